This is an optimization exercise on Yosys and OpenROAD, whose aim is small area, a short achievable clock period and few clock cycles per item, not a production implementation.
RTL that was checked went through simulation tests only; none was proved equivalent to the original.
The runs stand in the order in which they began. Some may have run side by side, so a run need not build on the results above it, and the first need not be the original design.
Some runs may be left out. An edit can pass the tests and still lose a function that they never use.
No functional check of the RTL was part of run 3.
No activity file was given, so power comes from the tool's default toggle rates.

--- flow/design.v ---
module apt_link (
    input  wire        clk,
    input  wire        rst,           
    input  wire        cmd_valid,
    output wire        cmd_ready,
    input  wire [47:0] cmd_word,
    output reg         rsp_valid,
    output reg  [7:0]  rsp_cmd,
    output reg  [3:0]  rsp_err,
    output reg  [63:0] rsp_data,
    input  wire        rx_valid,
    output wire        rx_ready,
    input  wire [7:0]  rx_data,
    output wire        tx_valid,
    input  wire        tx_ready,
    output wire [7:0]  tx_data
);
    localparam [9:0] RX_DEPTH  = 10'd64;
    localparam [9:0] TXQ_DEPTH = 10'd64;
    localparam [7:0] MAX_PAYLOAD = 8'd32;    
    localparam KA_THRESH = 20;
    localparam N_KA      = 4;
    localparam [15:0] OP_KEEPALIVE      = 16'h0492;
    localparam [15:0] OP_MOVE_COMPLETED = 16'h0464;
    localparam [15:0] OP_MOVE_HOMED     = 16'h0444;
    localparam [7:0] C_NOP = 8'h00, C_RESET = 8'h01, C_OPEN = 8'h02, C_CLOSE = 8'h03,
                     C_KA_SET = 8'h04, C_KA_CLR = 8'h05, C_LOOKUP = 8'h06, C_ENCODE = 8'h07,
                     C_TXB_CLEAR = 8'h08, C_TXB_PUSH = 8'h09, C_WRITE = 8'h0A, C_READ = 8'h0B,
                     C_ABORT = 8'h0C, C_DECODE = 8'h0D, C_RXB_GET = 8'h0E, C_DSTATUS = 8'h0F,
                     C_REG_READ = 8'h10, C_EV_CLEAR = 8'h11, C_WARN_CLEAR = 8'h12;
    localparam [3:0] E_OK = 4'd0, E_UNKNOWN = 4'd1, E_INVOPC = 4'd2, E_MALFORMED = 4'd3,
                     E_INCOMPLETE = 4'd4, E_ABORTED = 4'd5, E_NOT_OPEN = 4'd6, E_POISONED = 4'd7,
                     E_BUSY = 4'd8, E_ILLEGAL = 4'd9, E_TXLEN = 4'd10, E_BAD_SLOT = 4'd11,
                     E_BAD_INDEX = 4'd12, E_TX_OVF = 4'd13, E_FAULTED = 4'd14;
    localparam [3:0] S_IDLE  = 4'd0,   
                     S_EXEC  = 4'd1,   
                     S_RWAIT = 4'd2,   
                     S_HDR   = 4'd3,   
                     S_CLASS = 4'd4,   
                     S_COPY  = 4'd5,   
                     S_FIN   = 4'd6,   
                     S_WHOLD = 4'd7,   
                     S_WCOPY = 4'd8,   
                     S_WFIN  = 4'd9,   
                     S_DSTAT = 4'd10,  
                     S_RESP2 = 4'd11;  
    reg [3:0]  state;
    reg [47:0] cq;                 
    reg        link_open, poisoned, fault, busy;
    reg [7:0]  ka_count;
    reg [7:0]  host_addr;
    reg [N_KA-1:0] ka_valid;
    reg [7:0]  ka_addr [0:N_KA-1];
    reg [15:0] exp_opcode;
    reg [7:0]  exp_src;
    reg        exp_any;
    reg        res_valid, res_has_payload;
    reg [7:0]  res_hdr [0:5];
    reg [7:0]  res_len;
    reg [7:0]  res_pay [0:MAX_PAYLOAD-1];
    reg [7:0]  tx_len;
    reg [7:0]  tx_pay [0:MAX_PAYLOAD-1];
    reg [15:0] warn_count, last_warn_opcode;
    reg [7:0]  last_warn_src;
    reg [3:0]  last_err;
    reg [7:0]  last_err_cmd;
    reg [N_KA-1:0] ev_done, ev_homed;
    reg [7:0]  rxf [0:RX_DEPTH-1];
    reg [8:0]  rx_head, rx_tail, rx_cnt;
    reg [7:0]  txq [0:TXQ_DEPTH-1];
    reg [8:0]  tq_head, tq_tail, tq_cnt;
    reg        dec_mode;           
    reg        hdr_ok;             
    reg [2:0]  hi;                 
    reg [7:0]  hdr [0:5];
    reg [7:0]  cj;                 
    reg [1:0]  wph;                
    reg [1:0]  ws;                 
    reg [2:0]  wb;                 
    reg [7:0]  wi;                 
    reg        w_burst;
    reg [2:0]  w_nka;
    reg [8:0]  w_need;
    reg [1:0]  dk;
    reg [7:0]  dw [0:2];
    reg [7:0]  r2_cmd;
    integer i;
    wire [7:0]  c_cmd  = cq[47:40];
    wire [15:0] c_opc  = cq[39:24];
    wire [7:0]  c_p1   = cq[23:16];
    wire [7:0]  c_p2   = cq[15:8];
    wire [7:0]  c_dst  = cq[7:0];
    wire [7:0]  c_b    = cq[7:0];
    wire [7:0]  c_slot = cq[15:8];
    wire [15:0] c_idx  = cq[15:0];
    wire [7:0]  c_off  = cq[15:8];
    wire [7:0]  c_len  = cq[7:0];
    wire [1:0]  c_sel  = cq[9:8];
    wire [7:0]  c_mask = cq[7:0];
    reg c_legal;
    always @* begin
        case (c_cmd)
            C_NOP, C_RESET, C_CLOSE, C_TXB_CLEAR, C_ABORT, C_DECODE, C_WARN_CLEAR:
                c_legal = (cq[39:0] == 40'd0);                              
            C_ENCODE, C_WRITE:
                c_legal = 1'b1;                                             
            C_READ:
                c_legal = (cq[15:9] == 7'd0) && (cq[7:0] == 8'd0);          
            C_OPEN, C_TXB_PUSH, C_REG_READ:
                c_legal = (cq[39:8] == 32'd0);                              
            C_KA_SET, C_LOOKUP, C_RXB_GET, C_DSTATUS:
                c_legal = (cq[39:16] == 24'd0);                             
            C_KA_CLR:
                c_legal = (cq[39:16] == 24'd0) && (cq[7:0] == 8'd0);        
            C_EV_CLEAR:
                c_legal = (cq[39:10] == 30'd0);                             
            default:
                c_legal = 1'b0;
        endcase
    end
    function [15:0] table_opcode(input [3:0] idx);
        case (idx)
            4'd0:  table_opcode = 16'h0453;   
            4'd1:  table_opcode = 16'h0443;   
            4'd2:  table_opcode = 16'h0464;   
            4'd3:  table_opcode = 16'h0491;   
            4'd4:  table_opcode = 16'h0413;   
            4'd5:  table_opcode = 16'h0490;   
            4'd6:  table_opcode = 16'h0492;   
            4'd7:  table_opcode = 16'h0444;   
            4'd8:  table_opcode = 16'h040A;   
            4'd9:  table_opcode = 16'h040B;   
            4'd10: table_opcode = 16'h0414;   
            4'd11: table_opcode = 16'h0415;   
            4'd12: table_opcode = 16'h0210;   
            4'd13: table_opcode = 16'h0211;   
            4'd14: table_opcode = 16'h0212;   
            default: table_opcode = 16'h0000;
        endcase
    endfunction
    reg opc_valid;
    always @* begin
        opc_valid = 1'b0;
        for (i = 0; i < 15; i = i + 1)
            if (table_opcode(i[3:0]) == c_opc)
                opc_valid = 1'b1;
    end
    reg        reg_ok;
    reg [31:0] reg_val;
    always @* begin
        reg_ok  = 1'b1;
        reg_val = 32'd0;
        case (c_b)
            8'h00: reg_val = {20'd0, last_err, 1'b0, (rx_cnt != 9'd0), (tq_cnt != 9'd0),
                              res_valid, busy, fault, poisoned, link_open};
            8'h01: reg_val = {24'd0, ka_count};
            8'h02: reg_val = {24'd0, host_addr};
            8'h03: reg_val = {23'd0, rx_cnt};
            8'h04: reg_val = {23'd0, tq_cnt};
            8'h05: reg_val = {24'd0, tx_len};
            8'h06: reg_val = {res_hdr[3], res_hdr[2], res_hdr[1], res_hdr[0]};
            8'h07: reg_val = {15'd0, res_has_payload, res_hdr[5], res_hdr[4]};
            8'h08: reg_val = {24'd0, res_len};
            8'h09: reg_val = {7'd0, exp_any, exp_src, exp_opcode};
            8'h0A: reg_val = {16'd0, warn_count};
            8'h0B: reg_val = {8'd0, last_warn_src, last_warn_opcode};
            8'h0C: reg_val = {24'd0, {(8-N_KA){1'b0}}, ev_done};
            8'h0D: reg_val = {24'd0, {(8-N_KA){1'b0}}, ev_homed};
            8'h0E: reg_val = {16'd0, last_err_cmd, 4'd0, last_err};
            8'h0F: reg_val = {16'd15, 4'd0, 4'd4, 8'd20};       
            8'h10: reg_val = {23'd0, ka_valid[0], ka_addr[0]};
            8'h11: reg_val = {23'd0, ka_valid[1], ka_addr[1]};
            8'h12: reg_val = {23'd0, ka_valid[2], ka_addr[2]};
            8'h13: reg_val = {23'd0, ka_valid[3], ka_addr[3]};
            default: reg_ok = 1'b0;
        endcase
    end
    reg  [8:0] rx_off;
    always @* begin
        if (state == S_COPY)
            rx_off = 9'd6 + {1'b0, cj};
        else
            rx_off = {6'd0, hi};
    end
    wire [9:0] rx_sum = {1'b0, rx_head} + {1'b0, rx_off};
    wire [9:0] rx_wrap = rx_sum - RX_DEPTH[9:0];
    wire [8:0] rx_ridx = (rx_sum >= RX_DEPTH[9:0]) ? rx_wrap[8:0] : rx_sum[8:0];
    wire [7:0] rx_rbyte = rxf[rx_ridx];
    wire [7:0] rp_addr = (state == S_DSTAT) ? (c_off + {6'd0, dk}) : c_idx[7:0];
    wire [7:0] rp_byte = res_pay[rp_addr];
    wire [7:0] tp_byte = tx_pay[wi];
    assign tx_valid = (tq_cnt != 9'd0);
    assign tx_data  = txq[tq_head];
    wire   tq_pop   = tx_valid && tx_ready;
    assign rx_ready = link_open && (rx_cnt < RX_DEPTH);
    wire   rx_push  = rx_valid && rx_ready;
    wire [15:0] f_opc  = {hdr[1], hdr[0]};
    wire [7:0]  f_src  = hdr[5];
    wire        f_long = hdr[4][7];
    wire [7:0]  f_plen = f_long ? hdr[2] : 8'd0;
    wire [8:0]  f_len  = 9'd6 + {1'b0, f_plen};
    wire        f_complete = hdr_ok && (rx_cnt >= f_len);
    wire f_match = (f_opc == exp_opcode) && (exp_any || (f_src == exp_src));
    reg [N_KA-1:0] f_slots;
    always @* begin
        for (i = 0; i < N_KA; i = i + 1)
            f_slots[i] = ka_valid[i] && (ka_addr[i] == f_src);
    end
    wire f_unsol = ((f_opc == OP_MOVE_COMPLETED) || (f_opc == OP_MOVE_HOMED)) &&
                   (f_slots != {N_KA{1'b0}}) && (exp_any || (f_src != exp_src));
    wire rd_frame_work = hdr_ok ? f_complete : (rx_cnt >= 9'd6);
    assign cmd_ready = !rst && ((state == S_IDLE) || ((state == S_RWAIT) && !rd_frame_work));
    wire       burst_now = (ka_count > KA_THRESH);
    wire [2:0] nvalid    = {2'd0, ka_valid[0]} + {2'd0, ka_valid[1]} +
                           {2'd0, ka_valid[2]} + {2'd0, ka_valid[3]};
    wire [2:0] nka_now   = burst_now ? nvalid : 3'd0;
    wire [8:0] need_now  = ({6'd0, nka_now} * 9'd6) + 9'd6 + {1'b0, tx_len};
    reg [7:0] w_byte;
    always @* begin
        case (wph)
            2'd0: case (wb)
                      3'd0: w_byte = OP_KEEPALIVE[7:0];
                      3'd1: w_byte = OP_KEEPALIVE[15:8];
                      3'd2: w_byte = 8'h00;
                      3'd3: w_byte = 8'h00;
                      3'd4: w_byte = ka_addr[ws];
                      default: w_byte = host_addr;
                  endcase
            2'd1: case (wb)
                      3'd0: w_byte = c_opc[7:0];
                      3'd1: w_byte = c_opc[15:8];
                      3'd2: w_byte = c_p1;
                      3'd3: w_byte = c_p2;
                      3'd4: w_byte = c_dst;
                      default: w_byte = host_addr;
                  endcase
            default: w_byte = tp_byte;
        endcase
    end
    wire w_push = (state == S_WCOPY) && !((wph == 2'd0) && !ka_valid[ws]) &&
                  !((wph == 2'd2) && (wi == tx_len));
    wire [31:0] sw = {rp_byte, dw[2], dw[1], dw[0]};    
    wire [12:0] sflags = {sw[31], sw[24], sw[14], sw[13], sw[12], sw[10], sw[9],
                          sw[7], sw[6], sw[5], sw[4], sw[1], sw[0]};
    reg        rx_flush, tq_flush;
    reg [8:0]  rx_popn;
    task rec_err(input [3:0] e, input [7:0] c);
        begin
            if (e != E_OK && e != E_FAULTED) begin
                last_err     <= e;
                last_err_cmd <= c;
            end
            case (e)
                E_UNKNOWN, E_INVOPC, E_MALFORMED, E_BUSY, E_ILLEGAL,
                E_TXLEN, E_BAD_SLOT, E_BAD_INDEX, E_TX_OVF: fault <= 1'b1;
                E_INCOMPLETE, E_ABORTED: poisoned <= 1'b1;
                default: ;
            endcase
        end
    endtask
    task respond(input [7:0] c, input [3:0] e, input [63:0] d);
        begin
            rsp_valid <= 1'b1;
            rsp_cmd   <= c;
            rsp_err   <= e;
            rsp_data  <= (e == E_OK) ? d : 64'd0;
        end
    endtask
    task fail(input [3:0] e);
        begin
            rec_err(e, c_cmd);
            respond(c_cmd, e, 64'd0);
        end
    endtask
    task apply_reset;
        begin
            link_open <= 1'b0; poisoned <= 1'b0; fault <= 1'b0; busy <= 1'b0;
            ka_count <= 8'd0; host_addr <= 8'd0;
            ka_valid <= {N_KA{1'b0}};
            for (i = 0; i < N_KA; i = i + 1) ka_addr[i] <= 8'd0;
            exp_opcode <= 16'd0; exp_src <= 8'd0; exp_any <= 1'b0;
            res_valid <= 1'b0; res_has_payload <= 1'b0; res_len <= 8'd0;
            for (i = 0; i < 6; i = i + 1) res_hdr[i] <= 8'd0;
            tx_len <= 8'd0;
            warn_count <= 16'd0; last_warn_opcode <= 16'd0; last_warn_src <= 8'd0;
            last_err <= 4'd0; last_err_cmd <= 8'd0;
            ev_done <= {N_KA{1'b0}}; ev_homed <= {N_KA{1'b0}};
            hdr_ok <= 1'b0;
        end
    endtask
    always @(posedge clk) begin
        rsp_valid <= 1'b0;
        rx_flush  = 1'b0;
        tq_flush  = 1'b0;
        rx_popn   = 9'd0;
        if (rst) begin
            apply_reset;
            state    <= S_IDLE;
            rx_flush = 1'b1;
            tq_flush = 1'b1;
            rsp_cmd  <= 8'd0;
            rsp_err  <= 4'd0;
            rsp_data <= 64'd0;
        end else begin
            case (state)
            S_IDLE: begin
                if (cmd_valid) begin
                    cq    <= cmd_word;
                    state <= S_EXEC;
                end
            end
            S_RWAIT: begin
                if (hdr_ok) begin
                    if (f_complete)
                        state <= S_CLASS;
                    else if (cmd_valid) begin
                        cq    <= cmd_word;
                        state <= S_EXEC;
                    end
                end else if (rx_cnt >= 9'd6) begin
                    hi    <= 3'd0;
                    state <= S_HDR;
                end else if (cmd_valid) begin
                    cq    <= cmd_word;
                    state <= S_EXEC;
                end
            end
            S_EXEC: begin
                state <= busy ? S_RWAIT : S_IDLE;
                if (fault && !(c_legal && (c_cmd == C_RESET || c_cmd == C_REG_READ)))
                    fail(E_FAULTED);
                else if (busy && !(c_legal && (c_cmd == C_RESET || c_cmd == C_REG_READ ||
                                               c_cmd == C_ABORT)))
                    fail(E_BUSY);
                else if (!c_legal)
                    fail(E_ILLEGAL);
                else begin
                    case (c_cmd)
                    C_NOP: respond(c_cmd, E_OK, 64'd0);
                    C_RESET: begin
                        apply_reset;
                        rx_flush = 1'b1;
                        tq_flush = 1'b1;
                        if (busy) begin
                            respond(C_READ, E_ABORTED, 64'd0);
                            r2_cmd <= C_RESET;
                            state  <= S_RESP2;
                        end else begin
                            respond(C_RESET, E_OK, 64'd0);
                            state <= S_IDLE;
                        end
                    end
                    C_OPEN: begin
                        link_open <= 1'b1;
                        poisoned  <= 1'b0;
                        ka_count  <= 8'd0;
                        host_addr <= c_b;
                        rx_flush  = 1'b1;
                        tq_flush  = 1'b1;
                        respond(c_cmd, E_OK, 64'd0);
                    end
                    C_CLOSE: begin
                        link_open <= 1'b0;
                        rx_flush  = 1'b1;
                        tq_flush  = 1'b1;
                        respond(c_cmd, E_OK, 64'd0);
                    end
                    C_KA_SET: begin
                        if (c_slot >= N_KA)
                            fail(E_BAD_SLOT);
                        else if (c_b[7])
                            fail(E_ILLEGAL);
                        else begin
                            ka_addr[c_slot[1:0]]  <= c_b;
                            ka_valid[c_slot[1:0]] <= 1'b1;
                            respond(c_cmd, E_OK, 64'd0);
                        end
                    end
                    C_KA_CLR: begin
                        if (c_slot >= N_KA)
                            fail(E_BAD_SLOT);
                        else begin
                            ka_addr[c_slot[1:0]]  <= 8'd0;
                            ka_valid[c_slot[1:0]] <= 1'b0;
                            respond(c_cmd, E_OK, 64'd0);
                        end
                    end
                    C_LOOKUP: begin
                        if (c_idx >= 16'd15)
                            fail(E_UNKNOWN);
                        else
                            respond(c_cmd, E_OK, {48'd0, table_opcode(c_idx[3:0])});
                    end
                    C_ENCODE: begin
                        if (!opc_valid)
                            fail(E_INVOPC);
                        else
                            respond(c_cmd, E_OK, {16'd0, host_addr, c_dst, c_p2, c_p1,
                                                  c_opc[15:8], c_opc[7:0]});
                    end
                    C_TXB_CLEAR: begin
                        tx_len <= 8'd0;
                        respond(c_cmd, E_OK, 64'd0);
                    end
                    C_TXB_PUSH: begin
                        if (tx_len == MAX_PAYLOAD)
                            fail(E_TX_OVF);
                        else begin
                            tx_pay[tx_len] <= c_b;
                            tx_len <= tx_len + 8'd1;
                            respond(c_cmd, E_OK, 64'd0);
                        end
                    end
                    C_WRITE: begin
                        if (!link_open)
                            fail(E_NOT_OPEN);
                        else if (poisoned)
                            fail(E_POISONED);
                        else if (!opc_valid)
                            fail(E_INVOPC);
                        else if (c_dst[7] ? (tx_len != c_p1) : (tx_len != 8'd0))
                            fail(E_TXLEN);
                        else begin
                            w_burst <= burst_now;
                            w_nka   <= nka_now;
                            w_need  <= need_now;
                            wph     <= burst_now ? 2'd0 : 2'd1;
                            ws      <= 2'd0;
                            wb      <= 3'd0;
                            wi      <= 8'd0;
                            state   <= S_WHOLD;
                        end
                    end
                    C_READ: begin
                        if (!link_open)
                            fail(E_NOT_OPEN);
                        else if (poisoned)
                            fail(E_POISONED);
                        else begin
                            exp_opcode <= c_opc;
                            exp_src    <= cq[23:16];
                            exp_any    <= cq[8];
                            busy       <= 1'b1;
                            dec_mode   <= 1'b0;
                            hdr_ok     <= 1'b0;
                            state      <= S_RWAIT;
                        end
                    end
                    C_ABORT: begin
                        if (busy) begin
                            busy     <= 1'b0;
                            poisoned <= 1'b1;
                            hdr_ok   <= 1'b0;
                            if (rx_cnt != 9'd0) begin
                                rec_err(E_INCOMPLETE, C_READ);
                                respond(C_READ, E_INCOMPLETE, 64'd0);
                            end else begin
                                rec_err(E_ABORTED, C_READ);
                                respond(C_READ, E_ABORTED, 64'd0);
                            end
                            r2_cmd <= C_ABORT;
                            state  <= S_RESP2;
                        end else
                            respond(c_cmd, E_OK, 64'd0);
                    end
                    C_DECODE: begin
                        if (!link_open)
                            fail(E_NOT_OPEN);
                        else if (poisoned)
                            fail(E_POISONED);
                        else if (rx_cnt < 9'd6)
                            fail(E_INCOMPLETE);
                        else begin
                            dec_mode <= 1'b1;
                            hi       <= 3'd0;
                            state    <= S_HDR;
                        end
                    end
                    C_RXB_GET: begin
                        if (!res_valid || (c_idx >= {8'd0, res_len}))
                            fail(E_BAD_INDEX);
                        else
                            respond(c_cmd, E_OK, {56'd0, rp_byte});
                    end
                    C_DSTATUS: begin
                        if (c_len != 8'd4)
                            fail(E_MALFORMED);
                        else if (!res_valid || ({1'b0, c_off} + 9'd4 > {1'b0, res_len}))
                            fail(E_MALFORMED);
                        else begin
                            dk    <= 2'd0;
                            state <= S_DSTAT;
                        end
                    end
                    C_REG_READ: begin
                        if (!reg_ok)
                            fail(E_ILLEGAL);
                        else
                            respond(c_cmd, E_OK, {32'd0, reg_val});
                    end
                    C_EV_CLEAR: begin
                        if (c_sel == 2'd0)
                            fail(E_ILLEGAL);
                        else begin
                            if (c_sel[0]) ev_done  <= ev_done  & ~c_mask[N_KA-1:0];
                            if (c_sel[1]) ev_homed <= ev_homed & ~c_mask[N_KA-1:0];
                            respond(c_cmd, E_OK, 64'd0);
                        end
                    end
                    C_WARN_CLEAR: begin
                        warn_count       <= 16'd0;
                        last_warn_opcode <= 16'd0;
                        last_warn_src    <= 8'd0;
                        respond(c_cmd, E_OK, 64'd0);
                    end
                    default: fail(E_ILLEGAL);
                    endcase
                end
            end
            S_RESP2: begin
                respond(r2_cmd, E_OK, 64'd0);
                state <= S_IDLE;
            end
            S_HDR: begin
                hdr[hi] <= rx_rbyte;
                if (hi == 3'd5) begin
                    hdr_ok <= 1'b1;
                    state  <= dec_mode ? S_CLASS : S_RWAIT;
                end else
                    hi <= hi + 3'd1;
            end
            S_CLASS: begin
                cj <= 8'd0;
                if (dec_mode) begin
                    if (!f_complete) begin
                        hdr_ok <= 1'b0;
                        rec_err(E_INCOMPLETE, C_DECODE);
                        respond(C_DECODE, E_INCOMPLETE, 64'd0);
                        state  <= S_IDLE;
                    end else
                        state <= (f_plen == 8'd0) ? S_FIN : S_COPY;
                end else if (f_match) begin
                    state <= (f_plen == 8'd0) ? S_FIN : S_COPY;
                end else begin
                    if (f_unsol) begin
                        for (i = 0; i < N_KA; i = i + 1) begin
                            if (f_slots[i] && f_opc == OP_MOVE_COMPLETED) ev_done[i]  <= 1'b1;
                            if (f_slots[i] && f_opc == OP_MOVE_HOMED)     ev_homed[i] <= 1'b1;
                        end
                    end else begin
                        if (warn_count != 16'hFFFF)
                            warn_count <= warn_count + 16'd1;
                        last_warn_opcode <= f_opc;
                        last_warn_src    <= f_src;
                    end
                    rx_popn = f_len;
                    hdr_ok  <= 1'b0;
                    state   <= S_RWAIT;
                end
            end
            S_COPY: begin
                res_pay[cj] <= rx_rbyte;
                if (cj == f_plen - 8'd1)
                    state <= S_FIN;
                else
                    cj <= cj + 8'd1;
            end
            S_FIN: begin
                rx_popn = f_len;
                hdr_ok  <= 1'b0;
                for (i = 0; i < 6; i = i + 1) res_hdr[i] <= hdr[i];
                res_has_payload <= f_long;
                res_len         <= f_plen;
                res_valid       <= 1'b1;
                busy            <= 1'b0;
                respond(dec_mode ? C_DECODE : C_READ, E_OK,
                        {7'd0, f_long, f_plen, hdr[5], hdr[4], hdr[3], hdr[2], hdr[1], hdr[0]});
                state <= S_IDLE;
            end
            S_WHOLD: begin
                if ((TXQ_DEPTH - tq_cnt) >= w_need)
                    state <= S_WCOPY;
            end
            S_WCOPY: begin
                case (wph)
                    2'd0: begin
                        if (!ka_valid[ws] || wb == 3'd5) begin
                            wb <= 3'd0;
                            if (ws == 2'd3)
                                wph <= 2'd1;
                            ws <= ws + 2'd1;
                        end else
                            wb <= wb + 3'd1;
                    end
                    2'd1: begin
                        if (wb == 3'd5) begin
                            wb  <= 3'd0;
                            wph <= 2'd2;
                        end else
                            wb <= wb + 3'd1;
                    end
                    default: begin
                        if (wi == tx_len)
                            state <= S_WFIN;
                        else
                            wi <= wi + 8'd1;
                    end
                endcase
            end
            S_WFIN: begin
                ka_count <= w_burst ? 8'd1 : ka_count + 8'd1;
                tx_len   <= 8'd0;
                respond(C_WRITE, E_OK, {32'd0, 7'd0, w_need, 13'd0, w_nka});
                state    <= S_IDLE;
            end
            S_DSTAT: begin
                dw[dk] <= rp_byte;
                dk     <= dk + 2'd1;
                if (dk == 2'd3) begin
                    respond(C_DSTATUS, E_OK, {sw, 19'd0, sflags});
                    state <= S_IDLE;
                end
            end
            default: state <= S_IDLE;
            endcase
        end
        if (rx_flush) begin
            rx_head <= 9'd0;
            rx_tail <= 9'd0;
            rx_cnt  <= 9'd0;
        end else begin
            if (rx_push) begin
                rxf[rx_tail] <= rx_data;
                rx_tail <= (rx_tail == RX_DEPTH - 1) ? 9'd0 : rx_tail + 9'd1;
            end
            if (rx_popn != 9'd0)
                rx_head <= ({1'b0, rx_head} + {1'b0, rx_popn} >= RX_DEPTH) ?
                           (rx_head + rx_popn - RX_DEPTH) : (rx_head + rx_popn);
            rx_cnt <= rx_cnt + {8'd0, rx_push} - rx_popn;
        end
        if (tq_flush) begin
            tq_head <= 9'd0;
            tq_tail <= 9'd0;
            tq_cnt  <= 9'd0;
        end else begin
            if (w_push) begin
                txq[tq_tail] <= w_byte;
                tq_tail <= (tq_tail == TXQ_DEPTH - 1) ? 9'd0 : tq_tail + 9'd1;
            end
            if (tq_pop)
                tq_head <= (tq_head == TXQ_DEPTH - 1) ? 9'd0 : tq_head + 9'd1;
            tq_cnt <= tq_cnt + {8'd0, w_push} - {8'd0, tq_pop};
        end
    end
endmodule
--- flow/run.sh ---
#!/bin/bash
# synth_recipe.tcl (not shown) runs the flow's synth.tcl, then flattens the netlist and writes it again
# the make line also repeats each setting of config.mk as NAME=value (left out here)
make -C /OpenROAD-flow-scripts/flow DESIGN_CONFIG=/design/flow/config.mk WORK_HOME=/design/flow/orfs CLKGATE_MAP_FILE= SYNTH_SCRIPT=/design/flow/synth_recipe.tcl finish
--- flow/config.mk ---
export PLATFORM = sky130hd
export DESIGN_NAME = apt_link
export DESIGN_NICKNAME = apt_link
export VERILOG_FILES = /design/flow/design.v
export SDC_FILE = /design/flow/constraint.sdc
export NUM_CORES = 4
export LEC_CHECK = 0
export CAP_MARGIN = 20
export CORE_MARGIN = 2
export CORE_UTILIZATION = 30
export SLEW_MARGIN = 20
--- flow/constraint.sdc ---
create_clock -name core_clock -period 10.0 [get_ports {clk}]
set_input_delay 2.0000 -clock core_clock [delete_from_list [all_inputs] [get_ports {clk}]]
set_output_delay 2.0000 -clock core_clock [all_outputs]
set_load 0.01 [all_outputs]
==> results of run 1 <==
cells in the mapped netlist (19+ instances only):
cell,instances,area [sq um]
and3_1,60,375.4
clkbuf_1,245,919.6
a31oi_1,42,262.8
a22o_1,19,166.4
nor2b_1,37,231.5
a22oi_1,124,930.9
nand4_1,45,281.5
o22ai_1,24,150.1
o211ai_1,25,187.7
mux2_2,22,247.7
mux4_2,451,10160
mux2i_1,69,690.7
nor4_1,84,525.5
or3_1,32,200.2
edfxtp_1,1728,51890
nand2b_1,42,262.8
ha_1,132,1652
buf_2,57,285.3
o21ai_0,151,755.7
nor2_1,443,1663
dfxtp_1,330,6606
nor3_1,98,490.5
xor2_1,78,683.2
a221oi_1,31,271.5
nand3_1,140,700.7
a211oi_1,39,292.8
a222oi_1,25,250.2
and2_1,23,143.9
buf_1,64,240.2
inv_1,117,439.2
a21oi_1,303,1516
xnor2_1,104,910.9
nand2_1,382,1434
a21o_1,23,172.7
critical path, delay by kind of cell (launching register included):
| kind | cells | cell delay [ns] |
|---|---|---|
| AO/OA/AOI/OAI | 4 | 0.77 |
| XOR/XNOR | 1 | 0.19 |
| adder cells (fa/ha/maj) | 2 | 0.68 |
| buffers and inverters | 2 | 0.76 |
| flip-flops | 1 | 0.75 |
| AND/OR/NAND/NOR | 5 | 1.60 |
flip-flops by register name (all words and copies together), names as in the netlist, 9 cells and up, named ones only:
signal and cells:
cq 48, dw 24, exp_opcode 16, hdr 48, ka_addr 28, last_warn_opcode 16
res_hdr 47, res_pay 256, rsp_data 64, rx_cnt 9, rx_tail 9, rxf 512
tq_cnt 9, tq_head 9, tq_tail 9, tx_pay 256, txq 512, w_need 9
warn_count 16
metrics by stage:
step                hold slack, ns  utilization [%]  instance area (sq um)  worst slack (ns)
floorplan                   0.4285                -                  88880             4.849
global placement            0.4393            32.39                  95330             3.252
detailed placement          0.4436            32.45                  95510             3.450
CTS                         0.4406            34.87                 102600             2.498
global route                0.4659            34.91                 102700             2.206
finish                      0.4449            34.91                 102800             2.375
layout make-up:
type / instances / area, sq um / share of cell area [%]
tap: 3919 / 4903 / 4.772
sequential: 2058 / 58510 / 56.94
clock inverter: 118 / 1125 / 1.095
inverter: 120 / 450.4 / 0.4384
timing repair buffer: 332 / 2925 / 2.847
clock buffer: 280 / 5974 / 5.814
multi-input combinational: 3335 / 28850 / 28.07
antenna: 9 / 22.52 / 0.02192
power by group:
group	switching, uW	total (uW)	internal (uW)
clock	3400	8090	4680
sequential	111	9410	9300
combinational	699	1200	505
total	4210	18700	14500
cell families after synthesis:
kind of cell             Yosys count  share of synthesized area, %
buffers and inverters            503                         2.307
AO/OA/AOI/OAI                    970                         7.298
adder cells (fa/ha/maj)          140                         2.038
flip-flops                      2058                         65.82
AND/OR/NAND/NOR                 1500                         8.238
multiplexers                     543                         12.51
XOR/XNOR                         182                         1.793
how the worst min path moves through the flow:
| stage | startpoint | to | slack, ns | cells past startpoint |
|---|---|---|---|---|
| 2_1_floorplan | last_warn_opcode[6] | last_warn_opcode[6] | 0.43 | 2 |
| 3_3_place_gp | last_warn_opcode[15] | last_warn_opcode[15] | 0.44 | 2 |
| 3_5_place_dp | last_warn_opcode[5] | last_warn_opcode[5] | 0.44 | 2 |
| 4_1_cts | tq_head[1] | flop | 0.44 | 2 |
| 5_1_grt | last_warn_opcode[5] | last_warn_opcode[5] | 0.47 | 2 |
| 6_report | tq_head[1] | flop | 0.44 | 2 |
layer usage:
metal	vias to the layer above	global-route usage (%)	wire length, um
li1	23524	-	-
met1	28326	23.10	109000
met2	2688	29.34	132600
met3	622	3.363	22120
met4	6	8.792	15100
met5	-	0	36
==> impl_metrics.yaml, run 1 <==
worst_setup_path:
  rr_endpoint: "res_pay[23][2]"
  ff2ff_path_depth: 12
  cp-start-kind: "flop"
  required_ns: 8.00
  cp_slowest_cell: "nor4_2"
  crit_path_end_kind: "primary output"
  endpoint: "cmd_ready"
  critPathLaunch: "hdr[4][7]"
  crit_top_cell: "ha_1"
  arrival_ns: 5.62
  critical-path-max-stage-delay_ns: 0.79
  crit_type: "reg2out"
  r2r-start: "state[2]"
  r2r_slack_ns: 3.37
  crit_fanout: 22
  crit_chain: "nand2_1 > ha_1 > nor2b_1 > nand4_1 > xnor2_1 > and2_1 > inv_1 > ha_1 > a21oi_1 > o31ai_1 > o21ai_0 > a31oi_1 > nor4_2 > clkdlybuf4s50_1"
die:
  core_sq_um: 294300
  rows: 199
  die_height_um: 548.3
  ioPinCount: 149
  fp.dieW_um: 548.3
  initial_core_util_pct: 30.20
  die_area_sq_um: 300600
sta:
  tightest_slew_ns: 1.224
  relSlewSlack_pct: 17.51
  finalClockSkew_ns: 0.1344
  tns_ns: 0
  hold_violations: 0
  rsz0062_at_grt: "no"
  finalCritPeriodShare_pct: 76.25
  min_period_ns: 7.625
  finalSetupViolations: 0
  slew_viol_final: 0
  fmax_ghz: 0.1312
clock_network:
  post_cts.repair.setup_buffers: 0
  postCtsHoldBufs: 0
  cts_root_buffer: "clkbuf_16"
  cts.reportedPaths.clkPinSlew_ns: 0.06
  cts_sinks: 2058
  clk_latency_ns: 0.95
  cts_tree: "done"
  ctsResizeCount: 0
  numCtsBuffers: 217
  cts_max_level: 4
  clk_path_buf_depth: 4
layout:
  layout_common_cells: "edfxtp_1, mux4_2, nor2_1, nand2_1, dfxtp_1"
  layout_commonest_cell: "edfxtp_1"
  nets: 6265
  fill_cells: 27973
  fin_cells: 10171
  area_growth_pct: 15.61
  drive_gt1_share_pct: 18.56
drt:
  first_pass_iters: 10
  drt-initial-drc-count: 7199
  via_count: 55166
  viasPerCell: 5.424
  wirelength_mm: 278.8
  final_antenna_net_count: 0
  wl_per_cell_um: 27.41
  drc_errors: 0
pwr:
  powerDensity_nw_per_um2: 182.0
  ir_worst_vdd_mv: 0.1499
  p_leak_uw: 0.03228
  power_uw: 18700
synth:
  synthesis.nets: 6097
  avgSynthCellArea_sq_um: 15.07
  synth_enable_flop_cells: 1728
  ys_seq_area_share_pct: 65.82
  syn_area_sq_um: 88880
  async_reset_ff_share_pct: 0
  ys_ff_latch: 2058
  ys_types: 108
  synthCells: 5896
  yosysWarnings: 2
  synth_ff_type: "edfxtp_1"
global_routing:
  grt_max_degree: 99
  antenna_found_initial: 20
  grt_usage_pct: 18.03
  grt-ovfl-total: 0
  grt_pass1_wl_mm: 396.4
  grt_pass1_vias: 53757
hold_path:
  hold_class: "reg2reg"
placement:
  placed_cells: 9760
  place_congestion: 0.9754
  port_buffers: 148
  place.detailed.hpwl_mm: 185.5
flow_run:
  drv_cap: 0
outcome:
  status: "timing/DRC/antenna clean"
Testbench counts, summed over its fixed seeds: cycles 80,092, items 1,200.
==> run 2: changes to the inputs <==
==> flow/design.v (replaced) <==
module apt_link (
    input  wire        clk,
    input  wire        rst,           
    input  wire        cmd_valid,
    output wire        cmd_ready,
    input  wire [47:0] cmd_word,
    output reg         rsp_valid,
    output reg  [7:0]  rsp_cmd,
    output reg  [3:0]  rsp_err,
    output reg  [63:0] rsp_data,
    input  wire        rx_valid,
    output wire        rx_ready,
    input  wire [7:0]  rx_data,
    output wire        tx_valid,
    input  wire        tx_ready,
    output wire [7:0]  tx_data
);
    localparam [7:0] MAX_PAYLOAD = 8'd32;
    localparam KA_THRESH = 20;
    localparam N_KA      = 4;
    localparam [15:0] OP_KEEPALIVE      = 16'h0492;
    localparam [15:0] OP_MOVE_COMPLETED = 16'h0464;
    localparam [15:0] OP_MOVE_HOMED     = 16'h0444;
    localparam [7:0] C_NOP = 8'h00, C_RESET = 8'h01, C_OPEN = 8'h02, C_CLOSE = 8'h03,
                     C_KA_SET = 8'h04, C_KA_CLR = 8'h05, C_LOOKUP = 8'h06, C_ENCODE = 8'h07,
                     C_TXB_CLEAR = 8'h08, C_TXB_PUSH = 8'h09, C_WRITE = 8'h0A, C_READ = 8'h0B,
                     C_ABORT = 8'h0C, C_DECODE = 8'h0D, C_RXB_GET = 8'h0E, C_DSTATUS = 8'h0F,
                     C_REG_READ = 8'h10, C_EV_CLEAR = 8'h11, C_WARN_CLEAR = 8'h12;
    localparam [3:0] E_OK = 4'd0, E_UNKNOWN = 4'd1, E_INVOPC = 4'd2, E_MALFORMED = 4'd3,
                     E_INCOMPLETE = 4'd4, E_ABORTED = 4'd5, E_NOT_OPEN = 4'd6, E_POISONED = 4'd7,
                     E_BUSY = 4'd8, E_ILLEGAL = 4'd9, E_TXLEN = 4'd10, E_BAD_SLOT = 4'd11,
                     E_BAD_INDEX = 4'd12, E_TX_OVF = 4'd13, E_FAULTED = 4'd14;
    localparam [1:0] EM_RUN = 2'd0, EM_COPY = 2'd1, EM_RESTORE = 2'd2;
    localparam [1:0] WP_KA = 2'd0, WP_HDR = 2'd1, WP_PAY = 2'd2;
    reg        ex_v;               
    reg [47:0] cq;                 
    reg        r2_v;               
    reg [7:0]  r2_cmd;
    reg        link_open, poisoned, fault, busy;
    reg [7:0]  ka_count;
    reg [7:0]  host_addr;
    reg [N_KA-1:0] ka_valid;
    reg [7:0]  ka_addr [0:N_KA-1];
    reg [15:0] exp_opcode;
    reg [7:0]  exp_src;
    reg        exp_any;
    reg        res_valid, res_has_payload;
    reg [7:0]  res_hdr [0:5];
    reg [7:0]  res_len;
    reg [7:0]  rp0 [0:7];          
    reg [7:0]  rp1 [0:7];
    reg [7:0]  rp2 [0:7];
    reg [7:0]  rp3 [0:7];
    reg [7:0]  tx_len;
    reg [7:0]  tx_pay [0:MAX_PAYLOAD-1];
    reg [15:0] warn_count, last_warn_opcode;
    reg [7:0]  last_warn_src;
    reg [3:0]  last_err;
    reg [7:0]  last_err_cmd;
    reg [N_KA-1:0] ev_done, ev_homed;
    reg [7:0]  rxf [0:63];
    reg [5:0]  rx_head, rx_tail;
    reg [6:0]  rx_cnt;
    reg        rx_ready_r;
    reg [7:0]  txq [0:63];
    reg [5:0]  tq_head, tq_tail;
    reg [6:0]  tq_rc;              
    reg [6:0]  tq_cnt;             
    reg        tx_valid_r;
    reg [7:0]  tx_data_r;
    reg [2:0]  hk;                 
    reg [7:0]  hdr [0:5];
    reg [5:0]  fptr;               
    reg [5:0]  j;                  
    reg [1:0]  em;
    reg [5:0]  rcount;             
    reg        dec_act;            
    reg        want_r;             
    reg        w_act, w_hold;
    reg [1:0]  w_ph;
    reg [3:0]  w_mask;
    reg [2:0]  w_b;
    reg [5:0]  w_i;
    reg        w_burst;
    reg [2:0]  w_nka;
    reg [8:0]  w_need;
    integer i;
    assign cmd_ready = !ex_v && !w_act && !dec_act && (em == EM_RUN) && !r2_v && !want_r;
    assign rx_ready  = rx_ready_r;
    assign tx_valid  = tx_valid_r;
    assign tx_data   = tx_data_r;
    wire accept = cmd_valid && cmd_ready;
    wire push   = rx_valid && rx_ready_r;
    wire tq_pop = tx_valid_r && tx_ready;
    wire [7:0]  c_cmd  = cq[47:40];
    wire [15:0] c_opc  = cq[39:24];
    wire [7:0]  c_p1   = cq[23:16];
    wire [7:0]  c_p2   = cq[15:8];
    wire [7:0]  c_dst  = cq[7:0];
    wire [7:0]  c_b    = cq[7:0];
    wire [7:0]  c_slot = cq[15:8];
    wire [15:0] c_idx  = cq[15:0];
    wire [7:0]  c_off  = cq[15:8];
    wire [7:0]  c_len  = cq[7:0];
    wire [1:0]  c_sel  = cq[9:8];
    wire [7:0]  c_mask = cq[7:0];
    reg c_legal;
    always @* begin
        case (c_cmd)
            C_NOP, C_RESET, C_CLOSE, C_TXB_CLEAR, C_ABORT, C_DECODE, C_WARN_CLEAR:
                c_legal = (cq[39:0] == 40'd0);
            C_ENCODE, C_WRITE:
                c_legal = 1'b1;
            C_READ:
                c_legal = (cq[15:9] == 7'd0) && (cq[7:0] == 8'd0);
            C_OPEN, C_TXB_PUSH, C_REG_READ:
                c_legal = (cq[39:8] == 32'd0);
            C_KA_SET, C_LOOKUP, C_RXB_GET, C_DSTATUS:
                c_legal = (cq[39:16] == 24'd0);
            C_KA_CLR:
                c_legal = (cq[39:16] == 24'd0) && (cq[7:0] == 8'd0);
            C_EV_CLEAR:
                c_legal = (cq[39:10] == 30'd0);
            default:
                c_legal = 1'b0;
        endcase
    end
    function [15:0] table_opcode(input [3:0] idx);
        case (idx)
            4'd0:  table_opcode = 16'h0453;
            4'd1:  table_opcode = 16'h0443;
            4'd2:  table_opcode = 16'h0464;
            4'd3:  table_opcode = 16'h0491;
            4'd4:  table_opcode = 16'h0413;
            4'd5:  table_opcode = 16'h0490;
            4'd6:  table_opcode = 16'h0492;
            4'd7:  table_opcode = 16'h0444;
            4'd8:  table_opcode = 16'h040A;
            4'd9:  table_opcode = 16'h040B;
            4'd10: table_opcode = 16'h0414;
            4'd11: table_opcode = 16'h0415;
            4'd12: table_opcode = 16'h0210;
            4'd13: table_opcode = 16'h0211;
            4'd14: table_opcode = 16'h0212;
            default: table_opcode = 16'h0000;
        endcase
    endfunction
    reg opc_valid;
    always @* begin
        opc_valid = 1'b0;
        for (i = 0; i < 15; i = i + 1)
            if (table_opcode(i[3:0]) == c_opc)
                opc_valid = 1'b1;
    end
    reg        reg_ok;
    reg [31:0] reg_val;
    always @* begin
        reg_ok  = 1'b1;
        reg_val = 32'd0;
        case (c_b)
            8'h00: reg_val = {20'd0, last_err, 1'b0, (rx_cnt != 7'd0), (tq_cnt != 7'd0),
                              res_valid, busy, fault, poisoned, link_open};
            8'h01: reg_val = {24'd0, ka_count};
            8'h02: reg_val = {24'd0, host_addr};
            8'h03: reg_val = {25'd0, rx_cnt};
            8'h04: reg_val = {25'd0, tq_cnt};
            8'h05: reg_val = {24'd0, tx_len};
            8'h06: reg_val = {res_hdr[3], res_hdr[2], res_hdr[1], res_hdr[0]};
            8'h07: reg_val = {15'd0, res_has_payload, res_hdr[5], res_hdr[4]};
            8'h08: reg_val = {24'd0, res_len};
            8'h09: reg_val = {7'd0, exp_any, exp_src, exp_opcode};
            8'h0A: reg_val = {16'd0, warn_count};
            8'h0B: reg_val = {8'd0, last_warn_src, last_warn_opcode};
            8'h0C: reg_val = {24'd0, {(8-N_KA){1'b0}}, ev_done};
            8'h0D: reg_val = {24'd0, {(8-N_KA){1'b0}}, ev_homed};
            8'h0E: reg_val = {16'd0, last_err_cmd, 4'd0, last_err};
            8'h0F: reg_val = {16'd15, 4'd0, 4'd4, 8'd20};
            8'h10: reg_val = {23'd0, ka_valid[0], ka_addr[0]};
            8'h11: reg_val = {23'd0, ka_valid[1], ka_addr[1]};
            8'h12: reg_val = {23'd0, ka_valid[2], ka_addr[2]};
            8'h13: reg_val = {23'd0, ka_valid[3], ka_addr[3]};
            default: reg_ok = 1'b0;
        endcase
    end
    wire [4:0] ra = busy ? j[4:0] : ((c_cmd == C_DSTATUS) ? c_off[4:0] : c_idx[4:0]);
    wire [2:0] ra_r1 = ra[4:2] + 3'd1;
    wire [7:0] bk0 = rp0[(ra[1:0] > 2'd0) ? ra_r1 : ra[4:2]];
    wire [7:0] bk1 = rp1[(ra[1:0] > 2'd1) ? ra_r1 : ra[4:2]];
    wire [7:0] bk2 = rp2[(ra[1:0] > 2'd2) ? ra_r1 : ra[4:2]];
    wire [7:0] bk3 = rp3[ra[4:2]];
    reg  [7:0] win0, win1, win2, win3;
    always @* begin
        case (ra[1:0])
            2'd0: begin win0 = bk0; win1 = bk1; win2 = bk2; win3 = bk3; end
            2'd1: begin win0 = bk1; win1 = bk2; win2 = bk3; win3 = bk0; end
            2'd2: begin win0 = bk2; win1 = bk3; win2 = bk0; win3 = bk1; end
            default: begin win0 = bk3; win1 = bk0; win2 = bk1; win3 = bk2; end
        endcase
    end
    wire [31:0] sw = {win3, win2, win1, win0};
    wire [12:0] sflags = {sw[31], sw[24], sw[14], sw[13], sw[12], sw[10], sw[9],
                          sw[7], sw[6], sw[5], sw[4], sw[1], sw[0]};
    wire        hdr_ok = (hk == 3'd6);
    wire [15:0] f_opc  = {hdr[1], hdr[0]};
    wire [7:0]  f_src  = hdr[5];
    wire        f_long = hdr[4][7];
    wire [7:0]  f_plen = f_long ? hdr[2] : 8'd0;
    wire [8:0]  f_len  = 9'd6 + {1'b0, f_plen};
    wire        f_complete = hdr_ok && ({2'd0, rx_cnt} >= f_len);
    wire f_match = (f_opc == exp_opcode) && (exp_any || (f_src == exp_src));
    reg [N_KA-1:0] f_slots;
    always @* begin
        for (i = 0; i < N_KA; i = i + 1)
            f_slots[i] = ka_valid[i] && (ka_addr[i] == f_src);
    end
    wire f_unsol = ((f_opc == OP_MOVE_COMPLETED) || (f_opc == OP_MOVE_HOMED)) &&
                   (f_slots != {N_KA{1'b0}}) && (exp_any || (f_src != exp_src));
    wire pl_done = ({2'd0, j} == f_plen);
    wire rd_match = busy && hdr_ok && f_match && (em == EM_RUN) && !dec_act;
    wire live     = rd_match && !pl_done && (rx_cnt == (7'd6 + {1'b0, j}));
    wire want     = rd_match && !pl_done && f_complete;
    wire eng_free = !ex_v && !r2_v;        
    wire do_commit = hdr_ok && (em == EM_RUN) && eng_free && pl_done &&
                     ((busy && f_match) || (dec_act && f_complete));
    wire do_drop   = busy && hdr_ok && !f_match && f_complete && (em == EM_RUN) &&
                     eng_free && !dec_act;
    wire do_decinc = dec_act && hdr_ok && !f_complete && (em == EM_RUN);
    wire start_copy = (em == EM_RUN) && !ex_v && !r2_v &&
                      ((want && want_r) || (dec_act && hdr_ok && f_complete && !pl_done));
    wire pop = do_commit || do_drop;
    wire [7:0] rx_rd = rxf[fptr];
    wire cap_fifo = !hdr_ok && ({4'd0, hk} < rx_cnt);
    wire cap0     = !hdr_ok && (cap_fifo || push);
    wire cap1     = !hdr_ok && (hk != 3'd5) && push && (rx_cnt == {4'd0, hk} + 7'd1);
    wire [7:0] cap0_b = cap_fifo ? rx_rd : rx_data;
    wire       burst_now = (ka_count > KA_THRESH);
    wire [2:0] nvalid    = {2'd0, ka_valid[0]} + {2'd0, ka_valid[1]} +
                           {2'd0, ka_valid[2]} + {2'd0, ka_valid[3]};
    wire [2:0] nka_now   = burst_now ? nvalid : 3'd0;
    wire [8:0] need_now  = ({6'd0, nka_now} * 9'd6) + 9'd6 + {1'b0, tx_len};
    wire       fits_now  = ({2'd0, tq_cnt} + need_now) <= 9'd64;
    wire       fits_w    = ({2'd0, tq_cnt} + w_need) <= 9'd64;
    wire [1:0] w_slot = w_mask[0] ? 2'd0 : w_mask[1] ? 2'd1 : w_mask[2] ? 2'd2 : 2'd3;
    wire [3:0] w_mask_nx = w_mask & ~(4'd1 << w_slot);
    wire [7:0] tp_byte = tx_pay[w_i[4:0]];
    reg [7:0] w_byte;
    always @* begin
        case (w_ph)
            WP_KA: case (w_b)
                      3'd0: w_byte = OP_KEEPALIVE[7:0];
                      3'd1: w_byte = OP_KEEPALIVE[15:8];
                      3'd2: w_byte = 8'h00;
                      3'd3: w_byte = 8'h00;
                      3'd4: w_byte = ka_addr[w_slot];
                      default: w_byte = host_addr;
                  endcase
            WP_HDR: case (w_b)
                      3'd0: w_byte = c_opc[7:0];
                      3'd1: w_byte = c_opc[15:8];
                      3'd2: w_byte = c_p1;
                      3'd3: w_byte = c_p2;
                      3'd4: w_byte = c_dst;
                      default: w_byte = host_addr;
                  endcase
            default: w_byte = tp_byte;
        endcase
    end
    wire w_step = w_act && !(w_hold && !fits_w);
    wire w_last = (w_ph == WP_PAY) ? ({2'd0, w_i} + 8'd1 == tx_len)
                                   : ((w_ph == WP_HDR) && (w_b == 3'd5) && (tx_len == 8'd0));
    wire w_ka0   = burst_now && (ka_valid != 4'd0);
    wire wr_ok   = ex_v && (c_cmd == C_WRITE) && !fault && !busy && link_open && !poisoned &&
                   opc_valid && (c_dst[7] ? (tx_len == c_p1) : (tx_len == 8'd0));
    wire wr_push0 = wr_ok && fits_now;
    wire       tq_push  = w_step || wr_push0;
    wire [7:0] tq_pbyte = w_act ? w_byte : (w_ka0 ? OP_KEEPALIVE[7:0] : c_opc[7:0]);
    task rec_err(input [3:0] e, input [7:0] c);
        begin
            if (e != E_OK && e != E_FAULTED) begin
                last_err     <= e;
                last_err_cmd <= c;
            end
            case (e)
                E_UNKNOWN, E_INVOPC, E_MALFORMED, E_BUSY, E_ILLEGAL,
                E_TXLEN, E_BAD_SLOT, E_BAD_INDEX, E_TX_OVF: fault <= 1'b1;
                E_INCOMPLETE, E_ABORTED: poisoned <= 1'b1;
                default: ;
            endcase
        end
    endtask
    task respond(input [7:0] c, input [3:0] e, input [63:0] d);
        begin
            rsp_valid <= 1'b1;
            rsp_cmd   <= c;
            rsp_err   <= e;
            rsp_data  <= (e == E_OK) ? d : 64'd0;
        end
    endtask
    task fail(input [3:0] e);
        begin
            rec_err(e, c_cmd);
            respond(c_cmd, e, 64'd0);
        end
    endtask
    task apply_reset;
        begin
            link_open <= 1'b0; poisoned <= 1'b0; fault <= 1'b0; busy <= 1'b0;
            ka_count <= 8'd0; host_addr <= 8'd0;
            ka_valid <= {N_KA{1'b0}};
            for (i = 0; i < N_KA; i = i + 1) ka_addr[i] <= 8'd0;
            exp_opcode <= 16'd0; exp_src <= 8'd0; exp_any <= 1'b0;
            res_valid <= 1'b0; res_has_payload <= 1'b0; res_len <= 8'd0;
            for (i = 0; i < 6; i = i + 1) res_hdr[i] <= 8'd0;
            tx_len <= 8'd0;
            warn_count <= 16'd0; last_warn_opcode <= 16'd0; last_warn_src <= 8'd0;
            last_err <= 4'd0; last_err_cmd <= 8'd0;
            ev_done <= {N_KA{1'b0}}; ev_homed <= {N_KA{1'b0}};
        end
    endtask
    task flush_rx;
        begin
            rx_head <= 6'd0; rx_tail <= 6'd0; rx_cnt <= 7'd0;
            hk <= 3'd0; fptr <= 6'd0; j <= 6'd0; em <= EM_RUN; dec_act <= 1'b0;
        end
    endtask
    task flush_tx;
        begin
            tq_head <= 6'd0; tq_tail <= 6'd0; tq_rc <= 7'd0; tq_cnt <= 7'd0;
            tx_valid_r <= 1'b0;
        end
    endtask
    task rp_write(input [4:0] a, input [7:0] d);
        begin
            case (a[1:0])
                2'd0: rp0[a[4:2]] <= d;
                2'd1: rp1[a[4:2]] <= d;
                2'd2: rp2[a[4:2]] <= d;
                default: rp3[a[4:2]] <= d;
            endcase
        end
    endtask
    wire [6:0] rx_popn   = pop ? f_len[6:0] : 7'd0;
    wire [6:0] rx_cnt_m  = rx_cnt - rx_popn;
    wire [6:0] rx_cnt_p  = rx_cnt_m + 7'd1;
    wire [5:0] pbase     = rx_head + 6'd6;
    wire [5:0] j_eff     = j + {5'd0, live && push};
    always @(posedge clk) begin
        rsp_valid <= 1'b0;
        if (push) begin
            rxf[rx_tail] <= live ? win0 : rx_data;
            rx_tail      <= rx_tail + 6'd1;
        end
        rx_cnt     <= push ? rx_cnt_p : rx_cnt_m;
        rx_ready_r <= link_open && ((rx_cnt + {6'd0, push}) < 7'd64);
        if (pop)
            rx_head <= rx_head + f_len[5:0];
        want_r <= want;
        if (!hdr_ok) begin
            if (cap0) hdr[hk] <= cap0_b;
            if (cap1) hdr[hk + 3'd1] <= rx_data;
            hk   <= hk + {2'd0, cap0} + {2'd0, cap1};
            fptr <= fptr + {5'd0, cap0} + {5'd0, cap1};
        end else begin
            case (em)
            EM_RUN: begin
                if (live && push) begin
                    rp_write(j[4:0], rx_data);
                    j    <= j + 6'd1;
                    fptr <= fptr + 6'd1;
                end
                if (do_commit) begin
                    for (i = 0; i < 6; i = i + 1) res_hdr[i] <= hdr[i];
                    res_has_payload <= f_long;
                    res_len         <= f_plen;
                    res_valid       <= 1'b1;
                    busy            <= 1'b0;
                    dec_act         <= 1'b0;
                    respond(dec_act ? C_DECODE : C_READ, E_OK,
                            {7'd0, f_long, f_plen, hdr[5], hdr[4], hdr[3], hdr[2], hdr[1], hdr[0]});
                    hk   <= 3'd0;
                    j    <= 6'd0;
                    fptr <= rx_head + f_len[5:0];
                end else if (do_drop) begin
                    if (f_unsol) begin
                        for (i = 0; i < N_KA; i = i + 1) begin
                            if (f_slots[i] && f_opc == OP_MOVE_COMPLETED) ev_done[i]  <= 1'b1;
                            if (f_slots[i] && f_opc == OP_MOVE_HOMED)     ev_homed[i] <= 1'b1;
                        end
                    end else begin
                        if (warn_count != 16'hFFFF)
                            warn_count <= warn_count + 16'd1;
                        last_warn_opcode <= f_opc;
                        last_warn_src    <= f_src;
                    end
                    hk   <= 3'd0;
                    j    <= 6'd0;
                    fptr <= rx_head + f_len[5:0];
                end else if (do_decinc) begin
                    dec_act <= 1'b0;
                    rec_err(E_INCOMPLETE, C_DECODE);
                    respond(C_DECODE, E_INCOMPLETE, 64'd0);
                end else if (start_copy) begin
                    em <= EM_COPY;
                end
            end
            EM_COPY: begin
                rp_write(j[4:0], rx_rd);
                j    <= j + 6'd1;
                fptr <= fptr + 6'd1;
                if ({2'd0, j} + 8'd1 == f_plen)
                    em <= EM_RUN;
            end
            default: begin       
                rp_write(j[4:0], rx_rd);
                j    <= j + 6'd1;
                fptr <= fptr + 6'd1;
                if (j + 6'd1 == rcount) begin
                    em   <= EM_RUN;
                    j    <= 6'd0;
                    fptr <= pbase;
                end
            end
            endcase
        end
        if (tq_push) begin
            txq[tq_tail] <= tq_pbyte;
            tq_tail      <= tq_tail + 6'd1;
        end
        if (!tx_valid_r || tx_ready) begin
            if (tq_rc != 7'd0) begin
                tx_data_r  <= txq[tq_head];
                tx_valid_r <= 1'b1;
                tq_head    <= tq_head + 6'd1;
                tq_rc      <= tq_rc + {6'd0, tq_push} - 7'd1;
            end else if (tq_push) begin
                tx_data_r  <= tq_pbyte;
                tx_valid_r <= 1'b1;
                tq_head    <= tq_head + 6'd1;
            end else
                tx_valid_r <= 1'b0;
        end else
            tq_rc <= tq_rc + {6'd0, tq_push};
        tq_cnt <= tq_cnt + {6'd0, tq_push} - {6'd0, tq_pop};
        if (w_step) begin
            w_hold <= 1'b0;
            if (w_last) begin
                w_act    <= 1'b0;
                ka_count <= w_burst ? 8'd1 : ka_count + 8'd1;
                tx_len   <= 8'd0;
                respond(C_WRITE, E_OK, {32'd0, 7'd0, w_need, 13'd0, w_nka});
            end
            case (w_ph)
                WP_KA: begin
                    if (w_b == 3'd5) begin
                        w_b    <= 3'd0;
                        w_mask <= w_mask_nx;
                        if (w_mask_nx == 4'd0) w_ph <= WP_HDR;
                    end else
                        w_b <= w_b + 3'd1;
                end
                WP_HDR: begin
                    if (w_b == 3'd5) begin
                        w_b  <= 3'd0;
                        w_ph <= WP_PAY;
                    end else
                        w_b <= w_b + 3'd1;
                end
                default: w_i <= w_i + 6'd1;
            endcase
        end
        if (r2_v) begin
            r2_v <= 1'b0;
            respond(r2_cmd, E_OK, 64'd0);
        end
        ex_v <= accept;
        if (accept)
            cq <= cmd_word;
        if (ex_v) begin
            if (fault && !(c_legal && (c_cmd == C_RESET || c_cmd == C_REG_READ)))
                fail(E_FAULTED);
            else if (busy && !(c_legal && (c_cmd == C_RESET || c_cmd == C_REG_READ ||
                                           c_cmd == C_ABORT)))
                fail(E_BUSY);
            else if (!c_legal)
                fail(E_ILLEGAL);
            else begin
                case (c_cmd)
                C_NOP: respond(c_cmd, E_OK, 64'd0);
                C_RESET: begin
                    apply_reset;
                    flush_rx;
                    flush_tx;
                    rx_ready_r <= 1'b0;
                    if (busy) begin
                        respond(C_READ, E_ABORTED, 64'd0);
                        r2_cmd <= C_RESET;
                        r2_v   <= 1'b1;
                    end else
                        respond(C_RESET, E_OK, 64'd0);
                end
                C_OPEN: begin
                    link_open <= 1'b1;
                    poisoned  <= 1'b0;
                    ka_count  <= 8'd0;
                    host_addr <= c_b;
                    flush_rx;
                    flush_tx;
                    rx_ready_r <= 1'b1;
                    respond(c_cmd, E_OK, 64'd0);
                end
                C_CLOSE: begin
                    link_open <= 1'b0;
                    flush_rx;
                    flush_tx;
                    rx_ready_r <= 1'b0;
                    respond(c_cmd, E_OK, 64'd0);
                end
                C_KA_SET: begin
                    if (c_slot >= N_KA)
                        fail(E_BAD_SLOT);
                    else if (c_b[7])
                        fail(E_ILLEGAL);
                    else begin
                        ka_addr[c_slot[1:0]]  <= c_b;
                        ka_valid[c_slot[1:0]] <= 1'b1;
                        respond(c_cmd, E_OK, 64'd0);
                    end
                end
                C_KA_CLR: begin
                    if (c_slot >= N_KA)
                        fail(E_BAD_SLOT);
                    else begin
                        ka_addr[c_slot[1:0]]  <= 8'd0;
                        ka_valid[c_slot[1:0]] <= 1'b0;
                        respond(c_cmd, E_OK, 64'd0);
                    end
                end
                C_LOOKUP: begin
                    if (c_idx >= 16'd15)
                        fail(E_UNKNOWN);
                    else
                        respond(c_cmd, E_OK, {48'd0, table_opcode(c_idx[3:0])});
                end
                C_ENCODE: begin
                    if (!opc_valid)
                        fail(E_INVOPC);
                    else
                        respond(c_cmd, E_OK, {16'd0, host_addr, c_dst, c_p2, c_p1,
                                              c_opc[15:8], c_opc[7:0]});
                end
                C_TXB_CLEAR: begin
                    tx_len <= 8'd0;
                    respond(c_cmd, E_OK, 64'd0);
                end
                C_TXB_PUSH: begin
                    if (tx_len == MAX_PAYLOAD)
                        fail(E_TX_OVF);
                    else begin
                        tx_pay[tx_len[4:0]] <= c_b;
                        tx_len <= tx_len + 8'd1;
                        respond(c_cmd, E_OK, 64'd0);
                    end
                end
                C_WRITE: begin
                    if (!link_open)
                        fail(E_NOT_OPEN);
                    else if (poisoned)
                        fail(E_POISONED);
                    else if (!opc_valid)
                        fail(E_INVOPC);
                    else if (c_dst[7] ? (tx_len != c_p1) : (tx_len != 8'd0))
                        fail(E_TXLEN);
                    else begin
                        w_act   <= 1'b1;
                        w_burst <= burst_now;
                        w_nka   <= nka_now;
                        w_need  <= need_now;
                        w_mask  <= burst_now ? ka_valid : 4'd0;
                        w_ph    <= w_ka0 ? WP_KA : WP_HDR;
                        w_i     <= 6'd0;
                        w_hold  <= !fits_now;
                        w_b     <= fits_now ? 3'd1 : 3'd0;
                    end
                end
                C_READ: begin
                    if (!link_open)
                        fail(E_NOT_OPEN);
                    else if (poisoned)
                        fail(E_POISONED);
                    else begin
                        exp_opcode <= c_opc;
                        exp_src    <= cq[23:16];
                        exp_any    <= cq[8];
                        busy       <= 1'b1;
                    end
                end
                C_ABORT: begin
                    if (busy) begin
                        busy     <= 1'b0;
                        poisoned <= 1'b1;
                        if (rx_cnt != 7'd0) begin
                            rec_err(E_INCOMPLETE, C_READ);
                            respond(C_READ, E_INCOMPLETE, 64'd0);
                        end else begin
                            rec_err(E_ABORTED, C_READ);
                            respond(C_READ, E_ABORTED, 64'd0);
                        end
                        r2_cmd <= C_ABORT;
                        r2_v   <= 1'b1;
                        if (j_eff != 6'd0) begin
                            em     <= EM_RESTORE;
                            rcount <= j_eff;
                            j      <= 6'd0;
                            fptr   <= pbase;
                        end
                    end else
                        respond(c_cmd, E_OK, 64'd0);
                end
                C_DECODE: begin
                    if (!link_open)
                        fail(E_NOT_OPEN);
                    else if (poisoned)
                        fail(E_POISONED);
                    else if (rx_cnt < 7'd6)
                        fail(E_INCOMPLETE);
                    else
                        dec_act <= 1'b1;
                end
                C_RXB_GET: begin
                    if (!res_valid || (c_idx >= {8'd0, res_len}))
                        fail(E_BAD_INDEX);
                    else
                        respond(c_cmd, E_OK, {56'd0, win0});
                end
                C_DSTATUS: begin
                    if (c_len != 8'd4)
                        fail(E_MALFORMED);
                    else if (!res_valid || ({1'b0, c_off} + 9'd4 > {1'b0, res_len}))
                        fail(E_MALFORMED);
                    else
                        respond(C_DSTATUS, E_OK, {sw, 19'd0, sflags});
                end
                C_REG_READ: begin
                    if (!reg_ok)
                        fail(E_ILLEGAL);
                    else
                        respond(c_cmd, E_OK, {32'd0, reg_val});
                end
                C_EV_CLEAR: begin
                    if (c_sel == 2'd0)
                        fail(E_ILLEGAL);
                    else begin
                        if (c_sel[0]) ev_done  <= ev_done  & ~c_mask[N_KA-1:0];
                        if (c_sel[1]) ev_homed <= ev_homed & ~c_mask[N_KA-1:0];
                        respond(c_cmd, E_OK, 64'd0);
                    end
                end
                C_WARN_CLEAR: begin
                    warn_count       <= 16'd0;
                    last_warn_opcode <= 16'd0;
                    last_warn_src    <= 8'd0;
                    respond(c_cmd, E_OK, 64'd0);
                end
                default: fail(E_ILLEGAL);
                endcase
            end
        end
        if (rst) begin
            apply_reset;
            flush_rx;
            flush_tx;
            ex_v       <= 1'b0;
            r2_v       <= 1'b0;
            w_act      <= 1'b0;
            want_r     <= 1'b0;
            rx_ready_r <= 1'b0;
            rsp_valid  <= 1'b0;
            rsp_cmd    <= 8'd0;
            rsp_err    <= 4'd0;
            rsp_data   <= 64'd0;
        end
    end
endmodule
==> run 2 against run 1 <==
Net effect: non-clock buffer count decreased by 51; global-route usage increased by 0.97 points; critical path depth increased by 1; sequential share of layout area decreased by 2.1 points; maximum frequency decreased by 2.0%; synthesized cell count increased by 9.5%; hold slack improved by 0.011 ns; highest routed layer unchanged; flip-flop and latch count decreased by 22; clock-buffer cell count decreased by 25; sequential power increased by 0.7%.
==> impl_metrics.yaml, run 2 <==
placement:
  place_ws_ns: 2.225
  placed_cells: 10404
  place_congestion: 0.9618
  place.detailed.hpwl_mm: 207.2
  dpl-instance-area_sq_um: 97910
  port_buffers: 148
clock_network:
  cts_tree: "done"
  cts_sinks: 2036
  postCtsHoldBufs: 0
  cts_root_buffer: "clkbuf_16"
  cts.reportedPaths.clkPinSlew_ns: 0.06
  post_cts.repair.setup_buffers: 0
  cts_max_level: 4
  ctsResizeCount: 0
  numCtsBuffers: 210
  clk_latency_ns: 0.91
  clk_path_buf_depth: 3
die:
  core_sq_um: 303500
  die_area_sq_um: 310000
  initial_core_util_pct: 30.20
  ioPinCount: 149
  fp.dieW_um: 556.8
  die_height_um: 556.8
  rows: 202
drt:
  wl_per_cell_um: 27.95
  first_pass_iters: 7
  wirelength_mm: 302.1
  final_antenna_net_count: 0
  drt-initial-drc-count: 8630
  drc_errors: 0
  viasPerCell: 5.585
  via_count: 60369
worst_setup_path:
  crit_path_end_kind: "flop"
  crit_fanout: 64
  arrival_ns: 8.32
  required_ns: 10.54
  crit_type: "reg2reg"
  cp-start-kind: "flop"
sta:
  tns_ns: 0
  min_period_ns: 7.784
  hold_violations: 0
  rsz0062_at_grt: "no"
  fmax_ghz: 0.1285
  relSlewSlack_pct: 20.72
  slew_viol_final: 0
  tightest_slew_ns: 1.185
  finalSetupViolations: 0
  finalCritPeriodShare_pct: 77.84
  finalClockSkew_ns: 0.08535
  timing.final.ws_setup_ns: 2.216
synth:
  synth_enable_flop_cells: 1689
  yosysWarnings: 2
  synthesis.nets: 6642
  ys_types: 116
  yosysTopAreaCell: "edfxtp_1"
  ys_ff_latch: 2036
  synthTopCellsByCount: "edfxtp_1, nor2_1, nand2_1"
  avgSynthCellArea_sq_um: 14.20
  async_reset_ff_share_pct: 0
  synth_ff_type: "edfxtp_1"
  synthCells: 6455
  syn_area_sq_um: 91670
  ys_seq_area_share_pct: 62.90
  synth_top_area_share_pct: 55.33
  synth.top_cells.by_area: "edfxtp_1, mux4_2, dfxtp_1, nor2_1, nand2_1"
  yosysMostFrequentCell: "edfxtp_1"
hold_path:
  hold_class: "reg2reg"
flow_run:
  drv_cap: 0
global_routing:
  antenna_found_initial: 13
  grt_usage_pct: 19.00
  grt-ovfl-total: 0
  grt_pass1_vias: 58206
  grt_max_degree: 73
  grt_pass1_wl_mm: 430.0
layout:
  nets: 6727
  area_growth_pct: 14.84
  ff_latch_area_sq_um: 57690
  fin_cells: 10810
  multi_input_area_sq_um: 32220
  layout_commonest_cell: "edfxtp_1"
  fill_cells: 28805
  drive_gt1_share_pct: 17.28
  postLayoutCellArea_sq_um: 105300
  utilization_pct: 34.68
  layout_common_cells: "edfxtp_1, nor2_1, nand2_1, mux4_2, dfxtp_1"
pwr:
  powerDensity_nw_per_um2: 185.3
  ir_worst_vdd_mv: 0.1582
  p_leak_uw: 0.03279
outcome:
  status: "timing/DRC/antenna clean"
==> run 2: power by group <==
group | internal, uW | total [uW] | switching, uW
clock network | 4680 | 8180 | 3490
registers | 9260 | 9480 | 218
logic | 785 | 1850 | 1060
total | 14700 | 19500 | 4770
==> run 2: final timing paths <==
| kind | from | to | cells after the start | slack, ns |
|---|---|---|---|---|
| setup / recovery | cq[42] | rxf[27][3] | 15 | 2.22 |
| hold / removal | res_hdr[3][5] | res_hdr[3][5] | 2 | 0.46 |
| hold reg to reg | res_hdr[3][5] | res_hdr[3][5] | 2 | 0.46 |
| setup reg to reg | cq[42] | rxf[27][3] | 15 | 2.22 |
==> run 2: worst max-delay path: stages, from the launching register on <==
cell	delay, ns
edfxtp_1	0.79
nand4_1	0.68
o21ai_0	0.45
nand3_1	0.79
inv_1	0.67
ha_1	0.40
inv_1	0.25
a21oi_1	0.09
and3_1	0.27
a21oi_1	0.83
mux2i_1	0.21
a221oi_1	0.76
nor2_1	0.09
a21oi_1	0.71
o21ai_4	0.05
buf_4	0.34
==> run 2: area by class of cell <==
cell class | instances | area share [%]
Inverter | 125 | 0.4469
Tap cell | 4080 | 4.849
Clock buffer | 255 | 5.258
Sequential cell | 2036 | 54.80
Antenna cell | 5 | 0.01189
Clock inverter | 142 | 1.646
Multi-Input combinational cell | 3886 | 30.61
Timing Repair Buffer | 281 | 2.381
==> run 2: stage by stage <==
stage	total power, uW	hold slack [ns]
2_1_floorplan	10760	0.4289
3_3_place_gp	11460	0.4413
3_5_place_dp	11480	0.4474
4_1_cts	19600	0.4557
5_1_grt	20060	0.4756
6_report	19510	0.4561
==> run 2: cells by family after synthesis <==
| family | after synthesis | share of synthesized area (%) |
|---|---|---|
| buffers and inverters | 533 | 2.297 |
| DFF | 2036 | 62.90 |
| muxes | 717 | 13.98 |
| AOI/OAI and AO/OA | 1136 | 8.294 |
| xor gates and xnor gates | 194 | 1.890 |
| and+or+nand+nor | 1712 | 8.824 |
| adders and majority gates | 127 | 1.813 |
==> run 2: routing by layer <==
metal	GRT usage (%)	vias up	share of wire, %
met5	0	-	0.024
met4	8.071	10	4.7
met3	4.511	670	10
met2	28.75	3595	44
met1	25.99	30690	41
li1	-	25404	-
Testbench counts for the RTL of run 2, summed over its fixed seeds: cycles 58,592, items 1,200.
==> run 3: changes to the inputs <==
--- a/flow/design.v
+++ b/flow/design.v
@@ -35,4 +35,5 @@
     reg        ex_v;               
     reg [47:0] cq;                 
+    reg [4:0]  cq_ra;              
     reg        r2_v;               
     reg [7:0]  r2_cmd;
@@ -183,5 +184,5 @@
         endcase
     end
-    wire [4:0] ra = busy ? j[4:0] : ((c_cmd == C_DSTATUS) ? c_off[4:0] : c_idx[4:0]);
+    wire [4:0] ra = busy ? j[4:0] : cq_ra;
     wire [2:0] ra_r1 = ra[4:2] + 3'd1;
     wire [7:0] bk0 = rp0[(ra[1:0] > 2'd0) ? ra_r1 : ra[4:2]];
@@ -474,6 +475,8 @@
         end
         ex_v <= accept;
-        if (accept)
-            cq <= cmd_word;
+        if (accept) begin
+            cq    <= cmd_word;
+            cq_ra <= (cmd_word[47:40] == C_DSTATUS) ? cmd_word[12:8] : cmd_word[4:0];
+        end
         if (ex_v) begin
             if (fault && !(c_legal && (c_cmd == C_RESET || c_cmd == C_REG_READ)))
--- a/flow/config.mk
+++ b/flow/config.mk
@@ -6,6 +6,8 @@
 export NUM_CORES = 4
 export LEC_CHECK = 0
+export ABC_CLOCK_PERIOD_IN_PS = 4000
 export CAP_MARGIN = 20
 export CORE_MARGIN = 2
 export CORE_UTILIZATION = 30
+export SETUP_SLACK_MARGIN = 5
 export SLEW_MARGIN = 20
==> run 3 against run 2 <==
Net effect: still clean; via count fell by 0.57%; sequential power hardly changed; synthesized cell count down 0.76%; sequential share of layout area shrank 0.92 points; synthesized area about the same; global-route usage grew 0.11 points; combinational power grew 9%; core utilization is 0.73 points higher; maximum frequency grew 22%; clock power decreased by 0.5%; critical path type unchanged; largest power group unchanged.
==> impl_metrics.yaml, run 3 <==
layout:
  fin_cells: 10764
  drive_gt1_share_pct: 21.57
  layout_commonest_cell: "edfxtp_1"
  postLayoutCellArea_sq_um: 107400
  layout_common_cells: "edfxtp_1, nand2_1, mux4_2, nor2_1, dfxtp_1"
  nets: 6781
  utilization_pct: 35.41
  area_growth_pct: 17.25
flow_run:
  drv_cap: 0
pwr:
  pwr-share-clk_pct: 41.4
  swShare_pct: 24.33
  power.switching_uw: 4779
  power_frac_comb_pct: 10.3
  p_leak_uw: 0.03416
  p_int_uw: 14860
  ir_worst_vdd_mv: 0.1879
  pwr-share-seq_pct: 48.3
  powerDensity_nw_per_um2: 182.9
drt:
  final_antenna_net_count: 0
  drt-initial-drc-count: 8049
  drc_errors: 0
  viasPerCell: 5.576
  wl_per_cell_um: 28.31
  first_pass_iters: 10
  via_count: 60024
  wirelength_mm: 304.7
worst_setup_path:
  crit_path_end_kind: "flop"
  cp_num_buf_inv: 4
  crit_type: "reg2reg"
  crit_top_cell: "ha_4"
  cp-start-kind: "flop"
  rr_endpoint: "tq_cnt[6]"
  path_delay_family: "adder cells"
  critical-path-max-stage-delay_ns: 0.57
  r2r-start: "ka_valid[0]"
  cp_slowest_cell: "fa_1"
  arrival_ns: 7.14
  ff2ff_path_depth: 31
  required_ns: 10.78
  crit_fanout: 4
  r2r_slack_ns: 3.64
clock_network:
  clk_latency_ns: 0.91
  clk_path_buf_depth: 3
  cts_tree: "done"
  cts_sinks: 2041
  cts.reportedPaths.clkPinSlew_ns: 0.06
  numCtsBuffers: 209
  cts_root_buffer: "clkbuf_16"
  cts_max_level: 4
sta:
  min_period_ns: 6.356
  finalCritPeriodShare_pct: 63.56
  tightest_slew_ns: 1.208
  fmax_ghz: 0.1573
  relSlewSlack_pct: 19.18
  finalSetupViolations: 0
  tns_ns: 0
  hold_violations: 0
  rsz0062_at_grt: "yes"
  slew_viol_final: 0
  finalClockSkew_ns: 0.05637
  hold-worst-slack_ns: 0.4555
synth:
  ys_ff_latch: 2041
  synth_ff_type: "edfxtp_1"
  synth_enable_flop_cells: 1694
  synth.top_cells.by_area: "edfxtp_1, mux4_2, dfxtp_1, nor2_1, nand2_1"
  synthTopCellsByCount: "edfxtp_1, nor2_1, nand2_1"
  synthCells: 6406
  ys_types: 113
  avgSynthCellArea_sq_um: 14.30
  ys_seq_area_share_pct: 63.12
  async_reset_ff_share_pct: 0
  syn_area_sq_um: 91590
  yosysMostFrequentCell: "edfxtp_1"
  synthesis.nets: 6593
  yosysTopAreaCell: "edfxtp_1"
  synth_top_area_share_pct: 55.54
  yosysWarnings: 2
global_routing:
  grt-ovfl-total: 0
  grt_pass1_vias: 57945
  grt_usage_pct: 19.11
  antenna_found_initial: 26
  grt_pass1_wl_mm: 430.4
  grt_max_degree: 105
die:
  fp.dieW_um: 556.5
  ioPinCount: 149
  initial_core_util_pct: 30.20
  core_sq_um: 303300
  rows: 202
  die_area_sq_um: 309700
  die_height_um: 556.5
hold_path:
  hold_start: "res_hdr[4][7]"
  hold_class: "reg2reg"
  timing.hold.worst_path_depth: 2
  hold_end: "res_hdr[4][7]"
outcome:
  status: "timing/DRC/antenna clean"
placement:
  placed_cells: 10265
  place.detailed.hpwl_mm: 207.6
  place_congestion: 0.9718
  dpl-instance-area_sq_um: 98460
  port_buffers: 148
==> run 3: changes by cell type after synthesis, sizes merged, moves of 23 or more <==
cell | previous run | this run
a21oi | 331 | 302
clkbuf | 307 | 268
o31ai | 38 | 15
nand3 | 197 | 277
and3 | 37 | 70
a22oi | 80 | 49
a211oi | 67 | 33
buf | 101 | 135
==> run 3: worst max path at each step <==
| stage | start | endpoint | slack, ns | cells past startpoint |
|---|---|---|---|---|
| 2_1_floorplan | ka_valid[1] | tq_cnt[6] | 4.04 | 30 |
| 3_3_place_gp | ka_valid[1] | tq_cnt[6] | 3.48 | 30 |
| 3_5_place_dp | ka_valid[1] | tq_cnt[6] | 3.47 | 30 |
| 4_1_cts | ka_valid[0] | tq_cnt[6] | 3.66 | 32 |
| 5_1_grt | ka_valid[0] | tq_cnt[6] | 3.46 | 31 |
| 6_report | ka_valid[0] | tq_cnt[6] | 3.64 | 31 |
==> run 3: area by class of cell <==
cell class | instances | area (sq um)
clock buffers | 261 | 5557
fillers | 28643 | 195900
well taps | 3978 | 4977
repair buffers | 379 | 3570
multi-input cells | 3843 | 33270
inverters | 120 | 484.2
clock inverters | 134 | 1660
diodes | 8 | 20.02
flip-flops and latches | 2041 | 57860
==> run 3: cells by family (layout without fill, tap and decap cells) <==
family / Yosys count / in the layout / synth area share (%)
compound gates: 1018 / 1019 / 7.281
xor+xnor: 191 / 191 / 1.878
fa+ha+maj: 127 / 127 / 1.814
buf+inv: 523 / 894 / 2.315
flops: 2041 / 2041 / 63.12
mux: 732 / 732 / 14.33
other cells: 0 / 8 / 0
simple gates: 1774 / 1774 / 9.257
==> run 3: power by group through the flow <==
stage	Clock [uW]	Combinational, uW	Sequential (uW)
5_1_grt	8580	2130	9490
4_1_cts	8240	1950	9490
6_report	8140	2020	9490
3_5_place_dp	0	1860	9670
3_3_place_gp	0	1840	9660
2_1_floorplan	0	1290	9540
==> run 3: what timing repair did <==
action | 4_1_cts | 5_1_grt
gates cloned | 0 | 1
endpoints found under the setup margin | 1597 | 1491
resized for setup | 68 | 106
pin swaps | 49 | 38
endpoints found under the hold margin | 0 | 0
hold buffers | 0 | 0
setup buffers | 71 | 23
==> run 3: metal layers <==
| metal | routed length, um | GRT usage [%] | vias to the layer above | share of wire [%] |
|---|---|---|---|---|
| li1 | - | - | 25342 | - |
| met1 | 122400 | 25.48 | 30791 | 40 |
| met2 | 137700 | 29.25 | 3224 | 45 |
| met3 | 27710 | 4.283 | 657 | 9.1 |
| met4 | 16810 | 9.455 | 10 | 5.5 |
| met5 | 65 | 0 | - | 0.021 |
==> run 3: worst reg2reg max path: cells and delay by family, from the launching register on <==
kind                       cells  cell delay [ns]
AOI/OAI and AO/OA             10             1.35
adders and majority gates     11             3.21
and+or+nand+nor                5             0.96
buffers and inverters          4             0.30
xor gates and xnor gates       1             0.10
DFF                            1             0.35
==> run 3: metrics by stage <==
| stage | setup slack (ns) | total power, uW |
|---|---|---|
| after detailed placement | 3.472 | 11530 |
| final | 3.644 | 19640 |
| after floorplan | 4.040 | 10820 |
| after global placement | 3.484 | 11500 |
| after CTS | 3.660 | 19670 |
| after global routing | 3.459 | 20210 |
==> run 4: changes to the inputs <==
--- a/flow/design.v
+++ b/flow/design.v
@@ -34,4 +34,5 @@
     localparam [1:0] WP_KA = 2'd0, WP_HDR = 2'd1, WP_PAY = 2'd2;
     reg        ex_v;               
+    reg        ex_fast;            
     reg [47:0] cq;                 
     reg [4:0]  cq_ra;              
@@ -92,4 +93,11 @@
     assign tx_data   = tx_data_r;
     wire accept = cmd_valid && cmd_ready;
+    wire [7:0] in_code = cmd_word[47:40];
+    wire in_z_hi = (cmd_word[39:8] == 32'd0);
+    wire in_z_lo = (cmd_word[7:0] == 8'd0);
+    wire fast_ok = !fault && !busy && in_z_hi &&
+                   ((((in_code == C_TXB_CLEAR) || (in_code == C_NOP)) && in_z_lo) ||
+                    ((in_code == C_TXB_PUSH) && (tx_len != MAX_PAYLOAD)));
+    wire fast_acc = accept && fast_ok;
     wire push   = rx_valid && rx_ready_r;
     wire tq_pop = tx_valid_r && tx_ready;
@@ -106,25 +114,27 @@
     wire [1:0]  c_sel  = cq[9:8];
     wire [7:0]  c_mask = cq[7:0];
-    reg c_legal;
-    always @* begin
-        case (c_cmd)
+    function legal_of(input [47:0] w);
+        case (w[47:40])
             C_NOP, C_RESET, C_CLOSE, C_TXB_CLEAR, C_ABORT, C_DECODE, C_WARN_CLEAR:
-                c_legal = (cq[39:0] == 40'd0);
+                legal_of = (w[39:0] == 40'd0);
             C_ENCODE, C_WRITE:
-                c_legal = 1'b1;
+                legal_of = 1'b1;
             C_READ:
-                c_legal = (cq[15:9] == 7'd0) && (cq[7:0] == 8'd0);
+                legal_of = (w[15:9] == 7'd0) && (w[7:0] == 8'd0);
             C_OPEN, C_TXB_PUSH, C_REG_READ:
-                c_legal = (cq[39:8] == 32'd0);
+                legal_of = (w[39:8] == 32'd0);
             C_KA_SET, C_LOOKUP, C_RXB_GET, C_DSTATUS:
-                c_legal = (cq[39:16] == 24'd0);
+                legal_of = (w[39:16] == 24'd0);
             C_KA_CLR:
-                c_legal = (cq[39:16] == 24'd0) && (cq[7:0] == 8'd0);
+                legal_of = (w[39:16] == 24'd0) && (w[7:0] == 8'd0);
             C_EV_CLEAR:
-                c_legal = (cq[39:10] == 30'd0);
+                legal_of = (w[39:10] == 30'd0);
             default:
-                c_legal = 1'b0;
+                legal_of = 1'b0;
         endcase
-    end
+    endfunction
+    reg c_legal;                   
+    reg opc_valid;                 
+    reg len_ok;                    
     function [15:0] table_opcode(input [3:0] idx);
         case (idx)
@@ -147,10 +157,10 @@
         endcase
     endfunction
-    reg opc_valid;
+    reg in_opc_valid;
     always @* begin
-        opc_valid = 1'b0;
+        in_opc_valid = 1'b0;
         for (i = 0; i < 15; i = i + 1)
-            if (table_opcode(i[3:0]) == c_opc)
-                opc_valid = 1'b1;
+            if (table_opcode(i[3:0]) == cmd_word[39:24])
+                in_opc_valid = 1'b1;
     end
     reg        reg_ok;
@@ -208,5 +218,14 @@
     wire [7:0]  f_plen = f_long ? hdr[2] : 8'd0;
     wire [8:0]  f_len  = 9'd6 + {1'b0, f_plen};
-    wire        f_complete = hdr_ok && ({2'd0, rx_cnt} >= f_len);
+    reg         hv;
+    reg  [7:0]  plen_r;
+    reg  [8:0]  flen_r;
+    always @(posedge clk) begin
+        hv     <= hdr_ok;
+        plen_r <= f_plen;
+        flen_r <= f_len;
+    end
+    wire        hvv = hv && hdr_ok;
+    wire        f_complete = hvv && ({2'd0, rx_cnt} >= flen_r);
     wire f_match = (f_opc == exp_opcode) && (exp_any || (f_src == exp_src));
     reg [N_KA-1:0] f_slots;
@@ -217,16 +236,17 @@
     wire f_unsol = ((f_opc == OP_MOVE_COMPLETED) || (f_opc == OP_MOVE_HOMED)) &&
                    (f_slots != {N_KA{1'b0}}) && (exp_any || (f_src != exp_src));
-    wire pl_done = ({2'd0, j} == f_plen);
-    wire rd_match = busy && hdr_ok && f_match && (em == EM_RUN) && !dec_act;
-    wire live     = rd_match && !pl_done && (rx_cnt == (7'd6 + {1'b0, j}));
-    wire want     = rd_match && !pl_done && f_complete;
+    wire pl_done_c = ({2'd0, j} == f_plen);      
+    wire pl_done   = ({2'd0, j} == plen_r);      
+    wire rd_match = busy && f_match && (em == EM_RUN) && !dec_act;
+    wire live     = rd_match && hdr_ok && !pl_done_c && (rx_cnt == (7'd6 + {1'b0, j}));
+    wire want     = rd_match && hvv && !pl_done && f_complete;
     wire eng_free = !ex_v && !r2_v;        
-    wire do_commit = hdr_ok && (em == EM_RUN) && eng_free && pl_done &&
+    wire do_commit = hvv && (em == EM_RUN) && eng_free && pl_done &&
                      ((busy && f_match) || (dec_act && f_complete));
-    wire do_drop   = busy && hdr_ok && !f_match && f_complete && (em == EM_RUN) &&
+    wire do_drop   = busy && hvv && !f_match && f_complete && (em == EM_RUN) &&
                      eng_free && !dec_act;
-    wire do_decinc = dec_act && hdr_ok && !f_complete && (em == EM_RUN);
+    wire do_decinc = dec_act && hvv && !f_complete && (em == EM_RUN);
     wire start_copy = (em == EM_RUN) && !ex_v && !r2_v &&
-                      ((want && want_r) || (dec_act && hdr_ok && f_complete && !pl_done));
+                      ((want && want_r) || (dec_act && hvv && f_complete && !pl_done));
     wire pop = do_commit || do_drop;
     wire [7:0] rx_rd = rxf[fptr];
@@ -235,11 +255,21 @@
     wire cap1     = !hdr_ok && (hk != 3'd5) && push && (rx_cnt == {4'd0, hk} + 7'd1);
     wire [7:0] cap0_b = cap_fifo ? rx_rd : rx_data;
-    wire       burst_now = (ka_count > KA_THRESH);
-    wire [2:0] nvalid    = {2'd0, ka_valid[0]} + {2'd0, ka_valid[1]} +
-                           {2'd0, ka_valid[2]} + {2'd0, ka_valid[3]};
-    wire [2:0] nka_now   = burst_now ? nvalid : 3'd0;
-    wire [8:0] need_now  = ({6'd0, nka_now} * 9'd6) + 9'd6 + {1'b0, tx_len};
-    wire       fits_now  = ({2'd0, tq_cnt} + need_now) <= 9'd64;
-    wire       fits_w    = ({2'd0, tq_cnt} + w_need) <= 9'd64;
+    wire       burst_c = (ka_count > KA_THRESH);
+    wire [2:0] nvalid  = {2'd0, ka_valid[0]} + {2'd0, ka_valid[1]} +
+                         {2'd0, ka_valid[2]} + {2'd0, ka_valid[3]};
+    wire [2:0] nka_c   = burst_c ? nvalid : 3'd0;
+    wire [8:0] need_c  = ({6'd0, nka_c} * 9'd6) + 9'd6 + {1'b0, tx_len};
+    reg        burst_now, w_ka0_r;
+    reg  [2:0] nka_now;
+    reg  [8:0] need_now;
+    reg        fits_now;           
+    always @(posedge clk) begin
+        burst_now <= burst_c;
+        w_ka0_r   <= burst_c && (ka_valid != 4'd0);
+        nka_now   <= nka_c;
+        need_now  <= need_c;
+        fits_now  <= ({2'd0, tq_cnt} + (w_act ? w_need : need_c)) <= 9'd64;
+    end
+    wire       fits_w = fits_now;
     wire [1:0] w_slot = w_mask[0] ? 2'd0 : w_mask[1] ? 2'd1 : w_mask[2] ? 2'd2 : 2'd3;
     wire [3:0] w_mask_nx = w_mask & ~(4'd1 << w_slot);
@@ -270,7 +300,7 @@
     wire w_last = (w_ph == WP_PAY) ? ({2'd0, w_i} + 8'd1 == tx_len)
                                    : ((w_ph == WP_HDR) && (w_b == 3'd5) && (tx_len == 8'd0));
-    wire w_ka0   = burst_now && (ka_valid != 4'd0);
+    wire w_ka0   = w_ka0_r;
     wire wr_ok   = ex_v && (c_cmd == C_WRITE) && !fault && !busy && link_open && !poisoned &&
-                   opc_valid && (c_dst[7] ? (tx_len == c_p1) : (tx_len == 8'd0));
+                   opc_valid && len_ok;
     wire wr_push0 = wr_ok && fits_now;
     wire       tq_push  = w_step || wr_push0;
@@ -341,5 +371,5 @@
         end
     endtask
-    wire [6:0] rx_popn   = pop ? f_len[6:0] : 7'd0;
+    wire [6:0] rx_popn   = pop ? flen_r[6:0] : 7'd0;
     wire [6:0] rx_cnt_m  = rx_cnt - rx_popn;
     wire [6:0] rx_cnt_p  = rx_cnt_m + 7'd1;
@@ -355,5 +385,5 @@
         rx_ready_r <= link_open && ((rx_cnt + {6'd0, push}) < 7'd64);
         if (pop)
-            rx_head <= rx_head + f_len[5:0];
+            rx_head <= rx_head + flen_r[5:0];
         want_r <= want;
         if (!hdr_ok) begin
@@ -381,5 +411,5 @@
                     hk   <= 3'd0;
                     j    <= 6'd0;
-                    fptr <= rx_head + f_len[5:0];
+                    fptr <= rx_head + flen_r[5:0];
                 end else if (do_drop) begin
                     if (f_unsol) begin
@@ -396,5 +426,5 @@
                     hk   <= 3'd0;
                     j    <= 6'd0;
-                    fptr <= rx_head + f_len[5:0];
+                    fptr <= rx_head + flen_r[5:0];
                 end else if (do_decinc) begin
                     dec_act <= 1'b0;
@@ -409,5 +439,5 @@
                 j    <= j + 6'd1;
                 fptr <= fptr + 6'd1;
-                if ({2'd0, j} + 8'd1 == f_plen)
+                if ({2'd0, j} + 8'd1 == plen_r)
                     em <= EM_RUN;
             end
@@ -442,5 +472,5 @@
         end else
             tq_rc <= tq_rc + {6'd0, tq_push};
-        tq_cnt <= tq_cnt + {6'd0, tq_push} - {6'd0, tq_pop};
+        tq_cnt <= tq_pop ? (tq_cnt + {6'd0, tq_push} - 7'd1) : (tq_cnt + {6'd0, tq_push});
         if (w_step) begin
             w_hold <= 1'b0;
@@ -474,10 +504,21 @@
             respond(r2_cmd, E_OK, 64'd0);
         end
-        ex_v <= accept;
+        ex_v    <= accept;
+        ex_fast <= fast_acc;
         if (accept) begin
             cq    <= cmd_word;
+            c_legal   <= legal_of(cmd_word);
+            opc_valid <= in_opc_valid;
+            len_ok    <= cmd_word[7] ? (tx_len == cmd_word[23:16]) : (tx_len == 8'd0);
             cq_ra <= (cmd_word[47:40] == C_DSTATUS) ? cmd_word[12:8] : cmd_word[4:0];
         end
-        if (ex_v) begin
+        if (ex_v && ex_fast) begin
+            if (c_cmd == C_TXB_CLEAR)
+                tx_len <= 8'd0;
+            else if (c_cmd == C_TXB_PUSH) begin
+                tx_pay[tx_len[4:0]] <= c_b;
+                tx_len <= tx_len + 8'd1;
+            end
+        end else if (ex_v) begin
             if (fault && !(c_legal && (c_cmd == C_RESET || c_cmd == C_REG_READ)))
                 fail(E_FAULTED);
@@ -572,5 +613,5 @@
                     else if (!opc_valid)
                         fail(E_INVOPC);
-                    else if (c_dst[7] ? (tx_len != c_p1) : (tx_len != 8'd0))
+                    else if (!len_ok)
                         fail(E_TXLEN);
                     else begin
@@ -669,4 +710,10 @@
             end
         end
+        if (fast_acc) begin
+            rsp_valid <= 1'b1;
+            rsp_cmd   <= in_code;
+            rsp_err   <= E_OK;
+            rsp_data  <= 64'd0;
+        end
         if (rst) begin
             apply_reset;
@@ -674,4 +721,5 @@
             flush_tx;
             ex_v       <= 1'b0;
+            ex_fast    <= 1'b0;
             r2_v       <= 1'b0;
             w_act      <= 1'b0;
--- a/flow/config.mk
+++ b/flow/config.mk
@@ -9,5 +9,5 @@
 export CAP_MARGIN = 20
 export CORE_MARGIN = 2
-export CORE_UTILIZATION = 30
+export CORE_UTILIZATION = 55
 export SETUP_SLACK_MARGIN = 5
 export SLEW_MARGIN = 20
==> run 4 against run 3 <==
Net effect: sequential power increased by 1%; clock skew increased by 0.0095 ns; largest cell class unchanged; flip-flop and latch count increased by 36; combinational power decreased by 9%; global-route usage increased by 15 points; final area decreased by 3.4%; first-iteration DRC count decreased by 11%; via count increased by 0.23%; still clean; worst setup slack improved by 1.2 ns; critical path type unchanged; synthesized area increased by 0.87%; final cell count decreased by 16%; critical path depth decreased by 20.
==> impl_metrics.yaml, run 4 <==
layout:
  nets: 6864
  multi_input_area_sq_um: 32300
  area_growth_pct: 12.30
  drive_gt1_share_pct: 16.76
  fill_cells: 12620
  ff_latch_area_sq_um: 58610
  num_antenna_cells: 0
  layout_commonest_cell: "edfxtp_1"
  fin_cells: 9076
  layout_common_cells: "edfxtp_1, nand2_1, nor2_1, mux4_2, dfxtp_1"
pwr:
  powerDensity_nw_per_um2: 187.6
  p_leak_uw: 0.03313
  ir_worst_vdd_mv: 0.1779
synth:
  yosysMostFrequentCell: "edfxtp_1"
  synth_enable_flop_cells: 1697
  synthesis.nets: 6773
  syn_area_sq_um: 92380
  synthCells: 6600
  yosysTopAreaCell: "edfxtp_1"
  ys_seq_area_share_pct: 63.39
  ys_ff_latch: 2077
  synth_ff_type: "edfxtp_1"
  yosysWarnings: 2
  synthTopCellsByCount: "edfxtp_1, nor2_1, nand2_1"
  synth.top_cells.by_area: "edfxtp_1, mux4_2, dfxtp_1, nor2_1, nand2_1"
  synth_top_area_share_pct: 55.16
  async_reset_ff_share_pct: 0
  avgSynthCellArea_sq_um: 14.00
  ys_types: 109
sta:
  finalSetupViolations: 0
  timing.final.ws_setup_ns: 4.845
  tightest_slew_ns: 1.181
  finalClockSkew_ns: 0.06582
  fmax_ghz: 0.1940
  hold_violations: 0
  tns_ns: 0
  relSlewSlack_pct: 20.96
  min_period_ns: 5.155
  rsz0062_at_grt: "yes"
  slew_viol_final: 0
  finalCritPeriodShare_pct: 51.55
worst_setup_path:
  arrival_ns: 5.66
  required_ns: 10.51
  crit_chain: "buf_4 > inv_1 > ha_1 > or3_1 > a221oi_1 > o2111ai_1 > a41oi_1 > nand3_2 > nand2_1 > nand3_1 > nor2_2"
  critical-path-max-stage-delay_ns: 0.64
  crit_type: "reg2reg"
  cp_slowest_cell: "nor2_2"
  crit_fanout: 19
  cp-start-kind: "flop"
  crit_path_end_kind: "flop"
placement:
  place_ws_ns: 3.080
  place_congestion: 1.048
  placed_cells: 8665
  place.detailed.hpwl_mm: 203.0
  port_buffers: 148
drt:
  viasPerCell: 6.629
  final_antenna_net_count: 0
  wirelength_mm: 294.4
  via_count: 60162
  first_pass_iters: 8
  drc_errors: 0
  drt-initial-drc-count: 7166
  wl_per_cell_um: 32.43
global_routing:
  grt_max_degree: 104
  gr-max-usage-layer: "met2"
  grt_use_met1_pct: 45.00
  grt_use_met3_pct: 5.807
  met2_usage_pct: 53.68
  grt_usage_pct: 34.23
  grt-ovfl-total: 0
  grt_pass1_vias: 57335
  antenna_found_initial: 7
  grt_pass1_wl_mm: 417.3
flow_run:
  drv_cap: 0
clock_network:
  cts_sinks: 2077
  cts.reportedPaths.clkPinSlew_ns: 0.07
  numCtsBuffers: 211
  cts_tree: "done"
  postCtsHoldBufs: 0
  clk_path_buf_depth: 3
  cts_root_buffer: "clkbuf_16"
  clk_latency_ns: 0.89
  cts_max_level: 4
die:
  rows: 150
  initial_core_util_pct: 55.31
  ioPinCount: 149
  die_area_sq_um: 171300
  fp.dieW_um: 413.8
  die_height_um: 413.8
  core_sq_um: 167000
outcome:
  status: "timing/DRC/antenna clean"
hold_path:
  hold_class: "reg2reg"
[run 4: final cells by class]
class | count | area share (%)
clock buffer | 280 | 5.545
clock inverter | 114 | 1.249
inverter | 119 | 0.4366
multi-input combinational | 3999 | 31.13
sequential | 2077 | 56.49
tap | 2204 | 2.658
timing repair buffer | 283 | 2.486
[run 4: critical path: cells and delay by family, from the launching register on]
family	cells	cell delay (ns)
simple gates	5	2.30
fa+ha+maj	1	0.27
compound gates	3	1.12
buf+inv	2	0.51
flops	1	0.56
[run 4: routing by layer]
metal | wire, um | up-vias
li1 | - | 25778
met1 | 112800 | 30535
met2 | 137400 | 3096
met3 | 23140 | 749
met4 | 20970 | 4
met5 | 31 | -
[run 4: metrics by stage]
| step | cell area, sq um | util, % | hold slack, ns | total power (uW) |
|---|---|---|---|---|
| floorplan | 92390 | - | 0.3696 | 10900 |
| global placement | 96190 | 57.59 | 0.3862 | 11610 |
| detailed placement | 96210 | 57.60 | 0.3887 | 11620 |
| CTS | 103500 | 61.97 | 0.4028 | 19540 |
| global route | 103800 | 62.11 | 0.4111 | 19980 |
| finish | 103800 | 62.11 | 0.4042 | 19460 |
[run 4: kinds of logic after synthesis]
| kind of cell | Yosys count | share of synthesized area [%] |
|---|---|---|
| AO/OA/AOI/OAI | 1156 | 8.247 |
| XOR/XNOR | 213 | 2.034 |
| adder cells (fa/ha/maj) | 113 | 1.593 |
| buffers and inverters | 525 | 2.248 |
| flip-flops | 2077 | 63.39 |
| multiplexers | 656 | 13.17 |
| AND/OR/NAND/NOR | 1860 | 9.315 |
[run 4: worst paths after layout]
kind / end / depth (start not counted) / from / slack [ns]
worst max-delay path: rp3[7][3] / 11 / j[1] / 4.84
worst max register to register: rp3[7][3] / 11 / j[1] / 4.84
worst min-delay path: w_need[2] / 0 / need_now[2] / 0.40
worst min register to register: w_need[2] / 0 / need_now[2] / 0.40
[run 4: power by group]
group	total, uW	internal [uW]	leakage, uW	switching [uW]
Combinational	1840	797	0.0113	1040
Clock	8000	4560	0.00341	3440
Sequential	9620	9430	0.0184	195
Total	19500	14800	0.0331	4670
[run 4: repair_timing]
action | in CTS | in global routing
gates cloned | 1 | 0
resized for setup | 48 | 49
pin swaps | 2 | 1
setup buffers | 7 | 8
setup endpoints to repair | 827 | 857
Testbench counts for the RTL of run 4, summed over its fixed seeds: cycles 55,569, items 1,200.
==> run 5: changes to the inputs <==
--- a/flow/design.v
+++ b/flow/design.v
@@ -96,8 +96,12 @@
     wire in_z_hi = (cmd_word[39:8] == 32'd0);
     wire in_z_lo = (cmd_word[7:0] == 8'd0);
-    wire fast_ok = !fault && !busy && in_z_hi &&
+    wire fast_st = in_z_hi &&
                    ((((in_code == C_TXB_CLEAR) || (in_code == C_NOP)) && in_z_lo) ||
                     ((in_code == C_TXB_PUSH) && (tx_len != MAX_PAYLOAD)));
+    wire fast_rxb = (in_code == C_RXB_GET) && (cmd_word[39:8] == 32'd0) && res_valid &&
+                    (cmd_word[7:0] < res_len);
+    wire fast_ok  = !fault && !busy && (fast_st || fast_rxb);
     wire fast_acc = accept && fast_ok;
+    wire [7:0] in_rxb_byte;
     wire push   = rx_valid && rx_ready_r;
     wire tq_pop = tx_valid_r && tx_ready;
@@ -200,4 +204,9 @@
     wire [7:0] bk2 = rp2[(ra[1:0] > 2'd2) ? ra_r1 : ra[4:2]];
     wire [7:0] bk3 = rp3[ra[4:2]];
+    wire [7:0] fb0 = rp0[cmd_word[4:2]];
+    wire [7:0] fb1 = rp1[cmd_word[4:2]];
+    wire [7:0] fb2 = rp2[cmd_word[4:2]];
+    wire [7:0] fb3 = rp3[cmd_word[4:2]];
+    assign in_rxb_byte = cmd_word[1] ? (cmd_word[0] ? fb3 : fb2) : (cmd_word[0] ? fb1 : fb0);
     reg  [7:0] win0, win1, win2, win3;
     always @* begin
@@ -714,5 +723,5 @@
             rsp_cmd   <= in_code;
             rsp_err   <= E_OK;
-            rsp_data  <= 64'd0;
+            rsp_data  <= {56'd0, (in_code == C_RXB_GET) ? in_rxb_byte : 8'd0};
         end
         if (rst) begin
--- a/flow/config.mk
+++ b/flow/config.mk
@@ -10,4 +10,6 @@
 export CORE_MARGIN = 2
 export CORE_UTILIZATION = 55
+export CTS_CLUSTER_DIAMETER = 80
+export CTS_CLUSTER_SIZE = 20
 export SETUP_SLACK_MARGIN = 5
 export SLEW_MARGIN = 20
==> run 5 against run 4 <==
Net effect: die area is 2.2% higher; sequential power hardly changed; combinational power is 12% higher; final area is 0.37% lower; global-route usage is 0.49 points higher; final cell count is 0.66% lower; critical endpoint is now rxf[27][2]; largest power group unchanged.
==> impl_metrics.yaml, run 5 <==
outcome:
  status: "timing/DRC/antenna clean"
flow_run:
  drv_cap: 0
pwr:
  pwr-share-clk_pct: 32.8
  swShare_pct: 25.15
  powerDensity_nw_per_um2: 168.2
  pwr-share-seq_pct: 55.3
  ir_worst_vdd_mv: 0.1928
  p_int_uw: 13020
  power_frac_comb_pct: 11.8
  power.switching_uw: 4372
  p_leak_uw: 0.03280
synth:
  syn_area_sq_um: 94410
  yosysMostFrequentCell: "edfxtp_1"
  synth.top_cells.by_area: "edfxtp_1, mux4_2, dfxtp_1, mux2i_1, nand2_1"
  synth_ff_type: "edfxtp_1"
  synth_enable_flop_cells: 1697
  synthCells: 6648
  ys_types: 97
  yosysTopAreaCell: "edfxtp_1"
  avgSynthCellArea_sq_um: 14.20
  synth_top_area_share_pct: 53.98
  synthesis.nets: 6828
  ys_seq_area_share_pct: 62.03
  async_reset_ff_share_pct: 0
  synthTopCellsByCount: "edfxtp_1, nand2_1, nor2_1"
  yosysWarnings: 2
  ys_ff_latch: 2077
layout:
  fin_cells: 9016
  fill_cells: 13096
  layout_commonest_cell: "edfxtp_1"
  layout_common_cells: "edfxtp_1, nand2_1, mux4_2, nor2_1, dfxtp_1"
  nets: 6863
  utilization_pct: 60.39
  drive_gt1_share_pct: 17.93
  area_growth_pct: 9.482
placement:
  port_buffers: 148
  place_congestion: 1.037
  placed_cells: 8760
  place.detailed.hpwl_mm: 209.7
  place_ws_ns: 3.937
sta:
  rsz0062_at_grt: "yes"
  min_period_ns: 4.917
  tightest_slew_ns: 1.277
  relSlewSlack_pct: 14.61
  tns_ns: 0
  finalSetupViolations: 0
  hold_violations: 0
  timing.final.ws_setup_ns: 5.083
  finalCritPeriodShare_pct: 49.17
  slew_viol_final: 0
  finalClockSkew_ns: 0.02910
  fmax_ghz: 0.2034
global_routing:
  grt_pass1_vias: 58460
  antenna_found_initial: 18
  grt_pass1_wl_mm: 431.0
  grt_max_degree: 113
  grt-ovfl-total: 0
  grt_usage_pct: 34.72
drt:
  via_count: 61359
  drt-initial-drc-count: 8453
  final_antenna_net_count: 0
  viasPerCell: 6.806
  drc_errors: 0
  first_pass_iters: 6
  wirelength_mm: 305.7
  wl_per_cell_um: 33.90
worst_setup_path:
  crit_fanout: 64
  crit_path_end_kind: "flop"
  arrival_ns: 5.38
  critPathLaunch: "cq_ra[3]"
  cp-start-kind: "flop"
  required_ns: 10.46
  cp_num_buf_inv: 4
  critical-path-max-stage-delay_ns: 0.55
  r2r-start: "cq_ra[3]"
  crit_type: "reg2reg"
  crit_chain: "nor2b_1 > a21oi_1 > buf_4 > inv_1 > ha_1 > nand4b_1 > and3_1 > nor2_2 > buf_6 > mux2i_1 > mux2i_1 > mux2_2 > a221o_1 > mux2_2 > buf_4"
  path_delay_family: "buffers and inverters"
  cp_slowest_cell: "edfxtp_1"
die:
  die_area_sq_um: 175000
  fp.dieW_um: 418.3
  initial_core_util_pct: 55.16
  core_sq_um: 171200
  ioPinCount: 149
  rows: 152
  die_height_um: 418.3
hold_path:
  hold_class: "reg2reg"
  hold_start: "nka_now[2]"
clock_network:
  cts_root_buffer: "clkbuf_16"
  numCtsBuffers: 135
  cts.reportedPaths.clkPinSlew_ns: 0.08
  cts_max_level: 4
  cts_tree: "done"
  cts_sinks: 2077
  postCtsHoldBufs: 0
  clk_path_buf_depth: 3
  clk_latency_ns: 0.83
## run 5: cell types whose count changed in the layout (fill, tap and decap cells not counted), moves of 18 or more
cell / change
clkinv_2: -24
mux2i_1: +108
buf_4: +34
and3_1: -25
clkinv_1: -33
mux2_2: +29
nor2_1: -100
a22oi_1: -24
a31oi_1: -27
nor2_2: +32
bufinv_16: -18
clkbuf_16: -75
mux4_2: +79
a2111oi_0: -21
## run 5: area by class of cell
cell class | count | area [sq um] | area share (%)
clock buffer | 182 | 3671 | 3.552
timing repair inverter | 1 | 5.005 | 0.004842
tap | 2233 | 2794 | 2.703
antenna | 13 | 32.53 | 0.03147
inverter | 120 | 455.4 | 0.4406
sequential | 2077 | 58610 | 56.70
clock inverter | 42 | 459.2 | 0.4442
timing repair buffer | 318 | 2828 | 2.736
multi-input combinational | 4030 | 34510 | 33.39
## run 5: power groups by stage
| stage | sequential, uW | clock, uW | combinational, uW |
|---|---|---|---|
| finish | 9620 | 5710 | 2060 |
| global route | 9630 | 6070 | 2160 |
| CTS | 9620 | 5780 | 2050 |
| detailed placement | 9820 | 0 | 2040 |
| global placement | 9820 | 0 | 2030 |
| floorplan | 9690 | 0 | 1370 |
## run 5: what timing repair did
action / in CTS / in global routing
resized for setup: 85 / 69
pin swaps: 3 / 3
gates cloned: 1 / 1
setup endpoints to repair: 1104 / 827
setup buffers: 3 / 14
## run 5: worst paths after layout
path | slack [ns] | depth (start not counted) | end
worst min register to register | 0.41 | 0 | w_nka[2]
worst min-delay path | 0.41 | 0 | w_nka[2]
worst max-delay path | 5.08 | 15 | rxf[27][2]
worst max register to register | 5.08 | 15 | rxf[27][2]
## run 5: logic make-up after synthesis
kind of cell / count (synthesis) / synth area share (%)
compound gates: 1054 / 7.240
xor+xnor: 213 / 1.998
fa+ha+maj: 120 / 1.651
buf+inv: 542 / 2.248
flops: 2077 / 62.03
mux: 872 / 16.24
simple gates: 1770 / 8.588
## run 5: through the flow
stage,cell area [sq um],hold WS [ns],power (uW)
2_1_floorplan,94430,0.3696,11070
3_3_place_gp,98510,0.3868,11850
3_5_place_dp,98520,0.3896,11860
4_1_cts,102900,0.4089,17450
5_1_grt,103300,0.4134,17860
6_report,103400,0.4083,17390
## run 5: worst reg2reg max path: cells and delay by family, from the launching register on
kind | cells | cell delay (ns)
compound gates | 2 | 0.53
mux | 4 | 1.06
buf+inv | 4 | 1.07
fa+ha+maj | 1 | 0.38
flops | 1 | 0.55
simple gates | 4 | 0.87
## run 5: per-layer routing
metal  up-vias  share of wire [%]  track usage [%]
met5         -              0.024                0
met4        10                6.0            17.68
met3       671                9.3            6.493
met2      3324                 45            51.85
met1     31506                 40            49.09
li1      25848                  -                -
Testbench counts for the RTL of run 5, summed over its fixed seeds: cycles 52,870, items 1,200.
==> run 6: changes to the inputs <==
--- a/flow/design.v
+++ b/flow/design.v
@@ -35,4 +35,5 @@
     reg        ex_v;               
     reg        ex_fast;            
+    reg        ex_wfast;           
     reg [47:0] cq;                 
     reg [4:0]  cq_ra;              
@@ -88,5 +89,6 @@
     reg [8:0]  w_need;
     integer i;
-    assign cmd_ready = !ex_v && !w_act && !dec_act && (em == EM_RUN) && !r2_v && !want_r;
+    reg    cmd_ready_r;
+    assign cmd_ready = cmd_ready_r;
     assign rx_ready  = rx_ready_r;
     assign tx_valid  = tx_valid_r;
@@ -104,5 +106,8 @@
     wire fast_acc = accept && fast_ok;
     wire [7:0] in_rxb_byte;
-    wire push   = rx_valid && rx_ready_r;
+    wire rx_acc = rx_valid && rx_ready_r;    
+    reg        push;               
+    reg  [7:0] rxd;
+    wire [6:0] rx_tot = rx_cnt + {6'd0, push};    
     wire tq_pop = tx_valid_r && tx_ready;
     wire [7:0]  c_cmd  = cq[47:40];
@@ -174,9 +179,9 @@
         reg_val = 32'd0;
         case (c_b)
-            8'h00: reg_val = {20'd0, last_err, 1'b0, (rx_cnt != 7'd0), (tq_cnt != 7'd0),
+            8'h00: reg_val = {20'd0, last_err, 1'b0, (rx_tot != 7'd0), (tq_cnt != 7'd0),
                               res_valid, busy, fault, poisoned, link_open};
             8'h01: reg_val = {24'd0, ka_count};
             8'h02: reg_val = {24'd0, host_addr};
-            8'h03: reg_val = {25'd0, rx_cnt};
+            8'h03: reg_val = {25'd0, rx_tot};
             8'h04: reg_val = {25'd0, tq_cnt};
             8'h05: reg_val = {24'd0, tx_len};
@@ -251,6 +256,7 @@
     wire want     = rd_match && hvv && !pl_done && f_complete;
     wire eng_free = !ex_v && !r2_v;        
-    wire do_commit = hvv && (em == EM_RUN) && eng_free && pl_done &&
-                     ((busy && f_match) || (dec_act && f_complete));
+    wire do_commit = hvv && (em == EM_RUN) && eng_free &&
+                     ((pl_done && ((busy && f_match) || (dec_act && f_complete))) ||
+                      (live && push && ({2'd0, j} + 8'd1 == plen_r)));
     wire do_drop   = busy && hvv && !f_match && f_complete && (em == EM_RUN) &&
                      eng_free && !dec_act;
@@ -259,9 +265,14 @@
                       ((want && want_r) || (dec_act && hvv && f_complete && !pl_done));
     wire pop = do_commit || do_drop;
+    wire early = rx_acc && hvv && (em == EM_RUN) && eng_free && live &&
+                 (push ? ({2'd0, j} + 8'd2 == plen_r) : ({2'd0, j} + 8'd1 == plen_r));
+    reg        lastc;
+    reg  [4:0] lidx;
+    wire [5:0] j_eff = j + {5'd0, live && push};
     wire [7:0] rx_rd = rxf[fptr];
     wire cap_fifo = !hdr_ok && ({4'd0, hk} < rx_cnt);
     wire cap0     = !hdr_ok && (cap_fifo || push);
     wire cap1     = !hdr_ok && (hk != 3'd5) && push && (rx_cnt == {4'd0, hk} + 7'd1);
-    wire [7:0] cap0_b = cap_fifo ? rx_rd : rx_data;
+    wire [7:0] cap0_b = cap_fifo ? rx_rd : rxd;
     wire       burst_c = (ka_count > KA_THRESH);
     wire [2:0] nvalid  = {2'd0, ka_valid[0]} + {2'd0, ka_valid[1]} +
@@ -278,5 +289,5 @@
         nka_now   <= nka_c;
         need_now  <= need_c;
-        fits_now  <= ({2'd0, tq_cnt} + (w_act ? w_need : need_c)) <= 9'd64;
+        fits_now  <= w_act ? (({2'd0, tq_cnt} + w_need) <= 9'd64) : (tq_cnt <= 7'd2);
     end
     wire       fits_w = fits_now;
@@ -312,7 +323,12 @@
     wire wr_ok   = ex_v && (c_cmd == C_WRITE) && !fault && !busy && link_open && !poisoned &&
                    opc_valid && len_ok;
-    wire wr_push0 = wr_ok && fits_now;
+    wire wr_push0 = wr_ok && (fits_now || ex_wfast);
+    wire in_len_ok = cmd_word[7] ? (tx_len == cmd_word[23:16]) : (tx_len == 8'd0);
+    wire fast_wr   = accept && (in_code == C_WRITE) && !fault && !busy && link_open &&
+                     !poisoned && in_opc_valid && in_len_ok && (tq_cnt == 7'd0);
     wire       tq_push  = w_step || wr_push0;
-    wire [7:0] tq_pbyte = w_act ? w_byte : (w_ka0 ? OP_KEEPALIVE[7:0] : c_opc[7:0]);
+    wire [7:0] tq_pbyte = w_act   ? w_byte :
+                          ex_wfast ? (w_ka0 ? OP_KEEPALIVE[15:8] : c_opc[15:8]) :
+                                     (w_ka0 ? OP_KEEPALIVE[7:0] : c_opc[7:0]);
     task rec_err(input [3:0] e, input [7:0] c);
         begin
@@ -362,4 +378,5 @@
             rx_head <= 6'd0; rx_tail <= 6'd0; rx_cnt <= 7'd0;
             hk <= 3'd0; fptr <= 6'd0; j <= 6'd0; em <= EM_RUN; dec_act <= 1'b0;
+            push <= 1'b0; lastc <= 1'b0;
         end
     endtask
@@ -380,23 +397,46 @@
         end
     endtask
+    wire x_fault_ok = !fault || (c_legal && (c_cmd == C_RESET || c_cmd == C_REG_READ));
+    wire dec_start  = ex_v && !ex_fast && (c_cmd == C_DECODE) && !fault && !busy && c_legal &&
+                      link_open && !poisoned && (rx_tot >= 7'd6);
+    wire r2_start   = ex_v && !ex_fast && busy && c_legal &&
+                      (((c_cmd == C_ABORT) && !fault) || (c_cmd == C_RESET));
+    wire rest_start = r2_start && (c_cmd == C_ABORT) && (j_eff != 6'd0);
+    wire em_busy_n  = ((em == EM_COPY) && ({2'd0, j} + 8'd1 != plen_r)) ||
+                      ((em == EM_RESTORE) && (j + 6'd1 != rcount)) ||
+                      (hdr_ok && start_copy) || rest_start;
+    wire w_act_n    = (w_act && !(w_step && w_last)) || wr_ok;
+    wire dec_act_n  = (dec_act && !(hdr_ok && (do_commit || do_decinc))) || dec_start;
+    wire ready_n    = !(accept || w_act_n || dec_act_n || em_busy_n || r2_start || want || early);
     wire [6:0] rx_popn   = pop ? flen_r[6:0] : 7'd0;
     wire [6:0] rx_cnt_m  = rx_cnt - rx_popn;
     wire [6:0] rx_cnt_p  = rx_cnt_m + 7'd1;
+    wire [6:0] rx_cnt_em = rx_cnt + 7'd1 - flen_r[6:0];      
+    wire [6:0] rx_cnt_ep = rx_cnt + 7'd2 - flen_r[6:0];
+    wire [5:0] rx_head_p = rx_head + flen_r[5:0];
     wire [5:0] pbase     = rx_head + 6'd6;
-    wire [5:0] j_eff     = j + {5'd0, live && push};
     always @(posedge clk) begin
         rsp_valid <= 1'b0;
         if (push) begin
-            rxf[rx_tail] <= live ? win0 : rx_data;
+            rxf[rx_tail] <= live ? win0 : rxd;
             rx_tail      <= rx_tail + 6'd1;
         end
-        rx_cnt     <= push ? rx_cnt_p : rx_cnt_m;
-        rx_ready_r <= link_open && ((rx_cnt + {6'd0, push}) < 7'd64);
-        if (pop)
-            rx_head <= rx_head + flen_r[5:0];
+        rx_cnt     <= early ? (push ? rx_cnt_ep : rx_cnt_em) : (push ? rx_cnt_p : rx_cnt_m);
+        rx_ready_r <= link_open && ((rx_tot + {6'd0, rx_acc}) < 7'd64);
+        push       <= rx_acc && !early;
+        rxd        <= rx_data;
+        lastc      <= early;
+        if (early)
+            lidx <= plen_r[4:0] - 5'd1;
+        if (lastc)
+            rp_write(lidx, rxd);
+        if (early)
+            rx_head <= rx_head_p - 6'd1;
+        else if (pop)
+            rx_head <= rx_head_p;
         want_r <= want;
         if (!hdr_ok) begin
             if (cap0) hdr[hk] <= cap0_b;
-            if (cap1) hdr[hk + 3'd1] <= rx_data;
+            if (cap1) hdr[hk + 3'd1] <= rxd;
             hk   <= hk + {2'd0, cap0} + {2'd0, cap1};
             fptr <= fptr + {5'd0, cap0} + {5'd0, cap1};
@@ -405,9 +445,9 @@
             EM_RUN: begin
                 if (live && push) begin
-                    rp_write(j[4:0], rx_data);
+                    rp_write(j[4:0], rxd);
                     j    <= j + 6'd1;
                     fptr <= fptr + 6'd1;
                 end
-                if (do_commit) begin
+                if (do_commit || early) begin
                     for (i = 0; i < 6; i = i + 1) res_hdr[i] <= hdr[i];
                     res_has_payload <= f_long;
@@ -420,5 +460,5 @@
                     hk   <= 3'd0;
                     j    <= 6'd0;
-                    fptr <= rx_head + flen_r[5:0];
+                    fptr <= early ? rx_head_p - 6'd1 : rx_head_p;
                 end else if (do_drop) begin
                     if (f_unsol) begin
@@ -482,4 +522,9 @@
             tq_rc <= tq_rc + {6'd0, tq_push};
         tq_cnt <= tq_pop ? (tq_cnt + {6'd0, tq_push} - 7'd1) : (tq_cnt + {6'd0, tq_push});
+        if (fast_wr) begin
+            tx_valid_r <= 1'b1;
+            tx_data_r  <= w_ka0 ? OP_KEEPALIVE[7:0] : cmd_word[31:24];
+            tq_cnt     <= 7'd1;
+        end
         if (w_step) begin
             w_hold <= 1'b0;
@@ -515,9 +560,11 @@
         ex_v    <= accept;
         ex_fast <= fast_acc;
+        ex_wfast <= fast_wr;
+        cmd_ready_r <= ready_n;
         if (accept) begin
             cq    <= cmd_word;
             c_legal   <= legal_of(cmd_word);
             opc_valid <= in_opc_valid;
-            len_ok    <= cmd_word[7] ? (tx_len == cmd_word[23:16]) : (tx_len == 8'd0);
+            len_ok    <= in_len_ok;
             cq_ra <= (cmd_word[47:40] == C_DSTATUS) ? cmd_word[12:8] : cmd_word[4:0];
         end
@@ -632,6 +679,6 @@
                         w_ph    <= w_ka0 ? WP_KA : WP_HDR;
                         w_i     <= 6'd0;
-                        w_hold  <= !fits_now;
-                        w_b     <= fits_now ? 3'd1 : 3'd0;
+                        w_hold  <= !fits_now && !ex_wfast;
+                        w_b     <= ex_wfast ? 3'd2 : fits_now ? 3'd1 : 3'd0;
                     end
                 end
@@ -652,5 +699,5 @@
                         busy     <= 1'b0;
                         poisoned <= 1'b1;
-                        if (rx_cnt != 7'd0) begin
+                        if (rx_tot != 7'd0) begin
                             rec_err(E_INCOMPLETE, C_READ);
                             respond(C_READ, E_INCOMPLETE, 64'd0);
@@ -675,5 +722,5 @@
                     else if (poisoned)
                         fail(E_POISONED);
-                    else if (rx_cnt < 7'd6)
+                    else if (rx_tot < 7'd6)
                         fail(E_INCOMPLETE);
                     else
@@ -731,4 +778,8 @@
             ex_v       <= 1'b0;
             ex_fast    <= 1'b0;
+            ex_wfast   <= 1'b0;
+            cmd_ready_r <= 1'b1;
+            push       <= 1'b0;
+            lastc      <= 1'b0;
             r2_v       <= 1'b0;
             w_act      <= 1'b0;
@@ -736,7 +787,4 @@
             rx_ready_r <= 1'b0;
             rsp_valid  <= 1'b0;
-            rsp_cmd    <= 8'd0;
-            rsp_err    <= 4'd0;
-            rsp_data   <= 64'd0;
         end
     end
==> flow/flow/run.sh (new file) <==
#!/bin/bash
set -euo pipefail
bash standard.sh SETUP_SLACK_MARGIN=6.5 finish > standard_flow.log 2>&1
==> flow/standard.sh (new file) <==
#!/bin/bash
# synth_recipe.tcl (not shown) runs the flow's synth.tcl, then flattens the netlist and writes it again
# the make line also repeats each setting of config.mk as NAME=value (left out here)
make -C /OpenROAD-flow-scripts/flow DESIGN_CONFIG=/design/flow/config.mk WORK_HOME=/design/flow/orfs CLKGATE_MAP_FILE= SYNTH_SCRIPT=/design/flow/synth_recipe.tcl "${@:-finish}"
--- a/flow/config.mk
+++ b/flow/config.mk
@@ -9,7 +9,6 @@
 export CAP_MARGIN = 20
 export CORE_MARGIN = 2
-export CORE_UTILIZATION = 55
+export CORE_UTILIZATION = 50
 export CTS_CLUSTER_DIAMETER = 80
 export CTS_CLUSTER_SIZE = 20
-export SETUP_SLACK_MARGIN = 5
 export SLEW_MARGIN = 20
removed: flow/run.sh
==> run 6 against run 5 <==
Net effect: via count is 16% higher; combinational power is 35% higher; clock-buffer cell count is 21 higher.
==> impl_metrics.yaml, run 6 <==
outcome:
  status: "timing/DRC/antenna clean"
hold_path:
  timing.hold.worst_path_depth: 0
  hold_start: "need_now[0]"
  hold_class: "reg2reg"
  hold_end: "w_need[0]"
synth:
  avgSynthCellArea_sq_um: 14.04
  yosysTopAreaCell: "edfxtp_1"
  async_reset_ff_share_pct: 0
  ys_seq_area_share_pct: 59.05
  yosysMostFrequentCell: "edfxtp_1"
  syn_area_sq_um: 99840
  ys_ff_latch: 2094
  yosysWarnings: 2
  synth_top_area_share_pct: 51.19
  synthTopCellsByCount: "edfxtp_1, nand2_1, mux4_2"
  synthCells: 7111
  synthesis.nets: 7307
  synth_enable_flop_cells: 1702
  synth.top_cells.by_area: "edfxtp_1, mux4_2, dfxtp_1, mux2_2, mux2i_1"
  synth_ff_type: "edfxtp_1"
  ys_types: 117
clock_network:
  cts_sinks: 2094
  clk_latency_ns: 0.86
  cts_max_level: 4
  clk_path_buf_depth: 3
  numCtsBuffers: 145
  postCtsHoldBufs: 0
  cts_root_buffer: "clkbuf_16"
  cts.reportedPaths.clkPinSlew_ns: 0.09
  cts_tree: "done"
sta:
  fmax_ghz: 0.2250
  relSlewSlack_pct: 24.07
  min_period_ns: 4.445
  tightest_slew_ns: 1.135
  finalCritPeriodShare_pct: 44.45
  rsz0062_at_grt: "yes"
  slew_viol_final: 0
  hold_violations: 0
  finalClockSkew_ns: 0.04087
  finalSetupViolations: 0
  tns_ns: 0
pwr:
  swShare_pct: 26.19
  pwr-share-seq_pct: 51.4
  power_frac_comb_pct: 14.9
  p_leak_uw: 0.04037
  p_int_uw: 13810
  powerDensity_nw_per_um2: 151.7
  pwr-share-clk_pct: 33.7
  power.switching_uw: 4898
  ir_worst_vdd_mv: 0.1724
worst_setup_path:
  crit_type: "reg2reg"
  cp-start-kind: "flop"
  r2r-start: "hdr[1][2]"
  rr_endpoint: "j[0]"
  required_ns: 10.74
  crit_fanout: 5
  r2r_slack_ns: 5.55
  crit_path_end_kind: "flop"
  critPathLaunch: "hdr[1][2]"
  ff2ff_path_depth: 14
  arrival_ns: 5.19
global_routing:
  grt_pass1_vias: 67361
  grt-ovfl-total: 0
  grt_max_degree: 66
  antenna_found_initial: 18
  grt_pass1_wl_mm: 520.5
  grt_usage_pct: 36.10
layout:
  ff_latch_area_sq_um: 59260
  nets: 7956
  layout_common_cells: "edfxtp_1, mux4_2, nand2_1, buf_4, nor2_1"
  multi_input_area_sq_um: 43860
  area_growth_pct: 23.50
  layout_commonest_cell: "edfxtp_1"
  drive_gt1_share_pct: 36.02
  fill_cells: 14912
  postLayoutCellArea_sq_um: 123300
flow_run:
  drv_cap: 0
die:
  die_height_um: 450.9
  initial_core_util_pct: 50.16
  fp.dieW_um: 450.9
  ioPinCount: 149
  rows: 164
  core_sq_um: 199000
  die_area_sq_um: 203300
placement:
  port_buffers: 148
  place_congestion: 1.015
  place.detailed.hpwl_mm: 235.7
  dpl-instance-area_sq_um: 104700
drt:
  final_antenna_net_count: 0
  drt-initial-drc-count: 9914
  viasPerCell: 6.742
  via_count: 71073
  first_pass_iters: 9
  wirelength_mm: 378.6
  drc_errors: 0
  wl_per_cell_um: 35.91
==> run 6: metal layers <==
metal	vias to the layer above	global-route usage [%]	wire, um
met4	8	18.59	23980
met2	4382	53.93	168200
met5	-	0	58
met1	36563	50.08	147700
met3	910	7.563	38680
li1	29210	-	-
==> run 6: power by group through the flow <==
stage	Sequential, uW	Clock, uW	Combinational (uW)
3_3_place_gp	9890	0	2170
3_5_place_dp	9890	0	2180
2_1_floorplan	9760	0	1470
4_1_cts	9610	6360	2640
5_1_grt	9620	6670	2900
6_report	9620	6290	2790
==> run 6: kinds of logic after synthesis <==
logic type | count (synthesis) | share of synthesized area (%)
buffers and inverters | 593 | 2.469
AND/OR/NAND/NOR | 1803 | 8.825
XOR/XNOR | 230 | 2.033
AO/OA/AOI/OAI | 1154 | 7.726
flip-flops | 2094 | 59.05
multiplexers | 1101 | 18.10
adder cells (fa/ha/maj) | 136 | 1.792
==> run 6: per-stage QoR <==
| stage | hold slack, ns | power, uW | std cells | util (%) | setup WS, ns |
|---|---|---|---|---|---|
| global route | 0.4059 | 19190 | 10528 | 61.93 | 5.536 |
| finish | 0.3956 | 18700 | 10542 | 61.95 | 5.555 |
| global placement | 0.3876 | 12050 | 9617 | 52.62 | 4.190 |
| detailed placement | 0.3887 | 12070 | 9617 | 52.62 | 4.197 |
| CTS | 0.3959 | 18600 | 10362 | 60.16 | 5.705 |
| floorplan | 0.3678 | 11230 | 7111 | - | 5.892 |
==> run 6: worst max-delay path by stage <==
stage          slack [ns]  cells after the start           to
2_1_floorplan        5.89                     17         j[3]
3_3_place_gp         4.19                      9  rsp_data[4]
3_5_place_dp         4.20                      9  rsp_data[4]
4_1_cts              5.70                     14         j[0]
5_1_grt              5.54                     16      fptr[5]
6_report             5.55                     14         j[0]
==> run 6: what timing repair did <==
item                                     CTS  global route
cloned                                    88            24
endpoints found under the setup margin  2931          2300
setup buffers                            400           138
pin swaps                                208           172
gates resized for setup                 1411           400
==> run 6: final cells by class <==
| class | instances | area share, % |
|---|---|---|
| clock buffers | 203 | 3.265 |
| multi-input cells | 4459 | 35.58 |
| repair buffers | 921 | 9.317 |
| clock inverters | 54 | 0.5703 |
| repair inverters | 1 | 0.004059 |
| flip-flops and latches | 2094 | 48.07 |
| diodes | 16 | 0.03247 |
| well taps | 2656 | 2.695 |
| inverters | 138 | 0.4749 |
==> run 6: worst max-delay path: stages (launching register included) <==
cell and delay, ns:
edfxtp_1 0.47, xor2_1 0.19, nor4_2 0.46, nand4_1 0.18, buf_6 0.18, or3_4 0.38
nor4_4 0.26, ha_2 0.29, ha_4 0.20, or4_4 0.50, o31a_1 0.27, nand4_1 0.25
nand2_4 0.13, or3_4 0.40, a211oi_2 0.17
Testbench counts for the RTL of run 6, summed over its fixed seeds: cycles 51,185, items 1,200.
==> run 7: changes to the inputs <==
--- a/flow/design.v
+++ b/flow/design.v
@@ -252,12 +252,14 @@
     wire pl_done_c = ({2'd0, j} == f_plen);      
     wire pl_done   = ({2'd0, j} == plen_r);      
-    wire rd_match = busy && f_match && (em == EM_RUN) && !dec_act;
+    reg  m_r, exp_new;
+    wire rd_busy  = busy && !exp_new;
+    wire rd_match = rd_busy && m_r && (em == EM_RUN) && !dec_act;
     wire live     = rd_match && hdr_ok && !pl_done_c && (rx_cnt == (7'd6 + {1'b0, j}));
     wire want     = rd_match && hvv && !pl_done && f_complete;
     wire eng_free = !ex_v && !r2_v;        
     wire do_commit = hvv && (em == EM_RUN) && eng_free &&
-                     ((pl_done && ((busy && f_match) || (dec_act && f_complete))) ||
+                     ((pl_done && ((rd_busy && m_r) || (dec_act && f_complete))) ||
                       (live && push && ({2'd0, j} + 8'd1 == plen_r)));
-    wire do_drop   = busy && hvv && !f_match && f_complete && (em == EM_RUN) &&
+    wire do_drop   = rd_busy && hvv && !m_r && f_complete && (em == EM_RUN) &&
                      eng_free && !dec_act;
     wire do_decinc = dec_act && hvv && !f_complete && (em == EM_RUN);
@@ -429,6 +431,6 @@
         if (early)
             lidx <= plen_r[4:0] - 5'd1;
-        if (lastc)
-            rp_write(lidx, rxd);
+        if (lastc || (hdr_ok && ((em != EM_RUN) || (live && push))))
+            rp_write(lastc ? lidx : j[4:0], (em == EM_RUN) ? rxd : rx_rd);
         if (early)
             rx_head <= rx_head_p - 6'd1;
@@ -436,4 +438,10 @@
             rx_head <= rx_head_p;
         want_r <= want;
+        exp_new <= 1'b0;
+        if (!hdr_ok && ((cap0 && hk == 3'd5) || (cap1 && hk == 3'd4)))
+            m_r <= (f_opc == exp_opcode) &&
+                   (exp_any || (((cap0 && hk == 3'd5) ? cap0_b : rxd) == exp_src));
+        else
+            m_r <= f_match;
         if (!hdr_ok) begin
             if (cap0) hdr[hk] <= cap0_b;
@@ -445,5 +453,4 @@
             EM_RUN: begin
                 if (live && push) begin
-                    rp_write(j[4:0], rxd);
                     j    <= j + 6'd1;
                     fptr <= fptr + 6'd1;
@@ -485,5 +492,4 @@
             end
             EM_COPY: begin
-                rp_write(j[4:0], rx_rd);
                 j    <= j + 6'd1;
                 fptr <= fptr + 6'd1;
@@ -492,5 +498,4 @@
             end
             default: begin       
-                rp_write(j[4:0], rx_rd);
                 j    <= j + 6'd1;
                 fptr <= fptr + 6'd1;
@@ -693,4 +698,5 @@
                         exp_any    <= cq[8];
                         busy       <= 1'b1;
+                        exp_new    <= 1'b1;
                     end
                 end
@@ -782,4 +788,5 @@
             push       <= 1'b0;
             lastc      <= 1'b0;
+            exp_new    <= 1'b0;
             r2_v       <= 1'b0;
             w_act      <= 1'b0;
==> flow/run.sh (new file) <==
#!/bin/bash
# synth_recipe.tcl (not shown) runs the flow's synth.tcl, then flattens the netlist and writes it again
# the make line also repeats each setting of config.mk as NAME=value (left out here)
make -C /OpenROAD-flow-scripts/flow DESIGN_CONFIG=/design/flow/config.mk WORK_HOME=/design/flow/orfs CLKGATE_MAP_FILE= SYNTH_SCRIPT=/design/flow/synth_recipe.tcl finish
--- a/flow/config.mk
+++ b/flow/config.mk
@@ -9,6 +9,7 @@
 export CAP_MARGIN = 20
 export CORE_MARGIN = 2
-export CORE_UTILIZATION = 50
+export CORE_UTILIZATION = 55
 export CTS_CLUSTER_DIAMETER = 80
 export CTS_CLUSTER_SIZE = 20
+export SETUP_SLACK_MARGIN = 5
 export SLEW_MARGIN = 20
removed: flow/flow/run.sh
removed: flow/standard.sh
==> run 7 against run 6 <==
Net effect: via count is 9.4% lower; maximum frequency decreased by 10%; still clean on timing, DRC and antenna; clock power is 7.3% lower; die area decreased by 12%; flip-flop and latch count grew 2; core utilization down 1.3 points; highest routed layer unchanged; global-route usage fell by 0.22 points; critical path depth did not move.
==> impl_metrics.yaml, run 7 <==
outcome:
  status: "timing/DRC/antenna clean"
sta:
  tns_ns: 0
  fmax_ghz: 0.2021
  slew_viol_final: 0
  finalClockSkew_ns: 0.05086
  hold_violations: 0
  tightest_slew_ns: 1.281
  rsz0062_at_grt: "yes"
  relSlewSlack_pct: 13.94
  finalCritPeriodShare_pct: 49.47
  min_period_ns: 4.947
  finalSetupViolations: 0
  hold-worst-slack_ns: 0.4074
global_routing:
  grt_max_degree: 66
  grt_pass1_wl_mm: 456.0
  grt_pass1_vias: 61118
  grt-ovfl-total: 0
  grt_usage_pct: 35.87
  antenna_found_initial: 10
worst_setup_path:
  critical-path-max-stage-delay_ns: 0.78
  cp-start-kind: "flop"
  cp_num_buf_inv: 4
  rr_endpoint: "rsp_data[44]"
  crit_type: "reg2reg"
  path_delay_family: "compound AO/OA/AOI/OAI gates"
  required_ns: 10.68
  r2r_slack_ns: 5.05
  ff2ff_path_depth: 14
  arrival_ns: 5.63
  crit_fanout: 29
  cp_slowest_cell: "o211ai_1"
  crit_path_end_kind: "flop"
  crit_top_cell: "mux2i_1"
  crit_chain: "buf_4 > mux2i_2 > buf_4 > clkinv_1 > ha_2 > mux2i_1 > a21oi_2 > buf_6 > mux4_2 > mux2i_1 > mux2i_1 > o211ai_1 > a21boi_0 > o22ai_1"
  r2r-start: "j[3]"
die:
  core_sq_um: 173800
  fp.dieW_um: 422.3
  initial_core_util_pct: 55.38
  die_height_um: 422.3
  ioPinCount: 149
  rows: 153
  die_area_sq_um: 178400
drt:
  drt-initial-drc-count: 9267
  viasPerCell: 6.828
  final_antenna_net_count: 0
  wl_per_cell_um: 34.23
  drc_errors: 0
  wirelength_mm: 322.7
  first_pass_iters: 9
  via_count: 64385
clock_network:
  postCtsHoldBufs: 0
  cts.reportedPaths.clkPinSlew_ns: 0.08
  cts_sinks: 2096
  cts_root_buffer: "clkbuf_16"
  clk_latency_ns: 0.85
  cts_tree: "done"
  cts_max_level: 4
  clk_path_buf_depth: 3
  numCtsBuffers: 137
synth:
  synthesis.nets: 7149
  synthTopCellsByCount: "edfxtp_1, nand2_1, nor2_1"
  ys_types: 108
  synth_enable_flop_cells: 1702
  synth_ff_type: "edfxtp_1"
  synthCells: 6957
  syn_area_sq_um: 96260
  ys_ff_latch: 2096
  yosysMostFrequentCell: "edfxtp_1"
  avgSynthCellArea_sq_um: 13.84
  yosysWarnings: 2
  synth.top_cells.by_area: "edfxtp_1, mux4_2, dfxtp_1, nand2_1, nor2_1"
  ys_seq_area_share_pct: 61.29
  async_reset_ff_share_pct: 0
  yosysTopAreaCell: "edfxtp_1"
  synth_top_area_share_pct: 53.10
layout:
  fill_cells: 13543
  layout_common_cells: "edfxtp_1, nand2_1, nor2_1, mux4_2, dfxtp_1"
  layout_commonest_cell: "edfxtp_1"
  nets: 7190
  area_growth_pct: 9.474
  drive_gt1_share_pct: 16.11
  utilization_pct: 60.62
placement:
  port_buffers: 148
  place.detailed.hpwl_mm: 225.9
  place_congestion: 1.070
pwr:
  ir_worst_vdd_mv: 0.1812
  p_leak_uw: 0.03373
  powerDensity_nw_per_um2: 167.4
flow_run:
  drv_cap: 0
hold_path:
  hold_class: "reg2reg"
  timing.hold.worst_path_depth: 0
  hold_end: "w_need[5]"
  hold_start: "need_now[5]"
[run 7: cell count changes after synthesis, moves of 29 or more]
cell / previous run / this run
mux2_2: 372 / 80
nand2_1: 527 / 625
nor2_1: 486 / 563
nor3_1: 81 / 118
mux4_2: 524 / 489
buf_2: 101 / 67
o22ai_1: 81 / 49
clkbuf_1: 266 / 296
a221oi_1: 22 / 51
[run 7: worst max-delay path by stage]
| stage | startpoint | end | slack, ns | cells past startpoint |
|---|---|---|---|---|
| after floorplan | j[2] | rxf[0][4] | 5.02 | 16 |
| after global placement | cmd_word[32] | rsp_data[5] | 3.55 | 9 |
| after detailed placement | cmd_word[26] | rsp_data[5] | 3.92 | 9 |
| after CTS | j[2] | fptr[2] | 4.89 | 19 |
| after global routing | hk[0] | rx_cnt[6] | 4.94 | 21 |
| final | j[3] | rsp_data[44] | 5.05 | 14 |
[run 7: area by class of cell]
type | instances | area (sq um) | area share [%]
inverter | 144 | 553.0 | 0.5248
clock inverter | 45 | 558.0 | 0.5296
clock buffer | 197 | 3706 | 3.517
tap | 2325 | 2909 | 2.761
antenna | 3 | 7.507 | 0.007124
timing repair buffer | 339 | 3017 | 2.863
sequential | 2096 | 59030 | 56.01
multi-input combinational | 4280 | 35600 | 33.78
[run 7: worst reg2reg max path, stage by stage, from the launching register on]
cell,delay (ns)
dfxtp_1,0.30
buf_4,0.26
mux2i_2,0.23
buf_4,0.30
clkinv_1,0.16
ha_2,0.44
mux2i_1,0.12
a21oi_2,0.22
buf_6,0.27
mux4_2,0.53
mux2i_1,0.43
mux2i_1,0.14
o211ai_1,0.78
a21boi_0,0.46
o22ai_1,0.15
[run 7: report_power, final]
part | leakage [uW] | internal, uW | switching (uW)
Combinational | 0.0131 | 889 | 1230
Clock | 0.00205 | 2700 | 3130
Sequential | 0.0186 | 9510 | 176
[run 7: through the flow]
step | std cells | worst slack (ns) | instance area (sq um) | power, uW
finish | 9429 | 5.053 | 105400 | 17640
CTS | 9408 | 4.891 | 104900 | 17670
global route | 9426 | 4.938 | 105400 | 18120
floorplan | 6957 | 5.023 | 96290 | 11130
global placement | 9165 | 3.548 | 100500 | 11950
detailed placement | 9165 | 3.925 | 100500 | 11970
[run 7: per-layer routing]
metal | up-vias | routed length [um] | GRT usage [%]
li1 | 27006 | - | -
met1 | 32877 | 126800 | 50.49
met2 | 3748 | 143500 | 53.58
met3 | 740 | 31510 | 6.739
met4 | 14 | 20730 | 18.65
met5 | - | 101 | 0
[run 7: timing repair]
| action | 4_1_cts | 5_1_grt |
|---|---|---|
| endpoints found under the setup margin | 777 | 949 |
| gates resized for setup | 33 | 69 |
| setup buffers | 1 | 18 |
| pin swaps | 1 | 5 |
[run 7: kinds of logic after synthesis]
family	Yosys count	share of synthesized area, %
mux	770	14.61
xor+xnor	244	2.228
simple gates	1953	9.440
flops	2096	61.29
buf+inv	581	2.415
compound gates	1181	8.207
fa+ha+maj	132	1.807
Testbench counts for the RTL of run 7, summed over its fixed seeds: cycles 51,185, items 1,200.
==> run 8: changes to the inputs <==
--- a/flow/design.v
+++ b/flow/design.v
@@ -416,6 +416,10 @@
     wire [6:0] rx_cnt_em = rx_cnt + 7'd1 - flen_r[6:0];      
     wire [6:0] rx_cnt_ep = rx_cnt + 7'd2 - flen_r[6:0];
-    wire [5:0] rx_head_p = rx_head + flen_r[5:0];
-    wire [5:0] pbase     = rx_head + 6'd6;
+    reg  [5:0] rx_head_p, rx_head_pm, pbase;
+    always @(posedge clk) begin
+        rx_head_p  <= rx_head + f_len[5:0];
+        rx_head_pm <= rx_head + f_len[5:0] - 6'd1;
+        pbase      <= rx_head + 6'd6;
+    end
     always @(posedge clk) begin
         rsp_valid <= 1'b0;
@@ -434,5 +438,5 @@
             rp_write(lastc ? lidx : j[4:0], (em == EM_RUN) ? rxd : rx_rd);
         if (early)
-            rx_head <= rx_head_p - 6'd1;
+            rx_head <= rx_head_pm;
         else if (pop)
             rx_head <= rx_head_p;
@@ -467,5 +471,5 @@
                     hk   <= 3'd0;
                     j    <= 6'd0;
-                    fptr <= early ? rx_head_p - 6'd1 : rx_head_p;
+                    fptr <= early ? rx_head_pm : rx_head_p;
                 end else if (do_drop) begin
                     if (f_unsol) begin
@@ -482,5 +486,5 @@
                     hk   <= 3'd0;
                     j    <= 6'd0;
-                    fptr <= rx_head + flen_r[5:0];
+                    fptr <= rx_head_p;
                 end else if (do_decinc) begin
                     dec_act <= 1'b0;
==> flow/flow/run.sh (new file) <==
#!/bin/bash
set -euo pipefail
bash standard.sh SETUP_SLACK_MARGIN=5.75 finish > standard_flow.log 2>&1
==> flow/standard.sh (new file) <==
#!/bin/bash
# synth_recipe.tcl (not shown) runs the flow's synth.tcl, then flattens the netlist and writes it again
# the make line also repeats each setting of config.mk as NAME=value (left out here)
make -C /OpenROAD-flow-scripts/flow DESIGN_CONFIG=/design/flow/config.mk WORK_HOME=/design/flow/orfs CLKGATE_MAP_FILE= SYNTH_SCRIPT=/design/flow/synth_recipe.tcl "${@:-finish}"
--- a/flow/config.mk
+++ b/flow/config.mk
@@ -9,7 +9,6 @@
 export CAP_MARGIN = 20
 export CORE_MARGIN = 2
-export CORE_UTILIZATION = 55
+export CORE_UTILIZATION = 58
 export CTS_CLUSTER_DIAMETER = 80
 export CTS_CLUSTER_SIZE = 20
-export SETUP_SLACK_MARGIN = 5
 export SLEW_MARGIN = 20
removed: flow/run.sh
==> run 8 against run 7 <==
Net effect: still clean on timing, DRC and antenna; clock skew fell by 0.0049 ns; sequential share of layout area decreased by 1.3 points; worst setup slack improved by 0.63 ns; critical path depth grew 5; clock power rose by 3%; final area rose by 3.0%; highest routed layer unchanged.
==> impl_metrics.yaml, run 8 <==
sta:
  min_period_ns: 4.319
  finalSetupViolations: 0
  timing.final.ws_setup_ns: 5.681
  hold_violations: 0
  tightest_slew_ns: 1.281
  relSlewSlack_pct: 14.63
  finalCritPeriodShare_pct: 43.19
  rsz0062_at_grt: "yes"
  tns_ns: 0
  hold-worst-slack_ns: 0.4081
  fmax_ghz: 0.2316
  finalClockSkew_ns: 0.04596
  slew_viol_final: 0
die:
  fp.dieW_um: 412.8
  die_area_sq_um: 170400
  die_height_um: 412.8
  core_sq_um: 166700
  initial_core_util_pct: 58.16
  rows: 150
  ioPinCount: 149
synth:
  synth_enable_flop_cells: 1702
  synth_top_area_share_pct: 52.73
  synth_ff_type: "edfxtp_1"
  synth.top_cells.by_area: "edfxtp_1, mux4_2, dfxtp_1, nand2_1, nor2_1"
  ys_types: 109
  synthTopCellsByCount: "edfxtp_1, nand2_1, nor2_1"
  async_reset_ff_share_pct: 0
  avgSynthCellArea_sq_um: 13.75
  yosysTopAreaCell: "edfxtp_1"
  yosysMostFrequentCell: "edfxtp_1"
  ys_seq_area_share_pct: 61.24
  yosysWarnings: 2
  syn_area_sq_um: 96930
  ys_ff_latch: 2114
  synthCells: 7047
  synthesis.nets: 7240
clock_network:
  clk_path_buf_depth: 3
  cts_tree: "done"
  cts_max_level: 4
  numCtsBuffers: 140
  postCtsHoldBufs: 0
  clk_latency_ns: 0.85
  cts.reportedPaths.clkPinSlew_ns: 0.09
  cts_root_buffer: "clkbuf_16"
  cts_sinks: 2114
pwr:
  power.switching_uw: 4584
  p_leak_uw: 0.03505
  swShare_pct: 25.46
  powerDensity_nw_per_um2: 166.0
  ir_worst_vdd_mv: 0.1982
  p_int_uw: 13430
  pwr-share-clk_pct: 33.3
  power_frac_comb_pct: 12.5
  pwr-share-seq_pct: 54.2
worst_setup_path:
  crit_type: "reg2reg"
  critPathLaunch: "j[2]"
  required_ns: 10.67
  crit_path_end_kind: "flop"
  r2r-start: "j[2]"
  crit_chain: "buf_12 > clkinvlp_4 > ha_4 > buf_4 > xor2_1 > o21ai_1 > o32a_1 > or4_4 > inv_4 > buf_4 > ha_2 > ha_2 > nand3_1 > xnor2_2 > nor4_4 > a21oi_2 > nand2_2 > nand2_4 > a21oi_1"
  crit_fanout: 10
  arrival_ns: 4.99
  cp_slowest_cell: "or4_4"
  critical-path-max-stage-delay_ns: 0.54
  cp-start-kind: "flop"
layout:
  layout_common_cells: "edfxtp_1, nand2_1, nor2_1, mux4_2, dfxtp_1"
  drive_gt1_share_pct: 19.27
  ff_latch_area_sq_um: 59420
  area_growth_pct: 11.95
  nets: 7399
  multi_input_area_sq_um: 36820
  utilization_pct: 65.11
  layout_commonest_cell: "edfxtp_1"
  fill_cells: 12076
drt:
  first_pass_iters: 9
  final_antenna_net_count: 0
  wirelength_mm: 337.2
  wl_per_cell_um: 35.45
  drc_errors: 0
  viasPerCell: 7.042
  via_count: 66976
  drt-initial-drc-count: 10543
global_routing:
  grt_pass1_wl_mm: 467.1
  antenna_found_initial: 24
  grt_max_degree: 100
  grt-ovfl-total: 0
  grt_usage_pct: 38.90
  grt_pass1_vias: 62814
flow_run:
  drv_cap: 0
placement:
  port_buffers: 148
  place.detailed.hpwl_mm: 229.6
  place_ws_ns: 4.134
  place_congestion: 1.089
outcome:
  status: "timing/DRC/antenna clean"
hold_path:
  hold_start: "rx_head[0]"
  hold_class: "reg2reg"
## run 8: layout make-up
type | instances | share of cell area (%)
diodes | 7 | 0.01614
clock buffers | 191 | 3.540
clock inverters | 45 | 0.5397
inverters | 168 | 0.6215
multi-input cells | 4340 | 33.93
flip-flops and latches | 2114 | 54.76
well taps | 2204 | 2.541
repair buffers | 442 | 4.052
## run 8: kinds of logic (layout without fill, tap and decap cells)
kind of cell,Yosys count,count (layout),synth area share (%)
adders and majority gates,133,133,1.807
xor gates and xnor gates,234,234,2.158
buffers and inverters,600,846,2.467
muxes,766,767,14.23
other,0,7,0
and+or+nand+nor,1965,1971,9.448
DFF,2114,2114,61.24
AOI/OAI and AO/OA,1235,1235,8.646
## run 8: stage by stage
| step | area [sq um] | total power [uW] | std cells |
|---|---|---|---|
| final | 108500 | 18010 | 9511 |
| after global routing | 108500 | 18430 | 9504 |
| after CTS | 107300 | 17980 | 9445 |
| after detailed placement | 101100 | 12100 | 9139 |
| after global placement | 101100 | 12080 | 9138 |
| after floorplan | 97190 | 11260 | 7047 |
## run 8: routing by layer
layer  global-route usage (%)  vias to the layer above  part of all wire (%)
li1                         -                    27665                     -
met1                    54.14                    33830                    38
met2                    57.14                     4569                    44
met3                    8.956                      894                    11
met4                    21.30                       18                   6.6
met5                        0                        -                 0.034
## run 8: final timing paths
kind	to	cells past startpoint	slack, ns
setup / recovery	j[3]	19	5.68
hold / removal	pbase[0]	0	0.41
setup reg to reg	j[3]	19	5.68
hold reg to reg	pbase[0]	0	0.41
## run 8: timing repair
item,in CTS,in global routing
resized for setup,278,135
gates cloned,12,7
setup buffers,58,52
pin swaps,24,24
endpoints found under the setup margin,1783,1293
## run 8: critical path, delay by kind of cell, from the launching register on
kind	cells	cell delay, ns
AND/OR/NAND/NOR	5	1.36
AO/OA/AOI/OAI	4	0.90
buffers and inverters	5	0.61
adder cells (fa/ha/maj)	3	0.54
flip-flops	1	0.37
XOR/XNOR	2	0.33
## run 8: power by group through the flow
stage | Clock (uW) | Sequential, uW | Combinational, uW
detailed placement | 0 | 9980 | 2120
floorplan | 0 | 9850 | 1420
CTS | 6020 | 9760 | 2190
global route | 6310 | 9770 | 2350
global placement | 0 | 9980 | 2100
finish | 5990 | 9760 | 2250
Testbench counts for the RTL of run 8, summed over its fixed seeds: cycles 51,185, items 1,200.
==> run 9: changes to the inputs <==
--- a/flow/design.v
+++ b/flow/design.v
@@ -103,5 +103,8 @@
     wire fast_rxb = (in_code == C_RXB_GET) && (cmd_word[39:8] == 32'd0) && res_valid &&
                     (cmd_word[7:0] < res_len);
-    wire fast_ok  = !fault && !busy && (fast_st || fast_rxb);
+    wire [8:0] in_off4 = {1'b0, cmd_word[15:8]} + 9'd4;
+    wire fast_dst = (in_code == C_DSTATUS) && (cmd_word[39:16] == 24'd0) &&
+                    (cmd_word[7:0] == 8'd4) && res_valid && (in_off4 <= {1'b0, res_len});
+    wire fast_ok  = !fault && !busy && (fast_st || fast_rxb || fast_dst);
     wire fast_acc = accept && fast_ok;
     wire [7:0] in_rxb_byte;
@@ -203,5 +206,5 @@
         endcase
     end
-    wire [4:0] ra = busy ? j[4:0] : cq_ra;
+    wire [4:0] ra = busy ? j[4:0] : ex_v ? cq_ra : cmd_word[12:8];
     wire [2:0] ra_r1 = ra[4:2] + 3'd1;
     wire [7:0] bk0 = rp0[(ra[1:0] > 2'd0) ? ra_r1 : ra[4:2]];
@@ -780,5 +783,6 @@
             rsp_cmd   <= in_code;
             rsp_err   <= E_OK;
-            rsp_data  <= {56'd0, (in_code == C_RXB_GET) ? in_rxb_byte : 8'd0};
+            rsp_data  <= (in_code == C_DSTATUS) ? {sw, 19'd0, sflags} :
+                         {56'd0, (in_code == C_RXB_GET) ? in_rxb_byte : 8'd0};
         end
         if (rst) begin
==> flow/run.sh (new file) <==
#!/bin/bash
# synth_recipe.tcl (not shown) runs the flow's synth.tcl, then flattens the netlist and writes it again
# the make line also repeats each setting of config.mk as NAME=value (left out here)
make -C /OpenROAD-flow-scripts/flow DESIGN_CONFIG=/design/flow/config.mk WORK_HOME=/design/flow/orfs CLKGATE_MAP_FILE= SYNTH_SCRIPT=/design/flow/synth_recipe.tcl finish
--- a/flow/config.mk
+++ b/flow/config.mk
@@ -9,6 +9,7 @@
 export CAP_MARGIN = 20
 export CORE_MARGIN = 2
-export CORE_UTILIZATION = 58
+export CORE_UTILIZATION = 55
 export CTS_CLUSTER_DIAMETER = 80
 export CTS_CLUSTER_SIZE = 20
+export SETUP_SLACK_MARGIN = 5
 export SLEW_MARGIN = 20
removed: flow/flow/run.sh
removed: flow/standard.sh
==> run 9 against run 8 <==
Net effect: synthesized cell count rose by 0.13%; critical path type unchanged; sequential power hardly changed; synthesized area is 0.45% higher; non-clock buffer count fell by 44; clock-buffer cell count decreased by 6; hold slack worse by 0.020 ns; register-to-register slack got worse by 0.84 ns; total power barely moved; via count decreased by 1.9%; still clean; flip-flop and latch count did not move; clock power decreased by 1%.
==> impl_metrics.yaml, run 9 <==
die:
  die_height_um: 424.7
  die_area_sq_um: 180400
  initial_core_util_pct: 55.29
  core_sq_um: 176100
  rows: 154
  ioPinCount: 149
  fp.dieW_um: 424.7
clock_network:
  cts_sinks: 2114
  cts_max_level: 4
  cts_root_buffer: "clkbuf_16"
  numCtsBuffers: 138
  clk_latency_ns: 0.83
  cts.reportedPaths.clkPinSlew_ns: 0.08
  clk_path_buf_depth: 3
  cts_tree: "done"
sta:
  finalCritPeriodShare_pct: 51.54
  relSlewSlack_pct: 17.80
  min_period_ns: 5.154
  fmax_ghz: 0.1940
  hold-worst-slack_ns: 0.3884
  slew_viol_final: 0
  tightest_slew_ns: 1.229
  finalSetupViolations: 0
  finalClockSkew_ns: 0.02735
  hold_violations: 0
  rsz0062_at_grt: "yes"
  timing.final.ws_setup_ns: 4.846
  tns_ns: 0
synth:
  synth_enable_flop_cells: 1702
  synth.top_cells.by_area: "edfxtp_1, mux4_2, dfxtp_1, nor2_1, mux2i_1"
  yosysMostFrequentCell: "edfxtp_1"
  yosysWarnings: 2
  synthTopCellsByCount: "edfxtp_1, nor2_1, nand2_1"
  ys_seq_area_share_pct: 60.96
  syn_area_sq_um: 97360
  async_reset_ff_share_pct: 0
  ys_types: 117
  synthesis.nets: 7259
  synthCells: 7056
  avgSynthCellArea_sq_um: 13.80
  ys_ff_latch: 2114
  synth_top_area_share_pct: 52.49
  synth_ff_type: "edfxtp_1"
  yosysTopAreaCell: "edfxtp_1"
layout:
  fill_cells: 13550
  nets: 7360
  area_growth_pct: 10.68
  fin_cells: 9596
  ff_latch_area_sq_um: 59390
  layout_commonest_cell: "edfxtp_1"
  layout_common_cells: "edfxtp_1, nor2_1, nand2_1, mux4_2, dfxtp_1"
  drive_gt1_share_pct: 16.86
  multi_input_area_sq_um: 36690
  utilization_pct: 61.19
pwr:
  ir_worst_vdd_mv: 0.1679
  powerDensity_nw_per_um2: 167.3
  p_leak_uw: 0.03491
drt:
  viasPerCell: 6.845
  drt-initial-drc-count: 10004
  wirelength_mm: 324.8
  wl_per_cell_um: 33.85
  final_antenna_net_count: 0
  drc_errors: 0
  via_count: 65680
  first_pass_iters: 13
worst_setup_path:
  path_delay_family: "simple AND/OR/NAND/NOR gates"
  critical-path-max-stage-delay_ns: 0.91
  required_ns: 10.46
  crit_chain: "nand2b_1 > nor3_4 > nand2_2 > o31ai_4 > buf_4 > nor2b_1 > nand3_1 > nor2_1"
  cp-start-kind: "flop"
  crit_type: "reg2reg"
  rr_endpoint: "txq[54][2]"
  cp_num_buf_inv: 1
  ff2ff_path_depth: 8
  r2r-start: "cq[43]"
  cp_slowest_cell: "nor2_1"
  r2r_slack_ns: 4.85
  arrival_ns: 5.62
  crit_fanout: 17
  crit_path_end_kind: "flop"
global_routing:
  antenna_found_initial: 23
  grt-ovfl-total: 0
  grt_pass1_vias: 61910
  grt_pass1_wl_mm: 456.8
  grt_max_degree: 68
  grt_usage_pct: 35.43
placement:
  port_buffers: 148
  place.detailed.hpwl_mm: 220.0
  placed_cells: 9254
  place_ws_ns: 2.033
  place_congestion: 1.033
flow_run:
  drv_cap: 0
hold_path:
  hold_start: "rx_head[0]"
  hold_class: "reg2reg"
  hold_end: "pbase[0]"
  timing.hold.worst_path_depth: 0
outcome:
  status: "timing/DRC/antenna clean"
## run 9: changes by cell type after synthesis, moves of 17 or more
cell,previous run,this run
mux2i_1,199,233
mux2_2,83,66
a22oi_1,100,127
buf_2,69,87
a21boi_0,36,16
nor2_1,584,642
xnor2_1,143,104
nand2_1,603,486
and2_1,30,50
a211oi_1,44,72
xor2_1,87,134
nand3_1,219,150
a22o_1,15,46
## run 9: power by group
part,internal [uW],switching [uW]
Combinational,1010,1330
Clock,2760,3150
Sequential,9580,200
## run 9: cell families after synthesis
group                      Yosys count  share of synthesized area (%)
AOI/OAI and AO/OA                 1311                          9.215
xor gates and xnor gates           241                          2.203
adders and majority gates          144                          1.938
buffers and inverters              605                          2.544
DFF                               2114                          60.96
muxes                              772                          14.07
and+or+nand+nor                   1869                          9.071
## run 9: worst register-to-register path, stage by stage (launching register included)
cell and delay [ns]:
edfxtp_1 0.79, nand2b_1 0.56, nor3_4 0.48, nand2_2 0.42
o31ai_4 0.36, buf_4 0.26, nor2b_1 0.32, nand3_1 0.70
nor2_1 0.92
## run 9: worst max path at each step
stage,from,end,cells past startpoint
finish,cq[43],txq[54][2],8
CTS,hk[0],fptr[5],19
detailed placement,cmd_word[10],rxf[35][1],15
global route,cq[43],txq[54][1],8
floorplan,cmd_word[10],rxf[0][6],15
global placement,cmd_word[10],rxf[34][1],15
## run 9: area by class of cell
class | instances | share of cell area, %
clock buffer | 185 | 3.401
sequential | 2114 | 55.11
timing repair inverter | 1 | 0.008127
inverter | 157 | 0.5654
multi-input combinational | 4347 | 34.04
tap | 2340 | 2.717
timing repair buffer | 398 | 3.555
clock inverter | 53 | 0.5968
antenna | 1 | 0.002322
## run 9: metal layers
layer / up-vias / routed length [um] / GRT usage, %
li1: 27688 / - / -
met1: 33503 / 130300 / 50.53
met2: 3751 / 145600 / 53.50
met3: 720 / 31370 / 6.448
met4: 18 / 17420 / 15.90
met5: - / 139 / 0
## run 9: per-stage QoR
| step | cell area [sq um] | total power (uW) |
|---|---|---|
| 2_1_floorplan | 97570 | 11290 |
| 3_3_place_gp | 101500 | 12110 |
| 3_5_place_dp | 101500 | 12130 |
| 4_1_cts | 106900 | 18010 |
| 5_1_grt | 107800 | 18510 |
| 6_report | 107800 | 18030 |
## run 9: repair_timing
action,in CTS,in global routing
pin swaps,20,19
gates resized for setup,110,72
setup endpoints to repair,610,642
setup buffers,46,35
gates cloned,10,12
hold buffers,0,0
Testbench counts for the RTL of run 9, summed over its fixed seeds: cycles 50,562, items 1,200.
==> run 10: changes to the inputs <==
==> flow/flow/run.sh (new file) <==
#!/bin/bash
set -euo pipefail
bash standard.sh SETUP_SLACK_MARGIN=6.0 finish > standard_flow.log 2>&1
==> flow/standard.sh (new file) <==
#!/bin/bash
# synth_recipe.tcl (not shown) runs the flow's synth.tcl, then flattens the netlist and writes it again
# the make line also repeats each setting of config.mk as NAME=value (left out here)
make -C /OpenROAD-flow-scripts/flow DESIGN_CONFIG=/design/flow/config.mk WORK_HOME=/design/flow/orfs CLKGATE_MAP_FILE= SYNTH_SCRIPT=/design/flow/synth_recipe.tcl "${@:-finish}"
--- a/flow/config.mk
+++ b/flow/config.mk
@@ -9,7 +9,6 @@
 export CAP_MARGIN = 20
 export CORE_MARGIN = 2
-export CORE_UTILIZATION = 55
+export CORE_UTILIZATION = 60
 export CTS_CLUSTER_DIAMETER = 80
 export CTS_CLUSTER_SIZE = 20
-export SETUP_SLACK_MARGIN = 5
 export SLEW_MARGIN = 20
removed: flow/run.sh
==> run 10 against run 9 <==
Net effect: combinational power increased by 13%; register-to-register slack better by 0.58 ns; synthesized area did not move; flip-flop and latch count did not move; core utilization rose by 9.3 points; total power up 0.69%; worst setup slack better by 0.41 ns; clock power decreased by 3%; non-clock buffer count up 234; synthesized cell count unchanged; largest cell class unchanged; critical path type is now in2reg.
==> impl_metrics.yaml, run 10 <==
outcome:
  status: "timing/DRC/antenna clean"
synth:
  ys_types: 117
  synth_enable_flop_cells: 1702
  synth_mux_area_share_pct: 14.07
  synth.top_cells.by_area: "edfxtp_1, mux4_2, dfxtp_1, nor2_1, mux2i_1"
  async_reset_ff_share_pct: 0
  yosys.area_share.simple_pct: 9.071
  yosysTopAreaCell: "edfxtp_1"
  synth_top_area_share_pct: 52.49
  yosysWarnings: 2
  synth_fa_ha_area_share_pct: 1.938
  synth_compound_area_share_pct: 9.215
  synthTopCellsByCount: "edfxtp_1, nor2_1, nand2_1"
  ys_ff_latch: 2114
  synthCells: 7056
  yosysMostFrequentCell: "edfxtp_1"
  synth_ff_type: "edfxtp_1"
  synth-xor-area-share_pct: 2.203
  synthesis.nets: 7259
  syn_area_sq_um: 97360
  ys_seq_area_share_pct: 60.96
  synth_comb_area_leader: "multiplexers"
  avgSynthCellArea_sq_um: 13.80
global_routing:
  antenna_found_initial: 25
  grt-ovfl-total: 0
  grt_pass1_vias: 64548
  grt_usage_pct: 39.82
  grt_pass1_wl_mm: 468.1
  grt_max_degree: 87
worst_setup_path:
  crit_chain: "buf_12 > mux2_4 > o21ai_4 > buf_12 > inv_16 > ha_4 > mux2i_1 > a22oi_2 > buf_4 > and2_4 > buf_4 > nand3_1 > o2111ai_2 > nand2_2 > o211ai_1 > nand3_4 > o21ai_4 > buf_12 > buf_12 > buf_16"
  crit_type: "in2reg"
  arrival_ns: 5.43
  critical-path-max-stage-delay_ns: 0.34
  cp-start-kind: "input pin"
  crit_path_end_kind: "flop"
  cp_num_buf_inv: 8
  crit_top_cell: "buf_12"
  cp_slowest_cell: "o211ai_1"
  crit_fanout: 8
  path_delay_family: "compound AO/OA/AOI/OAI gates"
  required_ns: 10.69
layout:
  drive_gt1_share_pct: 24.29
  nets: 7601
  layout_common_cells: "edfxtp_1, nor2_1, mux4_2, nand2_1, dfxtp_1"
  postLayoutCellArea_sq_um: 113400
  layout_commonest_cell: "edfxtp_1"
  fill_cells: 10731
  area_growth_pct: 16.51
clock_network:
  cts_root_buffer: "clkbuf_16"
  cts_sinks: 2114
  cts.reportedPaths.clkPinSlew_ns: 0.08
  cts_tree: "done"
  postCtsHoldBufs: 0
  cts_max_level: 4
  numCtsBuffers: 133
  clk_latency_ns: 0.84
  clk_path_buf_depth: 3
sta:
  rsz0062_at_grt: "yes"
  relSlewSlack_pct: 13.31
  tns_ns: 0
  tightest_slew_ns: 1.299
  min_period_ns: 4.741
  finalCritPeriodShare_pct: 47.41
  fmax_ghz: 0.2109
  timing.final.ws_setup_ns: 5.259
  slew_viol_final: 0
  finalSetupViolations: 0
  hold_violations: 0
  finalClockSkew_ns: 0.04049
pwr:
  p_leak_uw: 0.03703
  power_uw: 18150
  ir_worst_vdd_mv: 0.1907
  powerDensity_nw_per_um2: 160.0
placement:
  place.detailed.hpwl_mm: 216.1
  place_congestion: 1.056
  place_ws_ns: 2.180
  dpl-instance-area_sq_um: 101400
  port_buffers: 148
die:
  die_height_um: 406.8
  core_sq_um: 160900
  rows: 147
  fp.dieW_um: 406.8
  ioPinCount: 149
  die_area_sq_um: 165500
  initial_core_util_pct: 60.50
drt:
  viasPerCell: 7.118
  drt-initial-drc-count: 11422
  wirelength_mm: 335.6
  first_pass_iters: 10
  via_count: 68852
  wl_per_cell_um: 34.69
  drc_errors: 0
  final_antenna_net_count: 0
flow_run:
  drv_cap: 0
hold_path:
  hold_class: "reg2reg"
[run 10: cell types whose count changed in the layout (fill, tap and decap cells not counted), sizes merged, moves of 3 or more]
cell	change
buf	+229
inv	-12
clkdlybuf4s50	-20
dlygate4sd2	+10
mux2	+8
clkbuf	+23
bufbuf	+6
dlymetal6s2s	+3
clkinv	-5
diode	+7
[run 10: cell type report]
cell class / count / area [sq um] / area share (%)
Sequential cell: 2114 / 59450 / 52.41
Inverter: 157 / 633.1 / 0.5581
Clock inverter: 39 / 565.5 / 0.4986
Timing Repair Buffer: 632 / 7122 / 6.278
Timing Repair inverter: 1 / 8.758 / 0.007721
Antenna cell: 8 / 20.02 / 0.01765
Clock buffer: 203 / 3601 / 3.174
Tap cell: 2160 / 2703 / 2.383
Multi-Input combinational cell: 4359 / 39340 / 34.68
[run 10: power breakdown]
group          total [uW]  leakage, uW  internal (uW)  switching [uW]
combinational        2640       0.0163           1200            1440
sequential           9750       0.0188           9570             180
clock                5760      0.00199           2680            3080
total               18100       0.0370          13400            4700
[run 10: logic make-up (layout without fill, tap and decap cells)]
group                    count (synthesis)  in the layout
other                                    0              8
buffers and inverters                  605           1032
flip-flops                            2114           2114
multiplexers                           772            788
AND/OR/NAND/NOR                       1869           1873
adder cells (fa/ha/maj)                144            144
XOR/XNOR                               241            242
AO/OA/AOI/OAI                         1311           1312
[run 10: path summary, 6_finish.rpt]
path / startpoint / end / slack, ns / cells past startpoint
hold reg to reg: rx_head[0] / pbase[0] / 0.39 / 0
hold / removal: rx_head[0] / pbase[0] / 0.39 / 0
setup / recovery: cmd_word[10] / rxf[12][3] / 5.26 / 20
setup reg to reg: ex_v / rxf[12][3] / 5.43 / 20
[run 10: worst register-to-register path: cells and delay by family (launching register included)]
kind                     cells  cell delay (ns)
AO/OA/AOI/OAI                5             1.11
buffers and inverters        8             1.33
multiplexers                 2             0.46
adder cells (fa/ha/maj)      1             0.29
AND/OR/NAND/NOR              4             0.66
flip-flops                   1             0.60
[run 10: repair_timing]
action                                   CTS  global route
gates cloned                              54            12
setup buffers                            231            62
hold endpoints to repair                   0             0
endpoints found under the setup margin  2479          1139
pin swaps                                108            90
resized for setup                        718           256
[run 10: metrics by stage]
step	cells	utilization, %	hold WS (ns)
final	9673	70.48	0.3884
after CTS	9589	69.26	0.3883
after global routing	9665	70.47	0.4020
after detailed placement	9062	63.04	0.3715
after floorplan	7056	-	0.3549
after global placement	9061	63.03	0.3687
[run 10: layer usage]
metal  track usage, %  share of wire (%)  vias to the layer above
li1                 -                  -                    28221
met1            55.50                 37                    34756
met2            58.63                 44                     4911
met3            10.45                 13                      952
met4            19.26                5.9                       12
met5                0              0.024                        -
==> run 11: changes to the inputs <==
==> flow/flow/run.sh (replaced) <==
#!/bin/bash
set -euo pipefail
bash standard.sh SETUP_SLACK_MARGIN=5.75 finish > standard_flow.log 2>&1
--- a/flow/config.mk
+++ b/flow/config.mk
@@ -9,5 +9,5 @@
 export CAP_MARGIN = 20
 export CORE_MARGIN = 2
-export CORE_UTILIZATION = 60
+export CORE_UTILIZATION = 58
 export CTS_CLUSTER_DIAMETER = 80
 export CTS_CLUSTER_SIZE = 20
==> run 11 against run 10 <==
Net effect: wire length fell by 1.4%; non-clock buffer count shrank 75; global-route usage down 1.9 points; largest cell class unchanged.
==> impl_metrics.yaml, run 11 <==
worst_setup_path:
  cp-start-kind: "input pin"
  r2r_slack_ns: 5.60
  crit_type: "in2reg"
  critical-path-max-stage-delay_ns: 0.34
  crit_top_cell: "buf_12"
  ff2ff_path_depth: 12
  cp_slowest_cell: "mux2i_1"
  arrival_ns: 5.27
  path_delay_family: "buffers and inverters"
  rr_endpoint: "rsp_data[43]"
  r2r-start: "cq[44]"
  crit_chain: "buf_12 > mux2_4 > o21ai_4 > buf_12 > buf_4 > buf_12 > buf_4 > xnor2_4 > buf_4 > mux2i_1 > o2111ai_4 > a32oi_2 > mux2i_4 > nand2_2 > o21ai_4 > buf_6 > buf_12 > buf_16"
  crit_fanout: 10
  required_ns: 10.59
  crit_path_end_kind: "flop"
  cp_num_buf_inv: 9
synth:
  yosysTopAreaCell: "edfxtp_1"
  synth_enable_flop_cells: 1702
  avgSynthCellArea_sq_um: 13.80
  synthesis.nets: 7259
  yosysWarnings: 2
  syn_area_sq_um: 97360
  synth.top_cells.by_area: "edfxtp_1, mux4_2, dfxtp_1, nor2_1, mux2i_1"
  yosysMostFrequentCell: "edfxtp_1"
  async_reset_ff_share_pct: 0
  ys_ff_latch: 2114
  synthTopCellsByCount: "edfxtp_1, nor2_1, nand2_1"
  ys_seq_area_share_pct: 60.96
  synth_top_area_share_pct: 52.49
  synthCells: 7056
  ys_types: 117
  synth_ff_type: "edfxtp_1"
placement:
  place.detailed.hpwl_mm: 219.1
  placed_cells: 9107
  place_ws_ns: 1.900
  dpl-instance-area_sq_um: 101400
  place_congestion: 1.024
  port_buffers: 148
sta:
  finalClockSkew_ns: 0.04003
  finalSetupViolations: 0
  finalCritPeriodShare_pct: 46.81
  rsz0062_at_grt: "yes"
  hold_violations: 0
  relSlewSlack_pct: 19.30
  tightest_slew_ns: 1.210
  min_period_ns: 4.681
  fmax_ghz: 0.2136
  slew_viol_final: 0
  timing.final.ws_setup_ns: 5.319
  tns_ns: 0
pwr:
  p_leak_uw: 0.03627
  ir_worst_vdd_mv: 0.2070
  powerDensity_nw_per_um2: 162.5
drt:
  first_pass_iters: 8
  final_antenna_net_count: 0
  viasPerCell: 7.004
  wirelength_mm: 330.9
  drt-initial-drc-count: 10088
  wl_per_cell_um: 34.31
  via_count: 67549
  drc_errors: 0
clock_network:
  postCtsHoldBufs: 0
  cts_max_level: 4
  cts_sinks: 2114
  cts_tree: "done"
  clk_path_buf_depth: 3
  numCtsBuffers: 136
  clk_latency_ns: 0.85
  cts.reportedPaths.clkPinSlew_ns: 0.09
  cts_root_buffer: "clkbuf_16"
die:
  initial_core_util_pct: 58.29
  die_area_sq_um: 171200
  rows: 150
  ioPinCount: 149
  fp.dieW_um: 413.7
  die_height_um: 413.7
  core_sq_um: 167000
outcome:
  status: "timing/DRC/antenna clean"
layout:
  postLayoutCellArea_sq_um: 111500
  nets: 7526
  fin_cells: 9644
  drive_gt1_share_pct: 22.16
  layout_commonest_cell: "edfxtp_1"
  fill_cells: 11791
  area_growth_pct: 14.55
  layout_common_cells: "edfxtp_1, nor2_1, mux4_2, nand2_1, dfxtp_1"
  utilization_pct: 66.77
flow_run:
  drv_cap: 0
global_routing:
  grt-ovfl-total: 0
  antenna_found_initial: 14
  grt_max_degree: 68
  grt_pass1_wl_mm: 462.2
  grt_pass1_vias: 63200
  grt_usage_pct: 37.91
hold_path:
  hold_start: "rx_head[0]"
  hold_end: "pbase[0]"
  timing.hold.worst_path_depth: 0
  hold_class: "reg2reg"
==> run 11: logic make-up after synthesis <==
logic type / share of synthesized area, %
xor+xnor: 2.203
compound gates: 9.215
mux: 14.07
fa+ha+maj: 1.938
flops: 60.96
simple gates: 9.071
buf+inv: 2.544
==> run 11: layer usage <==
layer  up-vias  routed length [um]  global-route usage [%]
met2      4340              147700                   56.53
li1      28076                   -                       -
met4         8               18800                   18.38
met1     34366              128700                   53.95
met3       759               35650                   7.174
met5         -                  47                       0
==> run 11: how the worst max path moves through the flow <==
stage / end / slack [ns] / cells past startpoint / startpoint
floorplan: rxf[0][6] / 4.40 / 15 / cmd_word[10]
global placement: rxf[37][1] / 2.00 / 15 / cmd_word[10]
detailed placement: rxf[33][1] / 1.90 / 15 / cmd_word[10]
CTS: rxf[14][0] / 5.45 / 12 / cmd_word[8]
global route: rxf[18][2] / 5.28 / 20 / cmd_word[10]
finish: rxf[18][2] / 5.32 / 18 / cmd_word[10]
==> run 11: layout make-up <==
| class | count | area [sq um] | area share [%] |
|---|---|---|---|
| multi-input combinational | 4356 | 38400 | 34.43 |
| timing repair inverter | 1 | 8.758 | 0.007853 |
| inverter | 157 | 638.1 | 0.5722 |
| timing repair buffer | 557 | 6003 | 5.383 |
| clock inverter | 35 | 412.9 | 0.3702 |
| clock buffer | 212 | 3867 | 3.468 |
| antenna | 8 | 20.02 | 0.01795 |
| sequential | 2114 | 59420 | 53.28 |
| tap | 2204 | 2758 | 2.473 |
==> run 11: report_power, final <==
part / leakage (uW) / total (uW) / internal (uW) / switching [uW]
clock: 0.00206 / 5880 / 2790 / 3090
sequential: 0.0187 / 9740 / 9570 / 163
combinational: 0.0155 / 2510 / 1130 / 1370
total: 0.0363 / 18100 / 13500 / 4630
==> run 11: repair_timing <==
| action | 4_1_cts | 5_1_grt |
|---|---|---|
| endpoints found under the hold margin | 0 | 0 |
| setup buffers | 153 | 74 |
| cloned | 39 | 15 |
| pin swaps | 50 | 44 |
| endpoints found under the setup margin | 2245 | 1280 |
| gates resized for setup | 443 | 222 |
==> run 11: per-stage QoR <==
| stage | hold slack [ns] | total power [uW] |
|---|---|---|
| after floorplan | 0.3549 | 11300 |
| after global placement | 0.3690 | 12040 |
| after CTS | 0.3863 | 18030 |
| final | 0.3868 | 18130 |
| after global routing | 0.4043 | 18570 |
| after detailed placement | 0.3734 | 12070 |

afterwards: timing with drivers on the ports:
In the flow no input, the clock included, has a driving cell. The finished layouts below were timed again as built, in two steps.
Step 1 assumes that a clkbuf_16 drives the clock port and a buf_2 every other input.
Step 2 times the ports against the registers' clock, not the clock port: input delays grow and output delays shrink by t, the midpoint of the rising clock arrivals with the driver on.
Three values: no drivers, after step 1, after step 2; two values: the first two.
run	shift t [ns]	slack for setup (ns)	worst setup path after step 2	pins driven straight from the clock port
run 1	0.982	2.375 / 2.276 / 3.257	register to output	1
run 2	0.961	2.216 / 2.216 / 2.216	register to register	1
run 3	0.988	3.644 / 3.644 / 3.644	register to register	1
run 4	0.940	4.845 / 4.845 / 4.376	input to register	1
run 5	0.901	5.083 / 5.083 / 4.475	input to register	1
run 6	0.929	5.555 / 5.555 / 5.143	input to register	1
run 7	0.907	5.053 / 5.053 / 4.205	input to register	1
run 8	0.917	5.681 / 5.681 / 4.840	input to register	1
run 9	0.910	4.846 / 4.846 / 4.116	input to register	1
run 10	0.899	5.259 / 5.288 / 4.390	input to register	1
run 11	0.924	5.319 / 5.363 / 4.439	input to register	1
After both steps setup and hold are still met in every run listed. The setup slack of run 11, which loses most, moves by +0.044 ns with the drivers and by -0.880 ns with both steps.
